Background: an optimization exercise with open tools, aiming at small area. Do not read the settings as production practice. RTL that was checked went through simulation tests only; none was proved equivalent to the original. Runs are listed by start time; runs that overlapped did not see each other's results, and the first one shown may already differ from the original design. Not every run is shown, and edits may drop behaviour that the tests do not exercise. Function not checked in runs 1, 14 and 15: the RTL went through the layout flow alone.

==> run.sh <==
#!/bin/bash
# synth_recipe.tcl (not shown) runs the flow's synth.tcl, then flattens the netlist and writes it again
# the make line also repeats each setting of config.mk as NAME=value (left out here)
make -C /OpenROAD-flow-scripts/flow DESIGN_CONFIG=/design/flow/config.mk WORK_HOME=/design/flow/orfs CLKGATE_MAP_FILE= SYNTH_SCRIPT=/design/flow/synth_recipe.tcl finish
==> config.mk <==
export PLATFORM = sky130hd
export DESIGN_NAME = spi_daq
export DESIGN_NICKNAME = spi_daq
export VERILOG_FILES = /design/flow/design.v
export SDC_FILE = /design/flow/constraint.sdc
export NUM_CORES = 4
export LEC_CHECK = 0
export CAP_MARGIN = 20
export CORE_MARGIN = 2
export CORE_UTILIZATION = 40
export PLACE_DENSITY = 0.6
export SLEW_MARGIN = 20
==> constraint.sdc <==
create_clock -name core_clock -period 20.0 [get_ports {clk}]
set_input_delay 4.0000 -clock core_clock [delete_from_list [all_inputs] [get_ports {clk}]]
set_output_delay 4.0000 -clock core_clock [all_outputs]
set_load 0.01 [all_outputs]
==> design.v <==
module spi_daq_div #(
  parameter integer CLK_HZ = 50000000,
  parameter integer NB     = 26           
) (
  input  wire          clk,
  input  wire          rst,
  input  wire          start,
  input  wire [31:0]   hz,                
  output reg           done,
  output reg  [24:0]   half
);
  localparam [NB-1:0] NUM = CLK_HZ - 1;
  reg          busy;
  reg  [5:0]   bitn;
  reg  [32:0]  den;
  reg  [33:0]  rem;
  reg  [NB-1:0] quo;
  wire [33:0]  rem_sh  = {rem[32:0], NUM[bitn]};
  wire         fits    = rem_sh >= {1'b0, den};
  always @(posedge clk) begin
    if (rst) begin
      busy <= 1'b0;
      done <= 1'b0;
    end else begin
      done <= 1'b0;
      if (start) begin
        busy <= 1'b1;
        bitn <= NB - 1;
        den  <= {hz, 1'b0};
        rem  <= 34'd0;
        quo  <= {NB{1'b0}};
      end else if (busy) begin
        rem <= fits ? rem_sh - {1'b0, den} : rem_sh;
        quo <= {quo[NB-2:0], fits};
        if (bitn == 0) begin
          busy <= 1'b0;
          done <= 1'b1;
        end else begin
          bitn <= bitn - 1'b1;
        end
      end
    end
  end
  always @(*) half = quo + 1'b1;
endmodule
module spi_daq_spi (
  input  wire          clk,
  input  wire          rst,
  input  wire          cpha,
  input  wire          no_cs,
  input  wire [24:0]   half,
  input  wire          start,
  output reg           done,
  output reg  [191:0]  rx,
  output reg           sclk,
  output wire          cs_n,
  output wire          mosi,
  input  wire          miso,
  input  wire          set_idle,          
  input  wire          idle_level
);
  localparam S_IDLE  = 2'd0,
             S_SETUP = 2'd1,
             S_SHIFT = 2'd2,
             S_HOLD  = 2'd3;
  reg  [1:0]  state;
  reg  [24:0] cnt;
  reg  [8:0]  edges;                      
  wire        cnt_end  = (cnt == half - 1'b1);
  wire        sample_edge = (edges[0] == cpha);
  assign mosi = 1'b0;
  assign cs_n = !((state != S_IDLE) && !no_cs);
  always @(posedge clk) begin
    if (rst) begin
      state <= S_IDLE;
      done  <= 1'b0;
      sclk  <= 1'b0;
      cnt   <= 25'd0;
      edges <= 9'd0;
    end else begin
      done <= 1'b0;
      if (set_idle)
        sclk <= idle_level;
      case (state)
        S_IDLE: begin
          if (start) begin
            state <= S_SETUP;
            cnt   <= 25'd0;
            edges <= 9'd0;
          end
        end
        S_SETUP: begin
          if (cnt_end) begin
            cnt   <= 25'd0;
            state <= S_SHIFT;
          end else
            cnt <= cnt + 1'b1;
        end
        S_SHIFT: begin
          if (cnt_end) begin
            cnt   <= 25'd0;
            sclk  <= !sclk;
            edges <= edges + 1'b1;
            if (sample_edge)
              rx <= {rx[190:0], miso};
            if (edges == 9'd383)
              state <= S_HOLD;
          end else
            cnt <= cnt + 1'b1;
        end
        S_HOLD: begin
          if (cnt_end) begin
            state <= S_IDLE;
            done  <= 1'b1;
          end else
            cnt <= cnt + 1'b1;
        end
      endcase
    end
  end
endmodule
module spi_daq #(
  parameter integer CLK_HZ = 50000000
) (
  input  wire          clk,
  input  wire          rst,
  input  wire          cmd_valid,
  output wire          cmd_ready,
  input  wire [31:0]   cmd_word,
  input  wire [31:0]   cfg_clock_hz,
  input  wire [7:0]    cfg_mode,
  input  wire          cfg_no_cs,
  input  wire          cfg_sync_enable,
  input  wire [31:0]   cfg_settle_frames,
  input  wire [31:0]   cfg_timeout_ms,
  input  wire [63:0]   now_ns,
  output reg           rsp_valid,
  output reg  [2:0]    rsp_code,
  output reg  [63:0]   rsp_seq,
  output reg  [63:0]   rsp_ts,
  output reg  [255:0]  rsp_ch,
  output wire [191:0]  rsp_raw,
  output wire          sclk,
  output wire          mosi,
  output wire          cs_n,
  input  wire          miso,
  input  wire          drdy_n,
  output reg           sync_n
);
  localparam integer CYC_PER_MS  = CLK_HZ / 1000;
  localparam integer SYNC_CYC    = CLK_HZ / 100000;    
  localparam [31:0]  DEF_HZ      = 32'd1000000;
  localparam [31:0]  DEF_TMO_MS  = 32'd2000;
  localparam [2:0] RC_OK        = 3'd0,
                   RC_INVALID   = 3'd1,
                   RC_ALREADY   = 3'd2,
                   RC_NOT_PERM  = 3'd3,
                   RC_TIMED_OUT = 3'd4,
                   RC_IO_FAIL   = 3'd6,
                   RC_REFUSED   = 3'd7;
  localparam [2:0] ST_IDLE  = 3'd0,
                   ST_DIV   = 3'd1,
                   ST_PULSE = 3'd2,
                   ST_WAIT  = 3'd3,
                   ST_XFER  = 3'd4;
  reg  [2:0]   state;
  reg          is_open;
  reg          started;
  reg          cfg_cpol, cfg_cpha, cfg_nocs_r, cfg_sync_r;
  reg  [31:0]  cfg_settle_r;
  reg  [31:0]  cfg_tmo_r;
  reg  [24:0]  half_r;
  reg  [63:0]  seq;
  reg  [191:0] raw;
  reg  [63:0]  ts_cap;
  reg          host_read;         
  reg  [31:0]  settle_left;
  reg  [15:0]  pulse_cnt;
  reg  [15:0]  pre_cnt;
  reg  [31:0]  ms_cnt;
  reg  drdy_s1, drdy_s2, drdy_s3;
  wire drdy_fall = drdy_s3 && !drdy_s2;
  always @(posedge clk) begin
    if (rst) begin
      drdy_s1 <= 1'b1;
      drdy_s2 <= 1'b1;
      drdy_s3 <= 1'b1;
    end else begin
      drdy_s1 <= drdy_n;
      drdy_s2 <= drdy_s1;
      drdy_s3 <= drdy_s2;
    end
  end
  wire        accept   = cmd_valid && cmd_ready;
  wire [7:0]  op       = cmd_word[7:0];
  wire        p_bit    = cmd_word[11];
  wire        hi_zero  = (cmd_word[31:12] == 20'd0) && (cmd_word[10:8] == 3'd0);
  wire        c_open   = hi_zero && op == 8'h30;
  wire        c_start  = cmd_word == 32'h31;
  wire        c_read   = hi_zero && op == 8'h32;
  wire        c_raw    = hi_zero && op == 8'h33;
  wire        c_stop   = cmd_word == 32'h34;
  wire        c_close  = cmd_word == 32'h35;
  assign cmd_ready = (state == ST_IDLE);
  assign rsp_raw   = raw;
  wire [31:0] hz_eff   = (cfg_clock_hz == 32'd0) ? DEF_HZ : cfg_clock_hz;
  reg         div_start;
  wire        div_done;
  wire [24:0] div_half;
  spi_daq_div #(.CLK_HZ(CLK_HZ)) u_div (
    .clk   (clk),
    .rst   (rst),
    .start (div_start),
    .hz    (hz_eff),
    .done  (div_done),
    .half  (div_half)
  );
  reg          spi_start;
  reg          spi_set_idle;
  reg          spi_idle_level;
  wire         spi_done;
  wire [191:0] spi_rx;
  spi_daq_spi u_spi (
    .clk        (clk),
    .rst        (rst),
    .cpha       (cfg_cpha),
    .no_cs      (cfg_nocs_r),
    .half       (half_r),
    .start      (spi_start),
    .done       (spi_done),
    .rx         (spi_rx),
    .sclk       (sclk),
    .cs_n       (cs_n),
    .mosi       (mosi),
    .miso       (miso),
    .set_idle   (spi_set_idle),
    .idle_level (spi_idle_level)
  );
  reg [191:0] rx_bytes;
  reg [255:0] rx_ch;
  integer i;
  always @(*) begin
    for (i = 0; i < 24; i = i + 1)
      rx_bytes[8*i +: 8] = spi_rx[191 - 8*i -: 8];
    for (i = 0; i < 8; i = i + 1)
      rx_ch[32*i +: 32] = {{8{spi_rx[191 - 24*i]}}, spi_rx[191 - 24*i -: 24]};
  end
  task respond(input [2:0] code);
    begin
      rsp_valid <= 1'b1;
      rsp_code  <= code;
      state     <= ST_IDLE;
    end
  endtask
  always @(posedge clk) begin
    if (rst) begin
      state          <= ST_IDLE;
      is_open        <= 1'b0;
      started        <= 1'b0;
      seq            <= 64'd0;
      raw            <= 192'd0;
      rsp_valid      <= 1'b0;
      rsp_code       <= RC_OK;
      sync_n         <= 1'b1;
      div_start      <= 1'b0;
      spi_start      <= 1'b0;
      spi_set_idle   <= 1'b0;
      spi_idle_level <= 1'b0;
    end else begin
      rsp_valid    <= 1'b0;
      div_start    <= 1'b0;
      spi_start    <= 1'b0;
      spi_set_idle <= 1'b0;
      case (state)
        ST_IDLE: if (accept) begin
          if (c_open) begin
            if (!p_bit)
              respond(RC_INVALID);
            else if (is_open)
              respond(RC_ALREADY);
            else if (cfg_mode > 8'd3)
              respond(RC_IO_FAIL);
            else begin
              cfg_cpol     <= cfg_mode[1];
              cfg_cpha     <= cfg_mode[0];
              cfg_nocs_r   <= cfg_no_cs;
              cfg_sync_r   <= cfg_sync_enable;
              cfg_settle_r <= cfg_settle_frames;
              cfg_tmo_r    <= (cfg_timeout_ms == 32'd0) ? DEF_TMO_MS : cfg_timeout_ms;
              div_start      <= 1'b1;
              spi_set_idle   <= 1'b1;
              spi_idle_level <= cfg_mode[1];
              state          <= ST_DIV;
            end
          end else if (c_start) begin
            if (!is_open)
              respond(RC_NOT_PERM);
            else if (started || !cfg_sync_r) begin
              started <= 1'b1;
              respond(RC_OK);
            end else begin
              started   <= 1'b1;
              sync_n    <= 1'b0;
              pulse_cnt <= 16'd0;
              state     <= ST_PULSE;
            end
          end else if (c_read) begin
            if (!p_bit)
              respond(RC_INVALID);
            else if (!started)
              respond(RC_NOT_PERM);
            else begin
              host_read <= 1'b1;
              pre_cnt   <= 16'd0;
              ms_cnt    <= 32'd0;
              state     <= ST_WAIT;
            end
          end else if (c_raw) begin
            respond(p_bit ? RC_OK : RC_INVALID);
          end else if (c_stop) begin
            started <= 1'b0;
            respond(RC_OK);
          end else if (c_close) begin
            is_open        <= 1'b0;
            started        <= 1'b0;
            seq            <= 64'd0;
            raw            <= 192'd0;
            sync_n         <= 1'b1;
            spi_set_idle   <= 1'b1;
            spi_idle_level <= 1'b0;
            respond(RC_OK);
          end else begin
            respond(RC_REFUSED);
          end
        end
        ST_DIV: if (div_done) begin
          half_r         <= div_half;
          is_open        <= 1'b1;
          started        <= 1'b0;
          seq            <= 64'd0;
          respond(RC_OK);
        end
        ST_PULSE: begin
          if (pulse_cnt == SYNC_CYC - 1) begin
            sync_n <= 1'b1;
            if (cfg_settle_r == 32'd0)
              respond(RC_OK);
            else begin
              settle_left <= cfg_settle_r;
              host_read   <= 1'b0;
              pre_cnt     <= 16'd0;
              ms_cnt      <= 32'd0;
              state       <= ST_WAIT;
            end
          end else
            pulse_cnt <= pulse_cnt + 1'b1;
        end
        ST_WAIT: begin
          if (drdy_fall) begin
            ts_cap    <= now_ns;
            spi_start <= 1'b1;
            state     <= ST_XFER;
          end else if (pre_cnt == CYC_PER_MS - 1) begin
            pre_cnt <= 16'd0;
            if (ms_cnt + 1'b1 == cfg_tmo_r) begin
              if (!host_read)
                started <= 1'b0;
              respond(RC_TIMED_OUT);
            end else
              ms_cnt <= ms_cnt + 1'b1;
          end else
            pre_cnt <= pre_cnt + 1'b1;
        end
        ST_XFER: if (spi_done) begin
          raw <= rx_bytes;
          seq <= seq + 1'b1;
          if (host_read) begin
            rsp_seq <= seq;
            rsp_ts  <= ts_cap;
            rsp_ch  <= rx_ch;
            respond(RC_OK);
          end else if (settle_left == 32'd1) begin
            respond(RC_OK);
          end else begin
            settle_left <= settle_left - 1'b1;
            pre_cnt     <= 16'd0;
            ms_cnt      <= 32'd0;
            state       <= ST_WAIT;
          end
        end
        default: state <= ST_IDLE;
      endcase
    end
  end
endmodule
==> results of run 1 <==
-- metrics by stage --
| stage | cell area, sq um | hold slack (ns) | cells | worst slack (ns) |
|---|---|---|---|---|
| final | 59850 | 0.4143 | 6032 | 11.70 |
| after global routing | 59850 | 0.4227 | 6030 | 11.53 |
| after CTS | 59810 | 0.4133 | 6029 | 11.80 |
| after detailed placement | 55640 | 0.4045 | 5797 | 11.07 |
| after global placement | 55640 | 0.4011 | 5797 | 11.17 |
| after floorplan | 46830 | 0.3895 | 3742 | 4.412 |
-- Yosys cell counts, types with 5 or more instances --
cell type  count  area (sq um)
nor3b_1        6         45.04
a221oi_1       6         52.55
and3_1        55         344.1
nand2b_1      15         93.84
o21bai_1       7         52.55
nand3b_1      12         90.09
o31ai_1       11         82.58
xnor2_1      144          1261
or2_2         31         193.9
xor2_1       110         963.4
and2_1         8         50.05
buf_4         66         495.5
a21o_1        19         142.6
dfxtp_1      313          6266
a2111oi_0      8         70.07
nand2_1      346          1299
nand4_1       66         412.9
nor4_1        66         412.9
inv_1         84         315.3
a21oi_1      259          1296
nor2b_1       53         331.6
ha_1          53         663.1
nor4b_1        5         43.79
a211oi_1       9         67.56
and4_1        13         113.9
nor3_1        62         310.3
mux2_2         7         78.83
o21ai_0       81         405.4
o2111ai_1      6         52.55
clkbuf_1     202         758.2
o21a_1         7         52.55
nor2_1       254         953.4
mux2i_1       39         390.4
or4_1         17         127.6
buf_1         14         52.55
nand3_1      285          1426
a31oi_1       25         156.4
a31o_2         5         43.79
a311oi_1       6         52.55
edfxtp_1     861         25850
or3_1         32         200.2
-- logic make-up (layout without fill, tap and decap cells) --
group,Yosys count,in the layout
AND/OR/NAND/NOR,1346,1346
multiplexers,47,47
buffers and inverters,372,1136
XOR/XNOR,258,258
AO/OA/AOI/OAI,490,490
other,1,3
adder cells (fa/ha/maj),54,54
flip-flops,1174,1174
-- final cells by class --
| type | instances | area [sq um] | area share (%) |
|---|---|---|---|
| Clock inverter | 61 | 763.2 | 1.275 |
| Sequential cell | 1174 | 32120 | 53.67 |
| Tap cell | 1524 | 1907 | 3.186 |
| Inverter | 84 | 315.3 | 0.5268 |
| Multi-Input combinational cell | 2196 | 13140 | 21.95 |
| Timing Repair Buffer | 820 | 8194 | 13.69 |
| Antenna cell | 2 | 5.005 | 0.008362 |
| Clock buffer | 171 | 3407 | 5.692 |
-- cells in the final DEF, fill, tap and decap left out, types with 31 or more instances in the layout --
cell type,n
edfxtp_1,861
inv_1,84
and3_1,55
nand4_1,66
clkbuf_16,122
nand3_1,284
a21oi_1,257
nor2b_1,53
nor3_1,58
clkdlybuf4s50_1,789
nor2_1,252
nor4_1,65
clkbuf_1,32
nand2_1,346
xor2_1,110
o21ai_0,81
mux2i_1,39
ha_1,53
xnor2_1,144
dfxtp_1,312
or2_2,31
or3_1,32
-- worst register-to-register path, delay by kind of cell, from the launching register on --
family / cells / cell delay (ns)
flops: 1 / 0.50
compound gates: 3 / 1.02
simple gates: 5 / 2.28
buf+inv: 2 / 1.58
mux: 1 / 0.30
-- routing by layer --
layer | vias to the layer above | GRT usage (%) | share of wire (%)
met3 | 199 | 4.641 | 6.5
li1 | 14830 | - | -
met2 | 991 | 33.74 | 48
met4 | 4 | 8.502 | 4.0
met1 | 15170 | 25.62 | 41
met5 | - | 0 | 0.021
-- sequential cells by signal, indices dropped and copies added, names as in the netlist, 33 cells and up --
| signal | cells |
|---|---|
| raw | 192 |
| rsp_ch | 192 |
| u_spi.rx | 192 |
| rsp_seq | 64 |
| rsp_ts | 64 |
| seq | 64 |
| ts_cap | 64 |
| u_div.rem | 33 |
-- final timing paths --
path              endpoint  cells after the start  slack (ns)         from
max reg2reg  u_spi.rx[126]                     11       13.88    half_r[4]
min reg2reg     rsp_ts[18]                      0        0.41   ts_cap[18]
min             rsp_ts[18]                      0        0.41   ts_cap[18]
max               raw[157]                     12       11.70  cmd_word[6]
==> key figures, run 1 <==
Timing
  – Crit path time final: 8.300 ns
  – Worst relative slew slack: 17.96%
  – Worst-margin pin slew: 1.231 ns
  – Setup Skew: 0.05475 ns
  – Setup TNS: 0 ns
  – Slew Viols, Final: 0
  – Endpoints failing setup: 0
  – Hold Vio Cnt, Final: 0
  – Tcrit/Tclk final: 41.50%
  – RSZ-0062 raised after global routing: false
  – Achievable Freq: 0.1205 GHz

Worst setup path
  – Crit path top cell by count: buf_4
  – Crit path DAT: 8.90 ns
  – Max incr delay on CP: 0.90 ns
  – Bufs and invs on worst path: 5
  – Crit-path slowest cell: buf_4
  – Worst setup EP type: flip-flop
  – Crit path cell chain: clkdlybuf4s50_1, nor4_1, nand4_1, o31ai_1, buf_4, nand2_1, nor3_2, buf_4, buf_4, buf_4, nand3_1, a21oi_1
  – WP data required: 20.60 ns
  – Worst setup SP type: primary input
  – Crit-path leading delay family: buffers and inverters
  – Crit Path Class: in -> reg
  – Crit Path Max Fanout: 85

Route
  – Initial DRT Pass Iterations: 5
  – Total vias in the final route: 31200
  – Antenna Nets Post-Route: 0
  – DRT iter0 DRCs: 2271
  – WL per Instance: 20.91 um
  – Drt drc: 0
  – Drt via density: 5.172
  – WL final: 126100 um

Logic synthesis
  – Compound-Gate Fraction of Synth Area: 6.185%
  – Largest family of logic cells by synthesized area: simple AND/OR/NAND/NOR gates
  – Number of synthesized flops with an enable pin: 861
  – Top_reg_cell synth: edfxtp_1
  – Post-synthesis mux area share: 1.034%
  – Synthesized area: 0.04683 sq mm
  – Post-synthesis async set-or-reset flop share: 0%
  – Yosys reg bits: 1174
  – Post-synthesis simple-gate area fraction: 14.18%
  – Mapped Cells: 3742
  – Xor/xnor share of the synthesized area: 4.946%
  – Syn Area/Cell: 12.51 sq um
  – Adder-cell share of the synthesized area: 1.459%
  – Sequential area share after synthesis: 68.59%
  – Synth Warn #: 3
  – Yosys cell types: 83

Layout
  – # nets final: 4658
  – Share of layout cells above drive strength 1: 6.325%
  – Utilization after layout: 51.51%
  – Fillers: 9989
  – Syn-to-layout area delta: 27.81%

Clock tree
  – CTS Buffer Depth: 3
  – Postcts setup bufs: 0
  – CTS resizes: 0
  – Clk slew on worst S/H paths: 0.06 ns
  – H-tree lvl count: 3
  – CTS tree: done
  – # clock sinks: 1174
  – Worst-Skew Late Latency: 0.74 ns
  – Hold Buf Count CTS: 0
  – CTS Buf Count: 121
  – Clock root buffer: clkbuf_16

Placed design
  – Final GP Congestion: 0.8670
  – Post-DP HPWL: 87620 um
  – IO Port Bufs: 790

GRT
  – Grt ovf: 0
  – First-pass GRT wire length: 187300 um
  – GR Util All Layers: 20.34%
  – Largest net degree at the start of global routing: 190
  – Vias in the first global route: 29500
  – Initial antenna violation count: 5

Floorplan
  – Die ar.: 0.1198 sq mm
  – I/O Pins: 792
  – Die W: 346.2 um
  – Core Region: 0.1162 sq mm
  – Num rows: 125
  – Initial core utilization: 40.30%
  – Die Ht: 346.2 um

Run
  – Max-cap violations: 0

Worst hold path
  – Hold Path Class: reg -> reg

Outcome
  – Status: timing/DRC/antenna clean
Power of run 1 is not shown: the default activity estimate is doubtful for this run.
==> run 2: changes to the inputs <==
==> design.v (replaced) <==
module spi_daq #(
  parameter integer CLK_HZ = 50000000
) (
  input  wire          clk,
  input  wire          rst,
  input  wire          cmd_valid,
  output wire          cmd_ready,
  input  wire [31:0]   cmd_word,
  input  wire [31:0]   cfg_clock_hz,
  input  wire [7:0]    cfg_mode,
  input  wire          cfg_no_cs,
  input  wire          cfg_sync_enable,
  input  wire [31:0]   cfg_settle_frames,
  input  wire [31:0]   cfg_timeout_ms,
  input  wire [63:0]   now_ns,
  output reg           rsp_valid,
  output reg  [2:0]    rsp_code,
  output wire [63:0]   rsp_seq,
  output wire [63:0]   rsp_ts,
  output wire [255:0]  rsp_ch,
  output wire [191:0]  rsp_raw,
  output wire          sclk,
  output wire          mosi,
  output wire          cs_n,
  input  wire          miso,
  input  wire          drdy_n,
  output wire          sync_n
);
  localparam integer CYC_PER_MS = CLK_HZ / 1000;
  localparam integer HALF_NUM   = CLK_HZ / 2;       
  localparam [2:0] RC_OK        = 3'd0,
                   RC_INVALID   = 3'd1,
                   RC_ALREADY   = 3'd2,
                   RC_NOT_PERM  = 3'd3,
                   RC_TIMED_OUT = 3'd4,
                   RC_IO_FAIL   = 3'd6,
                   RC_REFUSED   = 3'd7;
  localparam [2:0] ST_CLR   = 3'd0,    
                   ST_IDLE  = 3'd1,
                   ST_PULSE = 3'd2,    
                   ST_WAIT  = 3'd3,    
                   ST_XFER  = 3'd4,    
                   ST_INC   = 3'd5;    
  reg  [2:0]   st;
  reg  [5:0]   ph;
  wire         ph31 = (ph == 6'd31);
  wire         ph63 = (ph == 6'd63);
  wire         seg0 = (ph[4:0] == 5'd0);
  wire s_clr  = (st == ST_CLR);
  wire s_idle = (st == ST_IDLE);
  wire s_pul  = (st == ST_PULSE);
  wire s_wait = (st == ST_WAIT);
  wire s_xfer = (st == ST_XFER);
  wire s_inc  = (st == ST_INC);
  reg          is_open, started, host;
  reg          cpol, cpha, nocs, synce;
  reg  [24:0]  hz;
  reg  [24:0]  acc;
  reg  [8:0]   e;
  reg          tp, ma, got, sm;
  reg          ts_c, neq, sq_c;
  reg          d1, d2, d3;
  reg  [63:0]  sq, ts, cf;
  reg  [191:0] raw;
  always @(posedge clk) begin
    d1 <= drdy_n;
    d2 <= d1;
    d3 <= d2;
  end
  wire drdy_fall = d3 & ~d2;
  wire        accept  = cmd_valid & cmd_ready;
  wire [7:0]  op      = cmd_word[7:0];
  wire        p_bit   = cmd_word[11];
  wire        hi_zero = (cmd_word[31:12] == 20'd0) && (cmd_word[10:8] == 3'd0);
  wire        c_open  = hi_zero && op == 8'h30;
  wire        c_start = hi_zero && !p_bit && op == 8'h31;
  wire        c_read  = hi_zero && op == 8'h32;
  wire        c_raw   = hi_zero && op == 8'h33;
  wire        c_stop  = hi_zero && !p_bit && op == 8'h34;
  wire        c_close = hi_zero && !p_bit && op == 8'h35;
  assign cmd_ready = s_idle & ph63;
  wire [25:0] sum      = {1'b0, acc} + (s_xfer ? {1'b0, hz} : 26'd1);
  wire        e_done   = e[8] & e[7];                   
  wire        tick     = s_xfer ? (sum >= HALF_NUM) : (acc[15:0] == CYC_PER_MS - 1);
  wire        edge_now = s_xfer & tick & ~e_done;
  wire op_clr = ph[5] ? ~(s_wait | (host & s_xfer)) : s_pul;
  wire op_inc = ph[5] ? (s_wait & ma)               : (s_inc & ~host);
  wire c_eff  = seg0 ? op_inc : ts_c;
  wire t_bit  = op_clr ? 1'b0 : (ts[0] ^ c_eff);
  wire neq_n  = (seg0 ? 1'b0 : neq) | (t_bit ^ cf[0]);
  wire match  = ~neq_n;                                 
  wire got_now = got | drdy_fall;
  wire go_xfer = s_wait & ph63 & got;
  wire cap     = go_xfer & host;
  wire tmo_hit = s_wait & ph63 & ~got & ma & match;
  wire sq_cin  = (ph == 6'd0) | sq_c;
  wire sq_bit  = s_clr ? 1'b0 : (sq[0] ^ (s_inc & sq_cin));
  wire load_cfg;
  wire [31:0] tmo_eff = (cfg_timeout_ms == 32'd0) ? 32'd2000 : cfg_timeout_ms;
  always @(posedge clk) begin
    sq   <= {sq_bit, sq[63:1]};
    sq_c <= sq[0] & sq_cin;
    if (cap)
      ts <= now_ns;
    else
      ts <= {t_bit, ts[63:1]};
    ts_c <= ts[0] & c_eff;
    neq  <= neq_n;
    if (load_cfg)
      cf <= {tmo_eff, cfg_settle_frames};
    else
      cf <= {cf[0], cf[63:1]};
  end
  wire sample = edge_now & (e[0] == cpha);
  wire raw_en = sample | s_clr;
  always @(posedge clk)
    if (raw_en)
      raw <= {raw[190:0], miso & ~s_clr};
  assign sclk = cpol ^ e[0];
  assign cs_n = ~(s_xfer & ~nocs);
  assign mosi = 1'b0;
  assign sync_n = ~s_pul;
  genvar gi;
  generate
    for (gi = 0; gi < 24; gi = gi + 1) begin : g_raw
      assign rsp_raw[8*gi +: 8] = raw[191 - 8*gi -: 8];
    end
    for (gi = 0; gi < 8; gi = gi + 1) begin : g_ch
      assign rsp_ch[32*gi +: 32] = {{8{raw[191 - 24*gi]}}, raw[191 - 24*gi -: 24]};
    end
  endgenerate
  assign rsp_seq = sq;
  assign rsp_ts  = ts;
  wire [24:0] hz_in = (cfg_clock_hz == 32'd0) ? 25'd1000000 :
                      (|cfg_clock_hz[31:25])  ? {25{1'b1}} : cfg_clock_hz[24:0];
  wire open_ok = accept & c_open & p_bit & ~is_open & (cfg_mode[7:2] == 6'd0);
  assign load_cfg = open_ok;
  reg  [2:0] st_n;
  reg        rv_n;
  reg  [2:0] rc_n;
  always @(*) begin
    st_n = st;
    rv_n = 1'b0;
    rc_n = RC_OK;
    case (st)
      ST_CLR:   if (acc[7] & acc[6]) st_n = ST_IDLE;
      ST_IDLE:  if (accept) begin
        rv_n = 1'b1;
        if (c_open) begin
          if (!p_bit)              rc_n = RC_INVALID;
          else if (is_open)        rc_n = RC_ALREADY;
          else if (cfg_mode[7:2] != 6'd0) rc_n = RC_IO_FAIL;
        end else if (c_start) begin
          if (!is_open)            rc_n = RC_NOT_PERM;
          else if (!started && synce) begin
            rv_n = 1'b0;
            st_n = ST_PULSE;
          end
        end else if (c_read) begin
          if (!p_bit)              rc_n = RC_INVALID;
          else if (!started)       rc_n = RC_NOT_PERM;
          else begin
            rv_n = 1'b0;
            st_n = ST_WAIT;
          end
        end else if (c_raw) begin
          if (!p_bit)              rc_n = RC_INVALID;
        end else if (c_stop) begin
        end else if (c_close) begin
          st_n = ST_CLR;
        end else
          rc_n = RC_REFUSED;
      end
      ST_PULSE: if (ph63 & acc[8] & acc[7] & acc[6]) begin
        if (sm) begin
          rv_n = 1'b1;
          st_n = ST_IDLE;
        end else
          st_n = ST_WAIT;
      end
      ST_WAIT: if (ph63) begin
        if (got)
          st_n = ST_XFER;
        else if (ma & match) begin
          rv_n = 1'b1;
          rc_n = RC_TIMED_OUT;
          st_n = ST_IDLE;
        end
      end
      ST_XFER: if (ph63 & e_done) begin
        rv_n = host;
        st_n = ST_INC;
      end
      ST_INC: if (ph63) begin
        if (host)
          st_n = ST_IDLE;
        else if (sm) begin
          rv_n = 1'b1;
          st_n = ST_IDLE;
        end else
          st_n = ST_WAIT;
      end
      default: st_n = ST_CLR;
    endcase
  end
  wire leave = (st_n != st);
  always @(posedge clk) begin
    if (rst) begin
      st        <= ST_CLR;
      ph        <= 6'd0;
      rsp_valid <= 1'b0;
      is_open   <= 1'b0;
      started   <= 1'b0;
      acc       <= 25'd0;
    end else begin
      st        <= st_n;
      ph        <= ph + 1'b1;
      rsp_valid <= rv_n;
      acc       <= (leave | tick | s_idle | s_inc) ? 25'd0 : sum[24:0];
      if (open_ok) begin
        is_open <= 1'b1;
        started <= 1'b0;
      end
      if (s_idle & accept) begin
        if (c_close) begin
          is_open <= 1'b0;
          started <= 1'b0;
        end
        if (c_stop)
          started <= 1'b0;
        if (c_start & is_open)
          started <= 1'b1;
      end
      if (tmo_hit & ~host)
        started <= 1'b0;
    end
  end
  always @(posedge clk) begin
    rsp_code <= rc_n;
    if (open_ok) begin
      cpol  <= cfg_mode[1];
      cpha  <= cfg_mode[0];
      nocs  <= cfg_no_cs;
      synce <= cfg_sync_enable;
      hz    <= hz_in;
    end
    if (s_idle & accept)
      host <= c_read;
    e   <= s_xfer ? e + edge_now : 9'd0;
    got <= s_wait & ~go_xfer & got_now;
    tp  <= s_wait & (tick | (tp & ~ph31));
    if (ph31) begin
      ma <= tp & s_wait;
      if (s_pul | s_inc)
        sm <= match;
    end
  end
endmodule
==> key figures, run 2 <==
GRT
  – First-pass GRT wire length: 113600 um (-39%)
  – Largest net degree at the start of global routing: 81 (-57%)
  – Initial antenna violation count: 4 (-1)
  – Vias in the first global route: 14170 (-52%)
  – GR Util All Layers: 33.46% (+13 points)
  – Grt ovf: 0 (unchanged)

Route
  – WL per Instance: 30.92 um (+48%)
  – Drt via density: 5.221 (+0.95%)
  – Drt drc: 0 (unchanged)
  – Antenna Nets Post-Route: 0 (unchanged)
  – Initial DRT Pass Iterations: 5 (unchanged)
  – DRT iter0 DRCs: 1202 (-47%)
  – WL final: 85430 um (-32%)
  – Total vias in the final route: 14430 (-54%)

Placed design
  – IO Port Bufs: 790 (unchanged)
  – Post-DP HPWL: 70100 um (-20%)
  – Final GP Congestion: 0.9665 (+11%)

Outcome
  – Status: timing/DRC/antenna clean

Timing
  – Worst relative slew slack: 30.06% (+12 points)
  – Tcrit/Tclk final: 34.64% (-6.9 points)
  – Setup Skew: 0.01391 ns (-0.04084 ns)
  – RSZ-0062 raised after global routing: false
  – Slew Viols, Final: 0 (unchanged)
  – Setup TNS: 0 ns (unchanged)
  – Achievable Freq: 0.1443 GHz (+20%)
  – Crit path time final: 6.928 ns (-1.372 ns)
  – Worst-margin pin slew: 1.049 ns (-0.1815 ns)
  – Endpoints failing setup: 0 (unchanged)
  – Hold Vio Cnt, Final: 0 (unchanged)

Logic synthesis
  – Sequential area share after synthesis: 61.41% (-7.2 points)
  – Syn Area/Cell: 12.18 sq um (-2.7%)
  – Post-synthesis async set-or-reset flop share: 0% (unchanged)
  – Mapped Cells: 1566 (-58%)
  – Top_reg_cell synth: dfxtp_1
  – Largest area contributor in the synthesized netlist: edfxtp_1
  – Top-count cell post-synth: buf_4
  – Synth Warn #: 1 (-2)
  – Yosys reg bits: 473 (-60%)
  – Share of the synthesized area in the top cell type: 35.27% (-20 points)
  – Number of synthesized flops with an enable pin: 224 (-74%)
  – Synth top area cells: edfxtp_1 (35%), dfxtp_1 (26%), buf_4 (10%), mux2_2 (5.3%), nand2_1 (2.9%)
  – Yosys cell types: 81 (-2.4%)
  – Synthesized area: 0.01907 sq mm (-59%)
  – Most used standard cells in the synthesized netlist: buf_4 (261), dfxtp_1 (249), edfxtp_1 (224), nand2_1 (145), mux2_2 (89)

Clock tree
  – CTS tree: done
  – Postcts setup bufs: 0 (unchanged)
  – CTS resizes: 0 (unchanged)
  – Clk slew on worst S/H paths: 0.06 ns (about the same)
  – # clock sinks: 473 (-60%)
  – Clock root buffer: clkbuf_16
  – CTS Buffer Depth: 3 (unchanged)
  – CTS Buf Count: 51 (-58%)
  – Hold Buf Count CTS: 0 (unchanged)
  – Worst-Skew Late Latency: 0.60 ns (-0.14 ns)
  – H-tree lvl count: 2 (-1)

Layout
  – Flip-flop count of the largest register after layout: 192
  – Syn-to-layout area delta: 43.78%
  – Reg with most FFs: raw
  – # nets final: 2343 (-50%)
  – Commonest non-fill, non-tap cells in the layout: clkdlybuf4s50_1 (790), dfxtp_1 (249), edfxtp_1 (224)
  – Fillers: 4023 (-60%)
  – Share of layout cells above drive strength 1: 10.53% (+4.2 points)
  – Most common cell after layout, fill and taps aside: clkdlybuf4s50_1

Run
  – Max-cap violations: 0 (unchanged)

Floorplan
  – Die Ht: 222.4 um (-36%)
  – Initial core utilization: 40.20% (-0.10 points)
  – I/O Pins: 792 (unchanged)
  – Num rows: 80 (-36%)
  – Core Region: 0.04745 sq mm (-59%)
  – Die ar.: 0.04944 sq mm (-59%)
  – Die W: 222.4 um (-36%)

Worst setup path
  – Crit Path Class: reg -> out
  – Crit-path slowest cell: or3b_1
  – Crit Path Max Fanout: 15 (-82%)
  – Crit path cell chain: or3b_1, or2_2, clkdlybuf4s50_1
  – WP data required: 16.00 ns (-4.60 ns)
  – Worst setup EP type: output pin
  – Max incr delay on CP: 0.73 ns (-0.17 ns)
  – Worst setup SP type: flip-flop
  – Crit path DAT: 2.93 ns (-5.97 ns)

Worst hold path
  – Hold Path Class: reg -> reg
-- run 2: through the flow --
step	hold WS, ns	utilization, %	instances	worst slack (ns)	area (sq um)
floorplan	0.3096	-	1566	13.10	19070
global placement	0.3128	54.02	2667	13.00	25630
detailed placement	0.3121	54.03	2667	12.93	25630
CTS	0.3267	57.78	2761	13.06	27410
global route	0.3485	57.79	2762	13.00	27420
finish	0.3264	57.79	2763	13.07	27420
-- run 2: worst paths after layout --
| kind | startpoint | endpoint | slack, ns | cells past startpoint |
|---|---|---|---|---|
| setup / recovery | st[2] | cs_n | 13.07 | 3 |
| hold / removal | d1 | d2 | 0.33 | 0 |
| setup reg to reg | st[2] | raw[6] | 13.18 | 13 |
| hold reg to reg | d1 | d2 | 0.33 | 0 |
-- run 2: cells by family after synthesis --
group | count (synthesis) | synth area share (%)
XOR/XNOR | 27 | 1.240
AO/OA/AOI/OAI | 165 | 5.984
multiplexers | 92 | 5.413
adder cells (fa/ha/maj) | 31 | 2.073
AND/OR/NAND/NOR | 447 | 12.04
other | 1 | 0.01966
flip-flops | 473 | 61.41
buffers and inverters | 330 | 11.82
-- run 2: per-layer routing --
metal | global-route usage, % | wire length, um | share of wire (%)
met1 | 37.74 | 31270 | 37
met2 | 52.32 | 38630 | 45
met3 | 14.86 | 9825 | 12
met4 | 20.09 | 5697 | 6.7
met5 | 0 | 0 | 0
-- run 2: critical path: cells and delay by family (launching register included) --
kind	cells	cell delay [ns]
flip-flops	1	0.67
AND/OR/NAND/NOR	2	1.16
buffers and inverters	1	0.50
-- run 2: layout make-up --
type	instances	area (sq um)	area share, %
antenna	2	5.005	0.01825
clock buffer	68	1380	5.033
timing repair buffer	798	7968	29.06
sequential	473	11710	42.71
clock inverter	26	399.1	1.456
inverter	18	68.82	0.2510
tap	615	769.5	2.806
multi-input combinational	763	5119	18.67
Power of run 2 is not shown: the default activity estimate is doubtful for this run.
==> run 3: changes to the inputs <==
==> flow/run.sh (new file) <==
#!/bin/bash
# Standard ORFS layout with smaller port buffers and a clock tree without dummy loads.
set -euo pipefail
export BUFFER_PORTS_ARGS="-buffer_cell sky130_fd_sc_hd__buf_1"
export CTS_ARGS="-sink_clustering_enable -repair_clock_nets -dont_use_dummy_load -buf_list sky130_fd_sc_hd__clkbuf_8"
bash standard.sh > standard.log 2>&1
==> standard.sh (new file) <==
#!/bin/bash
# synth_recipe.tcl (not shown) runs the flow's synth.tcl, then flattens the netlist and writes it again
# the make line also repeats each setting of config.mk as NAME=value (left out here)
make -C /OpenROAD-flow-scripts/flow DESIGN_CONFIG=/design/flow/config.mk WORK_HOME=/design/flow/orfs CLKGATE_MAP_FILE= SYNTH_SCRIPT=/design/flow/synth_recipe.tcl "${@:-finish}"
--- a/config.mk
+++ b/config.mk
@@ -5,6 +5,7 @@
 export SDC_FILE = /design/flow/constraint.sdc
 export NUM_CORES = 4
 export LEC_CHECK = 0
+export ABC_AREA = 1
 export CAP_MARGIN = 20
 export CORE_MARGIN = 2
 export CORE_UTILIZATION = 40
removed: run.sh
==> key figures, run 3 <==
Route
  – Initial DRT Pass Iterations: 5 (unchanged)
  – Drt drc: 0 (unchanged)
  – Total vias in the final route: 15250 (+5.7%)
  – Antenna Nets Post-Route: 0 (unchanged)
  – WL final: 78140 um (-8.5%)
  – DRT iter0 DRCs: 1033 (-14%)
  – WL per Instance: 25.44 um (-18%)
  – Drt via density: 4.965 (-4.9%)

Floorplan
  – Initial core utilization: 40.50% (+0.30 points)
  – Die W: 223.6 um (+0.58%)
  – Die ar.: 0.05001 sq mm (+1.2%)
  – Die Ht: 223.6 um (+0.58%)
  – Num rows: 80 (unchanged)
  – I/O Pins: 792 (unchanged)
  – Core Region: 0.04765 sq mm (+0.42%)

Timing
  – Endpoints failing setup: 0 (unchanged)
  – Setup TNS: 0 ns (unchanged)
  – Tcrit/Tclk final: 31.06% (-3.6 points)
  – RSZ-0062 raised after global routing: false
  – Slew Viols, Final: 0 (unchanged)
  – Worst-margin pin slew: 1.060 ns (+0.01083 ns)
  – Crit path time final: 6.211 ns (-0.7164 ns)
  – Worst relative slew slack: 29.34% (-0.72 points)
  – Setup Skew: 0.06010 ns (+0.04619 ns)
  – Hold Vio Cnt, Final: 0 (unchanged)
  – Achievable Freq: 0.1610 GHz (+12%)

Worst setup path
  – Crit Path Class: reg -> reg
  – Reg2reg path depth: 22 (+9)
  – Worst setup SP type: flip-flop
  – Reg2Reg Setup Slack: 13.79 ns (+0.61 ns)
  – Crit Reg-Reg Endpoint: raw[112]
  – Worst setup EP type: flip-flop
  – Crit path DAT: 6.44 ns (+3.51 ns)
  – Crit Path Max Fanout: 83 (+68)
  – WP data required: 20.23 ns (+4.23 ns)
  – Worst r2r src: st[0]

Clock tree
  – H-tree lvl count: 3 (+1)
  – CTS tree: done
  – Worst-Skew Late Latency: 0.66 ns (+0.06 ns)
  – CTS resizes: 0 (unchanged)
  – Postcts setup bufs: 0 (unchanged)
  – # clock sinks: 473 (unchanged)
  – Clk slew on worst S/H paths: 0.06 ns (about the same)
  – Clock root buffer: clkbuf_8
  – Hold Buf Count CTS: 0 (unchanged)
  – CTS Buffer Depth: 3 (unchanged)
  – CTS Buf Count: 78 (+53%)

Logic synthesis
  – Number of synthesized flops with an enable pin: 224 (unchanged)
  – Yosys reg bits: 473 (unchanged)
  – Share of the synthesized area in the top cell type: 34.86% (-0.41 points)
  – Most used standard cells in the synthesized netlist: nand2_1 (393), buf_4 (257), dfxtp_1 (249), edfxtp_1 (224), inv_1 (224)
  – Mapped Cells: 1866 (+19%)
  – Syn Area/Cell: 10.34 sq um (-15%)
  – Top_reg_cell synth: dfxtp_1
  – Synthesized area: 0.01930 sq mm (+1.2%)
  – Top-count cell post-synth: nand2_1
  – Post-synthesis async set-or-reset flop share: 0% (unchanged)
  – Synth Warn #: 1 (unchanged)
  – Yosys cell types: 47 (-42%)
  – Sequential area share after synthesis: 60.69% (-0.72 points)
  – Largest area contributor in the synthesized netlist: edfxtp_1
  – Synth top area cells: edfxtp_1 (35%), dfxtp_1 (26%), buf_4 (10%), nand2_1 (7.6%), inv_1 (4.4%)

GRT
  – Initial antenna violation count: 8 (+4)
  – Largest net degree at the start of global routing: 84 (+3.7%)
  – Grt ovf: 0 (unchanged)
  – GR Util All Layers: 30.11% (-3.3 points)
  – First-pass GRT wire length: 104500 um (-8.0%)
  – Vias in the first global route: 14350 (+1.3%)

Layout
  – Most common cell after layout, fill and taps aside: buf_1
  – Commonest non-fill, non-tap cells in the layout: buf_1 (790), nand2_1 (390), dfxtp_1 (249)
  – # nets final: 2695 (+15%)
  – Reg with most FFs: raw
  – Fillers: 4596 (+14%)
  – Area of the multi-input gates: 0.004690 sq mm (-8.4%)
  – Syn-to-layout area delta: 14.57%
  – Share of layout cells above drive strength 1: 8.228% (-2.3 points)
  – Flip-flop count of the largest register after layout: 192 (unchanged)
  – Storage cell area: 0.01171 sq mm (unchanged)

Worst hold path
  – WHS Path Cells: 0 (unchanged)
  – Hold Path Class: reg -> reg
  – Hold path startpoint: sq[42]
  – Hold Path Sink: sq[41]

Outcome
  – Status: timing/DRC/antenna clean

Placed design
  – Post-DP HPWL: 65020 um (-7.3%)
  – Final GP Congestion: 0.9744 (+0.82%)
  – IO Port Bufs: 790 (unchanged)

Run
  – Max-cap violations: 0 (unchanged)
## run 3: changes by cell type after synthesis, sizes merged, moves of 12 or more
cell	change
nor3	-30
clkbuf	-13
nand4	+17
inv	+208
nand3	+15
xor2	-12
nand2	+250
nor4	-13
and2	-32
mux2	-26
a21o	-12
buf	-14
nor2	+85
## run 3: cell type report
class | count | area share, %
tap | 615 | 3.481
sequential | 473 | 52.97
multi-input combinational | 882 | 21.21
clock buffer | 78 | 4.856
inverter | 226 | 3.837
timing repair buffer | 796 | 13.62
antenna | 2 | 0.02264
## run 3: how the worst max path moves through the flow
stage	start	endpoint	slack, ns
global placement	cmd_word[29]	hz[22]	13.62
floorplan	st[1]	raw[0]	12.47
finish	st[0]	raw[112]	13.79
global route	st[0]	raw[81]	13.32
detailed placement	cmd_word[23]	hz[22]	13.54
CTS	ph[0]	cmd_ready	13.82
## run 3: worst max-delay path, stage by stage, from the launching register on
cell and delay, ns:
dfxtp_1 0.44, nor2_1 0.09, nand2_1 0.10, buf_4 0.37, nor2_1 0.08, ha_1 0.37, nand2_1 0.11, nand3_1 0.28
nand2_1 0.14, nand2_1 0.18, nand2_1 0.15, nand3_1 0.09, nand2_1 0.06, nand2_1 0.13, nor2_1 0.14, nand2_1 0.06
nor2_1 0.23, nand3_1 0.13, nand3_1 0.11, nand4_1 0.13, nand2_4 0.57, buf_4 0.75, buf_4 0.89
## run 3: logic make-up after synthesis
kind of cell,count (synthesis),synth area share (%)
DFF,473,60.69
and+or+nand+nor,679,15.13
AOI/OAI and AO/OA,96,2.814
adders and majority gates,31,2.049
xor gates and xnor gates,12,0.5447
other,1,0.01943
muxes,63,3.677
buffers and inverters,511,15.07
## run 3: metal layers
layer	global-route usage (%)	wire (um)
met5	0	26
met2	47.98	36030
met1	34.49	28520
met3	8.368	6497
met4	23.10	7062
## run 3: per-stage QoR
step / std cells / area [sq um] / setup slack [ns] / utilization (%) / hold WS [ns]
floorplan: 1866 / 19300 / 12.47 / - / 0.3096
global placement: 2992 / 21030 / 13.62 / 44.14 / 0.3247
detailed placement: 2992 / 21030 / 13.54 / 44.14 / 0.3183
CTS: 3070 / 22100 / 13.82 / 46.39 / 0.3418
global route: 3071 / 22110 / 13.32 / 46.39 / 0.3527
finish: 3072 / 22110 / 13.79 / 46.40 / 0.3390
Power of run 3 is not shown: the default activity estimate is doubtful for this run.
==> run 4: changes to the inputs <==
==> flow/run.sh (replaced) <==
#!/bin/bash
# Standard ORFS layout with buf_1 port buffers and a clock tree without dummy loads.
set -euo pipefail
export BUFFER_PORTS_ARGS="-buffer_cell sky130_fd_sc_hd__buf_1"
export CTS_ARGS="-sink_clustering_enable -repair_clock_nets -dont_use_dummy_load -buf_list sky130_fd_sc_hd__clkbuf_4 -sink_clustering_size 30"
bash standard.sh > standard.log 2>&1
--- a/config.mk
+++ b/config.mk
@@ -5,7 +5,6 @@
 export SDC_FILE = /design/flow/constraint.sdc
 export NUM_CORES = 4
 export LEC_CHECK = 0
-export ABC_AREA = 1
 export CAP_MARGIN = 20
 export CORE_MARGIN = 2
 export CORE_UTILIZATION = 40
==> key figures, run 4 <==
GRT
  – Grt ovf: 0 (unchanged)
  – Initial antenna violation count: 10 (+2)
  – First-pass GRT wire length: 107900 um (+3.3%)
  – Largest net degree at the start of global routing: 77 (-8.3%)
  – Vias in the first global route: 14010 (-2.4%)
  – GR Util All Layers: 31.98% (+1.9 points)

Layout
  – # nets final: 2411 (-11%)
  – Flip-flop count of the largest register after layout: 192 (unchanged)
  – Design area: 0.02161 sq mm (-2.2%)
  – Commonest non-fill, non-tap cells in the layout: buf_1 (790), dfxtp_1 (249), edfxtp_1 (224)
  – Syn-to-layout area delta: 13.33%
  – Reg with most FFs: raw
  – Most common cell after layout, fill and taps aside: buf_1
  – Share of layout cells above drive strength 1: 12.30% (+4.1 points)

Worst setup path
  – Crit path DAT: 2.79 ns (-3.65 ns)
  – WP data required: 16.00 ns (-4.23 ns)
  – Crit Path Max Fanout: 15 (-82%)
  – Max incr delay on CP: 0.68 ns (-0.21 ns)
  – Crit-path slowest cell: or3b_1
  – Bufs and invs on worst path: 1 (-2)
  – Worst setup EP type: output pin
  – Worst setup SP type: flip-flop
  – Crit-path leading delay family: simple AND/OR/NAND/NOR gates
  – Crit Path Class: reg -> out
  – Crit path cell chain: or3b_1, or2_2, buf_1

Logic synthesis
  – Sequential area share after synthesis: 61.41% (+0.72 points)
  – Yosys reg bits: 473 (unchanged)
  – Yosys cell types: 81 (+72%)
  – Synth top area cells: edfxtp_1 (35%), dfxtp_1 (26%), buf_4 (10%), mux2_2 (5.3%), nand2_1 (2.9%)
  – Top-count cell post-synth: buf_4
  – Post-synthesis async set-or-reset flop share: 0% (unchanged)
  – Mapped Cells: 1566 (-16%)
  – Largest area contributor in the synthesized netlist: edfxtp_1
  – Synth Warn #: 1 (unchanged)
  – Share of the synthesized area in the top cell type: 35.27% (+0.41 points)
  – Synthesized area: 0.01907 sq mm (-1.2%)
  – Most used standard cells in the synthesized netlist: buf_4 (261), dfxtp_1 (249), edfxtp_1 (224), nand2_1 (145), mux2_2 (89)
  – Syn Area/Cell: 12.18 sq um (+18%)
  – Number of synthesized flops with an enable pin: 224 (unchanged)
  – Top_reg_cell synth: dfxtp_1

Route
  – Total vias in the final route: 14590 (-4.3%)
  – WL final: 81720 um (+4.6%)
  – WL per Instance: 29.23 um (+15%)
  – DRT iter0 DRCs: 1306 (+26%)
  – Drt via density: 5.220 (+5.1%)
  – Antenna Nets Post-Route: 0 (unchanged)
  – Drt drc: 0 (unchanged)
  – Initial DRT Pass Iterations: 5 (unchanged)

Clock tree
  – Postcts setup bufs: 0 (unchanged)
  – Worst-Skew Late Latency: 0.91 ns (+0.25 ns)
  – CTS Buf Count: 119 (+53%)
  – Hold Buf Count CTS: 0 (unchanged)
  – Clock root buffer: clkbuf_4
  – CTS tree: done
  – H-tree lvl count: 3 (unchanged)
  – CTS Buffer Depth: 3 (unchanged)
  – # clock sinks: 473 (unchanged)
  – CTS resizes: 0 (unchanged)
  – Clk slew on worst S/H paths: 0.06 ns (about the same)

Timing
  – Slew Viols, Final: 0 (unchanged)
  – Worst relative slew slack: 33.85% (+4.5 points)
  – Achievable Freq: 0.1474 GHz (-8.5%)
  – Worst-margin pin slew: 0.9922 ns (-0.06770 ns)
  – Hold Vio Cnt, Final: 0 (unchanged)
  – Endpoints failing setup: 0 (unchanged)
  – Crit path time final: 6.785 ns (+0.5738 ns)
  – Setup TNS: 0 ns (unchanged)
  – Setup Skew: 0.1171 ns (+0.05704 ns)
  – RSZ-0062 raised after global routing: false
  – Tcrit/Tclk final: 33.93% (+2.9 points)

Floorplan
  – Initial core utilization: 40.20% (-0.30 points)
  – I/O Pins: 792 (unchanged)
  – Die Ht: 222.4 um (-0.57%)
  – Num rows: 80 (unchanged)
  – Core Region: 0.04745 sq mm (-0.42%)
  – Die ar.: 0.04944 sq mm (-1.1%)
  – Die W: 222.4 um (-0.57%)

Placed design
  – Final GP Congestion: 1.009 (+3.6%)
  – IO Port Bufs: 790 (unchanged)
  – Dpl cell area: 0.02069 sq mm (-1.6%)
  – Post-DP HPWL: 67320 um (+3.5%)

Worst hold path
  – Hold Path Class: reg -> reg

Run
  – Max-cap violations: 0 (unchanged)

Outcome
  – Status: timing/DRC/antenna clean
run 4: cell count changes in the layout (fill, tap and decap cells not counted), sizes merged, moves of 12 or more:
cell,previous run,this run
nor4,13,26
nor3,12,42
and2,2,34
xor2,5,17
mux2,63,89
nor2,145,60
inv,226,17
nand4,32,15
nand3,52,37
nand2,395,145
clkbuf,78,119
a21o,0,12
run 4: worst paths after layout:
check | start | end | slack [ns] | depth (start not counted)
worst min register to register | sq[23] | sq[22] | 0.29 | 0
worst max-delay path | st[2] | cs_n | 13.21 | 3
worst max register to register | st[2] | raw[40] | 13.29 | 13
worst min-delay path | sq[23] | sq[22] | 0.29 | 0
run 4: metal layers:
| layer | vias up | global-route usage [%] | wire length, um |
|---|---|---|---|
| li1 | 6495 | - | - |
| met5 | - | 0 | 0 |
| met2 | 843 | 48.61 | 36390 |
| met1 | 7091 | 34.83 | 28120 |
| met4 | 0 | 22.17 | 6259 |
| met3 | 165 | 16.17 | 10940 |
run 4: cells by family after synthesis:
kind of cell,synth area share (%)
adders and majority gates,2.073
muxes,5.413
AOI/OAI and AO/OA,5.984
xor gates and xnor gates,1.240
other,0.01966
and+or+nand+nor,12.04
buffers and inverters,11.82
DFF,61.41
run 4: metrics by stage:
step | util, % | worst slack (ns) | hold WS, ns | cells
2_1_floorplan | - | 13.10 | 0.3096 | 1566
3_3_place_gp | 43.61 | 13.15 | 0.3170 | 2667
5_1_grt | 45.53 | 13.01 | 0.3147 | 2792
6_report | 45.55 | 13.21 | 0.2943 | 2796
4_1_cts | 45.50 | 13.14 | 0.2939 | 2786
3_5_place_dp | 43.61 | 13.13 | 0.3191 | 2667
run 4: worst reg2reg max path, cell delays in order, from the launching register on:
cell and delay (ns):
dfxtp_1 0.65, or3b_1 0.69, or2_2 0.40, ha_1 0.23
fa_1 0.43, a211oi_1 0.35, o211ai_1 0.28, a211o_1 0.38
a211oi_2 0.32, mux2i_1 0.15, o2bb2ai_1 0.46, a21oi_1 0.14
a21bo_4 0.76, buf_4 0.97
run 4: area by class of cell:
type	instances	area (sq um)
Antenna cell	10	25.02
Fill cell	4557	25830
Inverter	18	68.82
Multi-Input combinational cell	763	5119
Tap cell	615	769.5
Timing Repair Buffer	798	3025
Sequential cell	473	11710
Clock buffer	119	893.4
Power of run 4 is not shown: the default activity estimate is doubtful for this run.
==> run 5: changes to the inputs <==
--- a/design.v
+++ b/design.v
@@ -40,7 +40,8 @@
                    ST_PULSE = 3'd2,    
                    ST_WAIT  = 3'd3,    
                    ST_XFER  = 3'd4,    
-                   ST_INC   = 3'd5;    
+                   ST_INC   = 3'd5,    
+                   ST_CAPZ  = 3'd6;    
   reg  [2:0]   st;
   reg  [5:0]   ph;
   wire         ph31 = (ph == 6'd31);
@@ -52,6 +53,7 @@
   wire s_wait = (st == ST_WAIT);
   wire s_xfer = (st == ST_XFER);
   wire s_inc  = (st == ST_INC);
+  wire s_capz = (st == ST_CAPZ);
   reg          is_open, started, host;
   reg          cpol, cpha, nocs, synce;
   reg  [24:0]  hz;
@@ -83,7 +85,7 @@
   wire        e_done   = e[8] & e[7];                   
   wire        tick     = s_xfer ? (sum >= HALF_NUM) : (acc[15:0] == CYC_PER_MS - 1);
   wire        edge_now = s_xfer & tick & ~e_done;
-  wire op_clr = ph[5] ? ~(s_wait | (host & s_xfer)) : s_pul;
+  wire op_clr = ph[5] ? ~(s_wait | (host & s_xfer)) : (s_pul | s_capz);
   wire op_inc = ph[5] ? (s_wait & ma)               : (s_inc & ~host);
   wire c_eff  = seg0 ? op_inc : ts_c;
   wire t_bit  = op_clr ? 1'b0 : (ts[0] ^ c_eff);
@@ -91,7 +93,7 @@
   wire match  = ~neq_n;                                 
   wire got_now = got | drdy_fall;
   wire go_xfer = s_wait & ph63 & got;
-  wire cap     = go_xfer & host;
+  wire cap     = s_capz & ph63;
   wire tmo_hit = s_wait & ph63 & ~got & ma & match;
   wire sq_cin  = (ph == 6'd0) | sq_c;
   wire sq_bit  = s_clr ? 1'b0 : (sq[0] ^ (s_inc & sq_cin));
@@ -100,16 +102,10 @@
   always @(posedge clk) begin
     sq   <= {sq_bit, sq[63:1]};
     sq_c <= sq[0] & sq_cin;
-    if (cap)
-      ts <= now_ns;
-    else
-      ts <= {t_bit, ts[63:1]};
+    ts <= {t_bit, ts[63:1]} | (now_ns & {64{cap}});
     ts_c <= ts[0] & c_eff;
     neq  <= neq_n;
-    if (load_cfg)
-      cf <= {tmo_eff, cfg_settle_frames};
-    else
-      cf <= {cf[0], cf[63:1]};
+    cf <= {cf[0] & is_open, cf[63:1]} | ({tmo_eff, cfg_settle_frames} & {64{load_cfg}});
   end
   wire sample = edge_now & (e[0] == cpha);
   wire raw_en = sample | s_clr;
@@ -180,13 +176,14 @@
       end
       ST_WAIT: if (ph63) begin
         if (got)
-          st_n = ST_XFER;
+          st_n = host ? ST_CAPZ : ST_XFER;
         else if (ma & match) begin
           rv_n = 1'b1;
           rc_n = RC_TIMED_OUT;
           st_n = ST_IDLE;
         end
       end
+      ST_CAPZ: if (ph63) st_n = ST_XFER;
       ST_XFER: if (ph63 & e_done) begin
         rv_n = host;
         st_n = ST_INC;
==> flow/run.sh (replaced) <==
#!/bin/bash
# Standard ORFS layout with buf_1 port buffers and a clock tree without dummy loads.
set -euo pipefail
export BUFFER_PORTS_ARGS="-buffer_cell sky130_fd_sc_hd__buf_1"
export CTS_ARGS="-sink_clustering_enable -repair_clock_nets -dont_use_dummy_load -buf_list sky130_fd_sc_hd__clkbuf_8 -sink_clustering_size 20 -sink_clustering_max_diameter 60"
bash standard.sh > standard.log 2>&1
--- a/config.mk
+++ b/config.mk
@@ -7,6 +7,6 @@
 export LEC_CHECK = 0
 export CAP_MARGIN = 20
 export CORE_MARGIN = 2
-export CORE_UTILIZATION = 40
-export PLACE_DENSITY = 0.6
+export CORE_UTILIZATION = 60
+export PLACE_DENSITY = 0.7
 export SLEW_MARGIN = 20
==> key figures, run 5 <==
Outcome
  – Status: stopped before the end
  – Failed at: I/O pin placement
  – Error Message: [ERROR PPL-0024] Number of IO pins (792) exceeds maximum number of available positions (642). Increase the die perimeter from 717.38um to 1077.12um.

Logic synthesis
  – Yosys reg bits: 473 (unchanged)
  – Syn Area/Cell: 12.59 sq um (+3.4%)
  – Sequential area share after synthesis: 63.48% (+2.1 points)
  – Top_reg_cell synth: dfxtp_1
  – Mapped Cells: 1465 (-6.4%)
  – Yosys cell types: 85 (+4.9%)
  – Share of the synthesized area in the top cell type: 36.46% (+1.2 points)
  – Synthesized area: 0.01845 sq mm (-3.3%)
  – Post-synthesis async set-or-reset flop share: 0% (unchanged)
  – Synth Warn #: 1 (unchanged)
  – Largest area contributor in the synthesized netlist: edfxtp_1
  – Most used standard cells in the synthesized netlist: buf_4 (258), dfxtp_1 (249), edfxtp_1 (224), a21o_1 (128), nor2_1 (63)
  – Number of synthesized flops with an enable pin: 224 (unchanged)
  – Top-count cell post-synth: buf_4
  – Synth top area cells: edfxtp_1 (36%), dfxtp_1 (27%), buf_4 (10%), a21o_1 (5.2%), ha_1 (2.0%)

Floorplan
  – Die Ht: 179.3 um (-19%)
  – Num rows: 64 (-20%)
  – Initial core utilization: 60.63% (+20 points)
  – Die W: 179.3 um (-19%)
## run 5: cell families after synthesis
| logic type | after synthesis | share of synthesized area [%] |
|---|---|---|
| other | 1 | 0.02033 |
| XOR/XNOR | 29 | 1.377 |
| AO/OA/AOI/OAI | 280 | 10.78 |
| multiplexers | 1 | 0.05426 |
| adder cells (fa/ha/maj) | 31 | 2.143 |
| AND/OR/NAND/NOR | 332 | 9.801 |
| flip-flops | 473 | 63.48 |
| buffers and inverters | 318 | 12.34 |
==> run 6: changes to the inputs <==
==> flow/run.sh (replaced) <==
#!/bin/bash
# Standard ORFS layout with buf_1 port buffers and a clock tree without dummy loads.
set -euo pipefail
export BUFFER_PORTS_ARGS="-buffer_cell sky130_fd_sc_hd__buf_1"
export CTS_ARGS="-sink_clustering_enable -repair_clock_nets -dont_use_dummy_load -buf_list sky130_fd_sc_hd__clkbuf_16 -sink_clustering_size 40 -sink_clustering_max_diameter 80"
bash standard.sh > standard.log 2>&1
==> key figures, run 6 <==
Logic synthesis
  – Yosys cell types: 85 (unchanged)
  – Synthesized area: 0.01845 sq mm (unchanged)
  – Post-synthesis async set-or-reset flop share: 0% (unchanged)
  – Sequential area share after synthesis: 63.48% (unchanged)
  – Top_reg_cell synth: dfxtp_1
  – Most used standard cells in the synthesized netlist: buf_4 (258), dfxtp_1 (249), edfxtp_1 (224), a21o_1 (128), nor2_1 (63)
  – Yosys reg bits: 473 (unchanged)
  – Synth Warn #: 1 (unchanged)
  – Share of the synthesized area in the top cell type: 36.46% (unchanged)
  – Synth top area cells: edfxtp_1 (36%), dfxtp_1 (27%), buf_4 (10%), a21o_1 (5.2%), ha_1 (2.0%)
  – Mapped Cells: 1465 (unchanged)
  – Number of synthesized flops with an enable pin: 224 (unchanged)
  – Top-count cell post-synth: buf_4
  – Largest area contributor in the synthesized netlist: edfxtp_1
  – Syn Area/Cell: 12.59 sq um (unchanged)

Floorplan
  – Num rows: 64 (unchanged)
  – Initial core utilization: 60.63% (unchanged)
  – Die Ht: 179.3 um (unchanged)
  – Die W: 179.3 um (unchanged)

Outcome
  – Failed at: I/O pin placement
  – Status: stopped before the end
  – Error Message: [ERROR PPL-0024] Number of IO pins (792) exceeds maximum number of available positions (642). Increase the die perimeter from 717.38um to 1077.12um.
run 6: cell counts after synthesis:
Identical to the previous run, type by type.
run 6: logic make-up after synthesis:
family | Yosys count | synth area share [%]
flip-flops | 473 | 63.48
AND/OR/NAND/NOR | 332 | 9.801
buffers and inverters | 318 | 12.34
AO/OA/AOI/OAI | 280 | 10.78
adder cells (fa/ha/maj) | 31 | 2.143
XOR/XNOR | 29 | 1.377
other | 1 | 0.02033
multiplexers | 1 | 0.05426
==> run 7: changes to the inputs <==
==> flow/run.sh (replaced) <==
#!/bin/bash
# Standard ORFS layout with buf_1 port buffers and a clock tree without dummy loads.
set -euo pipefail
export BUFFER_PORTS_ARGS="-buffer_cell sky130_fd_sc_hd__buf_1"
export CTS_ARGS="-sink_clustering_enable -repair_clock_nets -dont_use_dummy_load -buf_list sky130_fd_sc_hd__clkbuf_8 -sink_clustering_size 20 -sink_clustering_max_diameter 60"
bash standard.sh > standard.log 2>&1
--- a/config.mk
+++ b/config.mk
@@ -7,6 +7,6 @@
 export LEC_CHECK = 0
 export CAP_MARGIN = 20
 export CORE_MARGIN = 2
-export CORE_UTILIZATION = 60
-export PLACE_DENSITY = 0.7
+export CORE_UTILIZATION = 40
+export PLACE_DENSITY = 0.6
 export SLEW_MARGIN = 20
==> key figures, run 7 <==
Logic synthesis
  – Synth Warn #: 1 (unchanged)
  – Post-synthesis async set-or-reset flop share: 0% (unchanged)
  – Share of the synthesized area in the top cell type: 36.46% (unchanged)
  – Top_reg_cell synth: dfxtp_1
  – Sequential area share after synthesis: 63.48% (unchanged)
  – Synthesized area: 0.01845 sq mm (unchanged)
  – Yosys reg bits: 473 (unchanged)
  – Synth top area cells: edfxtp_1 (36%), dfxtp_1 (27%), buf_4 (10%), a21o_1 (5.2%), ha_1 (2.0%)
  – Largest area contributor in the synthesized netlist: edfxtp_1
  – Most used standard cells in the synthesized netlist: buf_4 (258), dfxtp_1 (249), edfxtp_1 (224), a21o_1 (128), nor2_1 (63)
  – Top-count cell post-synth: buf_4
  – Mapped Cells: 1465 (unchanged)
  – Number of synthesized flops with an enable pin: 224 (unchanged)
  – Syn Area/Cell: 12.59 sq um (unchanged)
  – Yosys cell types: 85 (unchanged)

Floorplan
  – Die W: 218.8 um (+22%)
  – Die Ht: 218.8 um (+22%)
  – Num rows: 78 (+22%)
  – Initial core utilization: 40.56% (-20 points)

Outcome
  – Status: stopped before the end
  – Error Message: [ERROR PPL-0024] Number of IO pins (792) exceeds maximum number of available positions (786). Increase the die perimeter from 875.02um to 1077.12um.
  – Failed at: I/O pin placement
-- run 7: cell counts after synthesis --
Identical to the previous run, type by type.
-- run 7: kinds of logic after synthesis --
family,count (synthesis),synth area share (%)
fa+ha+maj,31,2.143
flops,473,63.48
simple gates,332,9.801
mux,1,0.05426
xor+xnor,29,1.377
buf+inv,318,12.34
compound gates,280,10.78
other cells,1,0.02033
==> run 8: changes to the inputs <==
==> flow/run.sh (replaced) <==
#!/bin/bash
# Standard ORFS layout with buf_1 port buffers and a clock tree without dummy loads.
set -euo pipefail
export BUFFER_PORTS_ARGS="-buffer_cell sky130_fd_sc_hd__buf_1"
export CTS_ARGS="-sink_clustering_enable -repair_clock_nets -dont_use_dummy_load -buf_list sky130_fd_sc_hd__clkbuf_16 -sink_clustering_size 40 -sink_clustering_max_diameter 80"
bash standard.sh > standard.log 2>&1
==> key figures, run 8 <==
Outcome
  – Status: stopped before the end
  – Failed at: I/O pin placement
  – Error Message: [ERROR PPL-0024] Number of IO pins (792) exceeds maximum number of available positions (786). Increase the die perimeter from 875.02um to 1077.12um.

Logic synthesis
  – Most used standard cells in the synthesized netlist: buf_4 (258), dfxtp_1 (249), edfxtp_1 (224), a21o_1 (128), nor2_1 (63)
  – Share of the synthesized area in the top cell type: 36.46% (unchanged)
  – Top-count cell post-synth: buf_4
  – Yosys cell types: 85 (unchanged)
  – Post-synthesis async set-or-reset flop share: 0% (unchanged)
  – Syn Area/Cell: 12.59 sq um (unchanged)
  – Synth Warn #: 1 (unchanged)
  – Sequential area share after synthesis: 63.48% (unchanged)
  – Synth top area cells: edfxtp_1 (36%), dfxtp_1 (27%), buf_4 (10%), a21o_1 (5.2%), ha_1 (2.0%)
  – Mapped Cells: 1465 (unchanged)
  – Yosys reg bits: 473 (unchanged)
  – Number of synthesized flops with an enable pin: 224 (unchanged)
  – Largest area contributor in the synthesized netlist: edfxtp_1
  – Synthesized area: 0.01845 sq mm (unchanged)
  – Top_reg_cell synth: dfxtp_1

Floorplan
  – Num rows: 78 (unchanged)
  – Initial core utilization: 40.56% (unchanged)
  – Die Ht: 218.8 um (unchanged)
  – Die W: 218.8 um (unchanged)
run 8: cell counts after synthesis:
Identical to the previous run, type by type.
run 8: kinds of logic after synthesis:
logic type	after synthesis	share of synthesized area, %
multiplexers	1	0.05426
AO/OA/AOI/OAI	280	10.78
AND/OR/NAND/NOR	332	9.801
other	1	0.02033
adder cells (fa/ha/maj)	31	2.143
flip-flops	473	63.48
buffers and inverters	318	12.34
XOR/XNOR	29	1.377
==> run 9: changes to the inputs <==
==> flow/run.sh (replaced) <==
#!/bin/bash
# Standard ORFS layout with buf_1 port buffers and a clock tree without dummy loads.
set -euo pipefail
export BUFFER_PORTS_ARGS="-buffer_cell sky130_fd_sc_hd__buf_1"
export CTS_ARGS="-sink_clustering_enable -repair_clock_nets -dont_use_dummy_load -buf_list sky130_fd_sc_hd__clkbuf_8 -sink_clustering_size 20 -sink_clustering_max_diameter 60"
bash standard.sh > standard.log 2>&1
--- a/config.mk
+++ b/config.mk
@@ -6,7 +6,7 @@
 export NUM_CORES = 4
 export LEC_CHECK = 0
 export CAP_MARGIN = 20
-export CORE_MARGIN = 2
-export CORE_UTILIZATION = 40
+export CORE_AREA = 4 4 228 228
+export DIE_AREA = 0 0 232 232
 export PLACE_DENSITY = 0.6
 export SLEW_MARGIN = 20
==> key figures, run 9 <==
Floorplan
  – Core Region: 0.04925 sq mm
  – Die ar.: 0.05382 sq mm
  – Num rows: 81 (+3.8%)
  – Die Ht: 232 um (+6.1%)
  – Initial core utilization: 37.45% (-3.1 points)
  – Die W: 232 um (+6.1%)
  – I/O Pins: 792

Logic synthesis
  – Synth Warn #: 1 (unchanged)
  – Syn Area/Cell: 12.59 sq um (unchanged)
  – Synth top area cells: edfxtp_1 (36%), dfxtp_1 (27%), buf_4 (10%), a21o_1 (5.2%), ha_1 (2.0%)
  – Yosys reg bits: 473 (unchanged)
  – Top_reg_cell synth: dfxtp_1
  – Top-count cell post-synth: buf_4
  – Synthesized area: 0.01845 sq mm (unchanged)
  – Number of synthesized flops with an enable pin: 224 (unchanged)
  – Post-synthesis async set-or-reset flop share: 0% (unchanged)
  – Share of the synthesized area in the top cell type: 36.46% (unchanged)
  – Most used standard cells in the synthesized netlist: buf_4 (258), dfxtp_1 (249), edfxtp_1 (224), a21o_1 (128), nor2_1 (63)
  – Largest area contributor in the synthesized netlist: edfxtp_1
  – Mapped Cells: 1465 (unchanged)
  – Sequential area share after synthesis: 63.48% (unchanged)
  – Yosys cell types: 85 (unchanged)

Timing
  – RSZ-0062 raised after global routing: false
  – Setup Skew: 0.1291 ns
  – Crit path time final: 6.553 ns
  – Hold Vio Cnt, Final: 0
  – Setup TNS: 0 ns
  – Post-route setup slack: 13.45 ns
  – Tcrit/Tclk final: 32.76%
  – Slew Viols, Final: 0
  – Worst-margin pin slew: 0.9757 ns
  – Worst relative slew slack: 34.95%
  – Endpoints failing setup: 0
  – Achievable Freq: 0.1526 GHz

Worst setup path
  – WP data required: 20.19 ns
  – Worst setup SP type: flip-flop
  – Reg2Reg Setup Slack: 13.45 ns
  – Setup crit start: st[2]
  – Crit Reg-Reg Endpoint: raw[73]
  – Crit Path Class: reg -> reg
  – Crit path DAT: 6.74 ns
  – Worst r2r src: st[2]
  – Crit Path Max Fanout: 76
  – Worst setup EP type: flip-flop
  – Critical Path Sink: raw[73]
  – Reg2reg path depth: 16

Layout
  – # nets final: 2245
  – Syn-to-layout area delta: 12.11%
  – Share of layout cells above drive strength 1: 5.536%
  – Most common cell after layout, fill and taps aside: buf_1
  – Utilization after layout: 41.99%
  – Flip-flop count of the largest register after layout: 192
  – Commonest non-fill, non-tap cells in the layout: buf_1 (790), dfxtp_1 (249), edfxtp_1 (224)
  – Reg with most FFs: raw
  – Design area: 0.02068 sq mm

GRT
  – Largest net degree at the start of global routing: 77
  – GR Util All Layers: 27.25%
  – Grt ovf: 0
  – Vias in the first global route: 13030
  – First-pass GRT wire length: 102700 um
  – Initial antenna violation count: 5

Route
  – Antenna Nets Post-Route: 0
  – Drt via density: 5.093
  – Total vias in the final route: 13600
  – Initial DRT Pass Iterations: 5
  – Drt drc: 0
  – DRT iter0 DRCs: 815
  – WL final: 77640 um
  – WL per Instance: 29.08 um

Run
  – Max-cap violations: 0

Placed design
  – Final GP Congestion: 1.035
  – Dpl cell area: 0.02014 sq mm
  – DP Worst Slack: 13.07 ns
  – IO Port Bufs: 790
  – Post-DP HPWL: 65570 um

Clock tree
  – CTS Buf Count: 39
  – Clk slew on worst S/H paths: 0.11 ns
  – CTS tree: done
  – CTS Buffer Depth: 3
  – Worst-Skew Late Latency: 0.65 ns
  – H-tree lvl count: 2
  – Clock root buffer: clkbuf_8
  – CTS resizes: 0
  – Hold Buf Count CTS: 0
  – Postcts setup bufs: 0
  – # clock sinks: 473

Outcome
  – Status: timing/DRC/antenna clean

Worst hold path
  – Hold Path Class: reg -> reg
  – Hold path startpoint: sq[3]
## run 9: area by class of cell
type,instances,area (sq um)
inverter,19,71.32
multi-input combinational,674,4489
fill,4810,28570
tap,664,830.8
sequential,473,11710
clock buffer,39,536.8
timing repair buffer,800,3040
antenna,1,2.502
## run 9: layer usage
metal	up-vias	wire, um	track usage (%)
li1	5974	-	-
met1	6781	27540	29.82
met2	705	39350	48.34
met3	135	5070	5.864
met4	2	5666	16.51
met5	-	13	0
## run 9: kinds of logic (layout without fill, tap and decap cells)
| logic type | count (synthesis) | in the layout | synth area share [%] |
|---|---|---|---|
| other | 1 | 2 | 0.02033 |
| buffers and inverters | 318 | 858 | 12.34 |
| and+or+nand+nor | 332 | 332 | 9.801 |
| DFF | 473 | 473 | 63.48 |
| AOI/OAI and AO/OA | 280 | 280 | 10.78 |
| adders and majority gates | 31 | 31 | 2.143 |
| xor gates and xnor gates | 29 | 29 | 1.377 |
| muxes | 1 | 1 | 0.05426 |
## run 9: worst min-delay path by stage
stage / endpoint / slack [ns] / cells after the start
detailed placement: d2 / 0.31 / 0
global route: sq[2] / 0.31 / 0
finish: sq[2] / 0.31 / 0
CTS: sq[2] / 0.29 / 0
floorplan: d2 / 0.31 / 0
global placement: d2 / 0.32 / 0
## run 9: worst max-delay path: stages (launching register included)
cell	delay, ns
dfxtp_1	0.65
nor3b_2	0.42
buf_4	0.30
nand2b_1	0.10
ha_1	0.21
fa_1	0.46
a211oi_1	0.33
o211ai_1	0.23
nand3_4	0.19
a211oi_1	0.09
a211oi_1	0.55
nand3_1	0.15
or4_4	0.49
o21a_1	0.25
o21bai_4	0.14
buf_4	0.52
buf_4	0.86
## run 9: through the flow
stage / instances / hold WS (ns)
finish: 2670 / 0.3132
global route: 2669 / 0.3081
CTS: 2669 / 0.2895
detailed placement: 2630 / 0.3135
global placement: 2630 / 0.3184
floorplan: 1465 / 0.3096
Power of run 9 is not shown: the default activity estimate is doubtful for this run.
==> run 10: changes to the inputs <==
==> flow/run.sh (replaced) <==
#!/bin/bash
# Standard ORFS layout with buf_1 port buffers, synthesis buffers removed, a clock tree
# without dummy loads, and power recovery (downsizing) after global routing.
set -euo pipefail
export BUFFER_PORTS_ARGS="-buffer_cell sky130_fd_sc_hd__buf_1"
export CTS_ARGS="-sink_clustering_enable -repair_clock_nets -dont_use_dummy_load -buf_list sky130_fd_sc_hd__clkbuf_8 -sink_clustering_size 20 -sink_clustering_max_diameter 60"
export REMOVE_ABC_BUFFERS=1
export RECOVER_POWER=100
bash standard.sh > standard.log 2>&1
==> key figures, run 10 <==
Route
  – Met2 wire length: 37850 um (-3.8%)
  – Initial DRT Pass Iterations: 5 (unchanged)
  – DRT iter0 DRCs: 948 (+16%)
  – Metal-1 WL: 30610 um (+11%)
  – WL per Instance: 29.74 um (+2.3%)
  – Drt drc: 0 (unchanged)
  – Drt via density: 5.022 (-1.4%)
  – Total vias in the final route: 13440 (-1.2%)
  – Antenna Nets Post-Route: 0 (unchanged)
  – Met3 routed WL: 8618 um (+70%)
  – WL final: 79570 um (+2.5%)
  – Uppermost routed layer: met5

Logic synthesis
  – Yosys cell types: 85 (unchanged)
  – Largest area contributor in the synthesized netlist: edfxtp_1
  – Yosys reg bits: 473 (unchanged)
  – Synth top area cells: edfxtp_1 (36%), dfxtp_1 (27%), buf_4 (10%), a21o_1 (5.2%), ha_1 (2.0%)
  – Syn Area/Cell: 12.59 sq um (unchanged)
  – Share of the synthesized area in the top cell type: 36.46% (unchanged)
  – Sequential area share after synthesis: 63.48% (unchanged)
  – Synthesized area: 0.01845 sq mm (unchanged)
  – Number of synthesized flops with an enable pin: 224 (unchanged)
  – Top_reg_cell synth: dfxtp_1
  – Post-synthesis async set-or-reset flop share: 0% (unchanged)
  – Synth Warn #: 1 (unchanged)
  – Top-count cell post-synth: buf_4
  – Mapped Cells: 1465 (unchanged)
  – Most used standard cells in the synthesized netlist: buf_4 (258), dfxtp_1 (249), edfxtp_1 (224), a21o_1 (128), nor2_1 (63)

Placed design
  – Post-DP HPWL: 67250 um (+2.6%)
  – Final GP Congestion: 1.005 (-2.9%)
  – DP Cell Count: 2627 (-0.11%)
  – IO Port Bufs: 790 (unchanged)

Clock tree
  – Hold Buf Count CTS: 0 (unchanged)
  – Worst-Skew Late Latency: 0.64 ns (about the same)
  – CTS Buf Count: 40 (+2.6%)
  – Clock root buffer: clkbuf_8
  – CTS tree: done
  – Postcts setup bufs: 0 (unchanged)
  – H-tree lvl count: 2 (unchanged)
  – # clock sinks: 473 (unchanged)
  – CTS resizes: 0 (unchanged)
  – Clk slew on worst S/H paths: 0.11 ns (about the same)
  – CTS Buffer Depth: 3 (unchanged)

Layout
  – Utilization after layout: 41.88% (-0.11 points)
  – Reg with most FFs: raw
  – Share of layout cells above drive strength 1: 4.843% (-0.69 points)
  – Syn-to-layout area delta: 11.83%
  – Cell Count, Final, Fillers Out: 2676 (+0.22%)
  – # nets final: 2243 (-0.089%)
  – Fillers: 4869 (+1.2%)
  – Flip-flop count of the largest register after layout: 192 (unchanged)
  – Commonest non-fill, non-tap cells in the layout: buf_1 (692), dfxtp_1 (249), edfxtp_1 (224)
  – Most common cell after layout, fill and taps aside: buf_1

GRT
  – Vias in the first global route: 12830 (-1.5%)
  – GR Util All Layers: 27.97% (+0.72 points)
  – Grt ovf: 0 (unchanged)
  – Largest net degree at the start of global routing: 94 (+22%)
  – Initial antenna violation count: 7 (+2)
  – First-pass GRT wire length: 104000 um (+1.3%)

Worst setup path
  – Crit Path Max Fanout: 74 (-2.6%)
  – Crit-path slowest cell: clkbuf_1
  – Crit-path leading delay family: buffers and inverters
  – Bufs and invs on worst path: 3 (unchanged)
  – Worst setup SP type: flip-flop
  – Levels on crit path: 16 (unchanged)
  – WP data required: 20.14 ns (-0.05 ns)
  – Crit path top cell by count: clkbuf_1
  – Crit Path Class: reg -> reg
  – Crit path DAT: 10.84 ns (+4.10 ns)
  – Reg2reg path depth: 16 (unchanged)
  – Crit path cell chain: nor3b_1, clkbuf_1, nand2b_1, ha_1, fa_1, a211oi_1, o211ai_1, nand3_1, a21oi_1, o31ai_1, o211ai_1, or4_1, o21a_1, o21bai_4, clkbuf_1, clkbuf_1
  – Worst setup EP type: flip-flop
  – Max incr delay on CP: 2.96 ns (+2.10 ns)

Floorplan
  – Die W: 232 um (unchanged)
  – Die Ht: 232 um (unchanged)
  – I/O Pins: 792 (unchanged)
  – Die ar.: 0.05382 sq mm (unchanged)
  – Core Region: 0.04925 sq mm (unchanged)
  – Initial core utilization: 37.45% (unchanged)
  – Num rows: 81 (unchanged)

Timing
  – Achievable Freq: 0.09349 GHz (-39%)
  – Hold Worst Slack: 0.3467 ns (+0.03349 ns)
  – Hold Vio Cnt, Final: 0 (unchanged)
  – Worst relative slew slack: -179.7% (-210 points)
  – Endpoints failing setup: 0 (unchanged)
  – RSZ-0062 raised after global routing: false
  – Setup Skew: 0.08071 ns (-0.04838 ns)
  – Crit path time final: 10.70 ns (+4.144 ns)
  – Tcrit/Tclk final: 53.48% (+21 points)
  – Worst-margin pin slew: 4.195 ns (+3.220 ns)
  – Slew Viols, Final: 316 (+316)
  – Setup TNS: 0 ns (unchanged)

Outcome
  – Status: complete, but fails checks
  – Layout check faults: max-capacitance violations, max-slew violations

Worst hold path
  – Hold Path Class: reg -> reg
  – WHS Path Cells: 0 (unchanged)

Run
  – Max-cap violations: 5 (+5)
-- run 10: cell counts after synthesis --
Identical to the previous run, type by type.
-- run 10: metrics by stage --
| stage | worst slack (ns) | area, sq um |
|---|---|---|
| 6_report | 9.304 | 20630 |
| 4_1_cts | 13.43 | 20680 |
| 3_5_place_dp | 13.05 | 20130 |
| 5_1_grt | 8.620 | 20610 |
| 3_3_place_gp | 13.04 | 20130 |
| 2_1_floorplan | 6.071 | 16240 |
-- run 10: cells by family after synthesis --
| logic type | synth area share [%] |
|---|---|
| simple gates | 9.801 |
| mux | 0.05426 |
| buf+inv | 12.34 |
| compound gates | 10.78 |
| xor+xnor | 1.377 |
| other cells | 0.02033 |
| fa+ha+maj | 2.143 |
| flops | 63.48 |
-- run 10: layout make-up --
cell class / count / area [sq um] / share of cell area, %
Tap cell: 664 / 830.8 / 4.027
Sequential cell: 473 / 11710 / 56.77
Antenna cell: 9 / 22.52 / 0.1092
Clock buffer: 40 / 550.5 / 2.669
Multi-Input combinational cell: 674 / 4444 / 21.54
Timing Repair Buffer: 797 / 2999 / 14.54
Inverter: 19 / 71.32 / 0.3457
-- run 10: path summary, 6_finish.rpt --
kind                            startpoint       to  slack (ns)
worst max-delay path                 st[2]  raw[66]        9.30
worst min-delay path                sq[49]   sq[48]        0.35
worst max register to register       st[2]  raw[66]        9.30
worst min register to register      sq[49]   sq[48]        0.35
-- run 10: routing by layer --
metal,track usage (%),vias to the layer above
met5,0,-
met4,7.809,2
met1,34.39,6698
li1,-,5987
met2,45.70,660
met3,11.35,92
Power of run 10 is not shown: the default activity estimate is doubtful for this run.
==> run 11: changes to the inputs <==
==> flow/run.sh (replaced) <==
#!/bin/bash
# Standard ORFS layout with buf_1 port buffers, synthesis buffers removed, a clock tree
# without dummy loads.
set -euo pipefail
export BUFFER_PORTS_ARGS="-buffer_cell sky130_fd_sc_hd__buf_1"
export CTS_ARGS="-sink_clustering_enable -repair_clock_nets -dont_use_dummy_load -buf_list sky130_fd_sc_hd__clkbuf_8 -sink_clustering_size 20 -sink_clustering_max_diameter 60"
export REMOVE_ABC_BUFFERS=1
bash standard.sh > standard.log 2>&1
==> key figures, run 11 <==
Floorplan
  – Core Region: 0.04925 sq mm (unchanged)
  – Die ar.: 0.05382 sq mm (unchanged)
  – I/O Pins: 792 (unchanged)
  – Die Ht: 232 um (unchanged)
  – Die W: 232 um (unchanged)
  – Num rows: 81 (unchanged)
  – Initial core utilization: 37.45% (unchanged)

Logic synthesis
  – Number of synthesized flops with an enable pin: 224 (unchanged)
  – Synth Warn #: 1 (unchanged)
  – Yosys cell types: 85 (unchanged)
  – Yosys reg bits: 473 (unchanged)
  – Top-count cell post-synth: buf_4
  – Share of the synthesized area in the top cell type: 36.46% (unchanged)
  – Top_reg_cell synth: dfxtp_1
  – Synthesized area: 0.01845 sq mm (unchanged)
  – Mapped Cells: 1465 (unchanged)
  – Post-synthesis async set-or-reset flop share: 0% (unchanged)
  – Syn Area/Cell: 12.59 sq um (unchanged)
  – Most used standard cells in the synthesized netlist: buf_4 (258), dfxtp_1 (249), edfxtp_1 (224), a21o_1 (128), nor2_1 (63)
  – Largest area contributor in the synthesized netlist: edfxtp_1
  – Sequential area share after synthesis: 63.48% (unchanged)
  – Synth top area cells: edfxtp_1 (36%), dfxtp_1 (27%), buf_4 (10%), a21o_1 (5.2%), ha_1 (2.0%)

Clock tree
  – Clk slew on worst S/H paths: 0.11 ns (about the same)
  – CTS Buf Count: 40 (unchanged)
  – CTS resizes: 0 (unchanged)
  – CTS Buffer Depth: 3 (unchanged)
  – Worst-Skew Late Latency: 0.64 ns (about the same)
  – # clock sinks: 473 (unchanged)
  – CTS tree: done
  – H-tree lvl count: 2 (unchanged)
  – Hold Buf Count CTS: 0 (unchanged)
  – Postcts setup bufs: 0 (unchanged)
  – Clock root buffer: clkbuf_8

Route
  – WL per Instance: 29.81 um (+0.25%)
  – Antenna Nets Post-Route: 0 (unchanged)
  – Drt via density: 5.025 (about the same)
  – Initial DRT Pass Iterations: 5 (unchanged)
  – WL final: 79740 um (+0.22%)
  – Total vias in the final route: 13440 (+0.015%)
  – DRT iter0 DRCs: 931 (-1.8%)
  – Drt drc: 0 (unchanged)

Placed design
  – Post-DP HPWL: 67250 um (unchanged)
  – IO Port Bufs: 790 (unchanged)
  – Final GP Congestion: 1.005 (unchanged)

GRT
  – GR Util All Layers: 27.97% (unchanged)
  – Largest net degree at the start of global routing: 94 (unchanged)
  – Initial antenna violation count: 8 (+1)
  – Grt ovf: 0 (unchanged)
  – Vias in the first global route: 12830 (unchanged)
  – First-pass GRT wire length: 104000 um (unchanged)

Layout
  – Flip-flop count of the largest register after layout: 192 (unchanged)
  – Share of layout cells above drive strength 1: 5.442% (+0.60 points)
  – # nets final: 2243 (unchanged)
  – Fillers: 4859 (-0.21%)
  – Area of the multi-input gates: 0.004496 sq mm (+1.2%)
  – Syn-to-layout area delta: 12.20%
  – Commonest non-fill, non-tap cells in the layout: buf_1 (790), dfxtp_1 (249), edfxtp_1 (224)
  – Most common cell after layout, fill and taps aside: buf_1
  – Reg with most FFs: raw
  – Storage cell area: 0.01171 sq mm (unchanged)
  – Utilization after layout: 42.02% (+0.14 points)

Timing
  – Slew Viols, Final: 0 (-100%)
  – Achievable Freq: 0.1549 GHz (+66%)
  – Hold Vio Cnt, Final: 0 (unchanged)
  – Setup TNS: 0 ns (unchanged)
  – Endpoints failing setup: 0 (unchanged)
  – RSZ-0062 raised after global routing: false
  – Crit path time final: 6.456 ns (-4.240 ns)
  – Worst-margin pin slew: 1.007 ns (-3.189 ns)
  – Setup Skew: 0.07933 ns (-0.001372 ns)
  – Tcrit/Tclk final: 32.28% (-21 points)
  – Worst relative slew slack: 32.89% (+210 points)
  – Hold Worst Slack: 0.3477 ns (+0.001010 ns)

Worst setup path
  – Max incr delay on CP: 0.41 ns (-2.55 ns)
  – WP data required: 16.00 ns (-4.14 ns)
  – Crit Path Class: reg -> out
  – Worst setup EP type: output pin
  – Crit-path leading delay family: simple AND/OR/NAND/NOR gates
  – Crit-path slowest cell: nor2_1
  – Crit path DAT: 2.46 ns (-8.38 ns)
  – Reg2Reg Setup Slack: 13.73 ns (+4.43 ns)
  – Crit Path Max Fanout: 7 (-91%)
  – Crit path cell chain: ha_1, nand4_1, nor2_1, and3_1, buf_1
  – Bufs and invs on worst path: 1 (-2)
  – Worst setup SP type: flip-flop

Worst hold path
  – Hold Path Class: reg -> reg

Run
  – Max-cap violations: 0 (-5)

Outcome
  – Status: timing/DRC/antenna clean
[run 11: cell count changes in the layout (fill, tap and decap cells not counted), moves of 2 or more]
cell	delta
and2_0	-2
and2_1	+2
buf_1	+98
buf_4	+5
clkbuf_1	-103
or2_0	-2
or2_2	+2
[run 11: path summary, 6_finish.rpt]
| path | to | startpoint | cells after the start |
|---|---|---|---|
| worst max register to register | raw[66] | st[2] | 15 |
| worst min register to register | sq[48] | sq[49] | 0 |
| worst max-delay path | cmd_ready | ph[0] | 5 |
| worst min-delay path | sq[48] | sq[49] | 0 |
[run 11: worst register-to-register path, stage by stage, from the launching register on]
cell,delay [ns]
dfxtp_1,0.62
nor3b_4,0.47
buf_4,0.30
and2_1,0.19
ha_1,0.35
nand2_1,0.12
o21ai_0,0.44
a21oi_1,0.19
a31oi_1,0.49
o211a_1,0.24
o211ai_1,0.13
or4_4,0.55
o21a_1,0.25
o21bai_4,0.17
buf_4,0.46
buf_4,0.86
[run 11: cell type report]
class	count	area share, %
Multi-Input combinational cell	674	21.72
Clock buffer	40	2.660
Sequential cell	473	56.58
Inverter	19	0.3446
Antenna cell	8	0.09672
Tap cell	664	4.014
Timing Repair Buffer	797	14.58
[run 11: per-layer routing]
metal / vias to the layer above / part of all wire [%] / routed length, um / track usage [%]
met5: - / 0.010 / 8 / 0
met4: 2 / 3.0 / 2409 / 7.809
met3: 89 / 10 / 8002 / 11.35
met2: 638 / 48 / 38010 / 45.70
met1: 6721 / 39 / 31310 / 34.39
li1: 5991 / - / - / -
[run 11: metrics by stage]
stage	cell area, sq um	worst slack, ns	std cells
floorplan	16240	6.071	1166
global placement	20130	13.04	2627
detailed placement	20130	13.05	2627
CTS	20680	13.43	2667
global route	20690	13.30	2671
finish	20700	13.54	2675
[run 11: logic make-up (layout without fill, tap and decap cells)]
family,after synthesis,after routing,share of synthesized area [%]
AOI/OAI and AO/OA,280,280,10.78
xor gates and xnor gates,29,29,1.377
adders and majority gates,31,31,2.143
buffers and inverters,318,856,12.34
DFF,473,473,63.48
muxes,1,1,0.05426
other,1,9,0.02033
and+or+nand+nor,332,332,9.801
Power of run 11 is not shown: the default activity estimate is doubtful for this run.
==> run 12: changes to the inputs <==
--- a/design.v
+++ b/design.v
@@ -28,6 +28,10 @@
 );
   localparam integer CYC_PER_MS = CLK_HZ / 1000;
   localparam integer HALF_NUM   = CLK_HZ / 2;       
+  localparam [26:0]  K_XFER_27  = 27'd67108864 - HALF_NUM;
+  localparam [26:0]  K_MS_27    = 27'd67108864 - CYC_PER_MS;
+  localparam [25:0]  K_XFER     = K_XFER_27[25:0];     
+  localparam [25:0]  K_MS       = K_MS_27[25:0];       
   localparam [2:0] RC_OK        = 3'd0,
                    RC_INVALID   = 3'd1,
                    RC_ALREADY   = 3'd2,
@@ -46,6 +50,8 @@
   reg  [5:0]   ph;
   wire         ph31 = (ph == 6'd31);
   wire         ph63 = (ph == 6'd63);
+  wire [5:0]   ph_n = {ph[5] ^ (&ph[4:0]), ph[4] ^ (&ph[3:0]), ph[3] ^ (&ph[2:0]),
+                       ph[2] ^ (&ph[1:0]), ph[1] ^ ph[0], ~ph[0]};
   wire         seg0 = (ph[4:0] == 5'd0);
   wire s_clr  = (st == ST_CLR);
   wire s_idle = (st == ST_IDLE);
@@ -57,13 +63,17 @@
   reg          is_open, started, host;
   reg          cpol, cpha, nocs, synce;
   reg  [24:0]  hz;
-  reg  [24:0]  acc;
-  reg  [8:0]   e;
+  reg          hz_sat;
+  reg  [25:0]  acc;
+  reg          par;                     
+  reg  [3:0]   jj;                      
+  reg  [4:0]   qq;                      
   reg          tp, ma, got, sm;
   reg          ts_c, neq, sq_c;
   reg          d1, d2, d3;
   reg  [63:0]  sq, ts, cf;
-  reg  [191:0] raw;
+  reg  [191:0] rr;                      
+  reg  [11:0]  hb;
   always @(posedge clk) begin
     d1 <= drdy_n;
     d2 <= d1;
@@ -81,9 +91,20 @@
   wire        c_stop  = hi_zero && !p_bit && op == 8'h34;
   wire        c_close = hi_zero && !p_bit && op == 8'h35;
   assign cmd_ready = s_idle & ph63;
-  wire [25:0] sum      = {1'b0, acc} + (s_xfer ? {1'b0, hz} : 26'd1);
-  wire        e_done   = e[8] & e[7];                   
-  wire        tick     = s_xfer ? (sum >= HALF_NUM) : (acc[15:0] == CYC_PER_MS - 1);
+  wire [25:0] addend   = s_xfer ? {1'b0, hz} : 26'd1;
+  wire [25:0] sum;
+  wire [26:0] cy;
+  assign cy[0] = 1'b0;
+  genvar ga;
+  generate
+    for (ga = 0; ga < 26; ga = ga + 1) begin : g_add
+      assign sum[ga]   = acc[ga] ^ addend[ga] ^ cy[ga];
+      assign cy[ga+1]  = (acc[ga] & addend[ga]) | (cy[ga] & (acc[ga] ^ addend[ga]));
+    end
+  endgenerate
+  wire        tick     = cy[26] | (s_xfer & hz_sat);    
+  wire        cnt_end  = (acc[9:6] == 4'b1010);
+  wire        e_done   = qq[4] & ~par;                  
   wire        edge_now = s_xfer & tick & ~e_done;
   wire op_clr = ph[5] ? ~(s_wait | (host & s_xfer)) : (s_pul | s_capz);
   wire op_inc = ph[5] ? (s_wait & ma)               : (s_inc & ~host);
@@ -98,7 +119,7 @@
   wire sq_cin  = (ph == 6'd0) | sq_c;
   wire sq_bit  = s_clr ? 1'b0 : (sq[0] ^ (s_inc & sq_cin));
   wire load_cfg;
-  wire [31:0] tmo_eff = (cfg_timeout_ms == 32'd0) ? 32'd2000 : cfg_timeout_ms;
+  wire [31:0] tmo_eff = cfg_timeout_ms | ({32{cfg_timeout_ms == 32'd0}} & 32'd2000);
   always @(posedge clk) begin
     sq   <= {sq_bit, sq[63:1]};
     sq_c <= sq[0] & sq_cin;
@@ -107,28 +128,100 @@
     neq  <= neq_n;
     cf <= {cf[0] & is_open, cf[63:1]} | ({tmo_eff, cfg_settle_frames} & {64{load_cfg}});
   end
-  wire sample = edge_now & (e[0] == cpha);
-  wire raw_en = sample | s_clr;
-  always @(posedge clk)
-    if (raw_en)
-      raw <= {raw[190:0], miso & ~s_clr};
-  assign sclk = cpol ^ e[0];
+  wire sample = edge_now & (par == cpha);
+  wire jj_end = (jj == 4'd11);
+  wire m0     = (ph[3:0] == qq[3:0]);             
+  wire m1     = (ph_n[3:0] == qq[3:0]);           
+  always @(posedge clk) begin
+    if (s_xfer) begin
+      if (edge_now)
+        par <= ~par;
+      if (sample) begin
+        jj <= jj_end ? 4'd0 : jj + 1'b1;
+        qq <= qq + jj_end;
+      end
+    end else begin
+      par <= 1'b0;
+      jj  <= 4'd0;
+      qq  <= 5'd0;
+    end
+  end
+  reg [11:0] ins;
+  integer j;
+  always @(*)
+    for (j = 0; j < 12; j = j + 1)
+      ins[j] = (s_xfer & ((j < jj) ? m0 : m1)) ? hb[j] : (rr[16*j] & ~s_clr);
+  always @(posedge clk) begin
+    rr <= {ins[11], rr[191:177], ins[10], rr[175:161], ins[9], rr[159:145], ins[8], rr[143:129], ins[7], rr[127:113], ins[6], rr[111:97], ins[5], rr[95:81], ins[4], rr[79:65], ins[3], rr[63:49], ins[2], rr[47:33], ins[1], rr[31:17], ins[0], rr[15:1]};
+    for (j = 0; j < 12; j = j + 1)
+      if (sample & (jj == j))
+        hb[j] <= miso;
+  end
+  assign sclk = cpol ^ par;
   assign cs_n = ~(s_xfer & ~nocs);
   assign mosi = 1'b0;
   assign sync_n = ~s_pul;
-  genvar gi;
-  generate
-    for (gi = 0; gi < 24; gi = gi + 1) begin : g_raw
-      assign rsp_raw[8*gi +: 8] = raw[191 - 8*gi -: 8];
-    end
-    for (gi = 0; gi < 8; gi = gi + 1) begin : g_ch
-      assign rsp_ch[32*gi +: 32] = {{8{raw[191 - 24*gi]}}, raw[191 - 24*gi -: 24]};
-    end
-  endgenerate
+  assign rsp_raw = {
+    rr[79], rr[95], rr[111], rr[127], rr[143], rr[159], rr[175], rr[191],
+    rr[142], rr[158], rr[174], rr[190], rr[15], rr[31], rr[47], rr[63],
+    rr[14], rr[30], rr[46], rr[62], rr[78], rr[94], rr[110], rr[126],
+    rr[77], rr[93], rr[109], rr[125], rr[141], rr[157], rr[173], rr[189],
+    rr[140], rr[156], rr[172], rr[188], rr[13], rr[29], rr[45], rr[61],
+    rr[12], rr[28], rr[44], rr[60], rr[76], rr[92], rr[108], rr[124],
+    rr[75], rr[91], rr[107], rr[123], rr[139], rr[155], rr[171], rr[187],
+    rr[138], rr[154], rr[170], rr[186], rr[11], rr[27], rr[43], rr[59],
+    rr[10], rr[26], rr[42], rr[58], rr[74], rr[90], rr[106], rr[122],
+    rr[73], rr[89], rr[105], rr[121], rr[137], rr[153], rr[169], rr[185],
+    rr[136], rr[152], rr[168], rr[184], rr[9], rr[25], rr[41], rr[57],
+    rr[8], rr[24], rr[40], rr[56], rr[72], rr[88], rr[104], rr[120],
+    rr[71], rr[87], rr[103], rr[119], rr[135], rr[151], rr[167], rr[183],
+    rr[134], rr[150], rr[166], rr[182], rr[7], rr[23], rr[39], rr[55],
+    rr[6], rr[22], rr[38], rr[54], rr[70], rr[86], rr[102], rr[118],
+    rr[69], rr[85], rr[101], rr[117], rr[133], rr[149], rr[165], rr[181],
+    rr[132], rr[148], rr[164], rr[180], rr[5], rr[21], rr[37], rr[53],
+    rr[4], rr[20], rr[36], rr[52], rr[68], rr[84], rr[100], rr[116],
+    rr[67], rr[83], rr[99], rr[115], rr[131], rr[147], rr[163], rr[179],
+    rr[130], rr[146], rr[162], rr[178], rr[3], rr[19], rr[35], rr[51],
+    rr[2], rr[18], rr[34], rr[50], rr[66], rr[82], rr[98], rr[114],
+    rr[65], rr[81], rr[97], rr[113], rr[129], rr[145], rr[161], rr[177],
+    rr[128], rr[144], rr[160], rr[176], rr[1], rr[17], rr[33], rr[49],
+    rr[0], rr[16], rr[32], rr[48], rr[64], rr[80], rr[96], rr[112]};
+  assign rsp_ch = {
+    rr[14], rr[14], rr[14], rr[14], rr[14], rr[14], rr[14], rr[14],
+    rr[14], rr[30], rr[46], rr[62], rr[78], rr[94], rr[110], rr[126],
+    rr[142], rr[158], rr[174], rr[190], rr[15], rr[31], rr[47], rr[63],
+    rr[79], rr[95], rr[111], rr[127], rr[143], rr[159], rr[175], rr[191],
+    rr[12], rr[12], rr[12], rr[12], rr[12], rr[12], rr[12], rr[12],
+    rr[12], rr[28], rr[44], rr[60], rr[76], rr[92], rr[108], rr[124],
+    rr[140], rr[156], rr[172], rr[188], rr[13], rr[29], rr[45], rr[61],
+    rr[77], rr[93], rr[109], rr[125], rr[141], rr[157], rr[173], rr[189],
+    rr[10], rr[10], rr[10], rr[10], rr[10], rr[10], rr[10], rr[10],
+    rr[10], rr[26], rr[42], rr[58], rr[74], rr[90], rr[106], rr[122],
+    rr[138], rr[154], rr[170], rr[186], rr[11], rr[27], rr[43], rr[59],
+    rr[75], rr[91], rr[107], rr[123], rr[139], rr[155], rr[171], rr[187],
+    rr[8], rr[8], rr[8], rr[8], rr[8], rr[8], rr[8], rr[8],
+    rr[8], rr[24], rr[40], rr[56], rr[72], rr[88], rr[104], rr[120],
+    rr[136], rr[152], rr[168], rr[184], rr[9], rr[25], rr[41], rr[57],
+    rr[73], rr[89], rr[105], rr[121], rr[137], rr[153], rr[169], rr[185],
+    rr[6], rr[6], rr[6], rr[6], rr[6], rr[6], rr[6], rr[6],
+    rr[6], rr[22], rr[38], rr[54], rr[70], rr[86], rr[102], rr[118],
+    rr[134], rr[150], rr[166], rr[182], rr[7], rr[23], rr[39], rr[55],
+    rr[71], rr[87], rr[103], rr[119], rr[135], rr[151], rr[167], rr[183],
+    rr[4], rr[4], rr[4], rr[4], rr[4], rr[4], rr[4], rr[4],
+    rr[4], rr[20], rr[36], rr[52], rr[68], rr[84], rr[100], rr[116],
+    rr[132], rr[148], rr[164], rr[180], rr[5], rr[21], rr[37], rr[53],
+    rr[69], rr[85], rr[101], rr[117], rr[133], rr[149], rr[165], rr[181],
+    rr[2], rr[2], rr[2], rr[2], rr[2], rr[2], rr[2], rr[2],
+    rr[2], rr[18], rr[34], rr[50], rr[66], rr[82], rr[98], rr[114],
+    rr[130], rr[146], rr[162], rr[178], rr[3], rr[19], rr[35], rr[51],
+    rr[67], rr[83], rr[99], rr[115], rr[131], rr[147], rr[163], rr[179],
+    rr[0], rr[0], rr[0], rr[0], rr[0], rr[0], rr[0], rr[0],
+    rr[0], rr[16], rr[32], rr[48], rr[64], rr[80], rr[96], rr[112],
+    rr[128], rr[144], rr[160], rr[176], rr[1], rr[17], rr[33], rr[49],
+    rr[65], rr[81], rr[97], rr[113], rr[129], rr[145], rr[161], rr[177]};
   assign rsp_seq = sq;
   assign rsp_ts  = ts;
-  wire [24:0] hz_in = (cfg_clock_hz == 32'd0) ? 25'd1000000 :
-                      (|cfg_clock_hz[31:25])  ? {25{1'b1}} : cfg_clock_hz[24:0];
+  wire [24:0] hz_in = cfg_clock_hz[24:0] | ({25{cfg_clock_hz == 32'd0}} & 25'd1000000);
   wire open_ok = accept & c_open & p_bit & ~is_open & (cfg_mode[7:2] == 6'd0);
   assign load_cfg = open_ok;
   reg  [2:0] st_n;
@@ -139,7 +232,7 @@
     rv_n = 1'b0;
     rc_n = RC_OK;
     case (st)
-      ST_CLR:   if (acc[7] & acc[6]) st_n = ST_IDLE;
+      ST_CLR:   if (cnt_end) st_n = ST_IDLE;
       ST_IDLE:  if (accept) begin
         rv_n = 1'b1;
         if (c_open) begin
@@ -167,7 +260,7 @@
         end else
           rc_n = RC_REFUSED;
       end
-      ST_PULSE: if (ph63 & acc[8] & acc[7] & acc[6]) begin
+      ST_PULSE: if (ph63 & cnt_end) begin              
         if (sm) begin
           rv_n = 1'b1;
           st_n = ST_IDLE;
@@ -208,12 +301,15 @@
       rsp_valid <= 1'b0;
       is_open   <= 1'b0;
       started   <= 1'b0;
-      acc       <= 25'd0;
+      acc       <= K_MS;
     end else begin
       st        <= st_n;
-      ph        <= ph + 1'b1;
+      ph        <= ph_n;
       rsp_valid <= rv_n;
-      acc       <= (leave | tick | s_idle | s_inc) ? 25'd0 : sum[24:0];
+      if (leave | tick | s_idle | s_inc)
+        acc <= (st_n == ST_XFER) ? K_XFER : K_MS;
+      else
+        acc <= sum;
       if (open_ok) begin
         is_open <= 1'b1;
         started <= 1'b0;
@@ -240,10 +336,10 @@
       nocs  <= cfg_no_cs;
       synce <= cfg_sync_enable;
       hz    <= hz_in;
+      hz_sat <= |cfg_clock_hz[31:25];
     end
     if (s_idle & accept)
       host <= c_read;
-    e   <= s_xfer ? e + edge_now : 9'd0;
     got <= s_wait & ~go_xfer & got_now;
     tp  <= s_wait & (tick | (tp & ~ph31));
     if (ph31) begin
==> flow/run.sh (replaced) <==
#!/bin/bash
# Standard ORFS layout with buf_1 port buffers and a clock tree without dummy loads.
set -euo pipefail
export BUFFER_PORTS_ARGS="-buffer_cell sky130_fd_sc_hd__buf_1"
export CTS_ARGS="-sink_clustering_enable -repair_clock_nets -dont_use_dummy_load -buf_list sky130_fd_sc_hd__clkbuf_4 -sink_clustering_size 10 -sink_clustering_max_diameter 40"
bash standard.sh > standard.log 2>&1
==> key figures, run 12 <==
Floorplan
  – I/O Pins: 792 (unchanged)
  – Die Ht: 232 um (unchanged)
  – Core Region: 0.04925 sq mm (unchanged)
  – Die ar.: 0.05382 sq mm (unchanged)
  – Num rows: 81 (unchanged)
  – Die W: 232 um (unchanged)
  – Initial core utilization: 33.22% (-4.2 points)

GRT
  – Largest net degree at the start of global routing: 77 (-18%)
  – Grt ovf: 0 (unchanged)
  – Initial antenna violation count: 9 (+1)
  – Vias in the first global route: 11940 (-6.9%)
  – GR Util All Layers: 23.16% (-4.8 points)
  – First-pass GRT wire length: 88380 um (-15%)

Timing
  – Post-route setup slack: 7.794 ns (-5.750 ns)
  – Crit path time final: 12.21 ns (+5.750 ns)
  – Tcrit/Tclk final: 61.03% (+29 points)
  – RSZ-0062 raised after global routing: false
  – Setup TNS: 0 ns (unchanged)
  – Endpoints failing setup: 0 (unchanged)
  – Hold Vio Cnt, Final: 0 (unchanged)
  – Achievable Freq: 0.08193 GHz (-47%)
  – Setup Skew: 0.1158 ns (+0.03651 ns)
  – Worst relative slew slack: 43.37% (+10 points)
  – Slew Viols, Final: 0 (unchanged)
  – Worst-margin pin slew: 0.8495 ns (-0.1571 ns)

Clock tree
  – Clock root buffer: clkbuf_4
  – CTS Buffer Depth: 3 (unchanged)
  – Worst-Skew Late Latency: 0.84 ns (+0.20 ns)
  – CTS Buf Count: 80 (+100%)
  – Postcts setup bufs: 0 (unchanged)
  – # clock sinks: 488 (+3.2%)
  – H-tree lvl count: 3 (+1)
  – CTS tree: done
  – Hold Buf Count CTS: 0 (unchanged)
  – CTS resizes: 0 (unchanged)
  – Clk slew on worst S/H paths: 0.10 ns (about the same)

Placed design
  – IO Port Bufs: 790 (unchanged)
  – DP Worst Slack: 7.807 ns (-5.247 ns)
  – Final GP Congestion: 0.9536 (-5.1%)
  – Post-DP HPWL: 54480 um (-19%)
  – Dpl cell area: 0.01807 sq mm (-10%)
  – DP Cell Count: 2521 (-4.0%)

Worst setup path
  – Crit Path Max Fanout: 20 (+13)
  – Crit Path Class: reg -> reg
  – Worst setup SP type: flip-flop
  – WP data required: 20.75 ns (+4.75 ns)
  – Crit path top cell by count: fa_1
  – Max incr delay on CP: 0.75 ns (+0.34 ns)
  – Crit-path slowest cell: and2_1
  – Crit path DAT: 12.95 ns (+10.49 ns)
  – Worst setup EP type: flip-flop

Layout
  – Commonest non-fill, non-tap cells in the layout: buf_1 (790), dfxtp_1 (443), a21o_1 (127)
  – Flip-flop count of the largest register after layout: 192 (unchanged)
  – Share of layout cells above drive strength 1: 6.298% (+0.86 points)
  – Reg with most FFs: rr
  – Cell Count, Final, Fillers Out: 2608 (-2.5%)
  – # nets final: 2182 (-2.7%)
  – Syn-to-layout area delta: 14.28%
  – Most common cell after layout, fill and taps aside: buf_1
  – Design area: 0.01870 sq mm (-9.7%)

Logic synthesis
  – Yosys reg bits: 488 (+3.2%)
  – Number of synthesized flops with an enable pin: 45 (-80%)
  – Top_reg_cell synth: dfxtp_1
  – Share of the synthesized area in the top cell type: 54.20% (+18 points)
  – Yosys cell types: 67 (-21%)
  – Mapped Cells: 1363 (-7.0%)
  – Sequential area share after synthesis: 62.46% (-1.0 points)
  – Synth Warn #: 1 (unchanged)
  – Post-synthesis async set-or-reset flop share: 0% (unchanged)
  – Top-count cell post-synth: dfxtp_1
  – Syn Area/Cell: 12.00 sq um (-4.7%)
  – Synth top area cells: dfxtp_1 (54%), buf_4 (12%), edfxtp_1 (8.3%), a21o_1 (5.8%), fa_1 (2.9%)
  – Largest area contributor in the synthesized netlist: dfxtp_1
  – Synthesized area: 0.01636 sq mm (-11%)
  – Most used standard cells in the synthesized netlist: dfxtp_1 (443), buf_4 (259), a21o_1 (127), nand2_1 (51), edfxtp_1 (45)

Route
  – Total vias in the final route: 12190 (-9.3%)
  – DRT iter0 DRCs: 563 (-40%)
  – WL per Instance: 25.22 um (-15%)
  – Drt via density: 4.674 (-7.0%)
  – Antenna Nets Post-Route: 0 (unchanged)
  – Initial DRT Pass Iterations: 5 (unchanged)
  – WL final: 65780 um (-18%)
  – Drt drc: 0 (unchanged)

Run
  – Max-cap violations: 0 (unchanged)

Worst hold path
  – Hold Path Class: reg -> reg

Outcome
  – Status: timing/DRC/antenna clean
run 12: cell types whose count changed after synthesis, moves of 10 or more:
cell / change
or2_2: -15
and2_1: -22
mux2i_1: +10
nor2_1: -27
o21ai_0: -12
a21oi_1: -15
dfxtp_1: +194
fa_1: +23
and3_1: +23
ha_1: -18
edfxtp_1: -179
nor2_2: -10
run 12: metal layers:
layer | GRT usage, % | share of wire, % | routed length (um) | vias up
met5 | 0 | 0.056 | 37 | -
met4 | 11.34 | 5.4 | 3572 | 6
met3 | 7.569 | 8.3 | 5438 | 121
met2 | 40.98 | 51 | 33470 | 653
met1 | 24.87 | 35 | 23260 | 5913
li1 | - | - | - | 5498
run 12: cell type report:
cell class,instances,area (sq um)
Timing Repair Buffer,795,3003
Inverter,26,98.84
Clock buffer,80,600.6
Multi-Input combinational cell,548,3928
Tap cell,664,830.8
Sequential cell,488,10220
Antenna cell,7,17.52
Fill cell,5007,30560
run 12: metrics by stage:
step,utilization (%),hold WS [ns]
floorplan,-,0.3096
global placement,36.70,0.3194
detailed placement,36.70,0.3212
CTS,37.92,0.2892
global route,37.94,0.2990
finish,37.96,0.2810
run 12: worst max-delay path, delay by kind of cell (launching register included):
family / cells / cell delay (ns)
AOI/OAI and AO/OA: 2 / 0.67
DFF: 1 / 0.55
adders and majority gates: 26 / 9.18
and+or+nand+nor: 3 / 1.51
buffers and inverters: 4 / 0.25
run 12: cell families (layout without fill, tap and decap cells):
logic type	Yosys count	in the layout	synth area share, %
buf+inv	327	901	13.68
xor+xnor	13	13	0.6959
compound gates	225	225	9.719
simple gates	261	261	8.825
fa+ha+maj	36	36	3.854
mux	12	12	0.7418
flops	488	488	62.46
other cells	1	8	0.02292
run 12: path summary, 6_finish.rpt:
check	startpoint	endpoint	slack [ns]	depth (start not counted)
max	st[1]	acc[11]	7.79	35
min	sq[21]	sq[20]	0.28	0
max reg2reg	st[1]	acc[11]	7.79	35
min reg2reg	sq[21]	sq[20]	0.28	0
Power of run 12 is not shown: the default activity estimate is doubtful for this run.
==> run 13: changes to the inputs <==
==> flow/run.sh (replaced) <==
#!/bin/bash
# Standard ORFS layout with buf_1 port buffers and a clock tree without dummy loads.
set -euo pipefail
export BUFFER_PORTS_ARGS="-buffer_cell sky130_fd_sc_hd__buf_1"
export CTS_ARGS="-sink_clustering_enable -repair_clock_nets -dont_use_dummy_load -buf_list sky130_fd_sc_hd__clkbuf_8 -sink_clustering_size 16 -sink_clustering_max_diameter 40"
bash standard.sh > standard.log 2>&1
==> key figures, run 13 <==
Layout
  – Share of layout cells above drive strength 1: 6.056% (-0.24 points)
  – Design area: 0.01912 sq mm (+2.3%)
  – Reg with most FFs: rr
  – Flip-flop count of the largest register after layout: 192 (unchanged)
  – Most common cell after layout, fill and taps aside: buf_1
  – Commonest non-fill, non-tap cells in the layout: buf_1 (790), dfxtp_1 (443), a21o_1 (127)
  – # nets final: 2177 (-0.23%)
  – Syn-to-layout area delta: 16.87%

Worst setup path
  – Reg2reg path depth: 36 (+2.9%)
  – Worst setup SP type: flip-flop
  – Crit Reg-Reg Endpoint: acc[11]
  – Max incr delay on CP: 0.54 ns (-0.21 ns)
  – Crit Path Class: reg -> reg
  – Critical Path Sink: acc[11]
  – Setup crit start: st[1]
  – Worst setup EP type: flip-flop
  – Crit Path Max Fanout: 20 (unchanged)
  – Worst r2r src: st[1]
  – Crit-path slowest cell: dfxtp_1
  – Reg2Reg Setup Slack: 7.76 ns (-0.03 ns)
  – Crit path top cell by count: fa_1
  – WP data required: 20.53 ns (-0.22 ns)
  – Crit path DAT: 12.77 ns (-0.18 ns)

Timing
  – Hold Vio Cnt, Final: 0 (unchanged)
  – Achievable Freq: 0.08170 GHz (-0.28%)
  – Setup TNS: 0 ns (unchanged)
  – Worst-margin pin slew: 0.8441 ns (-0.005402 ns)
  – Crit path time final: 12.24 ns (+0.03371 ns)
  – Endpoints failing setup: 0 (unchanged)
  – Tcrit/Tclk final: 61.20% (+0.17 points)
  – Setup Skew: 0.1050 ns (-0.01082 ns)
  – RSZ-0062 raised after global routing: false
  – Slew Viols, Final: 0 (unchanged)
  – Worst relative slew slack: 43.73% (+0.36 points)

Clock tree
  – CTS tree: done
  – Clk slew on worst S/H paths: 0.09 ns (about the same)
  – CTS resizes: 0 (unchanged)
  – Hold Buf Count CTS: 0 (unchanged)
  – Worst-Skew Late Latency: 0.67 ns (-0.17 ns)
  – CTS Buf Count: 75 (-6.3%)
  – Clock root buffer: clkbuf_8
  – # clock sinks: 488 (unchanged)
  – H-tree lvl count: 3 (unchanged)
  – CTS Buffer Depth: 3 (unchanged)
  – Postcts setup bufs: 0 (unchanged)

Route
  – Initial DRT Pass Iterations: 5 (unchanged)
  – Total vias in the final route: 12080 (-0.92%)
  – DRT iter0 DRCs: 634 (+13%)
  – Drt drc: 0 (unchanged)
  – Antenna Nets Post-Route: 0 (unchanged)
  – WL final: 65820 um (about the same)
  – WL per Instance: 25.32 um (+0.37%)
  – Drt via density: 4.646 (-0.61%)

GRT
  – Initial antenna violation count: 9 (unchanged)
  – Grt ovf: 0 (unchanged)
  – Vias in the first global route: 11960 (+0.14%)
  – First-pass GRT wire length: 87910 um (-0.53%)
  – Largest net degree at the start of global routing: 77 (unchanged)
  – GR Util All Layers: 23.14% (about the same)

Logic synthesis
  – Mapped Cells: 1363 (unchanged)
  – Syn Area/Cell: 12.00 sq um (unchanged)
  – Share of the synthesized area in the top cell type: 54.20% (unchanged)
  – Number of synthesized flops with an enable pin: 45 (unchanged)
  – Synthesized area: 0.01636 sq mm (unchanged)
  – Post-synthesis async set-or-reset flop share: 0% (unchanged)
  – Sequential area share after synthesis: 62.46% (unchanged)
  – Synth Warn #: 1 (unchanged)
  – Yosys cell types: 67 (unchanged)
  – Yosys reg bits: 488 (unchanged)
  – Most used standard cells in the synthesized netlist: dfxtp_1 (443), buf_4 (259), a21o_1 (127), nand2_1 (51), edfxtp_1 (45)
  – Top-count cell post-synth: dfxtp_1
  – Top_reg_cell synth: dfxtp_1
  – Largest area contributor in the synthesized netlist: dfxtp_1
  – Synth top area cells: dfxtp_1 (54%), buf_4 (12%), edfxtp_1 (8.3%), a21o_1 (5.8%), fa_1 (2.9%)

Floorplan
  – Core Region: 0.04925 sq mm (unchanged)
  – Die Ht: 232 um (unchanged)
  – Num rows: 81 (unchanged)
  – Die W: 232 um (unchanged)
  – I/O Pins: 792 (unchanged)
  – Initial core utilization: 33.22% (unchanged)
  – Die ar.: 0.05382 sq mm (unchanged)

Run
  – Max-cap violations: 0 (unchanged)

Outcome
  – Status: timing/DRC/antenna clean

Placed design
  – Post-DP HPWL: 54480 um (unchanged)
  – IO Port Bufs: 790 (unchanged)
  – Dpl cell area: 0.01807 sq mm (unchanged)
  – Final GP Congestion: 0.9536 (unchanged)

Worst hold path
  – Hold Path Class: reg -> reg
[run 13: cell types whose count changed in the layout (fill, tap and decap cells not counted)]
cell / previous run / this run
clkbuf_4: 80 / 0
clkbuf_8: 0 / 75
diode_2: 7 / 4
[run 13: area by class of cell]
| cell class | instances | area [sq um] |
|---|---|---|
| Fill cell | 4914 | 30130 |
| Sequential cell | 488 | 10220 |
| Multi-Input combinational cell | 548 | 3928 |
| Timing Repair Buffer | 795 | 3003 |
| Clock buffer | 75 | 1032 |
| Tap cell | 664 | 830.8 |
| Inverter | 26 | 98.84 |
| Antenna cell | 4 | 10.01 |
[run 13: worst min path at each step]
stage	from	depth (start not counted)	slack (ns)	endpoint
after floorplan	d1	0	0.31	d2
after global placement	d1	0	0.32	d2
after detailed placement	d1	0	0.32	d2
after CTS	sq[21]	0	0.29	sq[20]
after global routing	sq[21]	0	0.30	sq[20]
final	sq[21]	0	0.28	sq[20]
[run 13: kinds of logic (layout without fill, tap and decap cells)]
group / count (synthesis) / in the layout / share of synthesized area, %
mux: 12 / 12 / 0.7418
xor+xnor: 13 / 13 / 0.6959
fa+ha+maj: 36 / 36 / 3.854
simple gates: 261 / 261 / 8.825
compound gates: 225 / 225 / 9.719
flops: 488 / 488 / 62.46
other cells: 1 / 5 / 0.02292
buf+inv: 327 / 896 / 13.68
[run 13: metrics by stage]
step / util, % / instances / hold slack, ns / setup slack (ns)
floorplan: - / 1363 / 0.3096 / 8.752
CTS: 38.79 / 2596 / 0.2887 / 7.731
global placement: 36.70 / 2521 / 0.3194 / 8.153
finish: 38.82 / 2600 / 0.2837 / 7.761
global route: 38.82 / 2599 / 0.2977 / 7.142
detailed placement: 36.70 / 2521 / 0.3212 / 7.807
[run 13: worst max-delay path, delay by kind of cell (launching register included)]
kind            cells  cell delay [ns]
flops               1             0.54
simple gates        3             1.17
compound gates      3             0.95
buf+inv             4             0.25
fa+ha+maj          26             9.21
[run 13: per-layer routing]
| layer | part of all wire (%) | GRT usage (%) | vias up |
|---|---|---|---|
| li1 | - | - | 5452 |
| met1 | 36 | 24.97 | 5867 |
| met2 | 50 | 40.11 | 629 |
| met3 | 7.8 | 7.311 | 125 |
| met4 | 6.3 | 13.17 | 6 |
| met5 | 0.059 | 0 | - |
Power of run 13 is not shown: the default activity estimate is doubtful for this run.
==> run 14: changes to the inputs <==
--- a/design.v
+++ b/design.v
@@ -61,6 +61,7 @@
   wire s_inc  = (st == ST_INC);
   wire s_capz = (st == ST_CAPZ);
   reg          is_open, started, host;
+  reg          xf;                       
   reg          cpol, cpha, nocs, synce;
   reg  [24:0]  hz;
   reg          hz_sat;
@@ -106,7 +107,7 @@
   wire        cnt_end  = (acc[9:6] == 4'b1010);
   wire        e_done   = qq[4] & ~par;                  
   wire        edge_now = s_xfer & tick & ~e_done;
-  wire op_clr = ph[5] ? ~(s_wait | (host & s_xfer)) : (s_pul | s_capz);
+  wire op_clr = ph[5] ? ~(s_wait | (host & s_xfer)) : (s_pul | s_capz | ~is_open | xf);
   wire op_inc = ph[5] ? (s_wait & ma)               : (s_inc & ~host);
   wire c_eff  = seg0 ? op_inc : ts_c;
   wire t_bit  = op_clr ? 1'b0 : (ts[0] ^ c_eff);
@@ -123,10 +124,12 @@
   always @(posedge clk) begin
     sq   <= {sq_bit, sq[63:1]};
     sq_c <= sq[0] & sq_cin;
-    ts <= {t_bit, ts[63:1]} | (now_ns & {64{cap}});
+    ts <= {t_bit, ts[63:1]} | (now_ns & {64{cap}}) | ({tmo_eff, cfg_settle_frames} & {64{load_cfg}});
     ts_c <= ts[0] & c_eff;
     neq  <= neq_n;
-    cf <= {cf[0] & is_open, cf[63:1]} | ({tmo_eff, cfg_settle_frames} & {64{load_cfg}});
+    cf <= {xf ? ts[0] : cf[0], cf[63:1]};
+    if (ph63)
+      xf <= load_cfg;
   end
   wire sample = edge_now & (par == cpha);
   wire jj_end = (jj == 4'd11);
==> flow/run.sh (replaced) <==
#!/bin/bash
# Standard ORFS layout with buf_1 port buffers and a clock tree without dummy loads.
set -euo pipefail
export BUFFER_PORTS_ARGS="-buffer_cell sky130_fd_sc_hd__buf_1"
export CTS_ARGS="-sink_clustering_enable -repair_clock_nets -dont_use_dummy_load -buf_list sky130_fd_sc_hd__clkbuf_4 -sink_clustering_size 10 -sink_clustering_max_diameter 40"
bash standard.sh > standard.log 2>&1
==> key figures, run 14 <==
Outcome
  – Status: timing/DRC/antenna clean

Logic synthesis
  – Synthesized area: 0.01618 sq mm (-1.1%)
  – Synth top area cells: dfxtp_1 (55%), buf_4 (12%), edfxtp_1 (8.5%), a221o_1 (3.6%), fa_1 (3.0%)
  – Most used standard cells in the synthesized netlist: dfxtp_1 (443), buf_4 (261), a221o_1 (59), nor2_1 (49), edfxtp_1 (46)
  – Share of the synthesized area in the top cell type: 54.81% (+0.61 points)
  – Synth Warn #: 1 (unchanged)
  – Yosys cell types: 63 (-6.0%)
  – Syn Area/Cell: 12.37 sq um (+3.0%)
  – Largest area contributor in the synthesized netlist: dfxtp_1
  – Yosys reg bits: 489 (+0.20%)
  – Mapped Cells: 1308 (-4.0%)
  – Sequential area share after synthesis: 63.35% (+0.89 points)
  – Post-synthesis async set-or-reset flop share: 0% (unchanged)
  – Top_reg_cell synth: dfxtp_1
  – Number of synthesized flops with an enable pin: 46 (+2.2%)
  – Top-count cell post-synth: dfxtp_1

Worst hold path
  – WHS Path Cells: 0 (unchanged)
  – Hold Path Sink: cf[27]
  – Hold Path Class: reg -> reg
  – Hold path startpoint: cf[28]

GRT
  – Initial antenna violation count: 8 (-1)
  – Grt ovf: 0 (unchanged)
  – Vias in the first global route: 11640 (-2.7%)
  – GR Util All Layers: 20.92% (-2.2 points)
  – First-pass GRT wire length: 81250 um (-7.6%)
  – Largest net degree at the start of global routing: 95 (+23%)

Placed design
  – Final GP Congestion: 0.9937 (+4.2%)
  – Post-DP HPWL: 49170 um (-9.7%)
  – IO Port Bufs: 790 (unchanged)

Timing
  – Hold Vio Cnt, Final: 0 (unchanged)
  – Tcrit/Tclk final: 59.56% (-1.6 points)
  – Worst-margin pin slew: 1.116 ns (+0.2716 ns)
  – Crit path time final: 11.91 ns (-0.3270 ns)
  – Worst relative slew slack: 25.62% (-18 points)
  – Setup TNS: 0 ns (unchanged)
  – Achievable Freq: 0.08395 GHz (+2.7%)
  – RSZ-0062 raised after global routing: false
  – Slew Viols, Final: 0 (unchanged)
  – Endpoints failing setup: 0 (unchanged)
  – Setup Skew: 0.1090 ns (+0.004027 ns)

Worst setup path
  – Crit path DAT: 12.54 ns (-0.23 ns)
  – Crit Reg-Reg Endpoint: acc[7]
  – Reg2Reg Setup Slack: 8.09 ns (+0.33 ns)
  – Reg2reg path depth: 35 (-2.8%)
  – Crit path top cell by count: fa_1
  – Max incr delay on CP: 0.58 ns (+0.04 ns)
  – Setup crit start: st[1]
  – Worst setup EP type: flip-flop
  – Crit-path slowest cell: or3b_4
  – Worst setup SP type: flip-flop
  – WP data required: 20.63 ns (+0.10 ns)
  – Worst r2r src: st[1]
  – Crit Path Class: reg -> reg
  – Crit Path Max Fanout: 21 (+5.0%)
  – Crit-path leading delay family: adder cells
  – Bufs and invs on worst path: 4 (unchanged)

Route
  – Total vias in the final route: 11810 (-2.3%)
  – Drt drc: 0 (unchanged)
  – Initial DRT Pass Iterations: 5 (unchanged)
  – WL per Instance: 23.51 um (-7.1%)
  – Antenna Nets Post-Route: 0 (unchanged)
  – DRT iter0 DRCs: 607 (-4.3%)
  – WL final: 59920 um (-9.0%)
  – Drt via density: 4.631 (-0.31%)

Clock tree
  – CTS Buf Count: 77 (+2.7%)
  – Postcts setup bufs: 0 (unchanged)
  – Hold Buf Count CTS: 0 (unchanged)
  – CTS Buffer Depth: 3 (unchanged)
  – Worst-Skew Late Latency: 0.79 ns (+0.12 ns)
  – Clk slew on worst S/H paths: 0.07 ns (-0.02 ns)
  – CTS tree: done
  – CTS resizes: 0 (unchanged)
  – Clock root buffer: clkbuf_4
  – H-tree lvl count: 3 (unchanged)
  – # clock sinks: 489 (+0.20%)

Floorplan
  – I/O Pins: 792 (unchanged)
  – Num rows: 81 (unchanged)
  – Die W: 232 um (unchanged)
  – Core Region: 0.04925 sq mm (unchanged)
  – Die Ht: 232 um (unchanged)
  – Initial core utilization: 32.85% (-0.37 points)
  – Die ar.: 0.05382 sq mm (unchanged)

Run
  – Max-cap violations: 0 (unchanged)

Layout
  – Share of layout cells above drive strength 1: 6.440% (+0.38 points)
  – # nets final: 2124 (-2.4%)
  – Flip-flop count of the largest register after layout: 192 (unchanged)
  – Syn-to-layout area delta: 14.27%
  – Reg with most FFs: rr
  – Commonest non-fill, non-tap cells in the layout: buf_1 (790), dfxtp_1 (443), clkbuf_4 (77)
  – Most common cell after layout, fill and taps aside: buf_1
[run 14: logic make-up after synthesis]
| logic type | Yosys count | synth area share (%) |
|---|---|---|
| flops | 489 | 63.35 |
| buf+inv | 337 | 14.05 |
| simple gates | 234 | 8.290 |
| compound gates | 180 | 8.583 |
| fa+ha+maj | 36 | 3.897 |
| mux | 17 | 1.052 |
| xor+xnor | 14 | 0.7578 |
| other cells | 1 | 0.02318 |
[run 14: cell type report]
class / instances / area (sq um)
fill: 4982 / 30760
sequential: 489 / 10250
antenna: 6 / 15.01
multi-input combinational: 482 / 3681
clock buffer: 77 / 578.1
inverter: 37 / 140.1
tap: 664 / 830.8
timing repair buffer: 794 / 2995
[run 14: per-stage QoR]
| stage | setup slack (ns) | cell area [sq um] | instances | hold slack (ns) | utilization, % |
|---|---|---|---|---|---|
| final | 8.088 | 18490 | 2549 | 0.3008 | 37.54 |
| after floorplan | 8.963 | 16180 | 1308 | 0.3096 | - |
| after global placement | 8.190 | 17900 | 2466 | 0.3138 | 36.34 |
| after CTS | 8.076 | 18480 | 2543 | 0.3025 | 37.51 |
| after global routing | 7.652 | 18490 | 2548 | 0.3097 | 37.53 |
| after detailed placement | 8.116 | 17900 | 2466 | 0.3121 | 36.34 |
[run 14: per-layer routing]
metal  global-route usage [%]  wire (um)  share of wire (%)
met4                    11.56       2993                5.0
met1                    22.89      21630                 36
met2                    36.72      30690                 51
met5                    1.103          0                  0
met3                    5.569       4605                7.7
[run 14: worst max path at each step]
stage | to | slack, ns | cells after the start
after floorplan | acc[10] | 8.96 | 36
after global placement | acc[17] | 8.19 | 35
after detailed placement | acc[7] | 8.12 | 35
after CTS | acc[7] | 8.08 | 35
after global routing | acc[7] | 7.65 | 35
final | acc[7] | 8.09 | 35
Power of run 14 is not shown: the default activity estimate is doubtful for this run.
==> run 15: changes to the inputs <==
==> flow/run.sh (replaced) <==
#!/bin/bash
# Standard ORFS layout with buf_1 port buffers and a clock tree without dummy loads.
set -euo pipefail
export BUFFER_PORTS_ARGS="-buffer_cell sky130_fd_sc_hd__buf_1"
export CTS_ARGS="-sink_clustering_enable -repair_clock_nets -dont_use_dummy_load -buf_list sky130_fd_sc_hd__clkbuf_4 -sink_clustering_size 12 -sink_clustering_max_diameter 40"
bash standard.sh > standard.log 2>&1
--- a/config.mk
+++ b/config.mk
@@ -8,5 +8,5 @@
 export CAP_MARGIN = 20
 export CORE_AREA = 4 4 228 228
 export DIE_AREA = 0 0 232 232
-export PLACE_DENSITY = 0.6
+export PLACE_DENSITY = 0.85
 export SLEW_MARGIN = 20
==> key figures, run 15 <==
Logic synthesis
  – Top-count cell post-synth: dfxtp_1
  – Synth top area cells: dfxtp_1 (55%), buf_4 (12%), edfxtp_1 (8.5%), a221o_1 (3.6%), fa_1 (3.0%)
  – Syn Area/Cell: 12.37 sq um (unchanged)
  – Share of the synthesized area in the top cell type: 54.81% (unchanged)
  – Number of synthesized flops with an enable pin: 46 (unchanged)
  – Most used standard cells in the synthesized netlist: dfxtp_1 (443), buf_4 (261), a221o_1 (59), nor2_1 (49), edfxtp_1 (46)
  – Synth Warn #: 1 (unchanged)
  – Synthesized area: 0.01618 sq mm (unchanged)
  – Sequential area share after synthesis: 63.35% (unchanged)
  – Yosys reg bits: 489 (unchanged)
  – Post-synthesis async set-or-reset flop share: 0% (unchanged)
  – Mapped Cells: 1308 (unchanged)
  – Top_reg_cell synth: dfxtp_1
  – Largest area contributor in the synthesized netlist: dfxtp_1
  – Yosys cell types: 63 (unchanged)

Layout
  – Most common cell after layout, fill and taps aside: buf_1
  – Share of layout cells above drive strength 1: 6.090% (-0.35 points)
  – Flip-flop count of the largest register after layout: 192 (unchanged)
  – Reg with most FFs: rr
  – Syn-to-layout area delta: 13.92%
  – Storage cell area: 0.01025 sq mm (unchanged)
  – Area of the multi-input gates: 0.003681 sq mm (unchanged)
  – # nets final: 2117 (-0.33%)
  – Commonest non-fill, non-tap cells in the layout: buf_1 (790), dfxtp_1 (443), clkbuf_4 (68)
  – Fillers: 4897 (-1.7%)

Worst hold path
  – WHS Path Cells: 0 (unchanged)
  – Hold Path Class: reg -> reg

Placed design
  – Post-DP HPWL: 52000 um (+5.8%)
  – DP Worst Slack: 7.594 ns (-0.5226 ns)
  – Final GP Congestion: 0.9867 (-0.70%)
  – IO Port Bufs: 790 (unchanged)

Floorplan
  – I/O Pins: 792 (unchanged)
  – Core Region: 0.04925 sq mm (unchanged)
  – Initial core utilization: 32.85% (unchanged)
  – Die W: 232 um (unchanged)
  – Die Ht: 232 um (unchanged)
  – Die ar.: 0.05382 sq mm (unchanged)
  – Num rows: 81 (unchanged)

Timing
  – Achievable Freq: 0.08187 GHz (-2.5%)
  – RSZ-0062 raised after global routing: false
  – Crit path time final: 12.22 ns (+0.3028 ns)
  – Setup Skew: 0.1261 ns (+0.01704 ns)
  – Setup TNS: 0 ns (unchanged)
  – Post-route setup slack: 7.785 ns (-0.3028 ns)
  – Endpoints failing setup: 0 (unchanged)
  – Slew Viols, Final: 0 (unchanged)
  – Worst-margin pin slew: 0.8946 ns (-0.2212 ns)
  – Tcrit/Tclk final: 61.08% (+1.5 points)
  – Worst relative slew slack: 39.92% (+14 points)
  – Hold Worst Slack: 0.2660 ns (-0.03483 ns)
  – Hold Vio Cnt, Final: 0 (unchanged)

Clock tree
  – Clk slew on worst S/H paths: 0.11 ns (+0.04 ns)
  – CTS tree: done
  – Postcts setup bufs: 0 (unchanged)
  – H-tree lvl count: 3 (unchanged)
  – Hold Buf Count CTS: 0 (unchanged)
  – CTS resizes: 0 (unchanged)
  – Worst-Skew Late Latency: 0.80 ns (about the same)
  – CTS Buffer Depth: 3 (unchanged)
  – CTS Buf Count: 68 (-12%)
  – # clock sinks: 489 (unchanged)
  – Clock root buffer: clkbuf_4

Route
  – Drt via density: 4.639 (+0.17%)
  – WL final: 62510 um (+4.3%)
  – WL per Instance: 24.61 um (+4.7%)
  – Drt drc: 0 (unchanged)
  – Antenna Nets Post-Route: 0 (unchanged)
  – Total vias in the final route: 11780 (-0.19%)
  – DRT iter0 DRCs: 579 (-4.6%)
  – Initial DRT Pass Iterations: 4 (-1)

Worst setup path
  – WP data required: 20.61 ns (-0.02 ns)
  – Crit Path Class: reg -> reg
  – Crit path top cell by count: fa_1
  – Max incr delay on CP: 0.57 ns (about the same)
  – Reg2reg path depth: 36 (+2.9%)
  – Crit Path Max Fanout: 21 (unchanged)
  – Worst setup EP type: flip-flop
  – Crit-path slowest cell: or3b_4
  – Worst setup SP type: flip-flop
  – Crit path DAT: 12.82 ns (+0.28 ns)

Run
  – Max-cap violations: 0 (unchanged)

GRT
  – Initial antenna violation count: 5 (-3)
  – Largest net degree at the start of global routing: 65 (-32%)
  – Vias in the first global route: 11240 (-3.4%)
  – Grt ovf: 0 (unchanged)
  – First-pass GRT wire length: 83170 um (+2.4%)
  – GR Util All Layers: 21.95% (+1.0 points)

Outcome
  – Status: timing/DRC/antenna clean
-- run 15: kinds of logic after synthesis --
group	Yosys count	synth area share [%]
AOI/OAI and AO/OA	180	8.583
xor gates and xnor gates	14	0.7578
adders and majority gates	36	3.897
buffers and inverters	337	14.05
DFF	489	63.35
muxes	17	1.052
other	1	0.02318
and+or+nand+nor	234	8.290
-- run 15: routing by layer --
| layer | global-route usage (%) | vias to the layer above | wire (um) |
|---|---|---|---|
| met5 | 0 | - | 13 |
| met4 | 9.098 | 2 | 2307 |
| met3 | 7.139 | 92 | 5681 |
| met2 | 40.62 | 639 | 33170 |
| met1 | 22.80 | 5672 | 21340 |
| li1 | - | 5378 | - |
-- run 15: worst paths after layout --
path	start	slack, ns	end
worst min register to register	cf[42]	0.27	cf[41]
worst min-delay path	cf[42]	0.27	cf[41]
worst max-delay path	st[1]	7.78	acc[19]
worst max register to register	st[1]	7.78	acc[19]
-- run 15: area by class of cell --
type                       count  share of cell area (%)
antenna                        4                 0.05430
clock buffer                  68                   2.769
inverter                      37                  0.7602
multi-input combinational    482                   19.97
sequential                   489                   55.61
tap                          664                   4.507
timing repair buffer         796                   16.33
-- run 15: metrics by stage --
step	cell area [sq um]	cells	utilization (%)
after CTS	18420	2536	37.39
after global routing	18430	2539	37.42
after floorplan	16180	1308	-
after detailed placement	17910	2468	36.36
final	18430	2540	37.42
after global placement	17910	2468	36.36
-- run 15: critical path, delay by kind of cell (launching register included) --
| family | cells | cell delay (ns) |
|---|---|---|
| AOI/OAI and AO/OA | 2 | 0.32 |
| adders and majority gates | 26 | 9.18 |
| buffers and inverters | 5 | 0.54 |
| DFF | 1 | 0.55 |
| and+or+nand+nor | 3 | 1.43 |
Power of run 15 is not shown: the default activity estimate is doubtful for this run.
==> run 16: changes to the inputs <==
--- a/design.v
+++ b/design.v
@@ -28,10 +28,10 @@
 );
   localparam integer CYC_PER_MS = CLK_HZ / 1000;
   localparam integer HALF_NUM   = CLK_HZ / 2;       
-  localparam [26:0]  K_XFER_27  = 27'd67108864 - HALF_NUM;
-  localparam [26:0]  K_MS_27    = 27'd67108864 - CYC_PER_MS;
-  localparam [25:0]  K_XFER     = K_XFER_27[25:0];     
-  localparam [25:0]  K_MS       = K_MS_27[25:0];       
+  localparam [25:0]  K_XFER_26  = 26'd33554432 - HALF_NUM;
+  localparam [25:0]  K_MS_26    = 26'd33554432 - CYC_PER_MS;
+  localparam [24:0]  K_XFER     = K_XFER_26[24:0];     
+  localparam [24:0]  K_MS       = K_MS_26[24:0];       
   localparam [2:0] RC_OK        = 3'd0,
                    RC_INVALID   = 3'd1,
                    RC_ALREADY   = 3'd2,
@@ -65,7 +65,7 @@
   reg          cpol, cpha, nocs, synce;
   reg  [24:0]  hz;
   reg          hz_sat;
-  reg  [25:0]  acc;
+  reg  [24:0]  acc;
   reg          par;                     
   reg  [3:0]   jj;                      
   reg  [4:0]   qq;                      
@@ -92,18 +92,18 @@
   wire        c_stop  = hi_zero && !p_bit && op == 8'h34;
   wire        c_close = hi_zero && !p_bit && op == 8'h35;
   assign cmd_ready = s_idle & ph63;
-  wire [25:0] addend   = s_xfer ? {1'b0, hz} : 26'd1;
-  wire [25:0] sum;
-  wire [26:0] cy;
+  wire [24:0] addend   = s_xfer ? hz : 25'd1;
+  wire [24:0] sum;
+  wire [25:0] cy;
   assign cy[0] = 1'b0;
   genvar ga;
   generate
-    for (ga = 0; ga < 26; ga = ga + 1) begin : g_add
+    for (ga = 0; ga < 25; ga = ga + 1) begin : g_add
       assign sum[ga]   = acc[ga] ^ addend[ga] ^ cy[ga];
       assign cy[ga+1]  = (acc[ga] & addend[ga]) | (cy[ga] & (acc[ga] ^ addend[ga]));
     end
   endgenerate
-  wire        tick     = cy[26] | (s_xfer & hz_sat);    
+  wire        tick     = cy[25] | (s_xfer & hz_sat);    
   wire        cnt_end  = (acc[9:6] == 4'b1010);
   wire        e_done   = qq[4] & ~par;                  
   wire        edge_now = s_xfer & tick & ~e_done;
==> flow/run.sh (replaced) <==
#!/bin/bash
# Standard ORFS layout with buf_1 port buffers and a clock tree without dummy loads.
set -euo pipefail
export BUFFER_PORTS_ARGS="-buffer_cell sky130_fd_sc_hd__buf_1"
export CTS_ARGS="-sink_clustering_enable -repair_clock_nets -dont_use_dummy_load -buf_list sky130_fd_sc_hd__clkbuf_2 -sink_clustering_size 6 -sink_clustering_max_diameter 30"
bash standard.sh > standard.log 2>&1
--- a/config.mk
+++ b/config.mk
@@ -8,5 +8,5 @@
 export CAP_MARGIN = 20
 export CORE_AREA = 4 4 228 228
 export DIE_AREA = 0 0 232 232
-export PLACE_DENSITY = 0.85
+export PLACE_DENSITY = 0.6
 export SLEW_MARGIN = 20
==> key figures, run 16 <==
Clock tree
  – CTS Buffer Depth: 3 (unchanged)
  – # clock sinks: 488 (-0.20%)
  – CTS resizes: 0 (unchanged)
  – Postcts setup bufs: 0 (unchanged)
  – CTS tree: done
  – Clock root buffer: clkbuf_2
  – CTS Buf Count: 112 (+65%)
  – H-tree lvl count: 3 (unchanged)
  – Worst-Skew Late Latency: 1.06 ns (+0.26 ns)
  – Clk slew on worst S/H paths: 0.10 ns (about the same)
  – Hold Buf Count CTS: 0 (unchanged)

Layout
  – Most common cell after layout, fill and taps aside: buf_1
  – Design area: 0.01838 sq mm (-0.28%)
  – Commonest non-fill, non-tap cells in the layout: buf_1 (790), dfxtp_1 (442), clkbuf_2 (112)
  – Storage cell area: 0.01023 sq mm (-0.20%)
  – # nets final: 2162 (+2.1%)
  – Share of layout cells above drive strength 1: 7.977% (+1.9 points)
  – Syn-to-layout area delta: 14.26%
  – Area of the multi-input gates: 0.003623 sq mm (-1.6%)
  – Flip-flop count of the largest register after layout: 192 (unchanged)
  – Reg with most FFs: rr
  – Fillers: 5020 (+2.5%)
  – Utilization after layout: 37.32% (-0.10 points)

Logic synthesis
  – Most used standard cells in the synthesized netlist: dfxtp_1 (442), buf_4 (260), a221o_1 (58), a21oi_1 (46), edfxtp_1 (46)
  – Number of synthesized flops with an enable pin: 46 (unchanged)
  – Top_reg_cell synth: dfxtp_1
  – Top-count cell post-synth: dfxtp_1
  – Mapped Cells: 1311 (+0.23%)
  – Post-synthesis async set-or-reset flop share: 0% (unchanged)
  – Synthesized area: 0.01609 sq mm (-0.58%)
  – Largest area contributor in the synthesized netlist: dfxtp_1
  – Yosys reg bits: 488 (-0.20%)
  – Syn Area/Cell: 12.27 sq um (-0.81%)
  – Synth top area cells: dfxtp_1 (55%), buf_4 (12%), edfxtp_1 (8.6%), a221o_1 (3.6%), fa_1 (3.0%)
  – Share of the synthesized area in the top cell type: 55.01% (+0.20 points)
  – Yosys cell types: 65 (+3.2%)
  – Sequential area share after synthesis: 63.59% (+0.25 points)
  – Synth Warn #: 1 (unchanged)

Timing
  – Hold Vio Cnt, Final: 0 (unchanged)
  – Endpoints failing setup: 0 (unchanged)
  – Tcrit/Tclk final: 57.93% (-3.1 points)
  – Setup Skew: 0.1985 ns (+0.07237 ns)
  – Achievable Freq: 0.08631 GHz (+5.4%)
  – Worst relative slew slack: 35.22% (-4.7 points)
  – RSZ-0062 raised after global routing: false
  – Post-route setup slack: 8.414 ns (+0.6287 ns)
  – Worst-margin pin slew: 0.9717 ns (+0.07719 ns)
  – Crit path time final: 11.59 ns (-0.6287 ns)
  – Setup TNS: 0 ns (unchanged)
  – Slew Viols, Final: 0 (unchanged)

GRT
  – Grt ovf: 0 (unchanged)
  – Largest net degree at the start of global routing: 66 (+1.5%)
  – First-pass GRT wire length: 81010 um (-2.6%)
  – Initial antenna violation count: 5 (unchanged)
  – GR Util All Layers: 20.60% (-1.3 points)
  – Vias in the first global route: 11990 (+6.7%)

Run
  – Max-cap violations: 0 (unchanged)

Route
  – WL per Instance: 22.76 um (-7.5%)
  – Antenna Nets Post-Route: 0 (unchanged)
  – Total vias in the final route: 11850 (+0.57%)
  – DRT iter0 DRCs: 541 (-6.6%)
  – Initial DRT Pass Iterations: 5 (+1)
  – Drt drc: 0 (unchanged)
  – WL final: 58850 um (-5.9%)
  – Drt via density: 4.582 (-1.2%)

Worst setup path
  – Crit path DAT: 12.30 ns (-0.52 ns)
  – Crit Path Class: reg -> reg
  – WP data required: 20.71 ns (+0.10 ns)
  – Worst setup EP type: flip-flop
  – Crit Path Max Fanout: 51 (+140%)
  – Worst setup SP type: flip-flop
  – Max incr delay on CP: 0.82 ns (+0.25 ns)
  – Crit path top cell by count: fa_1
  – Crit-path slowest cell: dfxtp_1

Floorplan
  – Core Region: 0.04925 sq mm (unchanged)
  – Die Ht: 232 um (unchanged)
  – Die ar.: 0.05382 sq mm (unchanged)
  – Initial core utilization: 32.66% (-0.19 points)
  – Die W: 232 um (unchanged)
  – I/O Pins: 792 (unchanged)
  – Num rows: 81 (unchanged)

Placed design
  – IO Port Bufs: 790 (unchanged)
  – DP Worst Slack: 8.587 ns (+0.9931 ns)
  – Post-DP HPWL: 47430 um (-8.8%)
  – Final GP Congestion: 0.9563 (-3.1%)
  – Dpl cell area: 0.01780 sq mm (-0.58%)

Worst hold path
  – Hold Path Class: reg -> reg

Outcome
  – Status: timing/DRC/antenna clean
==> run 16: cell types whose count changed in the layout (fill, tap and decap cells not counted), sizes merged, moves of 4 or more <==
cell / delta
nor2: -4
o22a: +4
a32oi: -12
nor3b: -4
nand2b: +8
o22ai: +12
nor2b: +7
clkbuf: +44
a21oi: +5
==> run 16: worst paths after layout <==
| path | start | endpoint | slack, ns | depth (start not counted) |
|---|---|---|---|---|
| min | cf[21] | cf[20] | 0.23 | 0 |
| min reg2reg | cf[21] | cf[20] | 0.23 | 0 |
| max | st[0] | acc[16] | 8.41 | 35 |
| max reg2reg | st[0] | acc[16] | 8.41 | 35 |
==> run 16: logic make-up after synthesis <==
| family | count (synthesis) | synth area share, % |
|---|---|---|
| buffers and inverters | 335 | 14.07 |
| other | 1 | 0.02331 |
| adders and majority gates | 35 | 3.842 |
| AOI/OAI and AO/OA | 183 | 8.672 |
| xor gates and xnor gates | 13 | 0.7078 |
| and+or+nand+nor | 241 | 8.151 |
| DFF | 488 | 63.59 |
| muxes | 15 | 0.9411 |
==> run 16: routing by layer <==
metal	global-route usage, %	vias up	wire, um
met5	0	-	0
met4	8.948	0	2413
met3	6.857	96	4562
met2	37.12	616	30840
met1	21.97	5709	21030
li1	-	5429	-
==> run 16: cell type report <==
cell class	count	area share [%]
flip-flops and latches	488	55.65
inverters	37	0.7556
diodes	4	0.05446
repair buffers	793	16.25
clock buffers	112	3.049
well taps	664	4.520
multi-input cells	488	19.71
==> run 16: critical path: cells and delay by family, from the launching register on <==
kind | cells | cell delay [ns]
buf+inv | 5 | 0.55
compound gates | 3 | 1.01
flops | 1 | 0.82
fa+ha+maj | 24 | 8.42
simple gates | 3 | 0.47
==> run 16: through the flow <==
step	std cells	hold slack, ns
final	2586	0.2270
after detailed placement	2470	0.3121
after floorplan	1311	0.3096
after CTS	2582	0.1816
after global placement	2470	0.3136
after global routing	2585	0.2035
Power of run 16 is not shown: the default activity estimate is doubtful for this run.
==> run 17: changes to the inputs <==
==> flow/run.sh (replaced) <==
#!/bin/bash
# Standard ORFS layout with buf_1 port buffers and a clock tree without dummy loads.
set -euo pipefail
export BUFFER_PORTS_ARGS="-buffer_cell sky130_fd_sc_hd__buf_1"
export CTS_ARGS="-sink_clustering_enable -repair_clock_nets -dont_use_dummy_load -buf_list sky130_fd_sc_hd__clkbuf_4 -sink_clustering_size 10 -sink_clustering_max_diameter 40"
bash standard.sh > standard.log 2>&1
==> key figures, run 17 <==
Outcome
  – Status: timing/DRC/antenna clean

Timing
  – Hold Vio Cnt, Final: 0 (unchanged)
  – Slew Viols, Final: 0 (unchanged)
  – Achievable Freq: 0.08672 GHz (+0.48%)
  – Setup Skew: 0.1203 ns (-0.07815 ns)
  – Worst-margin pin slew: 0.9360 ns (-0.03571 ns)
  – RSZ-0062 raised after global routing: false
  – Crit path time final: 11.53 ns (-0.05500 ns)
  – Worst relative slew slack: 37.60% (+2.4 points)
  – Setup TNS: 0 ns (unchanged)
  – Endpoints failing setup: 0 (unchanged)
  – Tcrit/Tclk final: 57.66% (-0.27 points)

Worst setup path
  – Crit Path Max Fanout: 51 (unchanged)
  – Setup crit start: st[0]
  – Crit Reg-Reg Endpoint: acc[16]
  – Reg2Reg Setup Slack: 8.47 ns (+0.05 ns)
  – Crit-path leading delay family: adder cells
  – Crit-path slowest cell: dfxtp_1
  – Reg2reg path depth: 35 (unchanged)
  – Crit path top cell by count: fa_1
  – Worst setup EP type: flip-flop
  – Bufs and invs on worst path: 5 (unchanged)
  – WP data required: 20.55 ns (-0.16 ns)
  – Crit Path Class: reg -> reg
  – Worst r2r src: st[0]
  – Crit path DAT: 12.08 ns (-0.22 ns)
  – Max incr delay on CP: 0.82 ns (about the same)
  – Levels on crit path: 35 (unchanged)
  – Worst setup SP type: flip-flop
  – Critical Path Sink: acc[16]

Floorplan
  – Initial core utilization: 32.66% (unchanged)
  – Die W: 232 um (unchanged)
  – I/O Pins: 792 (unchanged)
  – Die ar.: 0.05382 sq mm (unchanged)
  – Die Ht: 232 um (unchanged)
  – Num rows: 81 (unchanged)
  – Core Region: 0.04925 sq mm (unchanged)

Route
  – Drt via density: 4.579 (about the same)
  – Drt drc: 0 (unchanged)
  – DRT iter0 DRCs: 583 (+7.8%)
  – Initial DRT Pass Iterations: 5 (unchanged)
  – Antenna Nets Post-Route: 0 (unchanged)
  – WL final: 58500 um (-0.59%)
  – Total vias in the final route: 11690 (-1.4%)
  – WL per Instance: 22.92 um (+0.73%)

Clock tree
  – H-tree lvl count: 3 (unchanged)
  – CTS Buf Count: 77 (-31%)
  – Hold Buf Count CTS: 0 (unchanged)
  – CTS tree: done
  – CTS Buffer Depth: 3 (unchanged)
  – Worst-Skew Late Latency: 0.78 ns (-0.28 ns)
  – Clk slew on worst S/H paths: 0.10 ns (about the same)
  – # clock sinks: 488 (unchanged)
  – Postcts setup bufs: 0 (unchanged)
  – CTS resizes: 0 (unchanged)
  – Clock root buffer: clkbuf_4

Logic synthesis
  – Synth Warn #: 1 (unchanged)
  – Share of the synthesized area in the top cell type: 55.01% (unchanged)
  – Top-count cell post-synth: dfxtp_1
  – Synthesized area: 0.01609 sq mm (unchanged)
  – Yosys cell types: 65 (unchanged)
  – Syn Area/Cell: 12.27 sq um (unchanged)
  – Most used standard cells in the synthesized netlist: dfxtp_1 (442), buf_4 (260), a221o_1 (58), a21oi_1 (46), edfxtp_1 (46)
  – Largest area contributor in the synthesized netlist: dfxtp_1
  – Post-synthesis async set-or-reset flop share: 0% (unchanged)
  – Mapped Cells: 1311 (unchanged)
  – Top_reg_cell synth: dfxtp_1
  – Number of synthesized flops with an enable pin: 46 (unchanged)
  – Sequential area share after synthesis: 63.59% (unchanged)
  – Synth top area cells: dfxtp_1 (55%), buf_4 (12%), edfxtp_1 (8.6%), a221o_1 (3.6%), fa_1 (3.0%)
  – Yosys reg bits: 488 (unchanged)

Layout
  – Most common cell after layout, fill and taps aside: buf_1
  – Syn-to-layout area delta: 14.39%
  – Share of layout cells above drive strength 1: 6.267% (-1.7 points)
  – # nets final: 2127 (-1.6%)
  – Flip-flop count of the largest register after layout: 192 (unchanged)
  – Utilization after layout: 37.36% (+0.041 points)
  – Commonest non-fill, non-tap cells in the layout: buf_1 (790), dfxtp_1 (442), clkbuf_4 (77)
  – Reg with most FFs: rr

GRT
  – First-pass GRT wire length: 80120 um (-1.1%)
  – Grt ovf: 0 (unchanged)
  – GR peak layer: met2
  – Initial antenna violation count: 5 (unchanged)
  – Largest net degree at the start of global routing: 66 (unchanged)
  – Met2 usage: 36.99% (-0.13 points)
  – Met3 usage: 6.035% (-0.82 points)
  – GR Util All Layers: 20.45% (-0.16 points)
  – Met1 usage: 22.28% (+0.31 points)
  – Vias in the first global route: 11620 (-3.1%)

Placed design
  – Final GP Congestion: 0.9563 (unchanged)
  – IO Port Bufs: 790 (unchanged)
  – Post-DP HPWL: 47430 um (unchanged)

Worst hold path
  – Hold Path Class: reg -> reg

Run
  – Max-cap violations: 0 (unchanged)
==> run 17: metrics by stage <==
step                      std cells  setup slack, ns  hold slack (ns)  area [sq um]
after global routing           2552            7.784           0.3145         18400
after global placement         2470            8.849           0.3136         17800
after CTS                      2547            8.496           0.3073         18380
after detailed placement       2470            8.587           0.3121         17800
after floorplan                1311            9.474           0.3096         16090
final                          2552            8.469           0.3035         18400
==> run 17: worst min path at each step <==
stage | startpoint | endpoint | slack, ns | cells after the start
finish | cf[59] | cf[58] | 0.30 | 0
floorplan | cf[1] | cf[0] | 0.31 | 0
global route | cf[63] | cf[62] | 0.31 | 0
global placement | cf[47] | cf[46] | 0.31 | 0
CTS | cf[59] | cf[58] | 0.31 | 0
detailed placement | cf[27] | cf[26] | 0.31 | 0
==> run 17: final cells by class <==
cell class | instances | area, sq um
antenna | 5 | 12.51
clock buffer | 77 | 578.1
fill | 4955 | 30850
inverter | 37 | 138.9
multi-input combinational | 488 | 3623
sequential | 488 | 10230
tap | 664 | 830.8
timing repair buffer | 793 | 2988
==> run 17: worst register-to-register path: cells and delay by family (launching register included) <==
kind / cells / cell delay (ns)
adders and majority gates: 24 / 8.44
and+or+nand+nor: 3 / 0.51
AOI/OAI and AO/OA: 3 / 1.02
DFF: 1 / 0.82
buffers and inverters: 5 / 0.55
==> run 17: metal layers <==
metal  part of all wire, %  up-vias
li1                      -     5381
met1                    36     5610
met2                    52      606
met3                   7.7       88
met4                   4.0        0
met5                     0        -
==> run 17: cells by family after synthesis <==
family          share of synthesized area, %
other cells                          0.02331
xor+xnor                              0.7078
mux                                   0.9411
flops                                  63.59
buf+inv                                14.07
fa+ha+maj                              3.842
simple gates                           8.151
compound gates                         8.672
Power of run 17 is not shown: the default activity estimate is doubtful for this run.
==> run 18: changes to the inputs <==
--- a/config.mk
+++ b/config.mk
@@ -8,5 +8,5 @@
 export CAP_MARGIN = 20
 export CORE_AREA = 4 4 228 228
 export DIE_AREA = 0 0 232 232
-export PLACE_DENSITY = 0.6
+export PLACE_DENSITY = 0.7
 export SLEW_MARGIN = 20
==> key figures, run 18 <==
Floorplan
  – Initial core utilization: 32.66% (unchanged)
  – Num rows: 81 (unchanged)
  – I/O Pins: 792 (unchanged)
  – Core Region: 0.04925 sq mm (unchanged)
  – Die Ht: 232 um (unchanged)
  – Die ar.: 0.05382 sq mm (unchanged)
  – Die W: 232 um (unchanged)

Logic synthesis
  – Sequential area share after synthesis: 63.59% (unchanged)
  – Number of synthesized flops with an enable pin: 46 (unchanged)
  – Top_reg_cell synth: dfxtp_1
  – Synthesized area: 0.01609 sq mm (unchanged)
  – Post-synthesis async set-or-reset flop share: 0% (unchanged)
  – Yosys reg bits: 488 (unchanged)
  – Mapped Cells: 1311 (unchanged)
  – Synth Warn #: 1 (unchanged)
  – Yosys cell types: 65 (unchanged)
  – Syn Area/Cell: 12.27 sq um (unchanged)
  – Most used standard cells in the synthesized netlist: dfxtp_1 (442), buf_4 (260), a221o_1 (58), a21oi_1 (46), edfxtp_1 (46)
  – Top-count cell post-synth: dfxtp_1
  – Synth top area cells: dfxtp_1 (55%), buf_4 (12%), edfxtp_1 (8.6%), a221o_1 (3.6%), fa_1 (3.0%)
  – Largest area contributor in the synthesized netlist: dfxtp_1
  – Share of the synthesized area in the top cell type: 55.01% (unchanged)

GRT
  – First-pass GRT wire length: 82420 um (+2.9%)
  – Grt ovf: 0 (unchanged)
  – GR Util All Layers: 21.26% (+0.81 points)
  – Vias in the first global route: 11820 (+1.8%)
  – Initial antenna violation count: 6 (+1)
  – Largest net degree at the start of global routing: 65 (-1.5%)

Timing
  – Achievable Freq: 0.08536 GHz (-1.6%)
  – Worst-margin pin slew: 1.041 ns (+0.1054 ns)
  – Hold Worst Slack: 0.2940 ns (-0.009476 ns)
  – Slew Viols, Final: 0 (unchanged)
  – Worst relative slew slack: 30.44% (-7.2 points)
  – Crit path time final: 11.72 ns (+0.1840 ns)
  – Setup Skew: 0.08602 ns (-0.03429 ns)
  – Hold Vio Cnt, Final: 0 (unchanged)
  – Setup TNS: 0 ns (unchanged)
  – RSZ-0062 raised after global routing: false
  – Tcrit/Tclk final: 58.58% (+0.92 points)
  – Endpoints failing setup: 0 (unchanged)

Clock tree
  – Clk slew on worst S/H paths: 0.09 ns (about the same)
  – Postcts setup bufs: 0 (unchanged)
  – CTS resizes: 0 (unchanged)
  – CTS Buf Count: 79 (+2.6%)
  – CTS Buffer Depth: 3 (unchanged)
  – Worst-Skew Late Latency: 0.78 ns (about the same)
  – CTS tree: done
  – # clock sinks: 488 (unchanged)
  – Clock root buffer: clkbuf_4
  – H-tree lvl count: 3 (unchanged)
  – Hold Buf Count CTS: 0 (unchanged)

Worst setup path
  – Worst setup EP type: flip-flop
  – Worst setup SP type: flip-flop
  – Crit-path leading delay family: adder cells
  – Bufs and invs on worst path: 6 (+1)
  – Crit-path slowest cell: a21o_1
  – Crit path top cell by count: fa_1
  – Crit Path Max Fanout: 52 (+2.0%)
  – Crit path DAT: 12.28 ns (+0.20 ns)
  – Crit Path Class: reg -> reg
  – WP data required: 20.57 ns (+0.02 ns)
  – Max incr delay on CP: 0.65 ns (-0.17 ns)

Layout
  – Share of layout cells above drive strength 1: 6.366% (+0.099 points)
  – Flip-flop count of the largest register after layout: 192 (unchanged)
  – Fillers: 4952 (-0.061%)
  – Design area: 0.01841 sq mm (about the same)
  – Reg with most FFs: rr
  – Most common cell after layout, fill and taps aside: buf_1
  – Commonest non-fill, non-tap cells in the layout: buf_1 (790), dfxtp_1 (442), clkbuf_4 (79)
  – # nets final: 2129 (+0.094%)
  – Syn-to-layout area delta: 14.42% (about the same)

Route
  – Initial DRT Pass Iterations: 5 (unchanged)
  – WL per Instance: 23.80 um (+3.8%)
  – Total vias in the final route: 11930 (+2.1%)
  – DRT iter0 DRCs: 574 (-1.5%)
  – WL final: 60770 um (+3.9%)
  – Drt drc: 0 (unchanged)
  – Drt via density: 4.672 (+2.0%)
  – Antenna Nets Post-Route: 0 (unchanged)

Placed design
  – Post-DP HPWL: 49780 um (+5.0%)
  – Final GP Congestion: 0.9727 (+1.7%)
  – IO Port Bufs: 790 (unchanged)
  – Dpl cell area: 0.01780 sq mm (unchanged)

Run
  – Max-cap violations: 0 (unchanged)

Worst hold path
  – Hold Path Class: reg -> reg

Outcome
  – Status: timing/DRC/antenna clean
## run 18: cell counts after synthesis
Identical to the previous run, type by type.
## run 18: cells by family (layout without fill, tap and decap cells)
family	after synthesis	count (layout)	share of synthesized area, %
adders and majority gates	35	35	3.842
AOI/OAI and AO/OA	183	183	8.672
and+or+nand+nor	241	241	8.151
other	1	5	0.02331
DFF	488	488	63.59
xor gates and xnor gates	13	13	0.7078
buffers and inverters	335	909	14.07
muxes	15	15	0.9411
## run 18: worst paths after layout
| kind | from | end | slack (ns) | depth (start not counted) |
|---|---|---|---|---|
| worst max-delay path | st[0] | acc[4] | 8.28 | 37 |
| worst min-delay path | cf[38] | cf[37] | 0.29 | 0 |
| worst max register to register | st[0] | acc[4] | 8.28 | 37 |
| worst min register to register | cf[38] | cf[37] | 0.29 | 0 |
## run 18: routing by layer
metal,share of wire (%),track usage (%)
met4,6.5,13.73
met1,37,23.82
met5,0.021,0
met3,8.0,6.158
met2,49,35.40
## run 18: cell type report
class | instances | area [sq um] | share of cell area (%)
tap | 664 | 830.8 | 4.514
sequential | 488 | 10230 | 55.58
antenna | 4 | 10.01 | 0.05438
clock buffer | 79 | 593.1 | 3.222
multi-input combinational | 488 | 3616 | 19.65
inverter | 37 | 138.9 | 0.7545
timing repair buffer | 793 | 2988 | 16.23
## run 18: stage by stage
stage / worst slack (ns) / util (%) / cells
2_1_floorplan: 9.474 / - / 1311
3_3_place_gp: 8.518 / 36.15 / 2470
3_5_place_dp: 8.277 / 36.15 / 2470
4_1_cts: 8.221 / 37.35 / 2549
5_1_grt: 7.726 / 37.36 / 2552
6_report: 8.285 / 37.37 / 2553
Power of run 18 is not shown: the default activity estimate is doubtful for this run.
==> run 19: changes to the inputs <==
==> flow/run.sh (replaced) <==
#!/bin/bash
# Standard ORFS layout with buf_1 port buffers and a clock tree without dummy loads.
set -euo pipefail
export BUFFER_PORTS_ARGS="-buffer_cell sky130_fd_sc_hd__buf_1"
export CTS_ARGS="-sink_clustering_enable -repair_clock_nets -dont_use_dummy_load -buf_list sky130_fd_sc_hd__clkbuf_4 -sink_clustering_size 8 -sink_clustering_max_diameter 36"
bash standard.sh > standard.log 2>&1
==> key figures, run 19 <==
Layout
  – # nets final: 2142 (+0.61%)
  – Area of the multi-input gates: 0.003616 sq mm (unchanged)
  – Reg with most FFs: rr
  – Storage cell area: 0.01023 sq mm (unchanged)
  – Syn-to-layout area delta: 15.04%
  – Fillers: 4944 (-0.16%)
  – Most common cell after layout, fill and taps aside: buf_1
  – Flip-flop count of the largest register after layout: 192 (unchanged)
  – Share of layout cells above drive strength 1: 7.007% (+0.64 points)
  – Commonest non-fill, non-tap cells in the layout: buf_1 (790), dfxtp_1 (442), clkbuf_4 (92)

Floorplan
  – Die W: 232 um (unchanged)
  – Core Region: 0.04925 sq mm (unchanged)
  – Die Ht: 232 um (unchanged)
  – Initial core utilization: 32.66% (unchanged)
  – Num rows: 81 (unchanged)
  – I/O Pins: 792 (unchanged)
  – Die ar.: 0.05382 sq mm (unchanged)

Logic synthesis
  – Sequential area share after synthesis: 63.59% (unchanged)
  – Top-count cell post-synth: dfxtp_1
  – Syn Area/Cell: 12.27 sq um (unchanged)
  – Post-synthesis async set-or-reset flop share: 0% (unchanged)
  – Share of the synthesized area in the top cell type: 55.01% (unchanged)
  – Synth Warn #: 1 (unchanged)
  – Synthesized area: 0.01609 sq mm (unchanged)
  – Synth top area cells: dfxtp_1 (55%), buf_4 (12%), edfxtp_1 (8.6%), a221o_1 (3.6%), fa_1 (3.0%)
  – Most used standard cells in the synthesized netlist: dfxtp_1 (442), buf_4 (260), a221o_1 (58), a21oi_1 (46), edfxtp_1 (46)
  – Yosys reg bits: 488 (unchanged)
  – Top_reg_cell synth: dfxtp_1
  – Largest area contributor in the synthesized netlist: dfxtp_1
  – Number of synthesized flops with an enable pin: 46 (unchanged)
  – Yosys cell types: 65 (unchanged)
  – Mapped Cells: 1311 (unchanged)

Route
  – Drt via density: 4.703 (+0.66%)
  – Drt drc: 0 (unchanged)
  – DRT iter0 DRCs: 576 (+0.35%)
  – WL final: 61210 um (+0.72%)
  – Initial DRT Pass Iterations: 5 (unchanged)
  – WL per Instance: 23.84 um (+0.17%)
  – Total vias in the final route: 12070 (+1.2%)
  – Antenna Nets Post-Route: 0 (unchanged)

GRT
  – First-pass GRT wire length: 83560 um (+1.4%)
  – Vias in the first global route: 11920 (+0.84%)
  – Largest net degree at the start of global routing: 65 (unchanged)
  – Initial antenna violation count: 4 (-2)
  – GR Util All Layers: 21.46% (+0.20 points)
  – Grt ovf: 0 (unchanged)

Worst setup path
  – Max incr delay on CP: 0.66 ns (about the same)
  – Crit Path Class: reg -> reg
  – Reg2reg path depth: 37 (unchanged)
  – Crit-path leading delay family: adder cells
  – Worst r2r src: st[2]
  – Worst setup SP type: flip-flop
  – Worst setup EP type: flip-flop
  – Crit Path Max Fanout: 52 (unchanged)
  – Crit-path slowest cell: a21o_1
  – Crit Reg-Reg Endpoint: acc[18]
  – Crit path top cell by count: fa_1
  – Bufs and invs on worst path: 6 (unchanged)
  – Crit path DAT: 12.37 ns (+0.09 ns)
  – WP data required: 20.56 ns (about the same)
  – Reg2Reg Setup Slack: 8.19 ns (-0.10 ns)

Timing
  – Hold Vio Cnt, Final: 0 (unchanged)
  – Tcrit/Tclk final: 59.07% (+0.49 points)
  – Post-route setup slack: 8.187 ns (-0.09762 ns)
  – Achievable Freq: 0.08465 GHz (-0.83%)
  – Setup Skew: 0.09988 ns (+0.01386 ns)
  – Slew Viols, Final: 0 (unchanged)
  – Setup TNS: 0 ns (unchanged)
  – Crit path time final: 11.81 ns (+0.09762 ns)
  – RSZ-0062 raised after global routing: false
  – Worst relative slew slack: 30.69% (+0.25 points)
  – Worst-margin pin slew: 1.038 ns (-0.003772 ns)
  – Endpoints failing setup: 0 (unchanged)

Placed design
  – DP Worst Slack: 8.277 ns (unchanged)
  – Post-DP HPWL: 49780 um (unchanged)
  – IO Port Bufs: 790 (unchanged)
  – Final GP Congestion: 0.9727 (unchanged)

Clock tree
  – Clk slew on worst S/H paths: 0.08 ns (about the same)
  – CTS Buf Count: 92 (+16%)
  – CTS tree: done
  – CTS Buffer Depth: 3 (unchanged)
  – # clock sinks: 488 (unchanged)
  – Postcts setup bufs: 0 (unchanged)
  – Worst-Skew Late Latency: 0.81 ns (+0.03 ns)
  – CTS resizes: 0 (unchanged)
  – H-tree lvl count: 3 (unchanged)
  – Hold Buf Count CTS: 0 (unchanged)
  – Clock root buffer: clkbuf_4

Worst hold path
  – WHS Path Cells: 0 (unchanged)
  – Hold Path Class: reg -> reg
  – Hold Path Sink: cf[37]
  – Hold path startpoint: cf[38]

Run
  – Max-cap violations: 0 (unchanged)

Outcome
  – Status: timing/DRC/antenna clean
## run 19: cell counts after synthesis
No cell type changed its count.
## run 19: cell type report
| class | count | share of cell area [%] |
|---|---|---|
| multi-input cells | 488 | 19.54 |
| inverters | 37 | 0.7505 |
| well taps | 664 | 4.489 |
| flip-flops and latches | 488 | 55.28 |
| repair buffers | 793 | 16.14 |
| clock buffers | 92 | 3.732 |
| diodes | 5 | 0.06761 |
## run 19: worst reg2reg max path: cells and delay by family (launching register included)
family                     cells  cell delay [ns]
adders and majority gates     25             8.57
AOI/OAI and AO/OA              3             1.02
buffers and inverters          6             0.76
DFF                            1             0.63
and+or+nand+nor                3             0.63
## run 19: how the worst max path moves through the flow
stage,start,to,slack (ns),depth (start not counted)
global placement,st[2],acc[22],8.52,37
global route,st[2],acc[19],7.66,37
CTS,st[0],acc[18],8.21,37
detailed placement,st[2],acc[4],8.28,37
finish,st[2],acc[18],8.19,37
floorplan,st[0],hb[7],9.47,39
## run 19: cell families after synthesis
| group | synth area share [%] |
|---|---|
| other | 0.02331 |
| xor gates and xnor gates | 0.7078 |
| DFF | 63.59 |
| AOI/OAI and AO/OA | 8.672 |
| and+or+nand+nor | 8.151 |
| adders and majority gates | 3.842 |
| buffers and inverters | 14.07 |
| muxes | 0.9411 |
## run 19: layer usage
metal	track usage [%]	wire length [um]	up-vias
met3	6.048	4864	125
met2	37.43	30990	685
met4	9.621	2817	2
met5	0	13	-
met1	24.49	22520	5835
li1	-	-	5425
## run 19: per-stage QoR
stage                     hold slack [ns]  instances  util (%)  cell area (sq um)
final                              0.2846       2567     37.57              18510
after global routing               0.2884       2563     37.55              18500
after CTS                          0.2710       2562     37.55              18490
after detailed placement           0.3121       2470     36.15              17800
after global placement             0.3129       2470     36.15              17800
after floorplan                    0.3096       1311         -              16090
Power of run 19 is not shown: the default activity estimate is doubtful for this run.
==> run 20: changes to the inputs <==
==> flow/run.sh (replaced) <==
#!/bin/bash
# Standard ORFS layout with buf_1 port buffers and a clock tree without dummy loads.
set -euo pipefail
export BUFFER_PORTS_ARGS="-buffer_cell sky130_fd_sc_hd__buf_1"
export CTS_ARGS="-sink_clustering_enable -repair_clock_nets -dont_use_dummy_load -buf_list {sky130_fd_sc_hd__clkbuf_2 sky130_fd_sc_hd__clkbuf_4} -sink_clustering_size 10 -sink_clustering_max_diameter 40"
bash standard.sh > standard.log 2>&1
--- a/config.mk
+++ b/config.mk
@@ -8,5 +8,5 @@
 export CAP_MARGIN = 20
 export CORE_AREA = 4 4 228 228
 export DIE_AREA = 0 0 232 232
-export PLACE_DENSITY = 0.7
+export PLACE_DENSITY = 0.6
 export SLEW_MARGIN = 20
==> key figures, run 20 <==
Worst setup path
  – Worst r2r src: st[0]
  – Critical Path Sink: acc[16]
  – Crit-path slowest cell: dfxtp_1
  – WP data required: 20.55 ns (about the same)
  – Reg2reg path depth: 35 (-5.4%)
  – Crit path DAT: 12.08 ns (-0.29 ns)
  – Reg2Reg Setup Slack: 8.47 ns (+0.28 ns)
  – Crit Path Max Fanout: 51 (-1.9%)
  – Worst setup EP type: flip-flop
  – Levels on crit path: 35 (-5.4%)
  – Bufs and invs on worst path: 5 (-1)
  – Setup crit start: st[0]
  – Crit Reg-Reg Endpoint: acc[16]
  – Crit path top cell by count: fa_1
  – Crit Path Class: reg -> reg
  – Worst setup SP type: flip-flop
  – Max incr delay on CP: 0.82 ns (+0.16 ns)
  – Crit-path leading delay family: adder cells

Timing
  – Worst relative slew slack: 37.60% (+6.9 points)
  – Crit path time final: 11.53 ns (-0.2816 ns)
  – Endpoints failing setup: 0 (unchanged)
  – Slew Viols, Final: 0 (unchanged)
  – Worst-margin pin slew: 0.9360 ns (-0.1017 ns)
  – Achievable Freq: 0.08672 GHz (+2.4%)
  – RSZ-0062 raised after global routing: false
  – Hold Vio Cnt, Final: 0 (unchanged)
  – Tcrit/Tclk final: 57.66% (-1.4 points)
  – Setup Skew: 0.1203 ns (+0.02043 ns)
  – Setup TNS: 0 ns (unchanged)

Clock tree
  – Worst-Skew Late Latency: 0.78 ns (-0.03 ns)
  – # clock sinks: 488 (unchanged)
  – CTS resizes: 0 (unchanged)
  – H-tree lvl count: 3 (unchanged)
  – Clock root buffer: clkbuf_4
  – Postcts setup bufs: 0 (unchanged)
  – CTS Buf Count: 77 (-16%)
  – CTS Buffer Depth: 3 (unchanged)
  – Clk slew on worst S/H paths: 0.10 ns (+0.02 ns)
  – CTS tree: done
  – Hold Buf Count CTS: 0 (unchanged)

Layout
  – Reg with most FFs: rr
  – Share of layout cells above drive strength 1: 6.267% (-0.74 points)
  – Commonest non-fill, non-tap cells in the layout: buf_1 (790), dfxtp_1 (442), clkbuf_4 (77)
  – Syn-to-layout area delta: 14.39%
  – Most common cell after layout, fill and taps aside: buf_1
  – # nets final: 2127 (-0.70%)
  – Fillers: 4955 (+0.22%)
  – Cell Count, Final, Fillers Out: 2552 (-0.58%)
  – Storage cell area: 0.01023 sq mm (unchanged)
  – Flip-flop count of the largest register after layout: 192 (unchanged)
  – Area of the multi-input gates: 0.003623 sq mm (+0.21%)

Run
  – Max-cap violations: 0 (unchanged)

Logic synthesis
  – Largest area contributor in the synthesized netlist: dfxtp_1
  – Number of synthesized flops with an enable pin: 46 (unchanged)
  – Post-synthesis simple-gate area fraction: 8.151% (unchanged)
  – Most used standard cells in the synthesized netlist: dfxtp_1 (442), buf_4 (260), a221o_1 (58), a21oi_1 (46), edfxtp_1 (46)
  – Synthesized area: 0.01609 sq mm (unchanged)
  – Post-synthesis mux area share: 0.9411% (unchanged)
  – Synth Warn #: 1 (unchanged)
  – Top-count cell post-synth: dfxtp_1
  – Compound-Gate Fraction of Synth Area: 8.672% (unchanged)
  – Sequential area share after synthesis: 63.59% (unchanged)
  – Post-synthesis async set-or-reset flop share: 0% (unchanged)
  – Synth top area cells: dfxtp_1 (55%), buf_4 (12%), edfxtp_1 (8.6%), a221o_1 (3.6%), fa_1 (3.0%)
  – Top_reg_cell synth: dfxtp_1
  – Largest family of logic cells by synthesized area: buffers and inverters
  – Xor/xnor share of the synthesized area: 0.7078% (unchanged)
  – Mapped Cells: 1311 (unchanged)
  – Syn Area/Cell: 12.27 sq um (unchanged)
  – Yosys cell types: 65 (unchanged)
  – Yosys reg bits: 488 (unchanged)
  – Adder-cell share of the synthesized area: 3.842% (unchanged)
  – Share of the synthesized area in the top cell type: 55.01% (unchanged)

GRT
  – Initial antenna violation count: 5 (+1)
  – Grt ovf: 0 (unchanged)
  – First-pass GRT wire length: 80120 um (-4.1%)
  – Largest net degree at the start of global routing: 66 (+1.5%)
  – Vias in the first global route: 11620 (-2.6%)
  – GR Util All Layers: 20.45% (-1.0 points)

Floorplan
  – Core Region: 0.04925 sq mm (unchanged)
  – Num rows: 81 (unchanged)
  – Die Ht: 232 um (unchanged)
  – Die ar.: 0.05382 sq mm (unchanged)
  – Die W: 232 um (unchanged)
  – I/O Pins: 792 (unchanged)
  – Initial core utilization: 32.66% (unchanged)

Placed design
  – IO Port Bufs: 790 (unchanged)
  – Final GP Congestion: 0.9563 (-1.7%)
  – Post-DP HPWL: 47430 um (-4.7%)
  – DP Cell Count: 2470 (unchanged)

Route
  – Drt drc: 0 (unchanged)
  – Uppermost routed layer: met4
  – WL per Instance: 22.92 um (-3.9%)
  – Metal-1 WL: 20950 um (-7.0%)
  – DRT iter0 DRCs: 583 (+1.2%)
  – Initial DRT Pass Iterations: 5 (unchanged)
  – Met3 routed WL: 4493 um (-7.6%)
  – Antenna Nets Post-Route: 0 (unchanged)
  – WL final: 58500 um (-4.4%)
  – Drt via density: 4.579 (-2.6%)
  – Total vias in the final route: 11690 (-3.2%)
  – Met2 wire length: 30710 um (-0.90%)

Outcome
  – Status: timing/DRC/antenna clean

Worst hold path
  – Hold Path Class: reg -> reg
[run 20: routing by layer]
layer,vias up,track usage (%)
met2,606,36.99
met3,88,6.035
li1,5381,-
met4,0,8.593
met5,-,0
met1,5610,22.28
[run 20: metrics by stage]
step	worst slack [ns]	cell area (sq um)	hold slack, ns	util, %
after global routing	7.784	18400	0.3145	37.36
after global placement	8.849	17800	0.3136	36.15
final	8.469	18400	0.3035	37.36
after CTS	8.496	18380	0.3073	37.32
after detailed placement	8.587	17800	0.3121	36.15
after floorplan	9.474	16090	0.3096	-
[run 20: cell type report]
type,count,area share (%)
Antenna cell,5,0.06799
Clock buffer,77,3.141
Sequential cell,488,55.59
Tap cell,664,4.515
Inverter,37,0.7547
Multi-Input combinational cell,488,19.69
Timing Repair Buffer,793,16.24
[run 20: worst min path at each step]
stage,to,from,slack (ns),depth (start not counted)
6_report,cf[58],cf[59],0.30,0
5_1_grt,cf[62],cf[63],0.31,0
4_1_cts,cf[58],cf[59],0.31,0
3_5_place_dp,cf[26],cf[27],0.31,0
3_3_place_gp,cf[46],cf[47],0.31,0
2_1_floorplan,cf[0],cf[1],0.31,0
[run 20: worst register-to-register path: cells and delay by family, from the launching register on]
| kind | cells | cell delay, ns |
|---|---|---|
| compound gates | 3 | 1.02 |
| fa+ha+maj | 24 | 8.44 |
| simple gates | 3 | 0.51 |
| flops | 1 | 0.82 |
| buf+inv | 5 | 0.55 |
[run 20: logic make-up (layout without fill, tap and decap cells)]
family          count (synthesis)  count (layout)
compound gates                183             183
mux                            15              15
simple gates                  241             241
other cells                     1               6
buf+inv                       335             907
flops                         488             488
fa+ha+maj                      35              35
xor+xnor                       13              13
Power of run 20 is not shown: the default activity estimate is doubtful for this run.
==> run 21: changes to the inputs <==
==> flow/run.sh (replaced) <==
#!/bin/bash
# Standard ORFS layout with buf_1 port buffers and a clock tree without dummy loads.
set -euo pipefail
export BUFFER_PORTS_ARGS="-buffer_cell sky130_fd_sc_hd__buf_1"
export CTS_ARGS="-sink_clustering_enable -repair_clock_nets -dont_use_dummy_load -buf_list sky130_fd_sc_hd__clkbuf_4 -sink_clustering_size 10 -sink_clustering_max_diameter 40 -balance_levels"
bash standard.sh > standard.log 2>&1
==> key figures, run 21 <==
Outcome
  – Status: timing/DRC/antenna clean

Logic synthesis
  – Sequential area share after synthesis: 63.59% (unchanged)
  – Most used standard cells in the synthesized netlist: dfxtp_1 (442), buf_4 (260), a221o_1 (58), a21oi_1 (46), edfxtp_1 (46)
  – Largest area contributor in the synthesized netlist: dfxtp_1
  – Share of the synthesized area in the top cell type: 55.01% (unchanged)
  – Syn Area/Cell: 12.27 sq um (unchanged)
  – Post-synthesis simple-gate area fraction: 8.151% (unchanged)
  – Synthesized area: 0.01609 sq mm (unchanged)
  – Mapped Cells: 1311 (unchanged)
  – Yosys reg bits: 488 (unchanged)
  – Adder-cell share of the synthesized area: 3.842% (unchanged)
  – Yosys cell types: 65 (unchanged)
  – Top-count cell post-synth: dfxtp_1
  – Compound-Gate Fraction of Synth Area: 8.672% (unchanged)
  – Post-synthesis mux area share: 0.9411% (unchanged)
  – Number of synthesized flops with an enable pin: 46 (unchanged)
  – Post-synthesis async set-or-reset flop share: 0% (unchanged)
  – Synth Warn #: 1 (unchanged)
  – Top_reg_cell synth: dfxtp_1
  – Xor/xnor share of the synthesized area: 0.7078% (unchanged)
  – Synth top area cells: dfxtp_1 (55%), buf_4 (12%), edfxtp_1 (8.6%), a221o_1 (3.6%), fa_1 (3.0%)
  – Largest family of logic cells by synthesized area: buffers and inverters

Layout
  – Share of layout cells above drive strength 1: 6.267% (unchanged)
  – Reg with most FFs: rr
  – Cell Count, Final, Fillers Out: 2552 (unchanged)
  – Syn-to-layout area delta: 14.39% (unchanged)
  – Utilization after layout: 37.36% (unchanged)
  – Commonest non-fill, non-tap cells in the layout: buf_1 (790), dfxtp_1 (442), clkbuf_4 (77)
  – Most common cell after layout, fill and taps aside: buf_1
  – Flip-flop count of the largest register after layout: 192 (unchanged)
  – # nets final: 2127 (unchanged)
  – Fillers: 4955 (unchanged)

Clock tree
  – Clk slew on worst S/H paths: 0.10 ns (about the same)
  – CTS Buffer Depth: 3 (unchanged)
  – H-tree lvl count: 3 (unchanged)
  – Hold Buf Count CTS: 0 (unchanged)
  – CTS Buf Count: 77 (unchanged)
  – # clock sinks: 488 (unchanged)
  – CTS tree: done
  – Clock root buffer: clkbuf_4
  – Worst-Skew Late Latency: 0.78 ns (about the same)
  – CTS resizes: 0 (unchanged)
  – Postcts setup bufs: 0 (unchanged)

Worst setup path
  – Crit path DAT: 12.08 ns (about the same)
  – Worst setup SP type: flip-flop
  – Crit-path slowest cell: dfxtp_1
  – Reg2reg path depth: 35 (unchanged)
  – Worst setup EP type: flip-flop
  – Crit Path Class: reg -> reg
  – Crit Path Max Fanout: 51 (unchanged)
  – Max incr delay on CP: 0.82 ns (about the same)
  – WP data required: 20.55 ns (about the same)
  – Crit path top cell by count: fa_1

Timing
  – Worst relative slew slack: 37.60% (unchanged)
  – Crit path time final: 11.53 ns (unchanged)
  – Achievable Freq: 0.08672 GHz (unchanged)
  – Tcrit/Tclk final: 57.66% (unchanged)
  – Setup Skew: 0.1203 ns (unchanged)
  – Endpoints failing setup: 0 (unchanged)
  – Slew Viols, Final: 0 (unchanged)
  – Worst-margin pin slew: 0.9360 ns (unchanged)
  – Hold Vio Cnt, Final: 0 (unchanged)
  – Setup TNS: 0 ns (unchanged)
  – RSZ-0062 raised after global routing: false

Route
  – Drt drc: 0 (unchanged)
  – Antenna Nets Post-Route: 0 (unchanged)
  – DRT iter0 DRCs: 583 (unchanged)
  – Drt via density: 4.579 (unchanged)
  – WL final: 58500 um (unchanged)
  – Initial DRT Pass Iterations: 5 (unchanged)
  – WL per Instance: 22.92 um (unchanged)
  – Total vias in the final route: 11690 (unchanged)

Worst hold path
  – WHS Path Cells: 0 (unchanged)
  – Hold Path Class: reg -> reg

Floorplan
  – Die ar.: 0.05382 sq mm (unchanged)
  – Die Ht: 232 um (unchanged)
  – Core Region: 0.04925 sq mm (unchanged)
  – Initial core utilization: 32.66% (unchanged)
  – Num rows: 81 (unchanged)
  – I/O Pins: 792 (unchanged)
  – Die W: 232 um (unchanged)

GRT
  – First-pass GRT wire length: 80120 um (unchanged)
  – GR Util All Layers: 20.45% (unchanged)
  – Grt ovf: 0 (unchanged)
  – Initial antenna violation count: 5 (unchanged)
  – Largest net degree at the start of global routing: 66 (unchanged)
  – Vias in the first global route: 11620 (unchanged)

Placed design
  – Post-DP HPWL: 47430 um (unchanged)
  – Final GP Congestion: 0.9563 (unchanged)
  – IO Port Bufs: 790 (unchanged)
  – DP Cell Count: 2470 (unchanged)

Run
  – Max-cap violations: 0 (unchanged)
-- run 21: cell counts in the layout (fill, tap and decap cells not counted) --
No cell type changed its count.
-- run 21: area by class of cell --
type / count / area [sq um] / area share [%]
multi-input combinational: 488 / 3623 / 19.69
antenna: 5 / 12.51 / 0.06799
sequential: 488 / 10230 / 55.59
clock buffer: 77 / 578.1 / 3.141
tap: 664 / 830.8 / 4.515
timing repair buffer: 793 / 2988 / 16.24
inverter: 37 / 138.9 / 0.7547
-- run 21: per-stage QoR --
stage / area [sq um] / worst slack, ns / hold WS [ns]
after floorplan: 16090 / 9.474 / 0.3096
after global placement: 17800 / 8.849 / 0.3136
after detailed placement: 17800 / 8.587 / 0.3121
after CTS: 18380 / 8.496 / 0.3073
after global routing: 18400 / 7.784 / 0.3145
final: 18400 / 8.469 / 0.3035
-- run 21: worst paths after layout --
| check | slack (ns) | from | end |
|---|---|---|---|
| setup / recovery | 8.47 | st[0] | acc[16] |
| hold / removal | 0.30 | cf[59] | cf[58] |
| setup reg to reg | 8.47 | st[0] | acc[16] |
| hold reg to reg | 0.30 | cf[59] | cf[58] |
-- run 21: worst max-delay path: cells and delay by family (launching register included) --
family | cells | cell delay (ns)
simple gates | 3 | 0.47
flops | 1 | 0.82
fa+ha+maj | 24 | 8.41
compound gates | 3 | 1.01
buf+inv | 5 | 0.55
-- run 21: metal layers --
metal,track usage (%),wire length [um],up-vias
met4,8.593,2351,0
met1,22.28,20950,5610
met5,0,0,-
met2,36.99,30710,606
met3,6.035,4493,88
li1,-,-,5381
-- run 21: cell families after synthesis --
logic type	after synthesis
compound gates	183
fa+ha+maj	35
flops	488
other cells	1
buf+inv	335
mux	15
xor+xnor	13
simple gates	241
Power of run 21 is not shown: the default activity estimate is doubtful for this run.

==> separate check: timing with driven ports <==
The results above use ideal ports. As a check the final layouts listed here were re-extracted and re-timed, cells and wires unchanged. Step 1 (the two cells are an assumption about what drives the block):
set clk [get_ports {clk}]
set_driving_cell -lib_cell sky130_fd_sc_hd__clkbuf_16 $clk
set_driving_cell -lib_cell sky130_fd_sc_hd__buf_2 [delete_from_list [all_inputs] $clk]
Step 2 moves the port delays by t, midway between the first and last clock arrival at a register: inputs arrive t later, outputs are due t later. That takes back most of the time a late clock gives input paths. a / b / c = no drivers / after step 1 / after step 2; a / b = the first two.
run | t, ns | setup slack, ns | worst setup path at the end | worst slew at a driven data input, ns
run 1 | 0.785 | 11.700 / 11.749 / 10.964 | input to register | 0.07
run 2 | 0.655 | 13.072 / 13.012 / 12.973 | input to register | 0.13
run 3 | 0.692 | 13.789 / 13.766 / 13.499 | input to register | 0.11
run 4 | 0.911 | 13.215 / 13.155 / 13.032 | input to register | 0.12
run 9 | 0.647 | 13.447 / 13.447 / 13.117 | input to register | 0.11
run 10 | 0.654 | 9.304 / 9.304 / 9.304 | register to register | 0.19
run 11 | 0.655 | 13.544 / 13.490 / 13.080 | input to register | 0.18
run 12 | 0.832 | 7.794 / 7.794 / 7.794 | register to register | 0.13
run 13 | 0.663 | 7.761 / 7.761 / 7.761 | register to register | 0.12
run 14 | 0.784 | 8.088 / 8.088 / 8.088 | register to register | 0.15
run 15 | 0.790 | 7.785 / 7.785 / 7.785 | register to register | 0.15
run 16 | 1.016 | 8.414 / 8.414 / 8.414 | register to register | 0.18
run 17 | 0.780 | 8.469 / 8.469 / 8.469 | register to register | 0.16
run 18 | 0.791 | 8.285 / 8.285 / 8.285 | register to register | 0.14
run 19 | 0.822 | 8.187 / 8.187 / 8.187 | register to register | 0.12
run 20 | 0.780 | 8.469 / 8.469 / 8.469 | register to register | 0.16
run 21 | 0.780 | 8.469 / 8.469 / 8.469 | register to register | 0.16
The setup slack of run 1, which loses most, moves by +0.049 ns with the drivers and by -0.736 ns with both steps.
